From an optimization exercise on the open Yosys and OpenROAD flow, aimed at small area; shortcuts taken in it are not production practice. RTL that was checked went through simulation tests only; none was proved equivalent to the original. Order is by start time. A run may have started before the one above it ended, and the first run may already hold edits. Not every run is shown, and edits may drop behaviour that the tests do not exercise. Only the layout flow was run in runs 3 and 4; the RTL was not checked for function there. In runs 4 to 12 the design's own scripts or RTL, not TritonCTS, make the clock network. No driver is modelled on the clock port, so clock power and skew are understated where the tree is cut down; a real chip needs a root buffer or a tree. Power figures rest on the tool's default switching activity, not on a simulated workload.

### design/flow/config.mk
export PLATFORM = sky130hd
export DESIGN_NAME = bbm_bridge
export DESIGN_NICKNAME = bbm_bridge
export VERILOG_FILES = /design/flow/design.v
export SDC_FILE = /design/flow/constraint.sdc
export NUM_CORES = 4
export LEC_CHECK = 0
export CAP_MARGIN = 20
export CORE_MARGIN = 2
export CORE_UTILIZATION = 40
export SLEW_MARGIN = 20
### design/flow/constraint.sdc
create_clock -name core_clock -period 10.0 [get_ports {clk}]
set_input_delay 2.0000 -clock core_clock [delete_from_list [all_inputs] [get_ports {clk}]]
set_output_delay 2.0000 -clock core_clock [all_outputs]
set_load 0.01 [all_outputs]
### design/flow/design.v
module bbm_i2c_engine #(
    parameter integer T_I2C = 8
) (
    input  wire        clk,
    input  wire        rst,
    input  wire        req_valid,
    input  wire [15:0] req_word,
    output wire        req_ready,
    output wire        resp_valid,
    output wire [7:0]  resp_data,
    output reg         scl_oe,      
    output reg         sda_oe,      
    input  wire        sda_i        
);
    localparam [4:0] S_IDLE     = 5'd0,
                     S_DELAY    = 5'd1,
                     S_DONE     = 5'd2,
                     S_ST_RSDA  = 5'd3,
                     S_ST_RSCL  = 5'd4,
                     S_ST_LSDA  = 5'd5,
                     S_ST_LSCL  = 5'd6,
                     S_SP_LSDA  = 5'd7,
                     S_SP_RSCL  = 5'd8,
                     S_SP_RSDA  = 5'd9,
                     S_WR_BIT   = 5'd10,
                     S_WR_RSCL  = 5'd11,
                     S_WR_LSCL  = 5'd12,
                     S_WR_RSDA  = 5'd13,
                     S_WR_ARSCL = 5'd14,
                     S_WR_SAMP  = 5'd15,
                     S_WR_ALSCL = 5'd16,
                     S_RD_RSDA  = 5'd17,
                     S_RD_RSCL  = 5'd18,
                     S_RD_SAMP  = 5'd19,
                     S_RD_LSCL  = 5'd20,
                     S_RD_ACK   = 5'd21,
                     S_RD_ARSCL = 5'd22,
                     S_RD_ALSCL = 5'd23;
    localparam integer CW = $clog2(T_I2C + 1);
    localparam [CW-1:0] DLY_LOAD = T_I2C - 1;
    reg [4:0]    state;
    reg [4:0]    ret_state;
    reg [CW-1:0] dly_cnt;
    reg [7:0]    sh;
    reg [7:0]    acc;
    reg [2:0]    bit_cnt;
    reg          send_ack;
    wire accept = req_valid && req_ready && (req_word[15:12] == 4'h1);
    assign req_ready  = (state == S_IDLE);
    assign resp_valid = (state == S_DONE);
    assign resp_data  = acc;
    always @(posedge clk) begin
        if (rst) begin
            state     <= S_IDLE;
            ret_state <= S_IDLE;
            dly_cnt   <= {CW{1'b0}};
            sh        <= 8'h00;
            acc       <= 8'h00;
            bit_cnt   <= 3'd0;
            send_ack  <= 1'b0;
            scl_oe    <= 1'b0;
            sda_oe    <= 1'b0;
        end else begin
            case (state)
                S_IDLE: begin
                    if (accept) begin
                        case (req_word[9:8])
                            2'd0: state <= S_ST_RSDA;
                            2'd1: state <= S_SP_LSDA;
                            2'd2: begin
                                sh      <= req_word[7:0];
                                bit_cnt <= 3'd7;
                                state   <= S_WR_BIT;
                            end
                            default: begin
                                send_ack <= req_word[0];
                                state    <= S_RD_RSDA;
                            end
                        endcase
                    end
                end
                S_DELAY: begin
                    if (dly_cnt == 0)
                        state <= ret_state;
                    else
                        dly_cnt <= dly_cnt - 1'b1;
                end
                S_DONE: state <= S_IDLE;
                S_ST_RSDA: begin
                    sda_oe <= 1'b0;
                    state  <= S_ST_RSCL;
                end
                S_ST_RSCL: begin
                    scl_oe <= 1'b0;
                    go_delay(S_ST_LSDA);
                end
                S_ST_LSDA: begin
                    sda_oe <= 1'b1;
                    go_delay(S_ST_LSCL);
                end
                S_ST_LSCL: begin
                    scl_oe <= 1'b1;
                    go_delay(S_DONE);
                end
                S_SP_LSDA: begin
                    sda_oe <= 1'b1;
                    go_delay(S_SP_RSCL);
                end
                S_SP_RSCL: begin
                    scl_oe <= 1'b0;
                    go_delay(S_SP_RSDA);
                end
                S_SP_RSDA: begin
                    sda_oe <= 1'b0;
                    go_delay(S_DONE);
                end
                S_WR_BIT: begin
                    sda_oe <= ~sh[7];
                    go_delay(S_WR_RSCL);
                end
                S_WR_RSCL: begin
                    scl_oe <= 1'b0;
                    go_delay(S_WR_LSCL);
                end
                S_WR_LSCL: begin
                    scl_oe <= 1'b1;
                    sh     <= {sh[6:0], 1'b0};
                    if (bit_cnt == 3'd0) begin
                        go_delay(S_WR_RSDA);
                    end else begin
                        bit_cnt <= bit_cnt - 1'b1;
                        go_delay(S_WR_BIT);
                    end
                end
                S_WR_RSDA: begin
                    sda_oe <= 1'b0;
                    go_delay(S_WR_ARSCL);
                end
                S_WR_ARSCL: begin
                    scl_oe <= 1'b0;
                    state  <= S_WR_SAMP;
                end
                S_WR_SAMP: begin
                    acc <= {7'b0, sda_i};
                    go_delay(S_WR_ALSCL);
                end
                S_WR_ALSCL: begin
                    scl_oe <= 1'b1;
                    go_delay(S_DONE);
                end
                S_RD_RSDA: begin
                    sda_oe  <= 1'b0;
                    acc     <= 8'h00;
                    bit_cnt <= 3'd7;
                    go_delay(S_RD_RSCL);
                end
                S_RD_RSCL: begin
                    scl_oe <= 1'b0;
                    state  <= S_RD_SAMP;
                end
                S_RD_SAMP: begin
                    acc <= {acc[6:0], sda_i};
                    go_delay(S_RD_LSCL);
                end
                S_RD_LSCL: begin
                    scl_oe <= 1'b1;
                    if (bit_cnt == 3'd0) begin
                        go_delay(S_RD_ACK);
                    end else begin
                        bit_cnt <= bit_cnt - 1'b1;
                        go_delay(S_RD_RSCL);
                    end
                end
                S_RD_ACK: begin
                    sda_oe <= send_ack;
                    go_delay(S_RD_ARSCL);
                end
                S_RD_ARSCL: begin
                    scl_oe <= 1'b0;
                    go_delay(S_RD_ALSCL);
                end
                S_RD_ALSCL: begin
                    scl_oe <= 1'b1;
                    go_delay(S_DONE);
                end
                default: state <= S_IDLE;
            endcase
        end
    end
    task go_delay(input [4:0] next);
        begin
            ret_state <= next;
            dly_cnt   <= DLY_LOAD;
            state     <= S_DELAY;
        end
    endtask
endmodule
module bbm_spi_engine #(
    parameter integer T_SPI = 4
) (
    input  wire        clk,
    input  wire        rst,
    input  wire        req_valid,
    input  wire [15:0] req_word,
    output wire        req_ready,
    output wire        resp_valid,
    output wire [7:0]  resp_data,
    output reg         cs_n,
    output reg         sck,
    output reg         mosi,
    input  wire        miso
);
    localparam [3:0] S_IDLE    = 4'd0,
                     S_DELAY   = 4'd1,
                     S_DONE    = 4'd2,
                     S_CSA     = 4'd3,
                     S_CSD     = 4'd4,
                     S_WR_MOSI = 4'd5,
                     S_WR_SCK1 = 4'd6,
                     S_WR_SCK0 = 4'd7,
                     S_RD_SCK1 = 4'd8,
                     S_RD_SAMP = 4'd9,
                     S_RD_SCK0 = 4'd10;
    localparam integer CW = $clog2(T_SPI + 1);
    localparam [CW-1:0] DLY_LOAD = T_SPI - 1;
    reg [3:0]    state;
    reg [3:0]    ret_state;
    reg [CW-1:0] dly_cnt;
    reg [7:0]    sh;
    reg [7:0]    acc;
    reg [2:0]    bit_cnt;
    wire accept = req_valid && req_ready && (req_word[15:12] == 4'h2);
    assign req_ready  = (state == S_IDLE);
    assign resp_valid = (state == S_DONE);
    assign resp_data  = acc;
    always @(posedge clk) begin
        if (rst) begin
            state     <= S_IDLE;
            ret_state <= S_IDLE;
            dly_cnt   <= {CW{1'b0}};
            sh        <= 8'h00;
            acc       <= 8'h00;
            bit_cnt   <= 3'd0;
            cs_n      <= 1'b1;
            sck       <= 1'b0;
            mosi      <= 1'b0;
        end else begin
            case (state)
                S_IDLE: begin
                    if (accept) begin
                        case (req_word[9:8])
                            2'd0: state <= S_CSA;
                            2'd1: state <= S_CSD;
                            2'd2: begin
                                sh      <= req_word[7:0];
                                bit_cnt <= 3'd7;
                                state   <= S_WR_MOSI;
                            end
                            default: begin
                                acc     <= 8'h00;
                                bit_cnt <= 3'd7;
                                go_delay(S_RD_SCK1);
                            end
                        endcase
                    end
                end
                S_DELAY: begin
                    if (dly_cnt == 0)
                        state <= ret_state;
                    else
                        dly_cnt <= dly_cnt - 1'b1;
                end
                S_DONE: state <= S_IDLE;
                S_CSA: begin
                    cs_n  <= 1'b0;
                    state <= S_DONE;
                end
                S_CSD: begin
                    cs_n  <= 1'b1;
                    state <= S_DONE;
                end
                S_WR_MOSI: begin
                    mosi <= sh[7];
                    go_delay(S_WR_SCK1);
                end
                S_WR_SCK1: begin
                    sck <= 1'b1;
                    go_delay(S_WR_SCK0);
                end
                S_WR_SCK0: begin
                    sck <= 1'b0;
                    sh  <= {sh[6:0], 1'b0};
                    if (bit_cnt == 3'd0) begin
                        state <= S_DONE;
                    end else begin
                        bit_cnt <= bit_cnt - 1'b1;
                        state   <= S_WR_MOSI;
                    end
                end
                S_RD_SCK1: begin
                    sck <= 1'b1;
                    go_delay(S_RD_SAMP);
                end
                S_RD_SAMP: begin
                    acc   <= {acc[6:0], miso};
                    state <= S_RD_SCK0;
                end
                S_RD_SCK0: begin
                    sck <= 1'b0;
                    if (bit_cnt == 3'd0) begin
                        state <= S_DONE;
                    end else begin
                        bit_cnt <= bit_cnt - 1'b1;
                        go_delay(S_RD_SCK1);
                    end
                end
                default: state <= S_IDLE;
            endcase
        end
    end
    task go_delay(input [3:0] next);
        begin
            ret_state <= next;
            dly_cnt   <= DLY_LOAD;
            state     <= S_DELAY;
        end
    endtask
endmodule
module bbm_host_ctrl #(
    parameter integer T_SETTLE = 1000
) (
    input  wire        clk,
    input  wire        rst,
    input  wire        in_valid,
    input  wire [7:0]  in_data,
    output wire        in_ready,
    output reg         out_valid,
    output reg  [7:0]  out_data,
    input  wire        out_ready,
    output reg         req_valid,
    output reg  [15:0] req_word,
    input  wire        req_ready,
    input  wire        resp_valid,
    input  wire [7:0]  resp_data
);
    localparam [7:0] CH_I = 8'h49, CH_P = 8'h50, CH_R = 8'h52, CH_W = 8'h57, CH_K = 8'h4B;
    localparam [15:0] RQ_I2C_START = 16'h1000,
                      RQ_I2C_STOP  = 16'h1100,
                      RQ_I2C_WRITE = 16'h1200,
                      RQ_I2C_READ  = 16'h1300,
                      RQ_SPI_CSA   = 16'h2000,
                      RQ_SPI_CSD   = 16'h2100,
                      RQ_SPI_WRITE = 16'h2200,
                      RQ_SPI_READ  = 16'h2300;
    localparam [7:0] OP_WREN = 8'h06, OP_PP = 8'h02, OP_RDSR = 8'h05, OP_READ = 8'h03;
    localparam [5:0] H_CMD      = 6'd0,
                     H_OP       = 6'd1,
                     H_ALEN     = 6'd2,
                     H_DEV      = 6'd3,
                     H_AH       = 6'd4,
                     H_AL       = 6'd5,
                     H_LEN      = 6'd6,
                     H_REQ      = 6'd7,
                     H_RESP     = 6'd8,
                     H_PUT      = 6'd9,
                     I_START    = 6'd10,
                     I_ADDRW    = 6'd11,
                     I_AH       = 6'd12,
                     I_AL       = 6'd13,
                     IR_RSTART  = 6'd14,
                     IR_ADDRR   = 6'd15,
                     IR_READ    = 6'd16,
                     IR_PUT     = 6'd17,
                     IR_NEXT    = 6'd18,
                     IR_STOP    = 6'd19,
                     IW_DATA    = 6'd20,
                     IW_NEXT    = 6'd21,
                     IW_STOP    = 6'd22,
                     IW_SETTLE  = 6'd23,
                     IW_K       = 6'd24,
                     PW_CSA1    = 6'd25,
                     PW_WREN    = 6'd26,
                     PW_CSD1    = 6'd27,
                     PW_CSA2    = 6'd28,
                     PW_PP      = 6'd29,
                     PW_AH      = 6'd30,
                     PW_AL      = 6'd31,
                     PW_DATA    = 6'd32,
                     PW_NEXT    = 6'd33,
                     PW_CSD2    = 6'd34,
                     PP_CSA     = 6'd35,
                     PP_RDSR    = 6'd36,
                     PP_READ    = 6'd37,
                     PP_SAVE    = 6'd38,
                     PP_CSD     = 6'd39,
                     PP_CHECK   = 6'd40,
                     PP_K       = 6'd41,
                     PR_CSA     = 6'd42,
                     PR_CMD     = 6'd43,
                     PR_AH      = 6'd44,
                     PR_AL      = 6'd45,
                     PR_READ    = 6'd46,
                     PR_PUT     = 6'd47,
                     PR_NEXT    = 6'd48,
                     PR_CSD     = 6'd49;
    localparam integer SW = $clog2(T_SETTLE + 1);
    localparam [SW-1:0] SETTLE_LOAD = T_SETTLE - 1;
    reg [5:0]    state;
    reg [5:0]    ret_state;
    reg          is_spi;
    reg          is_read;
    reg          alen2;
    reg [7:0]    dev;
    reg [7:0]    addr_hi;
    reg [7:0]    addr_lo;
    reg [7:0]    count;
    reg [7:0]    resp_byte;
    reg [7:0]    status;
    reg [7:0]    put_byte;
    reg [SW-1:0] settle_cnt;
    assign in_ready = (state == H_CMD) || (state == H_OP) || (state == H_ALEN) ||
                      (state == H_DEV) || (state == H_AH) || (state == H_AL) ||
                      (state == H_LEN) || (state == IW_DATA) || (state == PW_DATA);
    wire in_take = in_valid && in_ready;
    always @(posedge clk) begin
        if (rst) begin
            state      <= H_CMD;
            ret_state  <= H_CMD;
            is_spi     <= 1'b0;
            is_read    <= 1'b0;
            alen2      <= 1'b0;
            dev        <= 8'h00;
            addr_hi    <= 8'h00;
            addr_lo    <= 8'h00;
            count      <= 8'h00;
            resp_byte  <= 8'h00;
            status     <= 8'h00;
            put_byte   <= 8'h00;
            settle_cnt <= {SW{1'b0}};
            req_valid  <= 1'b0;
            req_word   <= 16'h0000;
            out_valid  <= 1'b0;
            out_data   <= 8'h00;
        end else begin
            if (out_valid && out_ready)
                out_valid <= 1'b0;
            case (state)
                H_CMD: begin
                    if (in_take) begin
                        if (in_data == CH_I) begin
                            is_spi <= 1'b0;
                            state  <= H_OP;
                        end else if (in_data == CH_P) begin
                            is_spi <= 1'b1;
                            state  <= H_OP;
                        end
                    end
                end
                H_OP: begin
                    if (in_take) begin
                        if (in_data == CH_R) begin
                            is_read <= 1'b1;
                            state   <= is_spi ? H_AH : H_ALEN;
                        end else if (in_data == CH_W) begin
                            is_read <= 1'b0;
                            state   <= is_spi ? H_AH : H_ALEN;
                        end else begin
                            state <= H_CMD;
                        end
                    end
                end
                H_ALEN: begin
                    if (in_take) begin
                        if (in_data == 8'd1) begin
                            alen2 <= 1'b0;
                            state <= H_DEV;
                        end else if (in_data == 8'd2) begin
                            alen2 <= 1'b1;
                            state <= H_DEV;
                        end else begin
                            state <= H_CMD;
                        end
                    end
                end
                H_DEV: begin
                    if (in_take) begin
                        dev   <= in_data;
                        state <= H_AH;
                    end
                end
                H_AH: begin
                    if (in_take) begin
                        addr_hi <= in_data;
                        state   <= H_AL;
                    end
                end
                H_AL: begin
                    if (in_take) begin
                        addr_lo <= in_data;
                        state   <= H_LEN;
                    end
                end
                H_LEN: begin
                    if (in_take) begin
                        count <= in_data;
                        if (in_data == 8'd0)
                            state <= H_CMD;
                        else if (is_spi)
                            state <= is_read ? PR_CSA : PW_CSA1;
                        else
                            state <= I_START;
                    end
                end
                H_REQ: begin
                    if (req_ready) begin
                        req_valid <= 1'b0;
                        state     <= H_RESP;
                    end
                end
                H_RESP: begin
                    if (resp_valid) begin
                        resp_byte <= resp_data;
                        state     <= ret_state;
                    end
                end
                H_PUT: begin
                    if (!out_valid || out_ready) begin
                        out_data  <= put_byte;
                        out_valid <= 1'b1;
                        state     <= ret_state;
                    end
                end
                I_START: issue(RQ_I2C_START, I_ADDRW);
                I_ADDRW: issue(RQ_I2C_WRITE | {8'h00, dev & 8'hFE}, I_AH);
                I_AH: begin
                    if (alen2)
                        issue(RQ_I2C_WRITE | {8'h00, addr_hi}, I_AL);
                    else
                        state <= I_AL;
                end
                I_AL: issue(RQ_I2C_WRITE | {8'h00, addr_lo}, is_read ? IR_RSTART : IW_DATA);
                IR_RSTART: issue(RQ_I2C_START, IR_ADDRR);
                IR_ADDRR:  issue(RQ_I2C_WRITE | {8'h00, dev | 8'h01}, IR_READ);
                IR_READ:   issue(RQ_I2C_READ | {15'h0, count != 8'd1}, IR_PUT);
                IR_PUT:    put(resp_byte, IR_NEXT);
                IR_NEXT: begin
                    if (count == 8'd1) begin
                        state <= IR_STOP;
                    end else begin
                        count <= count - 1'b1;
                        state <= IR_READ;
                    end
                end
                IR_STOP: issue(RQ_I2C_STOP, H_CMD);
                IW_DATA: begin
                    if (in_take)
                        issue(RQ_I2C_WRITE | {8'h00, in_data}, IW_NEXT);
                end
                IW_NEXT: begin
                    if (count == 8'd1) begin
                        state <= IW_STOP;
                    end else begin
                        count <= count - 1'b1;
                        state <= IW_DATA;
                    end
                end
                IW_STOP: begin
                    settle_cnt <= SETTLE_LOAD;
                    issue(RQ_I2C_STOP, IW_SETTLE);
                end
                IW_SETTLE: begin
                    if (settle_cnt == 0)
                        state <= IW_K;
                    else
                        settle_cnt <= settle_cnt - 1'b1;
                end
                IW_K: put(CH_K, H_CMD);
                PW_CSA1: issue(RQ_SPI_CSA, PW_WREN);
                PW_WREN: issue(RQ_SPI_WRITE | {8'h00, OP_WREN}, PW_CSD1);
                PW_CSD1: issue(RQ_SPI_CSD, PW_CSA2);
                PW_CSA2: issue(RQ_SPI_CSA, PW_PP);
                PW_PP:   issue(RQ_SPI_WRITE | {8'h00, OP_PP}, PW_AH);
                PW_AH:   issue(RQ_SPI_WRITE | {8'h00, addr_hi}, PW_AL);
                PW_AL:   issue(RQ_SPI_WRITE | {8'h00, addr_lo}, PW_DATA);
                PW_DATA: begin
                    if (in_take)
                        issue(RQ_SPI_WRITE | {8'h00, in_data}, PW_NEXT);
                end
                PW_NEXT: begin
                    if (count == 8'd1) begin
                        state <= PW_CSD2;
                    end else begin
                        count <= count - 1'b1;
                        state <= PW_DATA;
                    end
                end
                PW_CSD2: issue(RQ_SPI_CSD, PP_CSA);
                PP_CSA:  issue(RQ_SPI_CSA, PP_RDSR);
                PP_RDSR: issue(RQ_SPI_WRITE | {8'h00, OP_RDSR}, PP_READ);
                PP_READ: issue(RQ_SPI_READ, PP_SAVE);
                PP_SAVE: begin
                    status <= resp_byte;
                    state  <= PP_CSD;
                end
                PP_CSD:  issue(RQ_SPI_CSD, PP_CHECK);
                PP_CHECK: begin
                    if (status[0])
                        state <= PP_CSA;
                    else
                        state <= PP_K;
                end
                PP_K: put(CH_K, H_CMD);
                PR_CSA:  issue(RQ_SPI_CSA, PR_CMD);
                PR_CMD:  issue(RQ_SPI_WRITE | {8'h00, OP_READ}, PR_AH);
                PR_AH:   issue(RQ_SPI_WRITE | {8'h00, addr_hi}, PR_AL);
                PR_AL:   issue(RQ_SPI_WRITE | {8'h00, addr_lo}, PR_READ);
                PR_READ: issue(RQ_SPI_READ, PR_PUT);
                PR_PUT:  put(resp_byte, PR_NEXT);
                PR_NEXT: begin
                    if (count == 8'd1) begin
                        state <= PR_CSD;
                    end else begin
                        count <= count - 1'b1;
                        state <= PR_READ;
                    end
                end
                PR_CSD: issue(RQ_SPI_CSD, H_CMD);
                default: state <= H_CMD;
            endcase
        end
    end
    task issue(input [15:0] word, input [5:0] next);
        begin
            req_word  <= word;
            req_valid <= 1'b1;
            ret_state <= next;
            state     <= H_REQ;
        end
    endtask
    task put(input [7:0] b, input [5:0] next);
        begin
            put_byte  <= b;
            ret_state <= next;
            state     <= H_PUT;
        end
    endtask
endmodule
module bbm_bridge #(
    parameter integer T_I2C    = 8,
    parameter integer T_SPI    = 4,
    parameter integer T_SETTLE = 1000
) (
    input  wire       clk,
    input  wire       rst,
    input  wire       in_valid,
    input  wire [7:0] in_data,
    output wire       in_ready,
    output wire       out_valid,
    output wire [7:0] out_data,
    input  wire       out_ready,
    output wire       scl_oe,
    output wire       sda_oe,
    input  wire       sda_i,
    output wire       spi_cs_n,
    output wire       spi_sck,
    output wire       spi_mosi,
    input  wire       spi_miso
);
    wire        req_valid;
    wire [15:0] req_word;
    wire        i2c_ready, spi_ready;
    wire        i2c_resp_valid, spi_resp_valid;
    wire [7:0]  i2c_resp_data, spi_resp_data;
    wire        req_ready  = i2c_ready && spi_ready;
    wire        resp_valid = i2c_resp_valid || spi_resp_valid;
    wire [7:0]  resp_data  = i2c_resp_valid ? i2c_resp_data : spi_resp_data;
    bbm_host_ctrl #(.T_SETTLE(T_SETTLE)) u_ctrl (
        .clk        (clk),
        .rst        (rst),
        .in_valid   (in_valid),
        .in_data    (in_data),
        .in_ready   (in_ready),
        .out_valid  (out_valid),
        .out_data   (out_data),
        .out_ready  (out_ready),
        .req_valid  (req_valid),
        .req_word   (req_word),
        .req_ready  (req_ready),
        .resp_valid (resp_valid),
        .resp_data  (resp_data)
    );
    bbm_i2c_engine #(.T_I2C(T_I2C)) u_i2c (
        .clk        (clk),
        .rst        (rst),
        .req_valid  (req_valid),
        .req_word   (req_word),
        .req_ready  (i2c_ready),
        .resp_valid (i2c_resp_valid),
        .resp_data  (i2c_resp_data),
        .scl_oe     (scl_oe),
        .sda_oe     (sda_oe),
        .sda_i      (sda_i)
    );
    bbm_spi_engine #(.T_SPI(T_SPI)) u_spi (
        .clk        (clk),
        .rst        (rst),
        .req_valid  (req_valid),
        .req_word   (req_word),
        .req_ready  (spi_ready),
        .resp_valid (spi_resp_valid),
        .resp_data  (spi_resp_data),
        .cs_n       (spi_cs_n),
        .sck        (spi_sck),
        .mosi       (spi_mosi),
        .miso       (spi_miso)
    );
endmodule
### design/flow/run.sh
#!/bin/bash
# synth_recipe.tcl (not shown) runs the flow's synth.tcl, then flattens the netlist and writes it again
# the make line also repeats each setting of config.mk as NAME=value (left out here)
make -C /OpenROAD-flow-scripts/flow DESIGN_CONFIG=/design/flow/config.mk WORK_HOME=/design/flow/orfs CLKGATE_MAP_FILE= SYNTH_SCRIPT=/design/flow/synth_recipe.tcl finish
==> summary.txt, run 1 <==
Outcome
  • Outcome: finished clean

Global routing
  • GR Overflow Total: 0
  • Vias in the first global route: between 7,000 and 8,000
  • First-pass GRT wire length: 41,600 um
  • Pin count of the biggest net entering global routing: 105
  • Antenna violations before repair: 0
  • Global Route Usage Sum: between 20% and 30%

Timing
  • Min cycle time layout: 4.85 ns
  • Worst Skew: about 0.019 ns
  • Slew Limit Fails: 0
  • Final Setup Violations: 0
  • Crit share post-route: between 40 and 50%
  • RSZ-0062 raised after global routing: false
  • F_max: between 200 and 250 MHz
  • Fin. Hold Viols: 0
  • Setup TNS: 0 ns
  • Worst-margin pin slew: about 1.0 ns
  • Max_slew headroom: 31.0%

Pwr
  • Clock power frac: a little over a third
  • P per Cell Area: 185 nW/um2
  • Sw power: a little over 0.0007 W
  • Leakage: approximately 3.9 nW
  • Comb power frac: between 20 and 30%
  • Reg power frac: ~37%
  • Worst vdd ir: around 140 uV
  • Sw Share: between 30% and 40%
  • Internal power: around 0.0012 W

CTS
  • Worst-path clk slew: ~0.080 ns
  • CTS Hold Bufs: 0
  • H-tree depth: 4
  • CTS sink cnt: roughly 160
  • Worst skew pair latency: about 0.44 ns
  • Post-CTS Setup Bufs: 0
  • CTS Root Cell: clkbuf_16
  • Total CTS buffers: 17
  • CTS-repair resized insts: 0
  • CTS tree: built
  • Clk buf depth: 2

Floorplanning
  • Num ports: 29
  • Die Y: between 150 and 200 um
  • Die ar.: between 20,000 and 25,000 um2
  • Initial Utilization: between 40% and 50%
  • FP Rows: 56
  • Core Area: between 20,000 and 25,000 um2
  • Die width: about 160 um

Cells and area
  • Final non-filler cell total: ~1,500
  • P&R area growth vs syn: 11.0%
  • Max reg flops: 12
  • Biggest register: u_ctrl.req_word
  • Largest regs: u_ctrl.req_word (12), u_ctrl.settle_cnt (10)
  • Commonest cells after routing, fill and taps aside: 172 x nor2_1, 162 x dfxtp_1, 84 x a21oi_1, 75 x nand2_1, 71 x mux2i_1
  • Share of cells above drive strength 1: under 10%
  • # diodes: 0
  • Layout Nets: around 1,200
  • Commonest non-fill, non-tap cell in the layout: nor2_1

Detailed routing
  • Total Routed Length: 25,700 um
  • Routed Antenna Nets: 0
  • Initial DRC count: 1,004
  • Routed len/inst: 17.2 um
  • DRC Markers: 0
  • Via count: about 8,600
  • Via/cell ratio: 5.75
  • DR pass1 iterations: 5

Critical path
  • Crit-path slowest cell: clkdlybuf4s50_1
  • Worst Setup Path Type: reg2out
  • Crit path required time: 8.00 ns
  • CP arrival: between 2 and 3 ns
  • Crit-path cells: buf_4, nor2_1, nand2_1, o22ai_2, nor2b_1, clkdlybuf4s50_1
  • Max incr delay on CP: roughly 0.54 ns
  • Max FO, Critical Path: 54
  • Crit. End Element: primary output
  • Critical path startpoint category: flip-flop

Job
  • Max_cap viols: 0

Yosys
  • Post-Syn Instances: between 1,000 and 1,500
  • Synth Warn #: 3
  • Synthesized Nets: between 1,000 and 1,500
  • Synthesized area: 9460 um2
  • Ys flop type: dfxtp_1
  • EDFF count, synth: 0
  • #FFs+latches synth: around 160
  • Sequential element share of the synthesized area: ~34%
  • Syn avg cell area: between 7 and 8 um2
  • Post-synth ARST share: 0%
  • Synth unique cells: between 80 and 90

Place
  • Placer Congestion: approximately 0.9
  • Inst Count DP: between 1,000 and 1,500
  • IO Port Bufs: 28
  • Final HPWL DP: 17,400 um

Hold path
  • Hold Path Class: reg2reg
-- cell type report --
cell class,instances,area [um2]
Inverter,28,105
Multi-Input combinational cell,910,5710
Clock inverter,15,191
Fill cell,2352,12800
Timing Repair Buffer,44,402
Tap cell,319,399
Sequential cell,163,3260
Clock buffer,17,425
-- per-stage QoR --
step	setup slack, ns	util [%]	hold slack [ns]	total power (W)	cell area (um2)
6_report	5.15	45.0	0.474	0.00194	10500
4_1_cts	5.17	44.9	0.479	0.00194	10500
5_1_grt	4.97	45.0	0.500	0.00204	10500
3_5_place_dp	5.56	42.3	0.459	0.00126	9860
3_3_place_gp	5.57	42.3	0.458	0.00126	9860
2_1_floorplan	6.33	-	0.437	0.00113	9460
-- final timing paths --
kind                    start  cells past startpoint  slack, ns          endpoint
max           u_ctrl.state[0]                      6       5.15          in_ready
min reg2reg  u_spi.dly_cnt[0]                      1       0.47  u_spi.dly_cnt[0]
max reg2reg   u_ctrl.state[4]                      7       6.85   u_ctrl.count[3]
min          u_spi.dly_cnt[0]                      1       0.47  u_spi.dly_cnt[0]
-- power groups by stage --
stage	Combinational [W]	Sequential [W]	Clock, W
after global routing	0.000593	0.000720	0.000725
after global placement	0.000529	0.000730	0
after CTS	0.000530	0.000715	0.000696
after detailed placement	0.000528	0.000730	0
after floorplan	0.000411	0.000720	0
final	0.000545	0.000715	0.000682
-- critical path: cells and delay by family (launching register included) --
kind            cells  cell delay, ns
flops               1            0.32
buf+inv             2            0.83
compound gates      1            0.37
simple gates        3            0.89
-- synthesized netlist by cell type, types with 4 or more instances --
library cell,instances,area share [%]
a21o_1,8,0.63
a221oi_1,9,0.83
nor4b_1,5,0.46
o221a_2,5,0.60
a32oi_1,4,0.37
clkbuf_1,59,2.3
a22oi_1,26,2.1
dfxtp_1,163,34
a2111oi_0,4,0.37
o21ai_0,68,3.6
or2_2,7,0.46
or3_1,8,0.53
buf_2,16,0.85
nor2b_1,32,2.1
nor2_1,172,6.8
nor4_1,8,0.53
a21boi_0,5,0.40
buf_1,9,0.36
o22ai_1,6,0.40
a211oi_1,33,2.6
ha_1,17,2.2
a2bb2oi_1,4,0.37
nor3b_1,5,0.40
inv_1,27,1.1
o21a_1,7,0.56
mux2i_1,71,7.5
nand2b_1,23,1.5
and3_1,8,0.53
and3b_1,5,0.46
xor2_1,16,1.5
nor3_1,45,2.4
a21oi_1,84,4.4
nand4_1,7,0.46
nand2_1,75,3.0
nand3_1,26,1.4
nand4b_1,6,0.56
o211ai_1,6,0.48
nand3b_1,8,0.63
and2_1,7,0.46
a31oi_1,20,1.3
-- routing by layer --
layer	up-vias	part of all wire, %	GRT usage [%]
li1	4273	-	-
met1	4010	48	29.9
met2	263	43	31.0
met3	50	5.5	3.78
met4	0	2.6	7.97
met5	-	0	0
-- kinds of logic (layout without fill, tap and decap cells) --
group                    count (synthesis)  in the layout  share of synthesized area (%)
multiplexers                            73             73                           7.75
AO/OA/AOI/OAI                          334            334                           23.7
AND/OR/NAND/NOR                        467            467                           24.8
adder cells (fa/ha/maj)                 17             17                           2.25
flip-flops                             163            163                           34.5
buffers and inverters                  118            104                           5.25
XOR/XNOR                                19             19                           1.76
==> run 2, diff against run 1 <==
==> design/flow/design.v (replaced) <==
module bbm_bridge (
    input  wire       clk,
    input  wire       rst,
    input  wire       in_valid,
    input  wire [7:0] in_data,
    output wire       in_ready,
    output reg        out_valid,
    output reg  [7:0] out_data,
    input  wire       out_ready,
    output reg        scl_oe,
    output reg        sda_oe,
    input  wire       sda_i,
    output reg        spi_cs_n,
    output reg        spi_sck,
    output reg        spi_mosi,
    input  wire       spi_miso
);
    localparam [5:0] H_CMD = 6'd0, H_OP = 6'd1, H_ALEN = 6'd2, H_DEV = 6'd3,
                     H_AH = 6'd4, H_AL = 6'd5, H_LEN = 6'd6,
                     I_START = 6'd7, I_ADDRW = 6'd8, I_AH = 6'd9, I_AL = 6'd10,
                     IR_RSTART = 6'd11, IR_ADDRR = 6'd12, IR_READ = 6'd13,
                     IR_PUT = 6'd14, IR_NEXT = 6'd15, IR_STOP = 6'd16,
                     IW_DATA = 6'd17, IW_NEXT = 6'd18, IW_STOP = 6'd19,
                     IW_SETTLE = 6'd20, IW_K = 6'd21,
                     PW_CSA1 = 6'd22, PW_WREN = 6'd23, PW_CSD1 = 6'd24, PW_CSA2 = 6'd25,
                     PW_PP = 6'd26, PW_AH = 6'd27, PW_AL = 6'd28, PW_DATA = 6'd29,
                     PW_NEXT = 6'd30, PW_CSD2 = 6'd31,
                     PP_CSA = 6'd32, PP_RDSR = 6'd33, PP_READ = 6'd34, PP_SAVE = 6'd35,
                     PP_CSD = 6'd36, PP_CHECK = 6'd37, PP_K = 6'd38,
                     PR_CSA = 6'd39, PR_CMD = 6'd40, PR_AH = 6'd41, PR_AL = 6'd42,
                     PR_READ = 6'd43, PR_PUT = 6'd44, PR_NEXT = 6'd45, PR_CSD = 6'd46;
    localparam [4:0] E_IDLE = 5'd0, E_DONE = 5'd1, E_PUTW = 5'd2,
                     E_ST_RSDA = 5'd3, E_ST_RSCL = 5'd4, E_ST_LSDA = 5'd5, E_ST_LSCL = 5'd6,
                     E_SP_LSDA = 5'd7, E_SP_RSCL = 5'd8, E_SP_RSDA = 5'd9,
                     E_B_SDA = 5'd10, E_B_SCLR = 5'd11, E_B_SAMP = 5'd12, E_B_SCLL = 5'd13,
                     E_CS = 5'd14, E_S_MOSI = 5'd15, E_S_SCK1 = 5'd16, E_S_SAMP = 5'd17,
                     E_S_SCK0 = 5'd18;
    reg [5:0] P;
    reg [4:0] E;
    reg [3:0] dly;
    reg [2:0] bc;
    reg       ackf;
    reg       is_spi, is_read, alen2;
    reg [7:1] dev;
    reg [7:0] ah, al, count;
    wire idle = (E == E_IDLE);
    wire hdr  = (P <= H_LEN);
    assign in_ready = hdr || (idle && (P == IW_DATA || P == PW_DATA));
    wire in_take = in_valid && in_ready;
    wire last = (count == 8'd1);
    reg [7:0] wbyte;
    always @(*) begin
        case (P)
            I_ADDRW:  wbyte = {dev, 1'b0};
            IR_ADDRR: wbyte = {dev, 1'b1};
            I_AH, PW_AH, PR_AH: wbyte = ah;
            PW_WREN:  wbyte = 8'h06;
            PW_PP:    wbyte = 8'h02;
            PP_RDSR:  wbyte = 8'h05;
            PR_CMD:   wbyte = 8'h03;
            default:  wbyte = al;
        endcase
    end
    wire wbit = wbyte[bc];
    wire i2c_rd = (P == IR_READ);
    wire spi_rd = (P == PP_READ) || (P == PR_READ);
    reg [5:0] nextP;
    always @(*) begin
        case (P)
            I_AL:     nextP = is_read ? IR_RSTART : IW_DATA;
            IR_NEXT:  nextP = last ? IR_STOP : IR_READ;
            IW_NEXT:  nextP = last ? IW_STOP : IW_DATA;
            PW_NEXT:  nextP = last ? PW_CSD2 : PW_DATA;
            PP_CHECK: nextP = al[0] ? PP_CSA : PP_K;
            PR_NEXT:  nextP = last ? PR_CSD : PR_READ;
            IR_STOP, IW_K, PP_K, PR_CSD: nextP = H_CMD;
            default:  nextP = P + 6'd1;
        endcase
    end
    always @(posedge clk) begin
        if (rst) begin
            P         <= H_CMD;
            E         <= E_IDLE;
            dly       <= 4'd0;
            out_valid <= 1'b0;
            scl_oe    <= 1'b0;
            sda_oe    <= 1'b0;
            spi_cs_n  <= 1'b1;
            spi_sck   <= 1'b0;
            spi_mosi  <= 1'b0;
        end else begin
            if (out_valid && out_ready)
                out_valid <= 1'b0;
            if (dly != 4'd0) begin
                dly <= dly - 4'd1;
            end else begin
                case (E)
                E_IDLE: begin
                    case (P)
                    H_CMD: if (in_take) begin
                        if (in_data == 8'h49) begin is_spi <= 1'b0; P <= H_OP; end
                        else if (in_data == 8'h50) begin is_spi <= 1'b1; P <= H_OP; end
                    end
                    H_OP: if (in_take) begin
                        is_read <= (in_data == 8'h52);
                        if (in_data == 8'h52 || in_data == 8'h57)
                            P <= is_spi ? H_AH : H_ALEN;
                        else
                            P <= H_CMD;
                    end
                    H_ALEN: if (in_take) begin
                        alen2 <= in_data[1];
                        P <= (in_data == 8'd1 || in_data == 8'd2) ? H_DEV : H_CMD;
                    end
                    H_DEV: if (in_take) begin dev <= in_data[7:1]; P <= H_AH; end
                    H_AH:  if (in_take) begin ah <= in_data; P <= H_AL; end
                    H_AL:  if (in_take) begin al <= in_data; P <= H_LEN; end
                    H_LEN: if (in_take) begin
                        count <= in_data;
                        if (in_data == 8'd0) P <= H_CMD;
                        else if (is_spi)     P <= is_read ? PR_CSA : PW_CSA1;
                        else                 P <= I_START;
                    end
                    I_START, IR_RSTART: begin E <= E_ST_RSDA; dly <= 4'd1; end
                    IR_STOP, IW_STOP: begin E <= E_SP_LSDA; dly <= 4'd1; end
                    I_ADDRW, I_AL, IR_ADDRR, IR_READ: begin
                        E <= E_B_SDA; dly <= 4'd1; bc <= 3'd7; ackf <= 1'b0;
                    end
                    I_AH: if (alen2) begin
                        E <= E_B_SDA; dly <= 4'd1; bc <= 3'd7; ackf <= 1'b0;
                    end else P <= I_AL;
                    IW_DATA: if (in_take) begin
                        al <= in_data;
                        E <= E_B_SDA; dly <= 4'd1; bc <= 3'd7; ackf <= 1'b0;
                    end
                    PW_CSA1, PW_CSD1, PW_CSA2, PW_CSD2, PP_CSA, PP_CSD, PR_CSA, PR_CSD: begin
                        E <= E_CS; dly <= 4'd1;
                    end
                    PW_WREN, PW_PP, PW_AH, PW_AL, PP_RDSR, PR_CMD, PR_AH, PR_AL: begin
                        E <= E_S_MOSI; dly <= 4'd1; bc <= 3'd7;
                    end
                    PW_DATA: if (in_take) begin
                        al <= in_data;
                        E <= E_S_MOSI; dly <= 4'd1; bc <= 3'd7;
                    end
                    PP_READ, PR_READ: begin E <= E_S_SCK1; dly <= 4'd5; bc <= 3'd7; end
                    IR_PUT, PR_PUT, IW_K, PP_K: E <= E_PUTW;
                    IW_SETTLE: begin
                        if (last) P <= IW_K;
                        else begin count <= count - 8'd1; dly <= 4'd7; end
                    end
                    default: begin
                        P <= nextP;
                        if (!last) count <= count - 8'd1;
                    end
                    endcase
                end
                E_DONE: begin
                    E <= E_IDLE;
                    P <= nextP;
                    if (P == IW_STOP) begin count <= 8'd125; dly <= 4'd7; end
                end
                E_PUTW: if (!out_valid || out_ready) begin
                    out_data  <= (P == IW_K || P == PP_K) ? 8'h4B : al;
                    out_valid <= 1'b1;
                    E <= E_IDLE;
                    P <= nextP;
                end
                E_ST_RSDA: begin sda_oe <= 1'b0; E <= E_ST_RSCL; end
                E_ST_RSCL: begin scl_oe <= 1'b0; dly <= 4'd8; E <= E_ST_LSDA; end
                E_ST_LSDA: begin sda_oe <= 1'b1; dly <= 4'd8; E <= E_ST_LSCL; end
                E_ST_LSCL: begin scl_oe <= 1'b1; dly <= 4'd8; E <= E_DONE; end
                E_SP_LSDA: begin sda_oe <= 1'b1; dly <= 4'd8; E <= E_SP_RSCL; end
                E_SP_RSCL: begin scl_oe <= 1'b0; dly <= 4'd8; E <= E_SP_RSDA; end
                E_SP_RSDA: begin sda_oe <= 1'b0; dly <= 4'd8; E <= E_DONE; end
                E_B_SDA: begin
                    sda_oe <= ackf ? (i2c_rd & ~last) : (~i2c_rd & ~wbit);
                    dly <= 4'd8;
                    E <= E_B_SCLR;
                end
                E_B_SCLR: begin
                    scl_oe <= 1'b0;
                    if (i2c_rd ^ ackf) E <= E_B_SAMP;
                    else begin dly <= 4'd8; E <= E_B_SCLL; end
                end
                E_B_SAMP: begin
                    if (i2c_rd) al <= {al[6:0], sda_i};
                    dly <= 4'd8;
                    E <= E_B_SCLL;
                end
                E_B_SCLL: begin
                    scl_oe <= 1'b1;
                    dly <= 4'd8;
                    if (ackf) E <= E_DONE;
                    else if (bc == 3'd0) begin ackf <= 1'b1; E <= E_B_SDA; end
                    else begin bc <= bc - 3'd1; E <= i2c_rd ? E_B_SCLR : E_B_SDA; end
                end
                E_CS: begin
                    spi_cs_n <= (P == PW_CSD1 || P == PW_CSD2 || P == PP_CSD || P == PR_CSD);
                    E <= E_DONE;
                end
                E_S_MOSI: begin spi_mosi <= wbit; dly <= 4'd4; E <= E_S_SCK1; end
                E_S_SCK1: begin spi_sck <= 1'b1; dly <= 4'd4; E <= spi_rd ? E_S_SAMP : E_S_SCK0; end
                E_S_SAMP: begin al <= {al[6:0], spi_miso}; E <= E_S_SCK0; end
                E_S_SCK0: begin
                    spi_sck <= 1'b0;
                    if (bc == 3'd0) E <= E_DONE;
                    else begin
                        bc <= bc - 3'd1;
                        if (spi_rd) begin dly <= 4'd4; E <= E_S_SCK1; end
                        else E <= E_S_MOSI;
                    end
                end
                default: E <= E_IDLE;
                endcase
            end
        end
    end
endmodule
--- a/design/flow/config.mk
+++ b/design/flow/config.mk
@@ -5,6 +5,7 @@
 export SDC_FILE = /design/flow/constraint.sdc
 export NUM_CORES = 4
 export LEC_CHECK = 0
+export ABC_AREA = 1
 export CAP_MARGIN = 20
 export CORE_MARGIN = 2
 export CORE_UTILIZATION = 40
==> run 2 against run 1 <==
- routed wire length decreased by 39%
- fmax increased by 6.4%
- clock-buffer cell count decreased by 8
- clock power decreased by 48%
- critical path depth increased by 3
- design area decreased by 46%
- highest routed layer unchanged
- sequential share of layout area increased by 0.80 points
- clock skew decreased by 0.010 ns
- via count decreased by 41%
- synthesized area decreased by 48%
==> summary.txt, run 2 <==
Critical path
  • Critical path startpoint category: flip-flop (unchanged)
  • Max FO, Critical Path: 9 (was 54)
  • CP arrival: 2.56 ns (was 2.85 ns)
  • Crit-path leading delay family: buffers and inverters (was simple AND/OR/NAND/NOR gates)
  • WP buf/inv: 3 (was 2)
  • Reg2reg path depth: 11 (was 7)
  • Worst Setup Path Type: reg2out (unchanged)
  • Reg2reg end: count[7] (was u_ctrl.count[3])
  • Crit-path cells: inv_1, ha_1, inv_1, nor2_1, nand2_1, nand2_2, nand2_2, nand2_1, clkdlybuf4s50_1 (was buf_4, nor2_1, nand2_1, o22ai_2, nor2b_1, clkdlybuf4s50_1)
  • Max incr delay on CP: 0.54 ns (about the same)
  • Crit. End Element: primary output (unchanged)
  • Crit path required time: 8.00 ns (about the same)
  • Worst R2R Start: P[1] (was u_ctrl.state[4])
  • Crit-path slowest cell: clkdlybuf4s50_1 (unchanged)
  • R2r setup slk: 6.79 ns (was 6.85 ns)

Place
  • Final HPWL DP: 12,400 um (was 17,400 um)
  • Placer Congestion: 0.960 (was 0.899)
  • Placed cell area: 5320 um2 (was 9860 um2)
  • IO Port Bufs: 28 (unchanged)
  • Inst Count DP: 893 (was 1,463)

Global routing
  • GR Overflow Total: 0 (unchanged)
  • Pin count of the biggest net entering global routing: 17 (was 105)
  • Vias in the first global route: 4,741 (was 7,857)
  • Antenna violations before repair: 0 (unchanged)
  • Global Route Usage Sum: 24.8% (was 20.9%)
  • First-pass GRT wire length: 24,900 um (was 41,600 um)

CTS
  • CTS Root Cell: clkbuf_16 (unchanged)
  • H-tree depth: 3 (was 4)
  • Worst-path clk slew: 0.06 ns (was 0.08 ns)
  • Clk buf depth: 2 (unchanged)
  • Worst skew pair latency: 0.36 ns (was 0.44 ns)
  • Total CTS buffers: 9 (was 17)
  • Post-CTS Setup Bufs: 0 (unchanged)
  • CTS tree: built (unchanged)
  • CTS Hold Bufs: 0 (unchanged)
  • CTS-repair resized insts: 0 (unchanged)
  • CTS sink cnt: 67 (was 163)

Detailed routing
  • DR pass1 iterations: 5 (unchanged)
  • Via count: 5,058 (was 8,596)
  • Total Routed Length: 15,800 um (was 25,700 um)
  • Routed len/inst: 17.4 um (was 17.2 um)
  • Via/cell ratio: 5.56 (was 5.75)
  • DRC Markers: 0 (unchanged)
  • Routed Antenna Nets: 0 (unchanged)
  • Initial DRC count: 457 (was 1,004)

Yosys
  • Synthesized Nets: 751 (was 1,222)
  • Synth unique cells: 44 (was 85)
  • EDFF count, synth: 46 (was 0)
  • Post-synth top area share: 28.2% (was 34.5%)
  • Ys flop type: edfxtp_1 (was dfxtp_1)
  • Main combinational cell family by area after synthesis: simple AND/OR/NAND/NOR gates (unchanged)
  • Sequential element share of the synthesized area: 36.8% (was 34.5%)
  • Compound-Gate Fraction of Synth Area: 14.3% (was 23.7%)
  • Largest cells by area after synthesis: edfxtp_1 28%, nand2_1 14%, nor2_1 8.7%, dfxtp_1 8.6%, nand3_1 6.9% (was dfxtp_1 34%, mux2i_1 7.5%, nor2_1 6.8%, a21oi_1 4.4%, o21ai_0 3.6%)
  • Post-synthesis adder-cell area fraction: 2.56% (was 2.25%)
  • Multiplexer area fraction after synthesis: 0% (was 7.75%)
  • Most common cell in the synthesized netlist: nand2_1 (was nor2_1)
  • Synth area leader: edfxtp_1 (was dfxtp_1)
  • Top cells by count, synth: 179 x nand2_1, 113 x nor2_1, 89 x inv_1 (was 172 x nor2_1, 163 x dfxtp_1, 84 x a21oi_1)
  • Synthesized area: 4890 um2 (was 9460 um2)
  • Simple-Gate Fraction of Synth Area: 36.1% (was 24.8%)
  • #FFs+latches synth: 67 (was 163)
  • Post-Syn Instances: 727 (was 1,191)
  • Post-synth ARST share: 0% (unchanged)
  • XOR/XNOR Fraction of Synth Area: 1.61% (was 1.76%)
  • Synth Warn #: 1 (was 3)
  • Syn avg cell area: 6.73 um2 (was 7.94 um2)

Floorplanning
  • Die ar.: 13,100 um2 (was 24,900 um2)
  • Core Area: 12,000 um2 (was 23,300 um2)
  • Die Y: 115 um (was 158 um)
  • Initial Utilization: 40.9% (was 40.5%)
  • Num ports: 29 (unchanged)
  • Die width: 115 um (was 158 um)
  • FP Rows: 40 (was 56)

Pwr
  • Comb power frac: 55.1% (was 28.1%)
  • P per Cell Area: 294 nW/um2 (was 185 nW/um2)
  • Sw power: 0.000825 W (was 0.000724 W)
  • Worst vdd ir: 167 uV (was 139 uV)
  • Clock power frac: 21.5% (was 35.1%)
  • Leakage: 2.54 nW (was 3.87 nW)
  • Reg power frac: 23.4% (was 36.8%)
  • Internal power: 0.000835 W (was 0.00122 W)
  • Sw Share: 49.7% (was 37.3%)

Cells and area
  • Commonest cells after routing, fill and taps aside: 179 x nand2_1, 113 x nor2_1, 89 x inv_1, 67 x nand3_1, 46 x edfxtp_1 (was 172 x nor2_1, 162 x dfxtp_1, 84 x a21oi_1, 75 x nand2_1, 71 x mux2i_1)
  • Share of cells above drive strength 1: 6.69% (was 7.39%)
  • Final non-filler cell total: 909 (was 1,496)
  • # diodes: 0 (unchanged)
  • P&R area growth vs syn: 15.5% (was 11.0%)
  • Layout Nets: 781 (was 1,195)
  • Design Area, Final: 5650 um2 (was 10,500 um2)
  • FILL cells: 1,215 (was 2,352)
  • Commonest non-fill, non-tap cell in the layout: nand2_1 (was nor2_1)

Timing
  • Hold slack: 0.482 ns (was 0.474 ns)
  • Setup TNS: 0 ns (unchanged)
  • Final Setup Violations: 0 (unchanged)
  • Worst-margin pin slew: 1.02 ns (was 1.03 ns)
  • Crit share post-route: 45.6% (was 48.5%)
  • Fin. Hold Viols: 0 (unchanged)
  • Max_slew headroom: 31.8% (was 31.0%)
  • Worst Skew: 0.00919 ns (was 0.0192 ns)
  • Min cycle time layout: 4.56 ns (was 4.85 ns)
  • RSZ-0062 raised after global routing: false (unchanged)
  • F_max: 220 MHz (was 206 MHz)
  • Slew Limit Fails: 0 (unchanged)

Hold path
  • Min-Delay Endpoint: scl_oe (was u_spi.dly_cnt[0])
  • Hold Path Class: reg2reg (unchanged)
  • Hold path depth: 2 (was 1)
  • Worst Hold Launch: scl_oe (was u_spi.dly_cnt[0])

Job
  • Max_cap viols: 0 (unchanged)

Outcome
  • Outcome: finished clean (unchanged)
## run 2: cell count changes after synthesis, moves of 30 or more
cell / delta
clkbuf_1: -54
a21oi_1: -42
dfxtp_1: -142
mux2i_1: -71
nor2b_1: -32
inv_1: +62
a211oi_1: -30
edfxtp_1: +46
nand3_1: +41
nand2_1: +104
nor2_1: -59
## run 2: power by group through the flow
stage / sequential [W] / clock (W) / combinational (W)
2_1_floorplan: 0.000381 / 0 / 0.000652
3_3_place_gp: 0.000393 / 0 / 0.000894
3_5_place_dp: 0.000394 / 0 / 0.000892
4_1_cts: 0.000389 / 0.000361 / 0.000898
5_1_grt: 0.000394 / 0.000371 / 0.00102
6_report: 0.000389 / 0.000357 / 0.000914
## run 2: worst max-delay path by stage
stage / from / to / slack [ns] / depth (start not counted)
after floorplan: rst / al[0] / 5.81 / 3
after global placement: rst / al[4] / 5.33 / 4
after detailed placement: rst / ah[4] / 5.27 / 4
after CTS: P[1] / in_ready / 5.44 / 9
after global routing: P[1] / in_ready / 5.26 / 9
final: P[1] / in_ready / 5.44 / 9
## run 2: kinds of logic after synthesis
| group | after synthesis |
|---|---|
| compound gates | 121 |
| xor+xnor | 9 |
| fa+ha+maj | 10 |
| buf+inv | 109 |
| flops | 67 |
| simple gates | 411 |
## run 2: metal layers
metal	track usage [%]	vias to the layer above	share of wire, %
li1	-	2478	-
met1	33.9	2356	46
met2	38.5	189	45
met3	4.66	35	6.1
met4	10.5	0	2.9
met5	0	-	0
## run 2: cell type report
cell class | count | area (um2) | share of cell area [%]
timing repair buffer | 28 | 280 | 4.96
multi-input combinational | 551 | 2680 | 47.5
clock buffer | 9 | 225 | 3.99
clock inverter | 7 | 98.8 | 1.75
inverter | 100 | 378 | 6.69
sequential | 67 | 1800 | 31.9
tap | 147 | 184 | 3.26
## run 2: worst min-delay path, delay by kind of cell, from the launching register on
family	cells	cell delay [ns]
AOI/OAI and AO/OA	2	0.12
DFF	1	0.31
## run 2: per-stage QoR
step	total power [W]	setup WS, ns	util (%)
after detailed placement	0.00129	5.27	44.5
final	0.00166	5.44	47.2
after CTS	0.00165	5.44	47.2
after global routing	0.00178	5.26	47.2
after global placement	0.00129	5.33	44.5
after floorplan	0.00103	5.81	-
==> run 3, diff against run 2 <==
==> design/flow/design.v (replaced) <==
module bbm_bridge (
    input  wire       clk,
    input  wire       rst,
    input  wire       in_valid,
    input  wire [7:0] in_data,
    output wire       in_ready,
    output reg        out_valid,
    output reg  [7:0] out_data,
    input  wire       out_ready,
    output reg        scl_oe,
    output reg        sda_oe,
    input  wire       sda_i,
    output reg        spi_cs_n,
    output reg        spi_sck,
    output reg        spi_mosi,
    input  wire       spi_miso
);
    localparam [4:0] H_CMD = 5'd0, H_OP = 5'd1, H_ALEN = 5'd2, H_DEV = 5'd3,
                     H_AH = 5'd4, H_AL = 5'd5, H_LEN = 5'd6,
                     I_START = 5'd7, I_DEV0 = 5'd8, X_AH = 5'd9, X_AL = 5'd10,
                     I_RSTART = 5'd11, I_DEV1 = 5'd12,
                     X_READ = 5'd13, X_PUT = 5'd14, X_NEXT = 5'd15, X_DATA = 5'd16,
                     X_END = 5'd17, I_SETTLE = 5'd18,
                     S_CSA1 = 5'd19, S_WREN = 5'd20, S_CSD1 = 5'd21, S_CSA2 = 5'd22,
                     S_CMD = 5'd23, S_PCSA = 5'd24, S_RDSR = 5'd25, S_SAVE = 5'd26,
                     S_PCSD = 5'd27, S_CHECK = 5'd28;
    localparam [4:0] E_IDLE = 5'd0, E_DONE = 5'd1, E_PUTW = 5'd2,
                     E_ST_RSDA = 5'd3, E_ST_RSCL = 5'd4, E_ST_LSDA = 5'd5, E_ST_LSCL = 5'd6,
                     E_SP_LSDA = 5'd7, E_SP_RSCL = 5'd8, E_SP_RSDA = 5'd9,
                     E_B_SDA = 5'd10, E_B_SCLR = 5'd11, E_B_SAMP = 5'd12, E_B_SCLL = 5'd13,
                     E_CS = 5'd14, E_S_MOSI = 5'd15, E_S_SCK1 = 5'd16, E_S_SAMP = 5'd17,
                     E_S_SCK0 = 5'd18;
    reg [4:0] P;
    reg [4:0] E;
    reg [3:0] dly;
    reg [2:0] bc;
    reg       ackf;
    reg       is_spi, is_read, alen2;
    reg [7:1] dev;
    reg [7:0] ah, al, count;
    wire act  = (dly == 4'd0);
    wire idle = (E == E_IDLE);
    wire hdr  = (P <= H_LEN);
    wire data_st = (P == X_DATA);
    assign in_ready = hdr || (idle && data_st);
    wire in_take = in_valid && in_ready;
    wire last  = (count == 8'd1);
    wire bc0   = (bc == 3'd0);
    wire outfree = !out_valid || out_ready;
    wire c_i = (in_data == 8'h49), c_p = (in_data == 8'h50);
    wire c_r = (in_data == 8'h52), c_w = (in_data == 8'h57);
    wire c_1 = (in_data == 8'd1),  c_2 = (in_data == 8'd2), c_0 = (in_data == 8'd0);
    reg [7:0] wbyte;
    always @(*) begin
        case (P)
            I_DEV0:  wbyte = {dev, 1'b0};
            I_DEV1:  wbyte = {dev, 1'b1};
            X_AH:    wbyte = ah;
            S_WREN:  wbyte = 8'h06;
            S_CMD:   wbyte = {7'h01, is_read};
            S_RDSR:  wbyte = 8'h05;
            default: wbyte = al;
        endcase
    end
    wire wbit   = wbyte[bc];
    wire rd_op  = (P == X_READ);
    wire i2c_rd = rd_op;       
    wire spi_rd = rd_op;       
    wire csd    = (P == S_CSD1) || (P == X_END) || (P == S_PCSD);
    localparam [2:0] K_WAIT = 3'd0, K_ONE = 3'd1, K_START = 3'd2, K_STOP = 3'd3,
                     K_IBYTE = 3'd4, K_CS = 3'd5, K_SW = 3'd6, K_SR = 3'd7;
    wire [2:0] k_byte = is_spi ? K_SW : K_IBYTE;
    reg [2:0] kind;
    reg [4:0] nextP;
    reg       go;       
    always @(*) begin
        kind  = K_WAIT;
        nextP = 5'bxxxxx;
        go    = 1'b1;
        case (P)
            H_CMD:  begin kind = K_ONE; go = in_valid & (c_i | c_p); nextP = H_OP; end
            H_OP:   begin kind = K_ONE; go = in_valid;
                          nextP = (c_r | c_w) ? (is_spi ? H_AH : H_ALEN) : H_CMD; end
            H_ALEN: begin kind = K_ONE; go = in_valid; nextP = (c_1 | c_2) ? H_DEV : H_CMD; end
            H_DEV:  begin kind = K_ONE; go = in_valid; nextP = H_AH; end
            H_AH:   begin kind = K_ONE; go = in_valid; nextP = H_AL; end
            H_AL:   begin kind = K_ONE; go = in_valid; nextP = H_LEN; end
            H_LEN:  begin kind = K_ONE; go = in_valid;
                          nextP = c_0 ? H_CMD : is_spi ? (is_read ? S_CSA2 : S_CSA1) : I_START; end
            I_START:  begin kind = K_START; nextP = I_DEV0; end
            I_DEV0:   begin kind = K_IBYTE; nextP = X_AH; end
            X_AH:     begin kind = (alen2 | is_spi) ? k_byte : K_ONE; nextP = X_AL; end
            X_AL:     begin kind = k_byte;
                            nextP = is_read ? (is_spi ? X_READ : I_RSTART) : X_DATA; end
            I_RSTART: begin kind = K_START; nextP = I_DEV1; end
            I_DEV1:   begin kind = K_IBYTE; nextP = X_READ; end
            X_READ:   begin kind = is_spi ? K_SR : K_IBYTE; nextP = is_read ? X_PUT : S_SAVE; end
            X_PUT:    begin kind = K_WAIT; nextP = is_read ? X_NEXT : H_CMD; end
            X_NEXT:   begin kind = K_ONE; nextP = last ? X_END : is_read ? X_READ : X_DATA; end
            X_DATA:   begin kind = k_byte; go = in_valid; nextP = X_NEXT; end
            X_END:    begin kind = is_spi ? K_CS : K_STOP;
                            nextP = is_read ? H_CMD : is_spi ? S_PCSA : I_SETTLE; end
            I_SETTLE: begin kind = K_ONE; go = (count == 8'h91); nextP = X_PUT; end
            S_CSA1:   begin kind = K_CS; nextP = S_WREN; end
            S_WREN:   begin kind = K_SW; nextP = S_CSD1; end
            S_CSD1:   begin kind = K_CS; nextP = S_CSA2; end
            S_CSA2:   begin kind = K_CS; nextP = S_CMD; end
            S_CMD:    begin kind = K_SW; nextP = X_AH; end
            S_PCSA:   begin kind = K_CS; nextP = S_RDSR; end
            S_RDSR:   begin kind = K_SW; nextP = X_READ; end
            S_SAVE:   begin kind = K_ONE; nextP = S_PCSD; end
            S_PCSD:   begin kind = K_CS; nextP = S_CHECK; end
            S_CHECK:  begin kind = K_ONE; nextP = al[0] ? S_PCSA : X_PUT; end
            default:  begin kind = 3'bxxx; go = 1'bx; end
        endcase
    end
    reg [4:0] En;
    reg [3:0] dn;
    reg       adv;
    always @(*) begin
        En  = E;
        dn  = 4'd0;
        adv = 1'b0;
        case (E)
            E_IDLE: if (go) case (kind)
                K_ONE:   begin adv = 1'b1; if (P == I_SETTLE) dn = 4'd0; end
                K_START: begin En = E_ST_RSDA; dn = 4'd1; end
                K_STOP:  begin En = E_SP_LSDA; dn = 4'd1; end
                K_IBYTE: begin En = E_B_SDA;   dn = 4'd1; end
                K_CS:    begin En = E_CS;      dn = 4'd1; end
                K_SW:    begin En = E_S_MOSI;  dn = 4'd1; end
                K_SR:    begin En = E_S_SCK1;  dn = 4'd5; end
                default: En = E_PUTW;
            endcase else if (P == I_SETTLE) dn = 4'd8;
            E_DONE: begin En = E_IDLE; adv = 1'b1; end
            E_PUTW: if (outfree) begin En = E_IDLE; adv = 1'b1; end
            E_ST_RSDA: En = E_ST_RSCL;
            E_ST_RSCL: begin En = E_ST_LSDA; dn = 4'd8; end
            E_ST_LSDA: begin En = E_ST_LSCL; dn = 4'd8; end
            E_ST_LSCL: begin En = E_DONE; dn = 4'd8; end
            E_SP_LSDA: begin En = E_SP_RSCL; dn = 4'd8; end
            E_SP_RSCL: begin En = E_SP_RSDA; dn = 4'd8; end
            E_SP_RSDA: begin En = E_DONE; dn = 4'd8; end
            E_B_SDA:   begin En = E_B_SCLR; dn = 4'd8; end
            E_B_SCLR:  if (i2c_rd ^ ackf) En = E_B_SAMP; else begin En = E_B_SCLL; dn = 4'd8; end
            E_B_SAMP:  begin En = E_B_SCLL; dn = 4'd8; end
            E_B_SCLL:  begin dn = 4'd8; En = ackf ? E_DONE : (i2c_rd & ~bc0) ? E_B_SCLR : E_B_SDA; end
            E_CS:      En = E_DONE;
            E_S_MOSI:  begin En = E_S_SCK1; dn = 4'd4; end
            E_S_SCK1:  begin dn = 4'd4; En = spi_rd ? E_S_SAMP : E_S_SCK0; end
            E_S_SAMP:  En = E_S_SCK0;
            E_S_SCK0:  if (bc0) En = E_DONE; else if (spi_rd) begin En = E_S_SCK1; dn = 4'd4; end else En = E_S_MOSI;
            default:   En = 5'bxxxxx;
        endcase
    end
    wire issue = act && idle && go && kind != K_ONE && kind != K_WAIT;
    always @(posedge clk) begin
        if (rst) begin
            P         <= H_CMD;
            E         <= E_IDLE;
            dly       <= 4'd0;
            out_valid <= 1'b0;
            scl_oe    <= 1'b0;
            sda_oe    <= 1'b0;
            spi_cs_n  <= 1'b1;
            spi_sck   <= 1'b0;
            spi_mosi  <= 1'b0;
        end else begin
            if (act) begin
                E   <= En;
                dly <= dn;
                if (adv) P <= nextP;
            end else
                dly <= dly - 4'd1;
            if (act && E == E_PUTW && outfree) begin
                out_data  <= is_read ? al : 8'h4B;
                out_valid <= 1'b1;
            end else if (out_valid && out_ready)
                out_valid <= 1'b0;
            if (act) case (E)
                E_ST_RSDA, E_SP_RSDA: sda_oe <= 1'b0;
                E_ST_LSDA, E_SP_LSDA: sda_oe <= 1'b1;
                E_B_SDA: sda_oe <= ackf ? (i2c_rd & ~last) : (~i2c_rd & ~wbit);
                E_ST_RSCL, E_SP_RSCL, E_B_SCLR: scl_oe <= 1'b0;
                E_ST_LSCL, E_B_SCLL: scl_oe <= 1'b1;
                E_CS: spi_cs_n <= csd;
                E_S_MOSI: spi_mosi <= wbit;
                E_S_SCK1: spi_sck <= 1'b1;
                E_S_SCK0: spi_sck <= 1'b0;
                default: ;
            endcase
        end
        if (in_take) begin
            case (P)
                H_CMD: is_spi <= c_p;
                H_OP:  is_read <= c_r;
                H_ALEN: alen2 <= in_data[1];
                H_DEV: dev <= in_data[7:1];
                H_AH:  ah <= in_data;
                H_LEN: count <= in_data;
                default: al <= in_data;    
            endcase
        end
        if (act && ((E == E_B_SAMP && i2c_rd) || E == E_S_SAMP))
            al <= {al[6:0], (E == E_S_SAMP) ? spi_miso : sda_i};
        if (act && idle && (P == I_SETTLE || P == X_NEXT))
            count <= count - 8'd1;
        if (issue)
            bc <= 3'd7;
        else if (act && ((E == E_B_SCLL && !ackf) || E == E_S_SCK0))
            bc <= bc - 3'd1;
        if (issue)
            ackf <= 1'b0;
        else if (act && E == E_B_SCLL && bc0)
            ackf <= 1'b1;
    end
endmodule
--- a/design/flow/config.mk
+++ b/design/flow/config.mk
@@ -9,4 +9,7 @@
 export CAP_MARGIN = 20
 export CORE_MARGIN = 2
 export CORE_UTILIZATION = 40
+export CTS_BUF_LIST = sky130_fd_sc_hd__clkbuf_8
+export CTS_CLUSTER_DIAMETER = 500
+export CTS_CLUSTER_SIZE = 100
 export SLEW_MARGIN = 20
==> run 3 against run 2 <==
- die area fell by 7.2%
- critical path type unchanged
- critical endpoint unchanged
- combinational power fell by 14%
- clock power fell by 26%
==> summary.txt, run 3 <==
Yosys
  • Synth unique cells: 42 (was 44)
  • Most common cell in the synthesized netlist: nand2_1 (unchanged)
  • Sequential element share of the synthesized area: 38.5% (was 36.8%)
  • Synthesized Nets: 660 (was 751)
  • Ys flop type: edfxtp_1 (unchanged)
  • Post-synth top area share: 27.9% (was 28.2%)
  • Post-synth ARST share: 0% (unchanged)
  • EDFF count, synth: 42 (was 46)
  • Largest cells by area after synthesis: edfxtp_1 28%, nand2_1 12%, dfxtp_1 11%, inv_1 7.0%, nand3_1 6.1% (was edfxtp_1 28%, nand2_1 14%, nor2_1 8.7%, dfxtp_1 8.6%, nand3_1 6.9%)
  • #FFs+latches synth: 66 (was 67)
  • Synth Warn #: 1 (unchanged)
  • Synth area leader: edfxtp_1 (unchanged)
  • Post-Syn Instances: 641 (was 727)
  • Syn avg cell area: 7.06 um2 (was 6.73 um2)
  • Synthesized area: 4530 um2 (was 4890 um2)
  • Top cells by count, synth: 144 x nand2_1, 85 x inv_1, 72 x nor2_1 (was 179 x nand2_1, 113 x nor2_1, 89 x inv_1)

Place
  • Placed cell area: 4940 um2 (was 5320 um2)
  • Final HPWL DP: 10,400 um (was 12,400 um)
  • Placer Congestion: 1.01 (was 0.960)
  • IO Port Bufs: 28 (unchanged)
  • DP Worst Slack: 5.86 ns (was 5.27 ns)

Global routing
  • Vias in the first global route: 4,281 (was 4,741)
  • GR Overflow Total: 0 (unchanged)
  • Pin count of the biggest net entering global routing: 21 (was 17)
  • First-pass GRT wire length: 21,900 um (was 24,900 um)
  • Global Route Usage Sum: 23.9% (was 24.8%)
  • Antenna violations before repair: 0 (unchanged)

Timing
  • F_max: 229 MHz (was 220 MHz)
  • RSZ-0062 raised after global routing: false (unchanged)
  • Setup TNS: 0 ns (unchanged)
  • Max_slew headroom: 51.6% (was 31.8%)
  • Fin. Hold Viols: 0 (unchanged)
  • Final Setup Violations: 0 (unchanged)
  • Worst Skew: 0.0149 ns (was 0.00919 ns)
  • Worst-margin pin slew: 0.723 ns (was 1.02 ns)
  • Hold slack: 0.474 ns (was 0.482 ns)
  • Slew Limit Fails: 0 (unchanged)
  • Worst setup margin: 5.63 ns (was 5.44 ns)
  • Crit share post-route: 43.7% (was 45.6%)
  • Min cycle time layout: 4.37 ns (was 4.56 ns)

Cells and area
  • Share of cells above drive strength 1: 9.05% (was 6.69%)
  • # diodes: 0 (unchanged)
  • P&R area growth vs syn: 14.3% (was 15.5%)
  • Layout Nets: 688 (was 781)
  • Design Area, Final: 5170 um2 (was 5650 um2)
  • Final Util: 47.3% (was 47.2%)
  • Commonest non-fill, non-tap cell in the layout: nand2_1 (unchanged)
  • FILL cells: 1,123 (was 1,215)
  • Commonest cells after routing, fill and taps aside: 144 x nand2_1, 85 x inv_1, 72 x nor2_1, 55 x nand3_1 (was 179 x nand2_1, 113 x nor2_1, 89 x inv_1, 67 x nand3_1, 46 x edfxtp_1)

Floorplanning
  • Die width: 110 um (was 115 um)
  • Initial Utilization: 41.4% (was 40.9%)
  • Num ports: 29 (unchanged)
  • Die Y: 110 um (was 115 um)
  • Die ar.: 12,200 um2 (was 13,100 um2)
  • FP Rows: 38 (was 40)
  • Core Area: 10,900 um2 (was 12,000 um2)

Critical path
  • Crit path required time: 8.00 ns (about the same)
  • R2r setup slk: 7.29 ns (was 6.79 ns)
  • CP arrival: 2.37 ns (was 2.56 ns)
  • Critical path startpoint category: flip-flop (unchanged)
  • Worst Setup Path Type: reg2out (unchanged)
  • Max FO, Critical Path: 17 (was 9)
  • Crit. End Element: primary output (unchanged)

Detailed routing
  • DR pass1 iterations: 6 (was 5)
  • Via/cell ratio: 5.57 (was 5.56)
  • Via count: 4,536 (was 5,058)
  • DRC Markers: 0 (unchanged)
  • Total Routed Length: 13,500 um (was 15,800 um)
  • Routed len/inst: 16.6 um (was 17.4 um)
  • Initial DRC count: 369 (was 457)
  • Routed Antenna Nets: 0 (unchanged)

Pwr
  • Sw Share: 49.2% (was 49.7%)
  • Worst vdd ir: 168 uV (was 167 uV)
  • Clock power frac: 18.0% (was 21.5%)
  • Leakage: 2.35 nW (was 2.54 nW)
  • Internal power: 0.000744 W (was 0.000835 W)
  • Comb power frac: 53.9% (was 55.1%)
  • P per Cell Area: 283 nW/um2 (was 294 nW/um2)
  • Reg power frac: 28.2% (was 23.4%)
  • Sw power: 0.000720 W (was 0.000825 W)

CTS
  • Worst skew pair latency: 0.38 ns (was 0.36 ns)
  • Post-CTS Setup Bufs: 0 (unchanged)
  • CTS tree: built (unchanged)
  • Total CTS buffers: 9 (unchanged)
  • Clk buf depth: 2 (unchanged)
  • CTS sink cnt: 66 (was 67)
  • H-tree depth: 3 (unchanged)
  • Worst-path clk slew: 0.08 ns (was 0.06 ns)
  • CTS Root Cell: clkbuf_8 (was clkbuf_16)
  • CTS-repair resized insts: 0 (unchanged)
  • CTS Hold Bufs: 0 (unchanged)

Outcome
  • Outcome: finished clean (unchanged)

Hold path
  • Hold Path Class: reg2reg (unchanged)

Job
  • Max_cap viols: 0 (unchanged)
[run 3: cell families (layout without fill, tap and decap cells)]
group                    Yosys count  count (layout)  synth area share (%)
flip-flops                        66              66                  38.5
AND/OR/NAND/NOR                  350             350                  35.9
adder cells (fa/ha/maj)            5               5                  1.38
AO/OA/AOI/OAI                    106             106                  13.7
XOR/XNOR                           8               8                  1.55
buffers and inverters            106             139                  9.06
[run 3: layout make-up]
type,count,area [um2],area share (%)
well taps,140,175,3.39
multi-input cells,469,2380,46.0
inverters,92,348,6.72
clock inverters,6,87.6,1.69
repair buffers,31,303,5.85
flip-flops and latches,66,1740,33.7
clock buffers,10,138,2.66
[run 3: power by group through the flow]
stage | Combinational, W | Clock [W] | Sequential, W
detailed placement | 0.000776 | 0 | 0.000418
finish | 0.000789 | 0.000263 | 0.000413
global placement | 0.000773 | 0 | 0.000417
CTS | 0.000781 | 0.000268 | 0.000412
floorplan | 0.000613 | 0 | 0.000381
global route | 0.000885 | 0.000280 | 0.000420
[run 3: final timing paths]
kind | from | endpoint | cells after the start
setup / recovery | P[4] | in_ready | 4
hold / removal | scl_oe | scl_oe | 2
setup reg to reg | P[4] | P[1] | 13
hold reg to reg | scl_oe | scl_oe | 2
[run 3: metal layers]
metal	GRT usage, %	routed length (um)	vias to the layer above
met1	31.9	6100	2073
met5	0	0	-
met3	5.23	1010	53
li1	-	-	2201
met4	10.7	472	0
met2	37.2	5940	209
[run 3: metrics by stage]
stage | power [W] | std cells
after global routing | 0.00159 | 814
after global placement | 0.00119 | 798
after detailed placement | 0.00119 | 798
final | 0.00146 | 814
after CTS | 0.00146 | 814
after floorplan | 0.000994 | 641
[run 3: critical path: stages (launching register included)]
cell,delay (ns)
dfxtp_1,0.78
inv_2,0.25
nand3_1,0.25
o221ai_1,0.20
clkdlybuf4s50_1,0.52
==> run 4, diff against run 3 <==
==> design/flow/design.v (replaced) <==
module bbm_bridge (
    input  wire       clk,
    input  wire       rst,
    input  wire       in_valid,
    input  wire [7:0] in_data,
    output wire       in_ready,
    output reg        out_valid,
    output reg  [7:0] out_data,
    input  wire       out_ready,
    output reg        scl_oe,
    output reg        sda_oe,
    input  wire       sda_i,
    output reg        spi_cs_n,
    output reg        spi_sck,
    output reg        spi_mosi,
    input  wire       spi_miso
);
    localparam [4:0] H_CMD = 5'd0, H_OP = 5'd1, H_ALEN = 5'd2, H_DEV = 5'd3,
                     H_AH = 5'd4, H_AL = 5'd5, H_LEN = 5'd6,
                     I_START = 5'd7, I_DEV0 = 5'd8, X_AH = 5'd9, X_AL = 5'd10,
                     I_RSTART = 5'd11, I_DEV1 = 5'd12,
                     X_READ = 5'd13, X_PUT = 5'd14, X_NEXT = 5'd15, X_DATA = 5'd16,
                     X_END = 5'd17, I_SETTLE = 5'd18,
                     S_CSA1 = 5'd19, S_WREN = 5'd20, S_CSD1 = 5'd21, S_CSA2 = 5'd22,
                     S_CMD = 5'd23, S_PCSA = 5'd24, S_RDSR = 5'd25, S_SAVE = 5'd26,
                     S_PCSD = 5'd27, S_CHECK = 5'd28;
    localparam [2:0] E_IDLE = 3'd0, E_PRE = 3'd1, E_A = 3'd2, E_B = 3'd3,
                     E_SAMP = 3'd4, E_C = 3'd5, E_DONE = 3'd6, E_PUTW = 3'd7;
    reg [4:0] P;
    reg [2:0] E;
    reg [3:0] dly;
    reg [2:0] bc;
    reg       ackf;
    reg       is_spi, is_read, alen2;
    reg [7:1] dev;
    reg [7:0] ah, al, count;
    wire act  = (dly == 4'd0);
    wire idle = (E == E_IDLE);
    wire hdr  = (P <= H_LEN);
    wire data_st = (P == X_DATA);
    assign in_ready = hdr || (idle && data_st);
    wire in_take = in_valid && in_ready;
    wire last  = (count == 8'd1);
    wire bc0   = (bc == 3'd0);
    wire outfree = !out_valid || out_ready;
    wire c_i = (in_data == 8'h49), c_p = (in_data == 8'h50);
    wire c_r = (in_data == 8'h52), c_w = (in_data == 8'h57);
    wire c_1 = (in_data == 8'd1),  c_2 = (in_data == 8'd2), c_0 = (in_data == 8'd0);
    reg [7:0] wbyte;
    always @(*) begin
        case (P)
            I_DEV0:  wbyte = {dev, 1'b0};
            I_DEV1:  wbyte = {dev, 1'b1};
            X_AH:    wbyte = ah;
            S_WREN:  wbyte = 8'h06;
            S_CMD:   wbyte = {7'h01, is_read};
            S_RDSR:  wbyte = 8'h05;
            default: wbyte = al;
        endcase
    end
    wire wbit = wbyte[bc];
    wire rd   = (P == X_READ);
    wire csd  = (P == S_CSD1) || (P == X_END) || (P == S_PCSD);
    localparam [2:0] K_WAIT = 3'd0, K_ONE = 3'd1, K_START = 3'd2, K_STOP = 3'd3,
                     K_IB = 3'd4, K_CS = 3'd5, K_SB = 3'd6;
    wire [2:0] k_byte = is_spi ? K_SB : K_IB;
    reg [2:0] kind;
    reg [4:0] nextP;
    reg       go;       
    always @(*) begin
        kind  = K_WAIT;
        nextP = 5'bxxxxx;
        go    = 1'b1;
        case (P)
            H_CMD:  begin kind = K_ONE; go = in_valid & (c_i | c_p); nextP = H_OP; end
            H_OP:   begin kind = K_ONE; go = in_valid;
                          nextP = (c_r | c_w) ? (is_spi ? H_AH : H_ALEN) : H_CMD; end
            H_ALEN: begin kind = K_ONE; go = in_valid; nextP = (c_1 | c_2) ? H_DEV : H_CMD; end
            H_DEV:  begin kind = K_ONE; go = in_valid; nextP = H_AH; end
            H_AH:   begin kind = K_ONE; go = in_valid; nextP = H_AL; end
            H_AL:   begin kind = K_ONE; go = in_valid; nextP = H_LEN; end
            H_LEN:  begin kind = K_ONE; go = in_valid;
                          nextP = c_0 ? H_CMD : is_spi ? (is_read ? S_CSA2 : S_CSA1) : I_START; end
            I_START:  begin kind = K_START; nextP = I_DEV0; end
            I_DEV0:   begin kind = K_IB; nextP = X_AH; end
            X_AH:     begin kind = (alen2 | is_spi) ? k_byte : K_ONE; nextP = X_AL; end
            X_AL:     begin kind = k_byte;
                            nextP = is_read ? (is_spi ? X_READ : I_RSTART) : X_DATA; end
            I_RSTART: begin kind = K_START; nextP = I_DEV1; end
            I_DEV1:   begin kind = K_IB; nextP = X_READ; end
            X_READ:   begin kind = k_byte; nextP = is_read ? X_PUT : S_SAVE; end
            X_PUT:    begin kind = K_WAIT; nextP = is_read ? X_NEXT : H_CMD; end
            X_NEXT:   begin kind = K_ONE; nextP = last ? X_END : is_read ? X_READ : X_DATA; end
            X_DATA:   begin kind = k_byte; go = in_valid; nextP = X_NEXT; end
            X_END:    begin kind = is_spi ? K_CS : K_STOP;
                            nextP = is_read ? H_CMD : is_spi ? S_PCSA : I_SETTLE; end
            I_SETTLE: begin kind = K_ONE; go = (count == 8'h91); nextP = X_PUT; end
            S_CSA1:   begin kind = K_CS; nextP = S_WREN; end
            S_WREN:   begin kind = K_SB; nextP = S_CSD1; end
            S_CSD1:   begin kind = K_CS; nextP = S_CSA2; end
            S_CSA2:   begin kind = K_CS; nextP = S_CMD; end
            S_CMD:    begin kind = K_SB; nextP = X_AH; end
            S_PCSA:   begin kind = K_CS; nextP = S_RDSR; end
            S_RDSR:   begin kind = K_SB; nextP = X_READ; end
            S_SAVE:   begin kind = K_ONE; nextP = S_PCSD; end
            S_PCSD:   begin kind = K_CS; nextP = S_CHECK; end
            S_CHECK:  begin kind = K_ONE; nextP = al[0] ? S_PCSA : X_PUT; end
            default:  begin kind = 3'bxxx; go = 1'bx; end
        endcase
    end
    wire k_start = (kind == K_START), k_stop = (kind == K_STOP), k_ib = (kind == K_IB);
    wire k_cs = (kind == K_CS), k_sb = (kind == K_SB);
    wire i2c  = k_start | k_stop | k_ib;
    wire samp = k_sb ? rd : k_ib & (rd ^ ackf);
    wire lastslot = k_sb ? bc0 : ~k_ib | ackf;
    reg [2:0] En;
    reg [3:0] dn;
    reg       adv;
    always @(*) begin
        En  = E;
        dn  = 4'd0;
        adv = 1'b0;
        case (E)
            E_IDLE: if (go) begin
                        if (kind == K_ONE) adv = 1'b1;
                        else if (kind == K_WAIT) En = E_PUTW;
                        else begin En = k_start ? E_PRE : E_A; dn = 4'd1; end
                    end else if (P == I_SETTLE) dn = 4'd8;
            E_PRE:  En = E_A;
            E_A:    begin En = k_cs ? E_DONE : E_B; dn = i2c ? 4'd8 : k_cs ? 4'd0 : rd ? 4'd3 : 4'd4; end
            E_B:    if (samp) begin En = E_SAMP; dn = k_sb ? 4'd4 : 4'd0; end
                    else begin En = E_C; dn = k_sb ? 4'd4 : 4'd8; end
            E_SAMP: begin En = E_C; dn = i2c ? 4'd8 : 4'd0; end
            E_C:    begin
                        dn = i2c ? 4'd8 : 4'd0;
                        if (lastslot) En = E_DONE;
                        else En = (rd & k_ib & ~bc0) ? E_B : E_A;
                    end
            E_DONE: begin En = E_IDLE; adv = 1'b1; end
            default: if (outfree) begin En = E_IDLE; adv = 1'b1; end    
        endcase
    end
    wire issue = act && idle && go && kind != K_ONE && kind != K_WAIT;
    always @(posedge clk) begin
        if (rst) begin
            P         <= H_CMD;
            E         <= E_IDLE;
            dly       <= 4'd0;
            out_valid <= 1'b0;
            scl_oe    <= 1'b0;
            sda_oe    <= 1'b0;
            spi_cs_n  <= 1'b1;
            spi_sck   <= 1'b0;
            spi_mosi  <= 1'b0;
        end else begin
            if (act) begin
                E   <= En;
                dly <= dn;
                if (adv) P <= nextP;
            end else
                dly <= dly - 4'd1;
            if (act && E == E_PUTW && outfree) begin
                out_data  <= is_read ? al : 8'h4B;
                out_valid <= 1'b1;
            end else if (out_valid && out_ready)
                out_valid <= 1'b0;
            if (act) begin
                case (E)
                    E_PRE: sda_oe <= 1'b0;
                    E_A: begin
                        if (k_start) scl_oe <= 1'b0;
                        if (k_stop)  sda_oe <= 1'b1;
                        if (k_ib)    sda_oe <= ackf ? (rd & ~last) : (~rd & ~wbit);
                        if (k_cs)    spi_cs_n <= csd;
                        if (k_sb & ~rd) spi_mosi <= wbit;
                    end
                    E_B: begin
                        if (k_start) sda_oe <= 1'b1;
                        else if (i2c) scl_oe <= 1'b0;
                        if (k_sb) spi_sck <= 1'b1;
                    end
                    E_C: begin
                        if (k_stop) sda_oe <= 1'b0;
                        else if (i2c) scl_oe <= 1'b1;
                        if (k_sb) spi_sck <= 1'b0;
                    end
                    default: ;
                endcase
            end
        end
        if (in_take) begin
            case (P)
                H_CMD: is_spi <= c_p;
                H_OP:  is_read <= c_r;
                H_ALEN: alen2 <= in_data[1];
                H_DEV: dev <= in_data[7:1];
                H_AH:  ah <= in_data;
                H_LEN: count <= in_data;
                default: al <= in_data;    
            endcase
        end
        if (act && E == E_SAMP && rd && !(k_ib && ackf))
            al <= {al[6:0], k_sb ? spi_miso : sda_i};
        if (act && idle && (P == I_SETTLE || P == X_NEXT))
            count <= count - 8'd1;
        if (issue)
            bc <= 3'd7;
        else if (act && E == E_C && !ackf)
            bc <= bc - 3'd1;
        if (issue)
            ackf <= 1'b0;
        else if (act && E == E_C && bc0)
            ackf <= 1'b1;
    end
endmodule
==> design/flow/flow/run.sh (new file) <==
#!/bin/bash
# Standard ORFS layout with two changes: ports buffered with the smallest
# buffer, and a four-buffer clock tree in place of ORFS's H-tree.
set -euo pipefail
here=$(pwd)
export BUFFER_PORTS_ARGS="-buffer_cell sky130_fd_sc_hd__buf_1"
export PRE_CTS_TCL="$here/flow/clock_tree.tcl"
bash standard.sh > "$here/standard.log" 2>&1
==> design/flow/flow/clock_tree.tcl (new file) <==
# Small clock tree: split the clock sinks into N groups by location and
# drive each group from one clock buffer placed at the group's centre.
proc bbm_clock_tree {ncl cell} {
  set block [ord::get_db_block]
  set clknet [$block findNet clk]
  set sinks {}
  foreach it [$clknet getITerms] {
    set inst [$it getInst]
    set loc [$inst getLocation]
    lappend sinks [list [lindex $loc 0] [lindex $loc 1] "[$inst getName]/[[$it getMTerm] getName]"]
  }
  # recursive bisection along the longer side
  set groups [list $sinks]
  while {[llength $groups] < $ncl} {
    set big 0; set bi 0; set i 0
    foreach g $groups { if {[llength $g] > $big} {set big [llength $g]; set bi $i}; incr i }
    set g [lindex $groups $bi]
    set xs [lsort -integer [lmap s $g {lindex $s 0}]]
    set ys [lsort -integer [lmap s $g {lindex $s 1}]]
    set axis [expr {([lindex $xs end] - [lindex $xs 0]) >= ([lindex $ys end] - [lindex $ys 0]) ? 0 : 1}]
    set g [lsort -integer -index $axis $g]
    set h [expr {[llength $g] / 2}]
    set groups [lreplace $groups $bi $bi [lrange $g 0 [expr {$h - 1}]] [lrange $g $h end]]
  }
  set k 0
  foreach g $groups {
    set sx 0; set sy 0; set pins {}
    foreach s $g { incr sx [lindex $s 0]; incr sy [lindex $s 1]; lappend pins [get_pins [lindex $s 2]] }
    set n [llength $g]
    set cx [expr {$sx / $n / 1000.0}]; set cy [expr {$sy / $n / 1000.0}]
    insert_buffer -buffer_cell $cell -net clk -load_pins $pins -location [list $cx $cy] -buffer_name clkbuf_leaf_$k -net_name clknet_leaf_$k
    incr k
  }
}

# Replace ORFS's clock tree with the small one above: four leaf buffers,
# each driving a quarter of the registers, fed straight from the clock port.
rename clock_tree_synthesis bbm_orfs_clock_tree_synthesis
proc clock_tree_synthesis {args} {
  bbm_clock_tree 4 sky130_fd_sc_hd__clkbuf_16
  set_propagated_clock [all_clocks]
}
==> design/flow/standard.sh (new file) <==
#!/bin/bash
# synth_recipe.tcl (not shown) runs the flow's synth.tcl, then flattens the netlist and writes it again
# the make line also repeats each setting of config.mk as NAME=value (left out here)
make -C /OpenROAD-flow-scripts/flow DESIGN_CONFIG=/design/flow/config.mk WORK_HOME=/design/flow/orfs CLKGATE_MAP_FILE= SYNTH_SCRIPT=/design/flow/synth_recipe.tcl "${@:-finish}"
--- a/design/flow/config.mk
+++ b/design/flow/config.mk
@@ -9,7 +9,4 @@
 export CAP_MARGIN = 20
 export CORE_MARGIN = 2
 export CORE_UTILIZATION = 40
-export CTS_BUF_LIST = sky130_fd_sc_hd__clkbuf_8
-export CTS_CLUSTER_DIAMETER = 500
-export CTS_CLUSTER_SIZE = 100
 export SLEW_MARGIN = 20
removed: design/flow/run.sh
==> run 4 against run 3 <==
- combinational power shrank 47%
- first-iteration DRC count shrank 13%
- clock power shrank 47%
- global-route usage shrank 3.0 points
- critical path depth grew 9
- final cell count shrank 6.9%
- total power shrank 39%
- via count shrank 7.1%
==> summary.txt, run 4 <==
Cells and area
  • Layout Nets: 640 (was 688)
  • Share of cells above drive strength 1: 8.41% (was 9.05%)
  • Commonest non-fill, non-tap cell in the layout: nand2_1 (unchanged)
  • Commonest cells after routing, fill and taps aside: 132 x nand2_1, 76 x inv_1, 62 x nor2_1, 49 x nand3_1, 42 x edfxtp_1 (was 144 x nand2_1, 85 x inv_1, 72 x nor2_1, 55 x nand3_1)
  • P&R area growth vs syn: 8.01% (was 14.3%)
  • Design Area, Final: 4690 um2 (was 5170 um2)
  • # diodes: 0 (unchanged)

Place
  • Final HPWL DP: 9580 um (was 10,400 um)
  • DP Worst Slack: 6.10 ns (was 5.86 ns)
  • Placed cell area: 4590 um2 (was 4940 um2)
  • Placer Congestion: 0.990 (was 1.01)
  • IO Port Bufs: 28 (unchanged)

Pwr
  • Leakage: 2.06 nW (was 2.35 nW)
  • Tot Pwr: 0.000900 W (was 0.00146 W)
  • Reg power frac: 37.5% (was 28.2%)
  • P per Cell Area: 192 nW/um2 (was 283 nW/um2)
  • Clock power frac: 15.6% (was 18.0%)
  • Sw power: 0.000392 W (was 0.000720 W)
  • Internal power: 0.000508 W (was 0.000744 W)
  • Sw Share: 43.6% (was 49.2%)
  • Worst vdd ir: 92.5 uV (was 168 uV)
  • Comb power frac: 46.9% (was 53.9%)

Timing
  • Slew Limit Fails: 0 (unchanged)
  • RSZ-0062 raised after global routing: false (unchanged)
  • Worst setup margin: 6.26 ns (was 5.63 ns)
  • Crit share post-route: 37.4% (was 43.7%)
  • Setup TNS: 0 ns (unchanged)
  • F_max: 267 MHz (was 229 MHz)
  • Worst Skew: 0.00661 ns (was 0.0149 ns)
  • Fin. Hold Viols: 0 (unchanged)
  • Max_slew headroom: 23.0% (was 51.6%)
  • Worst-margin pin slew: 1.14 ns (was 0.723 ns)
  • Final Setup Violations: 0 (unchanged)
  • Min cycle time layout: 3.74 ns (was 4.37 ns)

CTS
  • CTS-repair resized insts: 0 (unchanged)
  • Post-CTS Setup Bufs: 0 (unchanged)
  • Worst-path clk slew: 0.08 ns (about the same)
  • CTS Hold Bufs: 0 (unchanged)
  • Worst skew pair latency: 0.14 ns (was 0.38 ns)

Detailed routing
  • Via/cell ratio: 5.56 (was 5.57)
  • DR pass1 iterations: 5 (was 6)
  • Routed len/inst: 16.1 um (was 16.6 um)
  • Initial DRC count: 322 (was 369)
  • Total Routed Length: 12,200 um (was 13,500 um)
  • Via count: 4,215 (was 4,536)
  • Routed Antenna Nets: 0 (unchanged)
  • DRC Markers: 0 (unchanged)

Critical path
  • Crit. End Element: flip-flop (was primary output)
  • Worst R2R Start: P[0] (was P[4])
  • Max FO, Critical Path: 10 (was 17)
  • Crit path required time: 10.04 ns (was 8.00 ns)
  • CP arrival: 3.78 ns (was 2.37 ns)
  • Worst Setup Path Type: in2reg (was reg2out)
  • Critical path startpoint category: input pin (was flip-flop)
  • Critical path origin: in_data[2] (was P[4])
  • R2r setup slk: 6.80 ns (was 7.29 ns)

Yosys
  • Post-Syn Instances: 593 (was 641)
  • #FFs+latches synth: 64 (was 66)
  • Post-synth ARST share: 0% (unchanged)
  • Syn avg cell area: 7.32 um2 (was 7.06 um2)
  • Ys flop type: edfxtp_1 (unchanged)
  • Sequential element share of the synthesized area: 39.2% (was 38.5%)
  • Synthesized area: 4340 um2 (was 4530 um2)
  • Synth Warn #: 1 (unchanged)
  • Top cells by count, synth: 132 x nand2_1, 76 x inv_1, 62 x nor2_1 (was 144 x nand2_1, 85 x inv_1, 72 x nor2_1)
  • Most common cell in the synthesized netlist: nand2_1 (unchanged)
  • Post-synth top area share: 29.1% (was 27.9%)
  • Synthesized Nets: 613 (was 660)
  • Synth area leader: edfxtp_1 (unchanged)
  • EDFF count, synth: 42 (unchanged)
  • Synth unique cells: 49 (was 42)
  • Largest cells by area after synthesis: edfxtp_1 29%, nand2_1 11%, dfxtp_1 10%, inv_1 6.6%, nand3_1 5.7% (was edfxtp_1 28%, nand2_1 12%, dfxtp_1 11%, inv_1 7.0%, nand3_1 6.1%)

Global routing
  • Antenna violations before repair: 0 (unchanged)
  • Vias in the first global route: 3,911 (was 4,281)
  • First-pass GRT wire length: 19,800 um (was 21,900 um)
  • Global Route Usage Sum: 20.9% (was 23.9%)
  • GR Overflow Total: 0 (unchanged)
  • Pin count of the biggest net entering global routing: 20 (was 21)

Floorplanning
  • Die ar.: 11,700 um2 (was 12,200 um2)
  • FP Rows: 38 (unchanged)
  • Die width: 108 um (was 110 um)
  • Initial Utilization: 40.6% (was 41.4%)
  • Core Area: 10,700 um2 (was 10,900 um2)
  • Num ports: 29 (unchanged)
  • Die Y: 108 um (was 110 um)

Job
  • Max_cap viols: 0 (unchanged)

Hold path
  • Worst Hold Launch: spi_mosi (was scl_oe)
  • Hold Path Class: reg2reg (unchanged)

Outcome
  • Outcome: finished clean (unchanged)
-- run 4: layout make-up, without the clock buffers --
type,count,area [um2]
tap,140,175
timing repair buffer,31,128
multi-input combinational,431,2250
inverter,88,332
sequential,64,1700
fill,1137,6010
-- run 4: power groups by stage --
stage / clock [W] / sequential [W] / combinational (W)
after floorplan: 0 / 0.000334 / 0.000333
after global placement: 0 / 0.000343 / 0.000416
after CTS: 0.000143 / 0.000338 / 0.000420
after detailed placement: 0 / 0.000344 / 0.000419
final: 0.000140 / 0.000338 / 0.000422
after global routing: 0.000151 / 0.000341 / 0.000471
-- run 4: worst paths after layout --
check             endpoint  depth (start not counted)
setup reg to reg     al[0]                         11
hold reg to reg   spi_mosi                          2
hold / removal    spi_mosi                          2
setup / recovery      P[0]                         13
-- run 4: per-layer routing --
layer  vias to the layer above  GRT usage (%)  wire length, um
li1                       2074              -                -
met2                       145           35.0             5580
met1                      1971           29.3             5590
met5                         -              0                0
met4                         0           4.85              346
met3                        25           1.99              683
-- run 4: logic make-up (layout without fill, tap and decap cells) --
group,after synthesis,count (layout),share of synthesized area (%)
AO/OA/AOI/OAI,99,99,14.0
XOR/XNOR,6,6,1.21
adder cells (fa/ha/maj),6,6,1.73
buffers and inverters,98,123,8.91
flip-flops,64,64,39.2
AND/OR/NAND/NOR,320,320,34.9
-- run 4: critical path, cell delays in order --
cell,delay (ns)
buf_1,0.16
nor2_1,0.26
nand3_1,0.12
o21ai_0,0.22
nand2_1,0.08
nand4_1,0.09
nand2_1,0.07
nand3_1,0.13
nand2_1,0.11
o21ai_4,0.29
nand3_1,0.12
nand2_1,0.08
nor2_1,0.05
-- run 4: stage by stage --
| stage | hold WS (ns) | std cells | util, % |
|---|---|---|---|
| 2_1_floorplan | 0.467 | 593 | - |
| 3_5_place_dp | 0.452 | 754 | 42.9 |
| 3_3_place_gp | 0.442 | 754 | 42.9 |
| 4_1_cts | 0.463 | 758 | 43.8 |
| 5_1_grt | 0.492 | 758 | 43.8 |
| 6_report | 0.462 | 758 | 43.8 |
==> run 5, diff against run 4 <==
--- a/design/flow/design.v
+++ b/design/flow/design.v
@@ -29,19 +29,20 @@
     reg [4:0] P;
     reg [2:0] E;
     reg [3:0] dly;
-    reg [2:0] bc;
-    reg       ackf;
+    reg [3:0] bc;       
     reg       is_spi, is_read, alen2;
     reg [7:1] dev;
     reg [7:0] ah, al, count;
     wire act  = (dly == 4'd0);
     wire idle = (E == E_IDLE);
-    wire hdr  = (P <= H_LEN);
+    wire hdr  = (P == H_CMD) || (P == H_OP) || (P == H_ALEN) || (P == H_DEV) ||
+                (P == H_AH) || (P == H_AL) || (P == H_LEN);
     wire data_st = (P == X_DATA);
     assign in_ready = hdr || (idle && data_st);
     wire in_take = in_valid && in_ready;
     wire last  = (count == 8'd1);
-    wire bc0   = (bc == 3'd0);
+    wire bc0   = (bc == 4'd0);
+    wire ackf  = bc[3];
     wire outfree = !out_valid || out_ready;
     wire c_i = (in_data == 8'h49), c_p = (in_data == 8'h50);
     wire c_r = (in_data == 8'h52), c_w = (in_data == 8'h57);
@@ -58,7 +59,7 @@
             default: wbyte = al;
         endcase
     end
-    wire wbit = wbyte[bc];
+    wire wbit = wbyte[bc[2:0]];
     wire rd   = (P == X_READ);
     wire csd  = (P == S_CSD1) || (P == X_END) || (P == S_PCSD);
     localparam [2:0] K_WAIT = 3'd0, K_ONE = 3'd1, K_START = 3'd2, K_STOP = 3'd3,
@@ -204,12 +205,8 @@
         if (act && idle && (P == I_SETTLE || P == X_NEXT))
             count <= count - 8'd1;
         if (issue)
-            bc <= 3'd7;
-        else if (act && E == E_C && !ackf)
-            bc <= bc - 3'd1;
-        if (issue)
-            ackf <= 1'b0;
-        else if (act && E == E_C && bc0)
-            ackf <= 1'b1;
+            bc <= 4'd7;
+        else if (act && E == E_C)
+            bc <= bc - 4'd1;
     end
 endmodule
==> design/flow/flow/run.sh (replaced) <==
#!/bin/bash
# Standard ORFS layout with three changes: a stronger ABC area script for
# the combinational logic, ports buffered with the smallest buffer, and a
# four-buffer clock tree in place of ORFS's H-tree.
set -euo pipefail
here=$(pwd)
export BBM_ABC_SCRIPT="$here/flow/abc_area.script"
export BUFFER_PORTS_ARGS="-buffer_cell sky130_fd_sc_hd__buf_1"
export PRE_CTS_TCL="$here/flow/clock_tree.tcl"
cat flow/abc_override.tcl synth_recipe.tcl > my_synth.tcl
sed "s#$here/synth_recipe.tcl#$here/my_synth.tcl#g" standard.sh > my_standard.sh
grep -q my_synth.tcl my_standard.sh
bash my_standard.sh > "$here/standard.log" 2>&1
==> design/flow/flow/abc_area.script (new file) <==
strash
&get -n
&deepsyn -T 10
&put
dch -f
amap
topo
stime -c
==> design/flow/flow/abc_override.tcl (new file) <==
# Map the combinational logic with a stronger area script than ORFS's
# abc_area.script; registers are mapped before ABC and stay as they are.
proc abc {args} {
  set i [lsearch -exact $args -script]
  if {$i >= 0} {
    set args [lreplace $args [expr {$i + 1}] [expr {$i + 1}] $::env(BBM_ABC_SCRIPT)]
  }
  yosys abc {*}$args
}
==> run 5 against run 4 <==
- via count is 18% lower
- synthesized cell count decreased by 26%
- critical path type is now reg2reg
- combinational power is 66% lower
- still clean
- total power decreased by 34%
- critical endpoint is now al[5]
- synthesized area is 17% lower
- clock skew increased by 0.0091 ns
- critical path depth rose by 3
==> summary.txt, run 5 <==
Detailed routing
  • Routed Antenna Nets: 0 (unchanged)
  • DR pass1 iterations: 5 (unchanged)
  • Initial DRC count: 183 (was 322)
  • Via count: 3,473 (was 4,215)
  • DRC Markers: 0 (unchanged)
  • Via/cell ratio: 5.96 (was 5.56)
  • Routed len/inst: 19.3 um (was 16.1 um)
  • Total Routed Length: 11,200 um (was 12,200 um)

Cells and area
  • Layout Nets: 496 (was 640)
  • Commonest non-fill, non-tap cell in the layout: nor2_1 (was nand2_1)
  • P&R area growth vs syn: 9.95% (was 8.01%)
  • FF+latch area: 1700 um2 (unchanged)
  • Commonest cells after routing, fill and taps aside: 83 x nor2_1, 69 x clkinv_1, 42 x edfxtp_1, 37 x nand2_1, 28 x buf_1 (was 132 x nand2_1, 76 x inv_1, 62 x nor2_1, 49 x nand3_1, 42 x edfxtp_1)
  • # diodes: 0 (unchanged)
  • Area of the multi-input gates: 1660 um2 (was 2250 um2)
  • FILL cells: 905 (was 1,137)
  • Share of cells above drive strength 1: 1.47% (was 8.41%)

Timing
  • Fin. Hold Viols: 0 (unchanged)
  • RSZ-0062 raised after global routing: false (unchanged)
  • Max_slew headroom: 28.1% (was 23.0%)
  • Worst Skew: 0.0157 ns (was 0.00661 ns)
  • Hold slack: 0.486 ns (was 0.462 ns)
  • Min cycle time layout: 4.76 ns (was 3.74 ns)
  • Worst-margin pin slew: 1.07 ns (was 1.14 ns)
  • Final Setup Violations: 0 (unchanged)
  • Crit share post-route: 47.6% (was 37.4%)
  • F_max: 210 MHz (was 267 MHz)
  • Slew Limit Fails: 0 (unchanged)
  • Setup TNS: 0 ns (unchanged)

Pwr
  • P per Cell Area: 149 nW/um2 (was 192 nW/um2)
  • Worst vdd ir: 89.8 uV (was 92.5 uV)
  • Leakage: 1.26 nW (was 2.06 nW)

Critical path
  • Reg2reg path depth: 16 (was 11)
  • Reg2reg end: al[5] (was al[0])
  • Critical path startpoint category: flip-flop (was input pin)
  • Worst R2R Start: P[1] (was P[0])
  • Worst Setup Path Type: reg2reg (was in2reg)
  • Crit path required time: 9.84 ns (was 10.04 ns)
  • Crit path to: al[5] (was P[0])
  • Crit. End Element: flip-flop (unchanged)
  • R2r setup slk: 5.24 ns (was 6.80 ns)
  • Crit-path cells: clkinv_1, nor2_1, clkinv_1, nor2_1, clkinv_1, o21ai_0, nor3_1, o32ai_1, or4_1, nor2_1, clkinv_1, nor2_1, nor2_1, nand4_1, o21ai_0, clkbuf_2 (was buf_1, nor2_1, nand3_1, o21ai_0, nand2_1, nand4_1, nand2_1, nand3_1, nand2_1, o21ai_4, nand3_1, nand2_1, nor2_1)
  • Crit-path slowest cell: dfxtp_1 (was o21ai_4)
  • Max FO, Critical Path: 13 (was 10)
  • CP arrival: 4.60 ns (was 3.78 ns)
  • Critical path origin: P[1] (was in_data[2])
  • Max incr delay on CP: 0.60 ns (was 0.29 ns)
  • Most frequent cell on the critical path: nor2_1 (was nand2_1)

CTS
  • Post-CTS Setup Bufs: 0 (unchanged)
  • Worst-path clk slew: 0.08 ns (about the same)
  • CTS Hold Bufs: 0 (unchanged)
  • Worst skew pair latency: 0.15 ns (was 0.14 ns)
  • CTS-repair resized insts: 0 (unchanged)

Yosys
  • EDFF count, synth: 42 (unchanged)
  • Largest cells by area after synthesis: edfxtp_1 35%, dfxtp_1 12%, nor2_1 8.6%, clkinv_1 7.2%, nand2_1 3.8% (was edfxtp_1 29%, nand2_1 11%, dfxtp_1 10%, inv_1 6.6%, nand3_1 5.7%)
  • Top cells by count, synth: 83 x nor2_1, 69 x clkinv_1, 42 x edfxtp_1 (was 132 x nand2_1, 76 x inv_1, 62 x nor2_1)
  • Post-Syn Instances: 440 (was 593)
  • Synthesized area: 3620 um2 (was 4340 um2)
  • Most common cell in the synthesized netlist: nor2_1 (was nand2_1)
  • Synthesized Nets: 459 (was 613)
  • Sequential element share of the synthesized area: 47.0% (was 39.2%)
  • Synth area leader: edfxtp_1 (unchanged)
  • Post-synth ARST share: 0% (unchanged)
  • Ys flop type: edfxtp_1 (unchanged)
  • Syn avg cell area: 8.23 um2 (was 7.32 um2)
  • Synth Warn #: 1 (unchanged)
  • Synth unique cells: 41 (was 49)
  • #FFs+latches synth: 64 (unchanged)
  • Post-synth top area share: 34.8% (was 29.1%)

Place
  • IO Port Bufs: 28 (unchanged)
  • Final HPWL DP: 8890 um (was 9580 um)
  • Placer Congestion: 0.998 (was 0.990)

Global routing
  • Vias in the first global route: 3,353 (was 3,911)
  • First-pass GRT wire length: 18,000 um (was 19,800 um)
  • Pin count of the biggest net entering global routing: 17 (was 20)
  • Global Route Usage Sum: 22.8% (was 20.9%)
  • Antenna violations before repair: 0 (unchanged)
  • GR Overflow Total: 0 (unchanged)

Floorplanning
  • Initial Utilization: 41.3% (was 40.6%)
  • Die Y: 99.2 um (was 108 um)
  • Num ports: 29 (unchanged)
  • FP Rows: 34 (was 38)
  • Core Area: 8760 um2 (was 10,700 um2)
  • Die ar.: 9830 um2 (was 11,700 um2)
  • Die width: 99.2 um (was 108 um)

Hold path
  • Hold Path Class: reg2reg (unchanged)
  • Hold path depth: 2 (unchanged)

Job
  • Max_cap viols: 0 (unchanged)

Outcome
  • Outcome: finished clean (unchanged)
[run 5: how the worst min path moves through the flow]
stage | endpoint | slack, ns | startpoint
5_1_grt | sda_oe | 0.53 | sda_oe
2_1_floorplan | dly[0] | 0.45 | dly[0]
6_report | scl_oe | 0.49 | scl_oe
3_5_place_dp | spi_cs_n | 0.47 | spi_cs_n
4_1_cts | scl_oe | 0.49 | scl_oe
3_3_place_gp | spi_cs_n | 0.46 | spi_cs_n
[run 5: kinds of logic (layout without fill, tap and decap cells)]
kind of cell    after synthesis  in the layout  share of synthesized area (%)
fa+ha+maj                     5              5                           1.73
compound gates              117            117                           21.5
xor+xnor                      1              1                          0.242
simple gates                184            184                           22.5
buf+inv                      69            104                           7.15
flops                        64             64                           47.0
[run 5: critical path: cells and delay by family (launching register included)]
family | cells | cell delay [ns]
flip-flops | 1 | 0.60
AO/OA/AOI/OAI | 3 | 1.26
AND/OR/NAND/NOR | 8 | 1.55
buffers and inverters | 5 | 1.04
[run 5: where the power goes]
group	switching (W)	total [W]	internal [W]
logic	0.0000961	0.000144	0.0000482
clock network	0.0000673	0.000139	0.0000721
registers	0.0000162	0.000311	0.000295
[run 5: cell type report, without the clock buffers]
type	instances	share of cell area, %
timing repair buffer	31	3.14
sequential	64	42.7
tap	108	3.39
multi-input combinational	307	41.7
inverter	69	6.50
[run 5: per-layer routing]
metal | vias up | global-route usage (%) | part of all wire [%]
met3 | 22 | 1.90 | 6.6
met1 | 1600 | 33.0 | 45
met2 | 169 | 37.3 | 46
met5 | - | 0 | 0
met4 | 0 | 5.48 | 2.7
li1 | 1682 | - | -
[run 5: per-stage QoR]
stage | power [W] | std cells | setup WS (ns) | instance area (um2) | util (%)
global route | 0.000631 | 583 | 4.79 | 3980 | 45.4
detailed placement | 0.000460 | 578 | 5.39 | 3880 | 44.2
finish | 0.000595 | 583 | 5.24 | 3980 | 45.4
global placement | 0.000458 | 578 | 5.34 | 3880 | 44.2
CTS | 0.000595 | 582 | 5.38 | 3980 | 45.4
floorplan | 0.000416 | 440 | 6.08 | 3620 | -
==> run 6, diff against run 5 <==
--- a/design/flow/flow/clock_tree.tcl
+++ b/design/flow/flow/clock_tree.tcl
@@ -37,6 +37,6 @@
 # each driving a quarter of the registers, fed straight from the clock port.
 rename clock_tree_synthesis bbm_orfs_clock_tree_synthesis
 proc clock_tree_synthesis {args} {
-  bbm_clock_tree 4 sky130_fd_sc_hd__clkbuf_16
+  bbm_clock_tree 4 sky130_fd_sc_hd__clkbuf_8
   set_propagated_clock [all_clocks]
 }
--- a/design/flow/config.mk
+++ b/design/flow/config.mk
@@ -8,5 +8,5 @@
 export ABC_AREA = 1
 export CAP_MARGIN = 20
 export CORE_MARGIN = 2
-export CORE_UTILIZATION = 40
+export CORE_UTILIZATION = 65
 export SLEW_MARGIN = 20
==> run 6 against run 5 <==
- routed wire length decreased by 6.8%
- fmax about the same
- sequential share of layout area increased by 0.99 points
- synthesized area unchanged
- synthesized cell count unchanged
- core utilization increased by 26 points
- critical path depth decreased by 1
- flip-flop and latch count unchanged
- clock skew increased by 0.0042 ns
- combinational power increased by 5%
- critical path type unchanged
- largest cell class unchanged
- largest power group unchanged
==> summary.txt, run 6 <==
Cells and area
  • P&R area growth vs syn: 7.46% (was 9.95%)
  • Commonest cells after routing, fill and taps aside: 83 x nor2_1, 69 x clkinv_1, 42 x edfxtp_1, 37 x nand2_1, 28 x buf_1 (unchanged)
  • Share of cells above drive strength 1: 1.48% (was 1.47%)
  • # diodes: 0 (unchanged)
  • Final non-filler cell total: 546 (was 583)
  • Layout Nets: 495 (was 496)
  • Final Util: 71.6% (was 45.4%)
  • FILL cells: 413 (was 905)
  • Commonest non-fill, non-tap cell in the layout: nor2_1 (unchanged)

Yosys
  • Synthesized Nets: 459 (unchanged)
  • Synth Warn #: 1 (unchanged)
  • Multiplexer area fraction after synthesis: 0% (unchanged)
  • Simple-Gate Fraction of Synth Area: 22.5% (unchanged)
  • Post-synth ARST share: 0% (unchanged)
  • Post-synth top area share: 34.8% (unchanged)
  • Most common cell in the synthesized netlist: nor2_1 (unchanged)
  • Main combinational cell family by area after synthesis: simple AND/OR/NAND/NOR gates (unchanged)
  • Compound-Gate Fraction of Synth Area: 21.5% (unchanged)
  • Ys flop type: edfxtp_1 (unchanged)
  • Post-Syn Instances: 440 (unchanged)
  • Sequential element share of the synthesized area: 47.0% (unchanged)
  • EDFF count, synth: 42 (unchanged)
  • Largest cells by area after synthesis: edfxtp_1 35%, dfxtp_1 12%, nor2_1 8.6%, clkinv_1 7.2%, nand2_1 3.8% (unchanged)
  • Top cells by count, synth: 83 x nor2_1, 69 x clkinv_1, 42 x edfxtp_1 (unchanged)
  • Syn avg cell area: 8.23 um2 (unchanged)
  • Synth area leader: edfxtp_1 (unchanged)
  • #FFs+latches synth: 64 (unchanged)
  • Synthesized area: 3620 um2 (unchanged)
  • Post-synthesis adder-cell area fraction: 1.73% (unchanged)
  • Synth unique cells: 41 (unchanged)
  • XOR/XNOR Fraction of Synth Area: 0.242% (unchanged)

Critical path
  • Max FO, Critical Path: 13 (unchanged)
  • Reg2reg path depth: 15 (was 16)
  • Critical path startpoint category: flip-flop (unchanged)
  • R2r setup slk: 5.24 ns (about the same)
  • Crit path required time: 9.78 ns (was 9.84 ns)
  • Worst R2R Start: P[1] (unchanged)
  • Worst Setup Path Type: reg2reg (unchanged)
  • Reg2reg end: al[3] (was al[5])
  • CP arrival: 4.54 ns (was 4.60 ns)
  • Crit. End Element: flip-flop (unchanged)

Detailed routing
  • Routed len/inst: 19.2 um (was 19.3 um)
  • Via count: 3,673 (was 3,473)
  • Wl on met1: 3820 um (was 5060 um)
  • Initial DRC count: 622 (was 183)
  • DR pass1 iterations: 8 (was 5)
  • Met2 WL: 4710 um (was 5120 um)
  • DRC Markers: 0 (unchanged)
  • Total Routed Length: 10,500 um (was 11,200 um)
  • Met3 routed WL: 1350 um (was 740 um)
  • Top Metal Used: met4 (unchanged)
  • Routed Antenna Nets: 0 (unchanged)
  • Via/cell ratio: 6.73 (was 5.96)

Global routing
  • Pin count of the biggest net entering global routing: 17 (unchanged)
  • Vias in the first global route: 3,452 (was 3,353)
  • First-pass GRT wire length: 16,900 um (was 18,000 um)
  • Antenna violations before repair: 0 (unchanged)
  • GR Overflow Total: 0 (unchanged)
  • Global Route Usage Sum: 34.3% (was 22.8%)

Job
  • Max_cap viols: 0 (unchanged)

CTS
  • Post-CTS Setup Bufs: 0 (unchanged)
  • CTS Hold Bufs: 0 (unchanged)
  • Worst skew pair latency: 0.17 ns (was 0.15 ns)
  • Worst-path clk slew: 0.11 ns (was 0.08 ns)
  • CTS-repair resized insts: 0 (unchanged)

Place
  • IO Port Bufs: 28 (unchanged)
  • DP Worst Slack: 5.46 ns (was 5.39 ns)
  • Inst Count DP: 542 (was 578)
  • Placer Congestion: 1.12 (was 0.998)
  • Final HPWL DP: 8050 um (was 8890 um)

Floorplanning
  • Initial Utilization: 66.6% (was 41.3%)
  • Num ports: 29 (unchanged)
  • Die ar.: 6190 um2 (was 9830 um2)
  • FP Rows: 27 (was 34)
  • Die Y: 78.7 um (was 99.2 um)
  • Die width: 78.7 um (was 99.2 um)
  • Core Area: 5440 um2 (was 8760 um2)

Timing
  • Final Setup Violations: 0 (unchanged)
  • Min cycle time layout: 4.76 ns (about the same)
  • Slew Limit Fails: 0 (unchanged)
  • Fin. Hold Viols: 0 (unchanged)
  • Worst-margin pin slew: 1.07 ns (about the same)
  • Setup TNS: 0 ns (unchanged)
  • Max_slew headroom: 28.2% (was 28.1%)
  • RSZ-0062 raised after global routing: false (unchanged)
  • Worst setup margin: 5.24 ns (about the same)
  • F_max: 210 MHz (about the same)
  • Crit share post-route: 47.6% (about the same)
  • Worst Skew: 0.0200 ns (was 0.0157 ns)

Hold path
  • Hold path depth: 2 (unchanged)
  • Worst Hold Launch: scl_oe (unchanged)
  • Min-Delay Endpoint: scl_oe (unchanged)
  • Hold Path Class: reg2reg (unchanged)

Pwr
  • Worst vdd ir: 107 uV (was 89.8 uV)
  • Leakage: 1.23 nW (was 1.26 nW)
  • P per Cell Area: 145 nW/um2 (was 149 nW/um2)

Outcome
  • Outcome: finished clean (unchanged)
-- run 6: final cells by class, without the clock buffers --
| type | count | area (um2) | area share [%] |
|---|---|---|---|
| inverters | 69 | 259 | 6.65 |
| multi-input cells | 307 | 1670 | 42.8 |
| flip-flops and latches | 64 | 1700 | 43.7 |
| well taps | 72 | 90.1 | 2.31 |
| repair buffers | 30 | 120 | 3.09 |
-- run 6: worst max-delay path, cell delays in order (launching register included) --
cell and delay (ns):
dfxtp_1 0.63, clkinv_1 0.39, nor2_1 0.24, clkinv_1 0.14
nor2_1 0.25, clkinv_1 0.16, o21ai_0 0.34, nor3_1 0.24
o32ai_1 0.53, or4_1 0.21, nor2_1 0.06, clkinv_1 0.09
nor2_1 0.06, nor2_1 0.14, nand4_1 0.33, o21ai_0 0.54
-- run 6: cells by family (layout without fill, tap and decap cells) --
logic type / Yosys count / after routing
buffers and inverters: 69 / 103
adders and majority gates: 5 / 5
xor gates and xnor gates: 1 / 1
AOI/OAI and AO/OA: 117 / 117
DFF: 64 / 64
and+or+nand+nor: 184 / 184
-- run 6: power breakdown --
group | switching, W | internal [W] | leakage [nW]
logic | 0.0000993 | 0.0000518 | 0.645
clock network | 0.0000656 | 0.0000372 | 0.0288
registers | 0.0000161 | 0.000295 | 0.557
-- run 6: routing by layer --
metal	global-route usage (%)	up-vias
li1	-	1682
met5	0	-
met2	57.2	289
met3	6.44	78
met4	12.5	0
met1	44.6	1624
-- run 6: worst max path at each step --
stage | from | end | depth (start not counted)
5_1_grt | P[1] | al[5] | 15
4_1_cts | P[1] | al[3] | 15
3_5_place_dp | in_data[5] | E[0] | 14
3_3_place_gp | in_data[5] | E[0] | 14
2_1_floorplan | in_data[5] | E[0] | 13
6_report | P[1] | al[3] | 15
-- run 6: metrics by stage --
stage          hold WS, ns  cell area, um2  total power [W]
6_report             0.489            3890         0.000565
5_1_grt              0.504            3890         0.000588
4_1_cts              0.494            3890         0.000560
3_5_place_dp         0.474            3830         0.000462
3_3_place_gp         0.458            3830         0.000457
2_1_floorplan        0.448            3620         0.000416
==> run 7, diff against run 6 <==
--- a/design/flow/config.mk
+++ b/design/flow/config.mk
@@ -8,5 +8,5 @@
 export ABC_AREA = 1
 export CAP_MARGIN = 20
 export CORE_MARGIN = 2
-export CORE_UTILIZATION = 65
+export CORE_UTILIZATION = 80
 export SLEW_MARGIN = 20
==> run 7 against run 6 <==
- still clean
- clock power about the same
- combinational power down 6%
- register-to-register slack better by 0.08 ns
- via count up 2.7%
- global-route usage up 6.0 points
- synthesized cell count unchanged
- critical path depth up 1
- die area down 18%
- synthesized area unchanged
- worst setup slack better by 0.083 ns
- fmax up 1.8%
- critical endpoint is now E[0]
- highest routed layer unchanged
==> summary.txt, run 7 <==
Detailed routing
  • Via/cell ratio: 7.18 (was 6.73)
  • Routed len/inst: 19.4 um (was 19.2 um)
  • DRC Markers: 0 (unchanged)
  • Routed Antenna Nets: 0 (unchanged)
  • DR pass1 iterations: 9 (was 8)
  • Total Routed Length: 10,200 um (was 10,500 um)
  • Initial DRC count: 779 (was 622)
  • Via count: 3,771 (was 3,673)

Timing
  • Max_slew headroom: 30.9% (was 28.2%)
  • Crit share post-route: 46.7% (was 47.6%)
  • Slew Limit Fails: 0 (unchanged)
  • Min cycle time layout: 4.67 ns (was 4.76 ns)
  • Worst Skew: 0.0128 ns (was 0.0200 ns)
  • Final Setup Violations: 0 (unchanged)
  • F_max: 214 MHz (was 210 MHz)
  • RSZ-0062 raised after global routing: false (unchanged)
  • Setup TNS: 0 ns (unchanged)
  • Worst-margin pin slew: 1.03 ns (was 1.07 ns)
  • Fin. Hold Viols: 0 (unchanged)

Critical path
  • Crit-path cells: clkinv_1, nor2_1, clkinv_1, nor2_1, clkinv_1, o21ai_0, nor3_1, o32ai_1, clkinv_1, a21oi_1, nor2_1, nor2_1, clkinv_1, or3_1, nor3_1, a211oi_1 (was clkinv_1, nor2_1, clkinv_1, nor2_1, clkinv_1, o21ai_0, nor3_1, o32ai_1, or4_1, nor2_1, clkinv_1, nor2_1, nor2_1, nand4_1, o21ai_0)
  • Reg2reg path depth: 16 (was 15)
  • Crit-path leading delay family: simple AND/OR/NAND/NOR gates (unchanged)
  • WP buf/inv: 5 (was 4)
  • Most frequent cell on the critical path: clkinv_1 (was nor2_1)
  • Crit-path slowest cell: dfxtp_1 (unchanged)
  • Reg2reg end: E[0] (was al[3])
  • Worst Setup Path Type: reg2reg (unchanged)
  • Crit path required time: 10.02 ns (was 9.78 ns)
  • R2r setup slk: 5.33 ns (was 5.24 ns)
  • Worst R2R Start: P[1] (unchanged)
  • Critical path startpoint category: flip-flop (unchanged)
  • Crit. End Element: flip-flop (unchanged)
  • CP arrival: 4.70 ns (was 4.54 ns)
  • Max FO, Critical Path: 13 (unchanged)
  • Max incr delay on CP: 0.57 ns (was 0.63 ns)

Pwr
  • Worst vdd ir: 122 uV (was 107 uV)
  • Leakage: 1.23 nW (about the same)
  • Comb power frac: 25.7% (was 26.7%)
  • Sw Share: 31.5% (was 32.0%)
  • P per Cell Area: 144 nW/um2 (was 145 nW/um2)
  • Clock power frac: 18.3% (was 18.2%)
  • Reg power frac: 56.0% (was 55.1%)
  • Internal power: 0.000380 W (was 0.000384 W)
  • Sw power: 0.000175 W (was 0.000181 W)

Global routing
  • Vias in the first global route: 3,517 (was 3,452)
  • GR Overflow Total: 0 (unchanged)
  • Antenna violations before repair: 0 (unchanged)
  • Global Route Usage Sum: 40.3% (was 34.3%)
  • Grt peak-use layer: met2 (unchanged)
  • GRT met1 Usage: 51.5% (was 44.6%)
  • Met3 Usage GRT: 10.3% (was 6.44%)
  • First-pass GRT wire length: 16,300 um (was 16,900 um)
  • Met2 Usage GRT: 66.0% (was 57.2%)
  • Pin count of the biggest net entering global routing: 17 (unchanged)

Cells and area
  • Commonest cells after routing, fill and taps aside: 83 x nor2_1, 69 x clkinv_1, 42 x edfxtp_1, 37 x nand2_1, 28 x buf_1 (unchanged)
  • Final Util: 88.5% (was 71.6%)
  • Layout Nets: 494 (was 495)
  • Commonest non-fill, non-tap cell in the layout: nor2_1 (unchanged)
  • # diodes: 0 (unchanged)
  • P&R area growth vs syn: 6.42% (was 7.46%)
  • Share of cells above drive strength 1: 1.06% (was 1.48%)
  • Design Area, Final: 3850 um2 (was 3890 um2)

Outcome
  • Outcome: finished clean (unchanged)

Yosys
  • Largest cells by area after synthesis: edfxtp_1 35%, dfxtp_1 12%, nor2_1 8.6%, clkinv_1 7.2%, nand2_1 3.8% (unchanged)
  • Ys flop type: edfxtp_1 (unchanged)
  • Top cells by count, synth: 83 x nor2_1, 69 x clkinv_1, 42 x edfxtp_1 (unchanged)
  • Syn avg cell area: 8.23 um2 (unchanged)
  • Most common cell in the synthesized netlist: nor2_1 (unchanged)
  • Post-Syn Instances: 440 (unchanged)
  • Post-synth top area share: 34.8% (unchanged)
  • Synth area leader: edfxtp_1 (unchanged)
  • Synthesized Nets: 459 (unchanged)
  • Sequential element share of the synthesized area: 47.0% (unchanged)
  • Synthesized area: 3620 um2 (unchanged)
  • #FFs+latches synth: 64 (unchanged)
  • Synth unique cells: 41 (unchanged)
  • Synth Warn #: 1 (unchanged)
  • EDFF count, synth: 42 (unchanged)
  • Post-synth ARST share: 0% (unchanged)

Place
  • IO Port Bufs: 28 (unchanged)
  • Placed cell area: 3800 um2 (was 3830 um2)
  • Final HPWL DP: 7770 um (was 8050 um)
  • Placer Congestion: 1.18 (was 1.12)

Job
  • Max_cap viols: 0 (unchanged)

Hold path
  • Worst Hold Launch: scl_oe (unchanged)
  • Min-Delay Endpoint: scl_oe (unchanged)
  • Hold path depth: 2 (unchanged)
  • Hold Path Class: reg2reg (unchanged)

Floorplanning
  • Core Area: 4350 um2 (was 5440 um2)
  • Die Y: 71.3 um (was 78.7 um)
  • Die width: 71.3 um (was 78.7 um)
  • FP Rows: 24 (was 27)
  • Num ports: 29 (unchanged)
  • Die ar.: 5080 um2 (was 6190 um2)
  • Initial Utilization: 83.2% (was 66.6%)

CTS
  • CTS Hold Bufs: 0 (unchanged)
  • Post-CTS Setup Bufs: 0 (unchanged)
  • Worst skew pair latency: 0.16 ns (was 0.17 ns)
  • Worst-path clk slew: 0.11 ns (about the same)
  • CTS-repair resized insts: 0 (unchanged)
[run 7: cell counts after synthesis]
Identical to the previous run, type by type.
[run 7: layout make-up, without the clock buffers]
type / instances / area [um2]
Sequential cell: 64 / 1700
Multi-Input combinational cell: 307 / 1660
Fill cell: 219 / 499
Inverter: 69 / 259
Timing Repair Buffer: 29 / 113
Tap cell: 52 / 65.1
[run 7: power by group through the flow]
stage / combinational (W) / clock (W) / sequential [W]
CTS: 0.000138 / 0.000101 / 0.000311
global placement: 0.000132 / 0 / 0.000316
floorplan: 0.000104 / 0 / 0.000312
finish: 0.000142 / 0.000101 / 0.000311
global route: 0.000157 / 0.000108 / 0.000313
detailed placement: 0.000137 / 0 / 0.000317
[run 7: per-stage QoR]
stage / total power, W / hold slack, ns / setup slack [ns] / std cells
after global placement: 0.000448 / 0.458 / 5.55 / 521
final: 0.000555 / 0.482 / 5.33 / 525
after global routing: 0.000578 / 0.496 / 4.95 / 525
after CTS: 0.000549 / 0.485 / 5.49 / 525
after floorplan: 0.000416 / 0.448 / 6.08 / 440
after detailed placement: 0.000453 / 0.470 / 5.53 / 521
[run 7: logic make-up (layout without fill, tap and decap cells)]
family	count (synthesis)	in the layout	synth area share, %
AND/OR/NAND/NOR	184	184	22.5
XOR/XNOR	1	1	0.242
AO/OA/AOI/OAI	117	117	21.5
adder cells (fa/ha/maj)	5	5	1.73
flip-flops	64	64	47.0
buffers and inverters	69	102	7.15
[run 7: worst max path at each step]
stage / from / end / slack, ns / depth (start not counted)
final: P[1] / E[0] / 5.33 / 16
after detailed placement: in_data[6] / E[0] / 5.53 / 14
after global routing: P[1] / E[0] / 4.95 / 16
after global placement: in_data[1] / P[1] / 5.55 / 11
after floorplan: in_data[5] / E[0] / 6.08 / 13
after CTS: P[1] / E[0] / 5.49 / 16
[run 7: worst reg2reg max path, cell delays in order (launching register included)]
cell	delay, ns
dfxtp_1	0.57
clkinv_1	0.34
nor2_1	0.23
clkinv_1	0.14
nor2_1	0.29
clkinv_1	0.15
o21ai_0	0.32
nor3_1	0.22
o32ai_1	0.52
clkinv_1	0.39
a21oi_1	0.37
nor2_1	0.07
nor2_1	0.16
clkinv_1	0.15
or3_1	0.34
nor3_1	0.20
a211oi_1	0.06
[run 7: layer usage]
layer	share of wire (%)	up-vias
li1	-	1665
met1	35	1651
met2	44	361
met3	14	94
met4	6.4	0
met5	0	-
==> run 8, diff against run 7 <==
--- a/design/flow/design.v
+++ b/design/flow/design.v
@@ -25,7 +25,7 @@
                      S_CMD = 5'd23, S_PCSA = 5'd24, S_RDSR = 5'd25, S_SAVE = 5'd26,
                      S_PCSD = 5'd27, S_CHECK = 5'd28;
     localparam [2:0] E_IDLE = 3'd0, E_PRE = 3'd1, E_A = 3'd2, E_B = 3'd3,
-                     E_SAMP = 3'd4, E_C = 3'd5, E_DONE = 3'd6, E_PUTW = 3'd7;
+                     E_SAMP = 3'd4, E_C = 3'd5, E_DONE = 3'd7, E_PUTW = 3'd6;
     reg [4:0] P;
     reg [2:0] E;
     reg [3:0] dly;
@@ -62,8 +62,8 @@
     wire wbit = wbyte[bc[2:0]];
     wire rd   = (P == X_READ);
     wire csd  = (P == S_CSD1) || (P == X_END) || (P == S_PCSD);
-    localparam [2:0] K_WAIT = 3'd0, K_ONE = 3'd1, K_START = 3'd2, K_STOP = 3'd3,
-                     K_IB = 3'd4, K_CS = 3'd5, K_SB = 3'd6;
+    localparam [2:0] K_WAIT = 3'd0, K_ONE = 3'd6, K_START = 3'd2, K_STOP = 3'd3,
+                     K_IB = 3'd4, K_CS = 3'd5, K_SB = 3'd1;
     wire [2:0] k_byte = is_spi ? K_SB : K_IB;
     reg [2:0] kind;
     reg [4:0] nextP;
--- a/design/flow/config.mk
+++ b/design/flow/config.mk
@@ -8,5 +8,5 @@
 export ABC_AREA = 1
 export CAP_MARGIN = 20
 export CORE_MARGIN = 2
-export CORE_UTILIZATION = 80
+export CORE_UTILIZATION = 70
 export SLEW_MARGIN = 20
==> run 8 against run 7 <==
- final cell count fell by 1.5%
- first-iteration DRC count fell by 30%
- highest routed layer unchanged
- critical endpoint is now in_ready
- routed wire length fell by 3.0%
- hold slack improved by 0.012 ns
- fmax rose by 12%
- core utilization fell by 8.9 points
- die area rose by 12%
- synthesized cell count fell by 5.9%
- largest power group unchanged
- worst setup slack improved by 0.49 ns
- clock power barely moved
==> summary.txt, run 8 <==
Cells and area
  • Final non-filler cell total: 517 (was 525)
  • # diodes: 0 (unchanged)
  • Share of cells above drive strength 1: 1.78% (was 1.06%)
  • P&R area growth vs syn: 7.73% (was 6.42%)
  • Layout Nets: 472 (was 494)
  • Commonest cells after routing, fill and taps aside: 67 x nor2_1, 58 x clkinv_1, 42 x edfxtp_1, 35 x nand2_1, 28 x buf_1 (was 83 x nor2_1, 69 x clkinv_1, 42 x edfxtp_1, 37 x nand2_1, 28 x buf_1)
  • Commonest non-fill, non-tap cell in the layout: nor2_1 (unchanged)
  • FILL cells: 330 (was 219)

Timing
  • Worst-margin pin slew: 0.827 ns (was 1.03 ns)
  • Fin. Hold Viols: 0 (unchanged)
  • Min cycle time layout: 4.19 ns (was 4.67 ns)
  • Max_slew headroom: 44.2% (was 30.9%)
  • Worst setup margin: 5.81 ns (was 5.33 ns)
  • Worst Skew: 0.0199 ns (was 0.0128 ns)
  • Crit share post-route: 41.9% (was 46.7%)
  • F_max: 239 MHz (was 214 MHz)
  • Final Setup Violations: 0 (unchanged)
  • Slew Limit Fails: 0 (unchanged)
  • Setup TNS: 0 ns (unchanged)
  • RSZ-0062 raised after global routing: false (unchanged)

Critical path
  • Crit-path cells: clkinv_1, nor2_1, clkinv_1, nor2_1, a211oi_1, nand2_1, o41ai_1, buf_1 (was clkinv_1, nor2_1, clkinv_1, nor2_1, clkinv_1, o21ai_0, nor3_1, o32ai_1, clkinv_1, a21oi_1, nor2_1, nor2_1, clkinv_1, or3_1, nor3_1, a211oi_1)
  • CP arrival: 2.19 ns (was 4.70 ns)
  • Crit. End Element: primary output (was flip-flop)
  • Crit-path slowest cell: dfxtp_1 (unchanged)
  • WP buf/inv: 3 (was 5)
  • Critical path startpoint category: flip-flop (unchanged)
  • Max FO, Critical Path: 13 (unchanged)
  • Worst Setup Path Type: reg2out (was reg2reg)
  • Max incr delay on CP: 0.59 ns (was 0.57 ns)
  • Crit-path leading delay family: buffers and inverters (was simple AND/OR/NAND/NOR gates)
  • Crit path required time: 8.00 ns (was 10.02 ns)

Detailed routing
  • Routed Antenna Nets: 0 (unchanged)
  • Initial DRC count: 549 (was 779)
  • Routed len/inst: 19.1 um (was 19.4 um)
  • Via/cell ratio: 6.89 (was 7.18)
  • DR pass1 iterations: 6 (was 9)
  • Total Routed Length: 9890 um (was 10,200 um)
  • DRC Markers: 0 (unchanged)
  • Via count: 3,564 (was 3,771)

Floorplanning
  • Die ar.: 5670 um2 (was 5080 um2)
  • Core Area: 4820 um2 (was 4350 um2)
  • Die width: 75.3 um (was 71.3 um)
  • Initial Utilization: 73.9% (was 83.2%)
  • Die Y: 75.3 um (was 71.3 um)
  • Num ports: 29 (unchanged)
  • FP Rows: 25 (was 24)

Job
  • Max_cap viols: 0 (unchanged)

Place
  • Placer Congestion: 1.03 (was 1.18)
  • DP Worst Slack: 5.92 ns (was 5.53 ns)
  • IO Port Bufs: 28 (unchanged)
  • Final HPWL DP: 7440 um (was 7770 um)
  • Inst Count DP: 513 (was 521)

Yosys
  • Synthesized Nets: 434 (was 459)
  • EDFF count, synth: 42 (unchanged)
  • #FFs+latches synth: 64 (unchanged)
  • Largest cells by area after synthesis: edfxtp_1 35%, dfxtp_1 12%, nor2_1 7.1%, clkinv_1 6.1%, nand2_1 3.7% (was edfxtp_1 35%, dfxtp_1 12%, nor2_1 8.6%, clkinv_1 7.2%, nand2_1 3.8%)
  • Post-Syn Instances: 414 (was 440)
  • Ys flop type: edfxtp_1 (unchanged)
  • Most common cell in the synthesized netlist: nor2_1 (unchanged)
  • Post-synth ARST share: 0% (unchanged)
  • Syn avg cell area: 8.60 um2 (was 8.23 um2)
  • Sequential element share of the synthesized area: 47.8% (was 47.0%)
  • Top cells by count, synth: 67 x nor2_1, 58 x clkinv_1, 42 x edfxtp_1 (was 83 x nor2_1, 69 x clkinv_1, 42 x edfxtp_1)
  • Synthesized area: 3560 um2 (was 3620 um2)
  • Synth area leader: edfxtp_1 (unchanged)
  • Synth unique cells: 42 (was 41)
  • Synth Warn #: 1 (unchanged)
  • Post-synth top area share: 35.4% (was 34.8%)

Global routing
  • Vias in the first global route: 3,347 (was 3,517)
  • Pin count of the biggest net entering global routing: 17 (unchanged)
  • Global Route Usage Sum: 37.3% (was 40.3%)
  • First-pass GRT wire length: 16,400 um (was 16,300 um)
  • Antenna violations before repair: 0 (unchanged)
  • GR Overflow Total: 0 (unchanged)

CTS
  • Worst skew pair latency: 0.17 ns (was 0.16 ns)
  • Worst-path clk slew: 0.11 ns (about the same)
  • Post-CTS Setup Bufs: 0 (unchanged)
  • CTS-repair resized insts: 0 (unchanged)
  • CTS Hold Bufs: 0 (unchanged)

Pwr
  • Leakage: 1.22 nW (was 1.23 nW)
  • P per Cell Area: 145 nW/um2 (was 144 nW/um2)
  • Worst vdd ir: 132 uV (was 122 uV)

Outcome
  • Outcome: finished clean (unchanged)

Hold path
  • Hold Path Class: reg2reg (unchanged)
-- run 8: cell count changes in the layout (fill, tap and decap cells not counted), moves of 3 or more --
cell / before / now
o21ai_0: 20 / 23
a221oi_1: 7 / 2
nor2_1: 83 / 67
buf_4: 1 / 4
a21oi_1: 25 / 17
nor3_1: 23 / 18
o221ai_1: 7 / 4
nand4_1: 4 / 9
a22oi_1: 1 / 5
clkinv_1: 69 / 58
-- run 8: worst paths after layout --
kind / from / endpoint / slack, ns / cells after the start
worst max-delay path: P[2] / in_ready / 5.81 / 8
worst min-delay path: spi_cs_n / spi_cs_n / 0.49 / 2
worst max register to register: P[3] / al[0] / 5.89 / 12
worst min register to register: spi_cs_n / spi_cs_n / 0.49 / 2
-- run 8: power breakdown --
part           leakage (nW)  switching (W)  internal [W]  total [W]
registers             0.556      0.0000184      0.000296   0.000314
logic                 0.633      0.0000917     0.0000478   0.000140
clock network        0.0288      0.0000664     0.0000372   0.000104
total                  1.22       0.000177      0.000381   0.000557
-- run 8: logic make-up after synthesis --
family                   Yosys count  share of synthesized area, %
flip-flops                        64                          47.8
buffers and inverters             58                          6.12
AO/OA/AOI/OAI                    121                          23.1
adder cells (fa/ha/maj)            6                          2.11
AND/OR/NAND/NOR                  165                          20.8
-- run 8: tightest hold or removal path: cells and delay by family (launching register included) --
kind | cells | cell delay [ns]
flip-flops | 1 | 0.35
AND/OR/NAND/NOR | 1 | 0.05
AO/OA/AOI/OAI | 1 | 0.07
-- run 8: layout make-up, without the clock buffers --
type                            count  area [um2]  share of cell area (%)
Tap cell                           67        83.8                    2.19
Timing Repair Buffer               32         135                    3.52
Multi-Input combinational cell    292        1640                    42.8
Inverter                           58         218                    5.68
Sequential cell                    64        1700                    44.4
-- run 8: layer usage --
metal | track usage [%] | wire [um]
met1 | 51.6 | 3830
met2 | 60.6 | 4500
met3 | 6.88 | 1210
met4 | 10.5 | 342
met5 | 0 | 0
-- run 8: metrics by stage --
| stage | utilization (%) | instance area [um2] | total power [W] | hold WS, ns |
|---|---|---|---|---|
| final | 79.6 | 3830 | 0.000557 | 0.494 |
| after global routing | 79.6 | 3830 | 0.000578 | 0.522 |
| after detailed placement | 78.5 | 3780 | 0.000451 | 0.467 |
| after CTS | 79.6 | 3830 | 0.000547 | 0.486 |
| after floorplan | - | 3560 | 0.000410 | 0.443 |
| after global placement | 78.5 | 3780 | 0.000448 | 0.460 |
==> run 9, diff against run 8 <==
==> design/flow/flow/abc_area.script (replaced) <==
strash
&get -n
&deepsyn -T 10
&put
dch -f
amap -F 10 -A 30 -C 1000
topo
stime -c
--- a/design/flow/config.mk
+++ b/design/flow/config.mk
@@ -6,7 +6,7 @@
 export NUM_CORES = 4
 export LEC_CHECK = 0
 export ABC_AREA = 1
-export CAP_MARGIN = 20
+export CAP_MARGIN = 0
 export CORE_MARGIN = 2
 export CORE_UTILIZATION = 70
-export SLEW_MARGIN = 20
+export SLEW_MARGIN = 0
==> run 9 against run 8 <==
- still clean
- first-iteration DRC count grew 8.6%
- register-to-register slack got worse by 1.4 ns
- combinational power is 6% lower
- global-route usage is 0.89 points lower
- critical endpoint is now al[5]
==> summary.txt, run 9 <==
Cells and area
  • Final non-filler cell total: 509 (was 517)
  • Layout Nets: 464 (was 472)
  • P&R area growth vs syn: 7.14% (was 7.73%)
  • FILL cells: 339 (was 330)
  • # diodes: 0 (unchanged)
  • Final Util: 78.8% (was 79.6%)
  • Commonest cells after routing, fill and taps aside: 54 x clkinv_1, 50 x nor2_1, 47 x nand2_1, 42 x edfxtp_1, 31 x nor3_1 (was 67 x nor2_1, 58 x clkinv_1, 42 x edfxtp_1, 35 x nand2_1, 28 x buf_1)
  • Commonest non-fill, non-tap cell in the layout: clkinv_1 (was nor2_1)
  • FF+latch area: 1700 um2 (unchanged)
  • Share of cells above drive strength 1: 1.13% (was 1.78%)
  • Area of the multi-input gates: 1620 um2 (was 1640 um2)

Floorplanning
  • Die ar.: 5620 um2 (was 5670 um2)
  • Num ports: 29 (unchanged)
  • Core Area: 4790 um2 (was 4820 um2)
  • Initial Utilization: 73.6% (was 73.9%)
  • Die Y: 74.9 um (was 75.3 um)
  • FP Rows: 25 (unchanged)
  • Die width: 74.9 um (was 75.3 um)

Yosys
  • #FFs+latches synth: 64 (unchanged)
  • Ys flop type: edfxtp_1 (unchanged)
  • Synthesized area: 3520 um2 (was 3560 um2)
  • Post-synth ARST share: 0% (unchanged)
  • Largest cells by area after synthesis: edfxtp_1 36%, dfxtp_1 13%, clkinv_1 5.8%, nor2_1 5.3%, nand2_1 5.0% (was edfxtp_1 35%, dfxtp_1 12%, nor2_1 7.1%, clkinv_1 6.1%, nand2_1 3.7%)
  • Synth area leader: edfxtp_1 (unchanged)
  • Most common cell in the synthesized netlist: clkinv_1 (was nor2_1)
  • Synth unique cells: 37 (was 42)
  • EDFF count, synth: 42 (unchanged)
  • Post-synth top area share: 35.8% (was 35.4%)
  • Top cells by count, synth: 54 x clkinv_1, 50 x nor2_1, 47 x nand2_1 (was 67 x nor2_1, 58 x clkinv_1, 42 x edfxtp_1)
  • Sequential element share of the synthesized area: 48.3% (was 47.8%)
  • Post-Syn Instances: 409 (was 414)
  • Syn avg cell area: 8.61 um2 (was 8.60 um2)
  • Synth Warn #: 1 (unchanged)
  • Synthesized Nets: 429 (was 434)

Critical path
  • Crit-path cells: clkinv_1, nor2_1, a21oi_1, o311ai_0, clkinv_1, o221ai_1, clkinv_1, nand2_1, nand2_1, nor3_1, clkinv_1, o21ai_0 (was clkinv_1, nor2_1, clkinv_1, nor2_1, a211oi_1, nand2_1, o41ai_1, buf_1)
  • Crit. End Element: flip-flop (was primary output)
  • Worst R2R Start: P[0] (was P[3])
  • Most frequent cell on the critical path: clkinv_1
  • Max incr delay on CP: 0.78 ns (was 0.59 ns)
  • Crit-path slowest cell: nor3_1 (was dfxtp_1)
  • Critical path startpoint category: flip-flop (unchanged)
  • Critical path origin: P[0] (was P[2])
  • Crit path required time: 9.78 ns (was 8.00 ns)
  • CP arrival: 5.26 ns (was 2.19 ns)
  • Worst Setup Path Type: reg2reg (was reg2out)
  • Max FO, Critical Path: 14 (was 13)

Detailed routing
  • Routed len/inst: 19.4 um (was 19.1 um)
  • DRC Markers: 0 (unchanged)
  • Total Routed Length: 9900 um (was 9890 um)
  • Via count: 3,556 (was 3,564)
  • DR pass1 iterations: 6 (unchanged)
  • Via/cell ratio: 6.99 (was 6.89)
  • Routed Antenna Nets: 0 (unchanged)
  • Initial DRC count: 596 (was 549)

Timing
  • F_max: 182 MHz (was 239 MHz)
  • Crit share post-route: 54.8% (was 41.9%)
  • Setup TNS: 0 ns (unchanged)
  • Min cycle time layout: 5.48 ns (was 4.19 ns)
  • Final Setup Violations: 0 (unchanged)
  • Max_slew headroom: 23.5% (was 44.2%)
  • Worst-margin pin slew: 1.14 ns (was 0.827 ns)
  • Slew Limit Fails: 0 (unchanged)
  • Worst setup margin: 4.52 ns (was 5.81 ns)
  • Fin. Hold Viols: 0 (unchanged)
  • Worst Skew: 0.0257 ns (was 0.0199 ns)
  • RSZ-0062 raised after global routing: false (unchanged)

Place
  • DP Worst Slack: 4.84 ns (was 5.92 ns)
  • Placer Congestion: 1.07 (was 1.03)
  • Final HPWL DP: 7550 um (was 7440 um)
  • Inst Count DP: 505 (was 513)
  • IO Port Bufs: 28 (unchanged)

CTS
  • CTS-repair resized insts: 0 (unchanged)
  • Worst-path clk slew: 0.12 ns (was 0.11 ns)
  • CTS Hold Bufs: 0 (unchanged)
  • Post-CTS Setup Bufs: 0 (unchanged)
  • Worst skew pair latency: 0.17 ns (about the same)

Global routing
  • Global Route Usage Sum: 36.4% (was 37.3%)
  • Vias in the first global route: 3,296 (was 3,347)
  • Pin count of the biggest net entering global routing: 17 (unchanged)
  • Antenna violations before repair: 0 (unchanged)
  • First-pass GRT wire length: 15,900 um (was 16,400 um)
  • GR Overflow Total: 0 (unchanged)

Outcome
  • Outcome: finished clean (unchanged)

Pwr
  • Tot Pwr: 0.000549 W (was 0.000557 W)
  • Leakage: 1.16 nW (was 1.22 nW)
  • P per Cell Area: 145 nW/um2 (about the same)
  • Worst vdd ir: 104 uV (was 132 uV)

Job
  • Max_cap viols: 0 (unchanged)

Hold path
  • Hold Path Class: reg2reg (unchanged)
  • Worst Hold Launch: spi_mosi (was spi_cs_n)
-- run 9: kinds of logic (layout without fill, tap and decap cells) --
| family | count (synthesis) | after routing | synth area share (%) |
|---|---|---|---|
| compound gates | 123 | 123 | 23.2 |
| flops | 64 | 64 | 48.3 |
| fa+ha+maj | 6 | 6 | 2.13 |
| buf+inv | 54 | 87 | 5.75 |
| simple gates | 162 | 162 | 20.6 |
-- run 9: layer usage --
layer / global-route usage, % / wire length [um]
met2: 59.1 / 4520
met3: 4.95 / 1270
met1: 51.2 / 3740
met5: 0 / 0
met4: 10.9 / 367
-- run 9: worst max-delay path: cells and delay by family (launching register included) --
family,cells,cell delay [ns]
flip-flops,1,0.62
AND/OR/NAND/NOR,4,1.58
AO/OA/AOI/OAI,4,1.64
buffers and inverters,4,1.26
-- run 9: final timing paths --
path | end | slack (ns) | cells past startpoint
worst max-delay path | al[5] | 4.52 | 12
worst min-delay path | spi_mosi | 0.46 | 2
worst max register to register | al[5] | 4.52 | 12
worst min register to register | spi_mosi | 0.46 | 2
-- run 9: power by group --
part           switching (W)  internal [W]  total (W)  leakage (nW)
Combinational      0.0000885     0.0000429   0.000131         0.576
Clock              0.0000668     0.0000372   0.000104        0.0288
Sequential         0.0000178      0.000295   0.000313         0.560
-- run 9: final cells by class, without the clock buffers --
type / count / share of cell area, %
sequential: 64 / 45.1
timing repair buffer: 29 / 2.98
inverter: 54 / 5.37
multi-input combinational: 291 / 42.9
tap: 67 / 2.22
-- run 9: per-stage QoR --
step	instance area (um2)	hold slack (ns)
6_report	3770	0.463
3_5_place_dp	3720	0.450
4_1_cts	3770	0.465
3_3_place_gp	3720	0.442
2_1_floorplan	3520	0.443
5_1_grt	3770	0.519
==> run 10, diff against run 9 <==
--- a/design/flow/design.v
+++ b/design/flow/design.v
@@ -17,15 +17,15 @@
 );
     localparam [4:0] H_CMD = 5'd0, H_OP = 5'd1, H_ALEN = 5'd2, H_DEV = 5'd3,
                      H_AH = 5'd4, H_AL = 5'd5, H_LEN = 5'd6,
-                     I_START = 5'd7, I_DEV0 = 5'd8, X_AH = 5'd9, X_AL = 5'd10,
-                     I_RSTART = 5'd11, I_DEV1 = 5'd12,
-                     X_READ = 5'd13, X_PUT = 5'd14, X_NEXT = 5'd15, X_DATA = 5'd16,
+                     I_START = 5'd7, I_DEV0 = 5'd8, X_AH = 5'd9, X_AL = 5'd12,
+                     I_RSTART = 5'd11, I_DEV1 = 5'd10,
+                     X_READ = 5'd13, X_PUT = 5'd14, X_NEXT = 5'd16, X_DATA = 5'd15,
                      X_END = 5'd17, I_SETTLE = 5'd18,
                      S_CSA1 = 5'd19, S_WREN = 5'd20, S_CSD1 = 5'd21, S_CSA2 = 5'd22,
                      S_CMD = 5'd23, S_PCSA = 5'd24, S_RDSR = 5'd25, S_SAVE = 5'd26,
                      S_PCSD = 5'd27, S_CHECK = 5'd28;
-    localparam [2:0] E_IDLE = 3'd0, E_PRE = 3'd1, E_A = 3'd2, E_B = 3'd3,
-                     E_SAMP = 3'd4, E_C = 3'd5, E_DONE = 3'd7, E_PUTW = 3'd6;
+    localparam [2:0] E_IDLE = 3'd0, E_A = 3'd2, E_B = 3'd3,
+                     E_SAMP = 3'd5, E_C = 3'd4, E_DONE = 3'd6, E_PUTW = 3'd1;
     reg [4:0] P;
     reg [2:0] E;
     reg [3:0] dly;
@@ -62,8 +62,8 @@
     wire wbit = wbyte[bc[2:0]];
     wire rd   = (P == X_READ);
     wire csd  = (P == S_CSD1) || (P == X_END) || (P == S_PCSD);
-    localparam [2:0] K_WAIT = 3'd0, K_ONE = 3'd6, K_START = 3'd2, K_STOP = 3'd3,
-                     K_IB = 3'd4, K_CS = 3'd5, K_SB = 3'd1;
+    localparam [2:0] K_WAIT = 3'd0, K_ONE = 3'd6, K_START = 3'd2, K_STOP = 3'd1,
+                     K_IB = 3'd3, K_CS = 3'd5, K_SB = 3'd4;
     wire [2:0] k_byte = is_spi ? K_SB : K_IB;
     reg [2:0] kind;
     reg [4:0] nextP;
@@ -112,7 +112,7 @@
     wire k_start = (kind == K_START), k_stop = (kind == K_STOP), k_ib = (kind == K_IB);
     wire k_cs = (kind == K_CS), k_sb = (kind == K_SB);
     wire i2c  = k_start | k_stop | k_ib;
-    wire samp = k_sb ? rd : k_ib & (rd ^ ackf);
+    wire samp = k_sb ? rd : k_start | k_ib & (rd ^ ackf);
     wire lastslot = k_sb ? bc0 : ~k_ib | ackf;
     reg [2:0] En;
     reg [3:0] dn;
@@ -125,16 +125,17 @@
             E_IDLE: if (go) begin
                         if (kind == K_ONE) adv = 1'b1;
                         else if (kind == K_WAIT) En = E_PUTW;
-                        else begin En = k_start ? E_PRE : E_A; dn = 4'd1; end
+                        else if (k_sb & rd) begin En = E_B; dn = 4'd5; end
+                        else begin En = E_A; dn = 4'd1; end
                     end else if (P == I_SETTLE) dn = 4'd8;
-            E_PRE:  En = E_A;
-            E_A:    begin En = k_cs ? E_DONE : E_B; dn = i2c ? 4'd8 : k_cs ? 4'd0 : rd ? 4'd3 : 4'd4; end
-            E_B:    if (samp) begin En = E_SAMP; dn = k_sb ? 4'd4 : 4'd0; end
+            E_A:    begin En = k_cs ? E_DONE : E_B; dn = k_start | k_cs ? 4'd0 : i2c ? 4'd8 : 4'd4; end
+            E_B:    if (samp) begin En = E_SAMP; dn = k_sb ? 4'd4 : k_start ? 4'd8 : 4'd0; end
                     else begin En = E_C; dn = k_sb ? 4'd4 : 4'd8; end
             E_SAMP: begin En = E_C; dn = i2c ? 4'd8 : 4'd0; end
             E_C:    begin
                         dn = i2c ? 4'd8 : 4'd0;
                         if (lastslot) En = E_DONE;
+                        else if (rd & k_sb) begin En = E_B; dn = 4'd4; end
                         else En = (rd & k_ib & ~bc0) ? E_B : E_A;
                     end
             E_DONE: begin En = E_IDLE; adv = 1'b1; end
@@ -167,19 +168,16 @@
                 out_valid <= 1'b0;
             if (act) begin
                 case (E)
-                    E_PRE: sda_oe <= 1'b0;
                     E_A: begin
-                        if (k_start) scl_oe <= 1'b0;
-                        if (k_stop)  sda_oe <= 1'b1;
-                        if (k_ib)    sda_oe <= ackf ? (rd & ~last) : (~rd & ~wbit);
-                        if (k_cs)    spi_cs_n <= csd;
-                        if (k_sb & ~rd) spi_mosi <= wbit;
+                        if (i2c)  sda_oe <= k_ib ? (ackf ? (rd & ~last) : (~rd & ~wbit)) : k_stop;
+                        if (k_cs) spi_cs_n <= csd;
+                        if (k_sb) spi_mosi <= wbit;
                     end
                     E_B: begin
-                        if (k_start) sda_oe <= 1'b1;
-                        else if (i2c) scl_oe <= 1'b0;
+                        if (i2c)  scl_oe <= 1'b0;
                         if (k_sb) spi_sck <= 1'b1;
                     end
+                    E_SAMP: if (k_start) sda_oe <= 1'b1;
                     E_C: begin
                         if (k_stop) sda_oe <= 1'b0;
                         else if (i2c) scl_oe <= 1'b1;
==> run 10 against run 9 <==
- critical path type is now in2reg
- first-iteration DRC count increased by 27%
- design area fell by 0.96%
- highest routed layer unchanged
- total power shrank 4.1%
- synthesized area is 0.82% lower
- routed wire length is 0.88% lower
- fmax rose by 13%
==> summary.txt, run 10 <==
Place
  • Final HPWL DP: 7370 um (was 7550 um)
  • DP Worst Slack: 5.15 ns (was 4.84 ns)
  • IO Port Bufs: 28 (unchanged)
  • Placer Congestion: 1.05 (was 1.07)

Yosys
  • Sequential element share of the synthesized area: 48.7% (was 48.3%)
  • Post-synth top area share: 36.1% (was 35.8%)
  • Ys flop type: edfxtp_1 (unchanged)
  • #FFs+latches synth: 64 (unchanged)
  • Largest cells by area after synthesis: edfxtp_1 36%, dfxtp_1 13%, nor2_1 7.6%, clkinv_1 6.7%, o21ai_0 4.9% (was edfxtp_1 36%, dfxtp_1 13%, clkinv_1 5.8%, nor2_1 5.3%, nand2_1 5.0%)
  • Compound-Gate Fraction of Synth Area: 24.4% (was 23.2%)
  • Syn avg cell area: 8.58 um2 (was 8.61 um2)
  • Main combinational cell family by area after synthesis: compound AO/OA/AOI/OAI gates (unchanged)
  • Top cells by count, synth: 71 x nor2_1, 62 x clkinv_1, 42 x edfxtp_1 (was 54 x clkinv_1, 50 x nor2_1, 47 x nand2_1)
  • Synth area leader: edfxtp_1 (unchanged)
  • Synth Warn #: 1 (unchanged)
  • Synth unique cells: 38 (was 37)
  • Post-synthesis adder-cell area fraction: 1.43% (was 2.13%)
  • Synthesized area: 3490 um2 (was 3520 um2)
  • Synthesized Nets: 425 (was 429)
  • EDFF count, synth: 42 (unchanged)
  • Multiplexer area fraction after synthesis: 0% (unchanged)
  • Post-synth ARST share: 0% (unchanged)
  • Simple-Gate Fraction of Synth Area: 18.8% (was 20.6%)
  • Post-Syn Instances: 407 (was 409)
  • XOR/XNOR Fraction of Synth Area: 0% (unchanged)
  • Most common cell in the synthesized netlist: nor2_1 (was clkinv_1)

Global routing
  • GR Overflow Total: 0 (unchanged)
  • First-pass GRT wire length: 15,600 um (was 15,900 um)
  • Global Route Usage Sum: 35.8% (was 36.4%)
  • Pin count of the biggest net entering global routing: 17 (unchanged)
  • Vias in the first global route: 3,230 (was 3,296)
  • Antenna violations before repair: 0 (unchanged)

Cells and area
  • Commonest non-fill, non-tap cell in the layout: nor2_1 (was clkinv_1)
  • Layout Nets: 459 (was 464)
  • P&R area growth vs syn: 6.98% (was 7.14%)
  • Commonest cells after routing, fill and taps aside: 71 x nor2_1, 62 x clkinv_1, 42 x edfxtp_1, 34 x o21ai_0, 28 x buf_1 (was 54 x clkinv_1, 50 x nor2_1, 47 x nand2_1, 42 x edfxtp_1, 31 x nor3_1)
  • # diodes: 0 (unchanged)
  • Share of cells above drive strength 1: 0.911% (was 1.13%)

Critical path
  • WP buf/inv: 3 (was 4)
  • Critical path startpoint category: input pin (was flip-flop)
  • Crit-path cells: buf_1, clkinv_1, nand3_1, nor4_1, a21oi_1, o21ai_0, a31oi_1, nor3_1, o311ai_0, clkinv_1, o21ai_0, nor2_1, o21ai_0, a21oi_1 (was clkinv_1, nor2_1, a21oi_1, o311ai_0, clkinv_1, o221ai_1, clkinv_1, nand2_1, nand2_1, nor3_1, clkinv_1, o21ai_0)
  • Max incr delay on CP: 0.92 ns (was 0.78 ns)
  • Crit. End Element: flip-flop (unchanged)
  • CP arrival: 4.90 ns (was 5.26 ns)
  • Worst Setup Path Type: in2reg (was reg2reg)
  • Crit-path leading delay family: compound AO/OA/AOI/OAI gates (unchanged)
  • Crit-path slowest cell: o311ai_0 (was nor3_1)
  • Most frequent cell on the critical path: o21ai_0 (was clkinv_1)
  • Max FO, Critical Path: 6 (was 14)
  • Crit path required time: 10.06 ns (was 9.78 ns)

CTS
  • Worst skew pair latency: 0.16 ns (was 0.17 ns)
  • CTS-repair resized insts: 0 (unchanged)
  • CTS Hold Bufs: 0 (unchanged)
  • Post-CTS Setup Bufs: 0 (unchanged)
  • Worst-path clk slew: 0.11 ns (was 0.12 ns)

Detailed routing
  • Initial DRC count: 757 (was 596)
  • Routed Antenna Nets: 0 (unchanged)
  • Via/cell ratio: 7.12 (was 6.99)
  • Total Routed Length: 9810 um (was 9900 um)
  • Via count: 3,603 (was 3,556)
  • DR pass1 iterations: 7 (was 6)
  • DRC Markers: 0 (unchanged)
  • Routed len/inst: 19.4 um (about the same)

Timing
  • Final Setup Violations: 0 (unchanged)
  • Fin. Hold Viols: 0 (unchanged)
  • Slew Limit Fails: 0 (unchanged)
  • F_max: 207 MHz (was 182 MHz)
  • RSZ-0062 raised after global routing: false (unchanged)
  • Worst setup margin: 5.16 ns (was 4.52 ns)
  • Hold slack: 0.494 ns (was 0.463 ns)
  • Min cycle time layout: 4.84 ns (was 5.48 ns)
  • Max_slew headroom: 18.6% (was 23.5%)
  • Setup TNS: 0 ns (unchanged)
  • Crit share post-route: 48.4% (was 54.8%)
  • Worst-margin pin slew: 1.21 ns (was 1.14 ns)
  • Worst Skew: 0.0131 ns (was 0.0257 ns)

Pwr
  • P per Cell Area: 141 nW/um2 (was 145 nW/um2)
  • Worst vdd ir: 118 uV (was 104 uV)
  • Leakage: 1.16 nW (about the same)

Outcome
  • Outcome: finished clean (unchanged)

Job
  • Max_cap viols: 0 (unchanged)

Floorplanning
  • Initial Utilization: 73.5% (was 73.6%)
  • Die width: 74.6 um (was 74.9 um)
  • Num ports: 29 (unchanged)
  • Core Area: 4750 um2 (was 4790 um2)
  • FP Rows: 25 (unchanged)
  • Die ar.: 5570 um2 (was 5620 um2)
  • Die Y: 74.6 um (was 74.9 um)

Hold path
  • Hold Path Class: reg2reg (unchanged)
run 10: cell types whose count changed in the layout (fill, tap and decap cells not counted), sizes merged, moves of 4 or more:
cell,before,now
o22ai,20,14
nor3,31,21
a31oi,13,7
nor2,50,71
a22oi,3,7
clkinv,54,62
o21ai,20,34
nand2,47,20
run 10: cell families after synthesis:
group                      Yosys count
AOI/OAI and AO/OA                  130
DFF                                 64
buffers and inverters               62
and+or+nand+nor                    147
adders and majority gates            4
run 10: report_power, final:
group	leakage (nW)	total [W]	switching (W)	internal, W
registers	0.557	0.000304	0.0000113	0.000293
clock network	0.0288	0.000101	0.0000637	0.0000371
logic	0.575	0.000121	0.0000814	0.0000398
run 10: final timing paths:
check                  start      to  slack (ns)  depth (start not counted)
setup reg to reg        P[3]    P[4]        5.36                         15
hold / removal        dly[3]  dly[3]        0.49                          2
hold reg to reg       dly[3]  dly[3]        0.49                          2
setup / recovery  in_data[3]    P[4]        5.16                         14
run 10: layer usage:
layer | track usage (%) | routed length [um]
met1 | 50.1 | 3780
met2 | 58.0 | 4380
met3 | 5.89 | 1270
met4 | 10.7 | 385
met5 | 0 | 0
run 10: worst reg2reg max path: stages, from the launching register on:
cell and delay (ns):
dfxtp_1 0.50, clkinv_1 0.33, nor2_1 0.47, clkinv_1 0.25
a311oi_1 0.35, o21ai_0 0.31, nor2_1 0.29, nor2_1 0.15
clkinv_1 0.12, nor3_1 0.06, o311ai_0 0.92, clkinv_1 0.23
o21ai_0 0.22, nor2_1 0.11, o21ai_0 0.17, a21oi_1 0.06
run 10: per-stage QoR:
| stage | total power (W) | cells | util [%] | area [um2] |
|---|---|---|---|---|
| after floorplan | 0.000390 | 407 | - | 3490 |
| after global placement | 0.000420 | 502 | 77.4 | 3680 |
| after detailed placement | 0.000424 | 502 | 77.4 | 3680 |
| after CTS | 0.000519 | 506 | 78.6 | 3740 |
| after global routing | 0.000547 | 506 | 78.6 | 3740 |
| final | 0.000526 | 506 | 78.6 | 3740 |
run 10: layout make-up, without the clock buffers:
| cell class | instances | area, um2 |
|---|---|---|
| multi-input cells | 281 | 1560 |
| well taps | 67 | 83.8 |
| fillers | 329 | 1020 |
| inverters | 62 | 233 |
| flip-flops and latches | 64 | 1700 |
| repair buffers | 28 | 105 |
==> run 11, diff against run 10 <==
--- a/design/flow/config.mk
+++ b/design/flow/config.mk
@@ -9,4 +9,5 @@
 export CAP_MARGIN = 0
 export CORE_MARGIN = 2
 export CORE_UTILIZATION = 70
+export GPL_TIMING_DRIVEN = 0
 export SLEW_MARGIN = 0
==> run 11 against run 10 <==
- sequential power about the same
- core utilization unchanged
- largest power group unchanged
- global-route usage decreased by 0.45 points
- clock power about the same
- first-iteration DRC count decreased by 21%
- synthesized cell count unchanged
==> summary.txt, run 11 <==
Detailed routing
  • DRC Markers: 0 (unchanged)
  • Initial DRC count: 600 (was 757)
  • Via count: 3,535 (was 3,603)
  • Total Routed Length: 9630 um (was 9810 um)
  • Via/cell ratio: 6.99 (was 7.12)
  • Routed len/inst: 19.0 um (was 19.4 um)
  • Routed Antenna Nets: 0 (unchanged)
  • DR pass1 iterations: 10 (was 7)

Global routing
  • Antenna violations before repair: 0 (unchanged)
  • First-pass GRT wire length: 15,200 um (was 15,600 um)
  • Global Route Usage Sum: 35.3% (was 35.8%)
  • Pin count of the biggest net entering global routing: 17 (unchanged)
  • Vias in the first global route: 3,190 (was 3,230)
  • GR Overflow Total: 0 (unchanged)

Critical path
  • Max incr delay on CP: 1.03 ns (was 0.92 ns)
  • Crit. End Element: flip-flop (unchanged)
  • WP buf/inv: 3 (unchanged)
  • Crit-path cells: buf_1, clkinv_1, nand3_1, nor4_1, a21oi_1, o21ai_0, a31oi_1, nor3_1, o311ai_0, clkinv_1, o21ai_0, nor2_1, o21ai_0, a21oi_1 (unchanged)
  • Max FO, Critical Path: 6 (unchanged)
  • CP arrival: 5.20 ns (was 4.90 ns)
  • Critical path startpoint category: input pin (unchanged)
  • Levels on crit path: 14 (unchanged)
  • Worst R2R Start: P[3] (unchanged)
  • Worst Setup Path Type: in2reg (unchanged)
  • Crit path required time: 10.06 ns (about the same)
  • Reg2reg path depth: 15 (unchanged)
  • Crit-path leading delay family: compound AO/OA/AOI/OAI gates (unchanged)
  • Crit-path slowest cell: o311ai_0 (unchanged)
  • R2r setup slk: 5.01 ns (was 5.36 ns)
  • Reg2reg end: P[4] (unchanged)
  • Most frequent cell on the critical path: o21ai_0 (unchanged)

Pwr
  • Leakage: 1.16 nW (unchanged)
  • Reg power frac: 57.9% (was 57.8%)
  • Sw power: 0.000153 W (was 0.000156 W)
  • P per Cell Area: 140 nW/um2 (was 141 nW/um2)
  • Worst vdd ir: 82.4 uV (was 118 uV)
  • Sw Share: 29.3% (was 29.7%)
  • Internal power: 0.000370 W (about the same)
  • Clock power frac: 19.8% (was 19.2%)
  • Comb power frac: 22.3% (was 23.0%)

Hold path
  • Worst Hold Launch: dly[3] (unchanged)
  • Min-Delay Endpoint: dly[3] (unchanged)
  • Hold path depth: 2 (unchanged)
  • Hold Path Class: reg2reg (unchanged)

CTS
  • CTS Hold Bufs: 0 (unchanged)
  • Post-CTS Setup Bufs: 0 (unchanged)
  • Worst skew pair latency: 0.16 ns (about the same)
  • Worst-path clk slew: 0.11 ns (about the same)
  • CTS-repair resized insts: 0 (unchanged)

Timing
  • RSZ-0062 raised after global routing: false (unchanged)
  • Worst-margin pin slew: 1.25 ns (was 1.21 ns)
  • Final Setup Violations: 0 (unchanged)
  • Crit share post-route: 51.4% (was 48.4%)
  • Min cycle time layout: 5.14 ns (was 4.84 ns)
  • Fin. Hold Viols: 0 (unchanged)
  • Max_slew headroom: 15.7% (was 18.6%)
  • F_max: 195 MHz (was 207 MHz)
  • Setup TNS: 0 ns (unchanged)
  • Slew Limit Fails: 0 (unchanged)
  • Worst Skew: 0.0116 ns (was 0.0131 ns)

Yosys
  • EDFF count, synth: 42 (unchanged)
  • Main combinational cell family by area after synthesis: compound AO/OA/AOI/OAI gates (unchanged)
  • Post-Syn Instances: 407 (unchanged)
  • Post-synth ARST share: 0% (unchanged)
  • Simple-Gate Fraction of Synth Area: 18.8% (unchanged)
  • Largest cells by area after synthesis: edfxtp_1 36%, dfxtp_1 13%, nor2_1 7.6%, clkinv_1 6.7%, o21ai_0 4.9% (unchanged)
  • Top cells by count, synth: 71 x nor2_1, 62 x clkinv_1, 42 x edfxtp_1 (unchanged)
  • Syn avg cell area: 8.58 um2 (unchanged)
  • Post-synthesis adder-cell area fraction: 1.43% (unchanged)
  • Most common cell in the synthesized netlist: nor2_1 (unchanged)
  • Synth Warn #: 1 (unchanged)
  • Compound-Gate Fraction of Synth Area: 24.4% (unchanged)
  • Sequential element share of the synthesized area: 48.7% (unchanged)
  • Synth area leader: edfxtp_1 (unchanged)
  • Multiplexer area fraction after synthesis: 0% (unchanged)
  • XOR/XNOR Fraction of Synth Area: 0% (unchanged)
  • Ys flop type: edfxtp_1 (unchanged)
  • Synth unique cells: 38 (unchanged)
  • Post-synth top area share: 36.1% (unchanged)
  • Synthesized area: 3490 um2 (unchanged)
  • Synthesized Nets: 425 (unchanged)
  • #FFs+latches synth: 64 (unchanged)

Place
  • Placed cell area: 3680 um2 (unchanged)
  • IO Port Bufs: 28 (unchanged)
  • Inst Count DP: 502 (unchanged)
  • Final HPWL DP: 7310 um (was 7370 um)
  • Placer Congestion: 1.03 (was 1.05)

Floorplanning
  • Die Y: 74.6 um (unchanged)
  • Num ports: 29 (unchanged)
  • Die width: 74.6 um (unchanged)
  • FP Rows: 25 (unchanged)
  • Initial Utilization: 73.5% (unchanged)
  • Core Area: 4750 um2 (unchanged)
  • Die ar.: 5570 um2 (unchanged)

Job
  • Max_cap viols: 0 (unchanged)

Cells and area
  • Share of cells above drive strength 1: 0.911% (unchanged)
  • Commonest non-fill, non-tap cell in the layout: nor2_1 (unchanged)
  • # diodes: 0 (unchanged)
  • Layout Nets: 459 (unchanged)
  • Commonest cells after routing, fill and taps aside: 71 x nor2_1, 62 x clkinv_1, 42 x edfxtp_1, 34 x o21ai_0, 28 x buf_1 (unchanged)
  • Final Util: 78.6% (unchanged)
  • P&R area growth vs syn: 6.98% (unchanged)
  • Design Area, Final: 3740 um2 (unchanged)
  • Final non-filler cell total: 506 (unchanged)

Outcome
  • Outcome: finished clean (unchanged)
-- run 11: worst reg2reg max path, cell delays in order, from the launching register on --
cell and delay (ns):
dfxtp_1 0.53, clkinv_1 0.41, nor2_1 0.53, clkinv_1 0.28, a311oi_1 0.38, o21ai_0 0.29, nor2_1 0.30, nor2_1 0.16
clkinv_1 0.12, nor3_1 0.06, o311ai_0 1.03, clkinv_1 0.24, o21ai_0 0.22, nor2_1 0.12, o21ai_0 0.16, a21oi_1 0.06
-- run 11: area by class of cell, without the clock buffers --
| class | count | area (um2) |
|---|---|---|
| Multi-Input combinational cell | 281 | 1560 |
| Fill cell | 347 | 1020 |
| Tap cell | 67 | 83.8 |
| Inverter | 62 | 233 |
| Timing Repair Buffer | 28 | 105 |
| Sequential cell | 64 | 1700 |
-- run 11: worst max-delay path by stage --
stage                from  endpoint  slack, ns
2_1_floorplan  in_data[3]      P[4]       5.95
3_5_place_dp   in_data[3]      P[4]       4.92
6_report       in_data[3]      P[4]       4.86
3_3_place_gp   in_data[3]      P[4]       4.99
5_1_grt              P[3]      P[4]       4.69
4_1_cts              P[3]  in_ready       5.09
-- run 11: routing by layer --
layer,wire (um),up-vias,GRT usage (%)
met5,0,-,0
met4,336,0,10.5
met3,1350,60,6.56
met2,4330,313,58.2
met1,3620,1577,48.1
li1,-,1585,-
-- run 11: logic make-up (layout without fill, tap and decap cells) --
kind of cell / after synthesis / count (layout)
DFF: 64 / 64
adders and majority gates: 4 / 4
and+or+nand+nor: 147 / 147
AOI/OAI and AO/OA: 130 / 130
buffers and inverters: 62 / 94
-- run 11: metrics by stage --
| step | hold WS, ns | setup slack (ns) | total power [W] |
|---|---|---|---|
| 3_5_place_dp | 0.478 | 4.92 | 0.000420 |
| 6_report | 0.492 | 4.86 | 0.000523 |
| 4_1_cts | 0.494 | 5.09 | 0.000517 |
| 2_1_floorplan | 0.447 | 5.95 | 0.000390 |
| 5_1_grt | 0.512 | 4.69 | 0.000541 |
| 3_3_place_gp | 0.453 | 4.99 | 0.000416 |
-- run 11: power by group through the flow --
| stage | Sequential (W) | Clock (W) | Combinational (W) |
|---|---|---|---|
| floorplan | 0.000306 | 0 | 0.0000839 |
| global placement | 0.000308 | 0 | 0.000108 |
| detailed placement | 0.000308 | 0 | 0.000112 |
| CTS | 0.000302 | 0.000102 | 0.000113 |
| global route | 0.000304 | 0.000109 | 0.000128 |
| finish | 0.000303 | 0.000104 | 0.000117 |
==> run 12, diff against run 11 <==
--- a/design/flow/design.v
+++ b/design/flow/design.v
@@ -63,7 +63,7 @@
     wire rd   = (P == X_READ);
     wire csd  = (P == S_CSD1) || (P == X_END) || (P == S_PCSD);
     localparam [2:0] K_WAIT = 3'd0, K_ONE = 3'd6, K_START = 3'd2, K_STOP = 3'd1,
-                     K_IB = 3'd3, K_CS = 3'd5, K_SB = 3'd4;
+                     K_IB = 3'd7, K_CS = 3'd5, K_SB = 3'd4;
     wire [2:0] k_byte = is_spi ? K_SB : K_IB;
     reg [2:0] kind;
     reg [4:0] nextP;
--- a/design/flow/config.mk
+++ b/design/flow/config.mk
@@ -9,5 +9,4 @@
 export CAP_MARGIN = 0
 export CORE_MARGIN = 2
 export CORE_UTILIZATION = 70
-export GPL_TIMING_DRIVEN = 0
 export SLEW_MARGIN = 0
==> run 12 against run 11 <==
- highest routed layer unchanged
- critical endpoint is now in_ready
- combinational power up 58%
- sequential share of layout area increased by 0.061 points
- global-route usage grew 1.1 points
- synthesized cell count grew 0.74%
- largest power group unchanged
- total power grew 19%
==> summary.txt, run 12 <==
Detailed routing
  • Total Routed Length: 9720 um (was 9630 um)
  • Via count: 3,484 (was 3,535)
  • Via/cell ratio: 6.83 (was 6.99)
  • DRC Markers: 0 (unchanged)
  • Initial DRC count: 552 (was 600)
  • Routed len/inst: 19.0 um (about the same)
  • Routed Antenna Nets: 0 (unchanged)
  • DR pass1 iterations: 6 (was 10)

Cells and area
  • # diodes: 0 (unchanged)
  • Commonest cells after routing, fill and taps aside: 70 x nor2_1, 60 x clkinv_1, 42 x edfxtp_1, 34 x o21ai_0, 32 x nand2_1 (was 71 x nor2_1, 62 x clkinv_1, 42 x edfxtp_1, 34 x o21ai_0, 28 x buf_1)
  • FILL cells: 342 (was 347)
  • Share of cells above drive strength 1: 1.13% (was 0.911%)
  • P&R area growth vs syn: 7.23% (was 6.98%)
  • Commonest non-fill, non-tap cell in the layout: nor2_1 (unchanged)
  • Layout Nets: 463 (was 459)

Critical path
  • Worst Setup Path Type: reg2out (was in2reg)
  • Crit. End Element: primary output (was flip-flop)
  • Max incr delay on CP: 0.66 ns (was 1.03 ns)
  • Worst R2R Start: P[3] (unchanged)
  • Reg2reg path depth: 8 (was 15)
  • Crit-path cells: clkinv_1, nor2_1, clkinv_1, nor2_1, clkinv_1, o32ai_1, buf_1 (was buf_1, clkinv_1, nand3_1, nor4_1, a21oi_1, o21ai_0, a31oi_1, nor3_1, o311ai_0, clkinv_1, o21ai_0, nor2_1, o21ai_0, a21oi_1)
  • Critical path startpoint category: flip-flop (was input pin)
  • Reg2reg end: al[7] (was P[4])
  • Most frequent cell on the critical path: clkinv_1 (was o21ai_0)
  • R2r setup slk: 5.95 ns (was 5.01 ns)
  • Critical path origin: P[3] (was in_data[3])
  • CP arrival: 2.80 ns (was 5.20 ns)
  • Crit-path slowest cell: dfxtp_1 (was o311ai_0)
  • Crit path required time: 8.00 ns (was 10.06 ns)
  • Max FO, Critical Path: 14 (was 6)

Pwr
  • Comb power frac: 29.7% (was 22.3%)
  • Sw Share: 35.6% (was 29.3%)
  • Leakage: 1.15 nW (was 1.16 nW)
  • Internal power: 0.000400 W (was 0.000370 W)
  • P per Cell Area: 166 nW/um2 (was 140 nW/um2)
  • Worst vdd ir: 132 uV (was 82.4 uV)
  • Sw power: 0.000221 W (was 0.000153 W)
  • Reg power frac: 53.4% (was 57.9%)
  • Clock power frac: 16.8% (was 19.8%)

Yosys
  • Synthesized Nets: 428 (was 425)
  • Synth unique cells: 37 (was 38)
  • Synth Warn #: 1 (unchanged)
  • Post-Syn Instances: 410 (was 407)
  • Synthesized area: 3480 um2 (was 3490 um2)
  • Post-synth top area share: 36.2% (was 36.1%)
  • EDFF count, synth: 42 (unchanged)
  • Post-synth ARST share: 0% (unchanged)
  • Synth area leader: edfxtp_1 (unchanged)
  • Sequential element share of the synthesized area: 48.9% (was 48.7%)
  • Ys flop type: edfxtp_1 (unchanged)
  • #FFs+latches synth: 64 (unchanged)
  • Top cells by count, synth: 70 x nor2_1, 60 x clkinv_1, 42 x edfxtp_1 (was 71 x nor2_1, 62 x clkinv_1, 42 x edfxtp_1)
  • Largest cells by area after synthesis: edfxtp_1 36%, dfxtp_1 13%, nor2_1 7.5%, clkinv_1 6.5%, o21ai_0 4.9% (was edfxtp_1 36%, dfxtp_1 13%, nor2_1 7.6%, clkinv_1 6.7%, o21ai_0 4.9%)
  • Syn avg cell area: 8.49 um2 (was 8.58 um2)
  • Most common cell in the synthesized netlist: nor2_1 (unchanged)

Timing
  • Worst setup margin: 5.20 ns (was 4.86 ns)
  • Setup TNS: 0 ns (unchanged)
  • Worst Skew: 0.0270 ns (was 0.0116 ns)
  • Fin. Hold Viols: 0 (unchanged)
  • F_max: 208 MHz (was 195 MHz)
  • Final Setup Violations: 0 (unchanged)
  • Crit share post-route: 48.0% (was 51.4%)
  • RSZ-0062 raised after global routing: false (unchanged)
  • Min cycle time layout: 4.80 ns (was 5.14 ns)
  • Max_slew headroom: 13.7% (was 15.7%)
  • Slew Limit Fails: 0 (unchanged)
  • Worst-margin pin slew: 1.28 ns (was 1.25 ns)

Place
  • IO Port Bufs: 28 (unchanged)
  • Placer Congestion: 1.06 (was 1.03)
  • DP Worst Slack: 5.56 ns (was 4.92 ns)
  • Final HPWL DP: 7240 um (was 7310 um)

Hold path
  • Min-Delay Endpoint: dly[0] (was dly[3])
  • Worst Hold Launch: dly[0] (was dly[3])
  • Hold Path Class: reg2reg (unchanged)
  • Hold path depth: 3 (was 2)

CTS
  • CTS-repair resized insts: 0 (unchanged)
  • CTS Hold Bufs: 0 (unchanged)
  • Worst-path clk slew: 0.12 ns (was 0.11 ns)
  • Post-CTS Setup Bufs: 0 (unchanged)
  • Worst skew pair latency: 0.17 ns (was 0.16 ns)

Global routing
  • Antenna violations before repair: 0 (unchanged)
  • GR Overflow Total: 0 (unchanged)
  • First-pass GRT wire length: 15,600 um (was 15,200 um)
  • Vias in the first global route: 3,133 (was 3,190)
  • Pin count of the biggest net entering global routing: 17 (unchanged)
  • Global Route Usage Sum: 36.5% (was 35.3%)

Job
  • Max_cap viols: 0 (unchanged)

Floorplanning
  • FP Rows: 25 (unchanged)
  • Initial Utilization: 73.2% (was 73.5%)
  • Die Y: 74.5 um (was 74.6 um)
  • Die ar.: 5550 um2 (was 5570 um2)
  • Num ports: 29 (unchanged)
  • Die width: 74.5 um (was 74.6 um)
  • Core Area: 4750 um2 (unchanged)

Outcome
  • Outcome: finished clean (unchanged)
==> run 12: cell count changes in the layout (fill, tap and decap cells not counted), sizes merged, moves of 4 or more <==
cell / delta
o22ai: +5
a21oi: -8
a222oi: -6
nor3: +6
a22oi: -4
or2: -4
a221oi: +4
nand2: +12
o22a: -4
o21a: -4
==> run 12: cells by family (layout without fill, tap and decap cells) <==
logic type / Yosys count / in the layout / synth area share, %
buf+inv: 60 / 93 / 6.47
compound gates: 120 / 120 / 22.6
fa+ha+maj: 4 / 4 / 1.44
simple gates: 162 / 162 / 20.6
flops: 64 / 64 / 48.9
==> run 12: stage by stage <==
step           cells  hold WS [ns]  util, %  cell area, um2  power (W)
5_1_grt          510         0.544     78.5            3730   0.000647
3_5_place_dp     506         0.490     77.3            3680   0.000513
2_1_floorplan    410         0.479        -            3480   0.000456
3_3_place_gp     506         0.479     77.3            3680   0.000509
6_report         510         0.526     78.5            3730   0.000621
4_1_cts          510         0.523     78.5            3730   0.000611
==> run 12: critical path: cells and delay by family (launching register included) <==
kind / cells / cell delay, ns
and+or+nand+nor: 2 / 0.60
buffers and inverters: 4 / 0.97
DFF: 1 / 0.66
AOI/OAI and AO/OA: 1 / 0.40
==> run 12: worst max path at each step <==
stage	end	slack, ns	cells past startpoint
6_report	in_ready	5.20	7
5_1_grt	in_ready	5.02	7
4_1_cts	in_ready	5.33	7
3_5_place_dp	in_ready	5.56	7
3_3_place_gp	in_ready	5.68	7
2_1_floorplan	in_ready	6.02	6
==> run 12: power by group through the flow <==
stage	logic [W]	clock network, W	registers (W)
floorplan	0.000127	0	0.000329
global placement	0.000173	0	0.000336
detailed placement	0.000176	0	0.000337
CTS	0.000178	0.000102	0.000331
global route	0.000202	0.000110	0.000335
finish	0.000185	0.000104	0.000332
==> run 12: final cells by class, without the clock buffers <==
type	count	area [um2]	share of cell area, %
Inverter	60	225	6.03
Multi-Input combinational cell	286	1550	41.6
Sequential cell	64	1700	45.6
Tap cell	67	83.8	2.25
Timing Repair Buffer	29	113	3.02
==> run 12: layer usage <==
metal  GRT usage (%)  wire length (um)  vias up
met5               0                 0        -
met2            58.7              4340      287
met1            51.8              3780     1560
li1                -                 -     1591
met4            8.93               334        0
met3            6.37              1260       46

-- separate check: timing with driven ports --
In the flow no input, the clock included, has a driving cell. The finished layouts below were timed again as built, in two steps.
Step 1 assumes that a clkbuf_16 drives the clock port and a buf_2 every other input.
Step 2 times the ports against the registers' clock, not the clock port: input delays grow and output delays shrink by t, the midpoint of the rising clock arrivals with the driver on.
Three values: no drivers, after step 1, after step 2; two values: the first two.
| run | shift t [ns] | setup slack, ns | hold WS [ns] | worst data-port slew with drivers (ns) | pins driven straight from the clock port |
|---|---|---|---|---|---|
| run 1 | 0.481 | 5.153 / 5.106 / 5.552 | 0.474 / 0.474 / 0.474 | 0.03 | 1 |
| run 2 | 0.390 | 5.445 / 5.406 / 5.267 | 0.482 / 0.482 / 0.482 | 0.03 | 1 |
| run 3 | 0.404 | 5.632 / 5.599 / 5.878 | 0.474 / 0.474 / 0.474 | 0.05 | 1 |
| run 4 | 0.222 | 6.259 / 6.231 / 6.092 | 0.462 / 0.462 / 0.462 | 0.04 | 4 |
| run 5 | 0.224 | 5.239 / 5.238 / 5.238 | 0.486 / 0.486 / 0.486 | 0.03 | 4 |
| run 6 | 0.227 | 5.242 / 5.242 / 5.242 | 0.489 / 0.489 / 0.489 | 0.04 | 4 |
| run 7 | 0.220 | 5.325 / 5.325 / 5.325 | 0.482 / 0.482 / 0.482 | 0.04 | 4 |
| run 8 | 0.224 | 5.811 / 5.744 / 5.729 | 0.494 / 0.494 / 0.494 | 0.03 | 4 |
| run 9 | 0.226 | 4.520 / 4.520 / 4.520 | 0.463 / 0.463 / 0.463 | 0.05 | 4 |
| run 10 | 0.221 | 5.163 / 5.149 / 4.971 | 0.494 / 0.494 / 0.494 | 0.04 | 4 |
| run 11 | 0.223 | 4.860 / 4.840 / 4.678 | 0.492 / 0.492 / 0.492 | 0.03 | 4 |
| run 12 | 0.222 | 5.201 / 5.139 / 5.361 | 0.526 / 0.526 / 0.526 | 0.04 | 4 |
After both steps every run listed still meets setup and hold. For run 10, which loses most, drivers alone change the setup slack by -0.014 ns; drivers and shift together by -0.192 ns.
